This design comes from an exercise in tuning for small area, a short achievable clock period and few clock cycles on the open sky130 flow, not from production work. At most, simulation tests tie the RTL to the original design; equivalence was not proved. Runs are listed by start time; runs that overlapped did not see each other's results, and the first one shown may already differ from the original design. Some runs may be left out. An edit can pass the tests and still lose a function that they never use. For runs 2, 5 and 6, only the layout was checked, not whether the RTL still works.

`config.mk`:
```
export PLATFORM = sky130hd
export DESIGN_NAME = lamb_lfo
export DESIGN_NICKNAME = lamb_lfo
export VERILOG_FILES = /design/flow/design.v
export SDC_FILE = /design/flow/constraint.sdc
export NUM_CORES = 4
export LEC_CHECK = 0
export CAP_MARGIN = 40
export CORE_MARGIN = 2
export CORE_UTILIZATION = 15
export PLACE_DENSITY = 0.3
export SLEW_MARGIN = 20
export SYNTH_MEMORY_MAX_BITS = 65536
```
`ptab.hex`:
```
1312d00
12fce1a
12e70c7
12d1506
12bbad4
12a6231
1290b1a
127b58e
126618a
1250f0d
123be15
1226ea1
12120af
11fd43c
11e8948
11d3fd1
11bf7d4
11ab150
1196c44
11828ad
116e68b
115a5db
114669c
11328cb
111ec69
110b171
10f77e5
10e3fc0
10d0903
10bd3ab
10a9fb6
1096d24
1083bf2
1070c1f
105ddaa
104b090
10384d0
1025a6a
101315a
10009a0
0fee339
0fdbe26
0fc9a63
0fb77f0
0fa56ca
0f936f2
0f81864
0f6fb20
0f5df23
0f4c46d
0f3aafd
0f292d0
0f17be5
0f0663a
0ef51cf
0ee3ea2
0ed2cb2
0ec1bfc
0eb0c80
0e9fe3c
0e8f12e
0e7e556
0e6dab3
0e5d141
0e4c901
0e3c1f1
0e2bc0f
0e1b75a
0e0b3d1
0dfb173
0deb03e
0ddb030
0dcb149
0dbb386
0dab6e8
0d9bb6c
0d8c111
0d7c7d7
0d6cfba
0d5d8bb
0d4e2d8
0d3ee10
0d2fa61
0d207ca
0d1164b
0d025e1
0cf368b
0ce4849
0cd5b18
0cc6ef8
0cb83e8
0ca99e6
0c9b0f1
0c8c908
0c7e22a
0c6fc55
0c61789
0c533c3
0c45103
0c36f49
0c28e91
0c1aedc
0c0d028
0bff275
0bf15c0
0be3a09
0bd5f4f
0bc8590
0bbaccb
0bad500
0b9fe2d
0b92851
0b8536b
0b77f79
0b6ac7b
0b5da70
0b50957
0b4392e
0b369f4
0b29ba8
0b1ce4a
0b101d8
0b03651
0af6bb3
0aea1ff
0add933
0ad114e
0ac4a4e
0ab8434
0aabefd
0a9faa9
0a93736
0a874a5
0a7b2f3
0a6f220
0a6322a
0a57311
0a4b4d4
0a3f772
0a33ae9
0a27f3a
0a1c462
0a10a61
0a05135
09f98df
09ee15d
09e2aad
09d74d0
09cbfc4
09c0b88
09b581b
09aa57c
099f3ab
09942a7
098926e
097e2ff
097345a
096867e
095d96a
0952d1d
0948196
093d6d5
0932cd7
092839e
091db26
0913371
0908c7c
08fe647
08f40d1
08e9c1a
08df820
08d54e2
08cb261
08c109a
08b6f8d
08acf39
08a2f9e
08990ba
088f28d
0885515
087b853
0871c45
08680eb
085e643
0854c4c
084b307
0841a73
083828d
082eb56
08254ce
081bef2
08129c2
080953e
0800165
07f6e36
07edbb0
07e49d3
07db89d
07d280e
07c9826
07c08e3
07b7a44
07aec4a
07a5ef3
079d23e
079462b
078baba
0782fe8
077a5b6
0771c23
076932f
0760ad7
075831d
074fbff
074757c
073ef93
0736a45
072e590
0726173
071ddee
0715b01
070d8aa
07056e9
06fd5bd
06f5526
06ed523
06e55b2
06dd6d5
06d5889
06cdace
06c5da4
06be10a
06b64ff
06ae983
06a6e95
069f434
0697a60
0690118
068885b
0681029
0679882
0672164
066aacf
06634c2
065bf3d
0654a3f
064d5c8
06461d6
063ee6a
0637b83
0630920
0629740
06225e3
061b509
06144b0
060d4d9
0606582
05ff6ab
05f8853
05f1a7b
05ead20
05e4044
05dd3e5
05d6802
05cfc9b
05c91b0
05c2740
05bbd4a
05b53ce
05aeacb
05a8241
05a1a2f
059b295
0594b72
058e4c6
0587e8f
05818ce
057b383
0574eab
056ea48
0568658
05622db
055bfd0
0555d37
054fb10
0549959
0543813
053d73d
05376d6
05316dd
052b753
0525838
051f989
0519b47
0513d72
050e008
050830a
0502677
04fca4e
04f6e90
04f133a
04eb84e
04e5dca
04e03af
04da9fb
04d50ae
04cf7c8
04c9f48
04c472e
04bef79
04b9829
04b413d
04aeab5
04a9491
04a3ed0
049e971
0499475
0493fda
048eba1
04897c8
0484450
047f138
0479e7f
0474c26
046fa2b
046a88e
0465750
046066e
045b5ea
04565c2
04515f7
044c687
0447773
04428b9
043da5a
0438c55
0433eaa
042f158
042a45f
04257be
0420b76
041bf85
04173ec
04128aa
040ddbe
0409328
04048e8
03ffefd
03fb568
03f6c27
03f233a
03edaa1
03e925c
03e4a69
03e02ca
03dbb7c
03d7481
03d2dd7
03ce77f
03ca177
03c5bc0
03c165a
03bd142
03b8c7b
03b4802
03b03d9
03abffd
03a7c70
03a3930
039f63e
039b398
039713f
0392f33
038ed72
038abfd
0386ad4
03829f5
037e961
037a917
0376917
0372960
036e9f3
036aacf
0366bf3
0362d60
035ef15
035b111
0357354
03535df
034f8b0
034bbc8
0347f25
03442c9
03406b1
033cadf
0338f52
0335409
0331904
032de43
032a3c6
032698b
0322f94
031f5e0
031bc6e
031833e
0314a4f
03111a2
030d937
030a10c
0306922
0303178
02ffa0e
02fc2e3
02f8bf9
02f554d
02f1ee0
02ee8b2
02eb2c2
02e7d10
02e479c
02e1265
02ddd6c
02da8af
02d742f
02d3feb
02d0be4
02cd818
02ca488
02c7133
02c3e19
02c0b3a
02bd896
02ba62b
02b73fb
02b4204
02b1047
02adec3
02aad78
02a7c66
02a4b8c
02a1aea
029ea80
029ba4e
0298a53
0295a8f
0292b02
028fbac
028cc8d
0289da3
0286ef0
0284072
028122a
027e417
027b638
027888f
0275b1a
0272dda
02700cd
026d3f4
026a74f
0267add
0264e9e
0262292
025f6b9
025cb12
0259f9d
025745b
025494a
0251e6a
024f3bc
024c93f
0249ef3
02474d7
0244aec
0242131
023f7a6
023ce4b
023a51f
0237c23
0235356
0232ab8
0230248
022da07
022b1f4
0228a0f
0226259
0223acf
0221374
021ec45
021c544
0219e6f
02177c7
021514c
0212afd
02104d9
020dee2
020b916
0209376
0206e01
02048b7
0202398
01ffea4
01fd9da
01fb53b
01f90c5
01f6c7a
01f4858
01f2460
01f0091
01edceb
01eb96f
01e961b
01e72ef
01e4fed
01e2d12
01e0a60
01de7d5
01dc572
01da337
01d8123
01d5f36
01d3d70
01d1bd1
01cfa59
01cd907
01cb7db
01c96d6
01c75f7
01c553d
01c34a9
01c143b
01bf3f1
01bd3cd
01bb3ce
01b93f4
01b743e
01b54ad
01b3540
01b15f7
01af6d2
01ad7d1
01ab8f4
01a9a3a
01a7ba3
01a5d30
01a3edf
01a20b2
01a02a7
019e4bf
019c6f9
019a955
0198bd3
0196e74
0195136
019341a
019171f
018fa45
018dd8d
018c0f6
018a47f
018882a
0186bf4
0184fe0
01833eb
0181817
017fc63
017e0cf
017c55a
017aa05
0178ecf
01773b9
01758c1
0173de9
0172330
0170895
016ee19
016d3bc
016b97c
0169f5b
0168558
0166b73
01651ac
0163802
0161e76
0160507
015ebb5
015d281
015b969
015a06e
0158790
0156ecf
015562a
0153da2
0152535
0150ce5
014f4b1
014dc98
014c49c
014acba
01494f5
0147d4a
01465bb
0144e47
01436ee
0141fb0
014088c
013f183
013da95
013c3c1
013ad07
0139667
0137fe1
0136975
0135323
0133ceb
01326cc
01310c7
012fadb
012e508
012cf4e
012b9ad
012a426
0128eb6
0127960
0126422
0124efc
01239ef
01224fa
012101d
011fb58
011e6ab
011d216
011bd98
011a932
01194e4
01180ac
0116c8c
0115884
0114492
01130b7
0111cf3
0110945
010f5af
010e22f
010cec5
010bb71
010a834
010950d
01081fc
0106f01
0105c1b
010494c
0103692
01023ed
010115e
00ffee5
00fec80
00fda31
00fc7f7
00fb5d2
00fa3c1
00f91c6
00f7fdf
00f6e0c
00f5c4e
00f4aa5
00f3910
00f278f
00f1622
00f04c9
00ef384
00ee253
00ed136
00ec02d
00eaf37
00e9e54
00e8d85
00e7cc9
00e6c21
00e5b8c
00e4b09
00e3a9a
00e2a3e
00e19f4
00e09bd
00df999
00de988
00dd988
00dc99c
00db9c1
00da9f9
00d9a43
00d8a9f
00d7b0d
00d6b8d
00d5c1f
00d4cc2
00d3d77
00d2e3e
00d1f16
00d1000
00d00fb
00cf207
00ce324
00cd453
00cc592
00cb6e3
00ca844
00c99b7
00c8b3a
00c7ccd
00c6e72
00c6026
00c51eb
00c43c1
00c35a7
00c279d
00c19a3
00c0bb9
00bfde0
00bf016
00be25c
00bd4b2
00bc717
00bb98c
00bac11
00b9ea5
00b9149
00b83fc
00b76be
00b6990
00b5c70
00b4f60
00b425f
00b356d
00b288a
00b1bb5
00b0eef
00b0238
00af590
00ae8f6
00adc6a
00acfed
00ac37f
00ab71e
00aaacc
00a9e88
00a9252
00a862b
00a7a11
00a6e05
00a6207
00a5617
00a4a34
00a3e5f
00a3298
00a26de
00a1b32
00a0f93
00a0402
009f87d
009ed06
009e19d
009d640
009caf1
009bfae
009b478
009a950
0099e34
0099325
0098822
0097d2d
0097243
0096767
0095c97
00951d3
009471c
0093c71
00931d2
0092740
0091cb9
009123f
00907d1
008fd6f
008f318
008e8ce
008de90
008d45d
008ca36
008c01a
008b60b
008ac07
008a20e
0089821
0088e3f
0088469
0087a9d
00870de
0086729
0085d80
00853e1
0084a4e
00840c6
0083748
0082dd6
008246e
0081b12
00811c0
0080878
007ff3c
007f60a
007ece2
007e3c6
007dab3
007d1ab
007c8ae
007bfba
007b6d1
007adf3
007a51e
0079c54
0079394
0078add
0078231
007798f
00770f7
0076868
0075fe4
0075769
0074ef8
0074691
0073e33
00735df
0072d95
0072554
0071d1c
00714ee
0070cca
00704af
006fc9d
006f494
006ec95
006e49f
006dcb2
006d4ce
006ccf3
006c521
006bd58
006b599
006ade2
006a634
0069e8e
00696f2
0068f5e
00687d3
0068051
00678d7
0067166
00669fe
006629e
0065b46
00653f7
0064cb0
0064572
0063e3c
006370e
0062fe9
00628cc
00621b7
0061aaa
00613a5
0060ca8
00605b3
005fec7
005f7e2
005f105
005ea30
005e363
005dc9e
005d5e1
005cf2b
005c87d
005c1d7
005bb38
005b4a1
005ae11
005a78a
005a109
0059a90
005941f
0058db5
0058752
00580f6
0057aa2
0057456
0056e10
00567d2
005619b
0055b6b
0055542
0054f20
0054905
00542f1
0053ce5
00536df
00530e0
0052ae8
00524f7
0051f0d
0051929
005134c
0050d76
00507a7
00501df
004fc1d
004f661
004f0ad
004eafe
004e557
004dfb6
004da1b
004d487
004cef9
004c972
004c3f1
004be76
004b901
004b393
004ae2b
004a8ca
004a36e
0049e19
00498ca
0049381
0048e3e
0048901
00483ca
0047e99
004796e
0047449
0046f29
0046a10
00464fd
0045fef
0045ae8
00455e6
00450e9
0044bf3
0044702
0044217
0043d32
0043852
0043378
0042ea3
00429d4
004250b
0042047
0041b88
00416cf
004121b
0040d6d
00408c4
0040421
003ff83
003faea
003f656
003f1c8
003ed3f
003e8bb
003e43c
003dfc3
003db4e
003d6df
003d275
003ce10
003c9b0
003c555
003c0ff
003bcae
003b862
003b41b
003afd9
003ab9b
003a763
003a330
0039f01
0039ad7
00396b2
0039292
0038e76
0038a5f
003864d
003823f
0037e37
0037a32
0037633
0037238
0036e41
0036a50
0036662
0036279
0035e95
0035ab5
00356da
0035303
0034f31
0034b62
0034799
00343d3
0034012
0033c55
003389d
00334e9
0033139
0032d8d
00329e6
0032643
00322a4
0031f09
0031b72
00317df
0031451
00310c6
0030d40
0004e20
0004dcb
0004d75
0004d21
0004ccc
0004c78
0004c25
0004bd1
0004b7e
0004b2c
0004ad9
0004a87
0004a36
00049e5
0004994
0004943
00048f3
00048a3
0004854
0004805
00047b6
0004767
0004719
00046cc
000467e
0004631
00045e4
0004598
000454c
0004500
00044b4
0004469
000441e
00043d4
0004389
000433f
00042f6
00042ad
0004264
000421b
00041d3
000418b
0004143
00040fc
00040b4
000406e
0004027
0003fe1
0003f9b
0003f55
0003f10
0003ecb
0003e86
0003e42
0003dfe
0003dba
0003d77
0003d33
0003cf0
0003cae
0003c6b
0003c29
0003be7
0003ba6
0003b64
0003b23
0003ae3
0003aa2
0003a62
0003a22
00039e3
00039a3
0003964
0003925
00038e7
00038a9
000386b
000382d
00037ef
00037b2
0003775
0003739
00036fc
00036c0
0003684
0003648
000360d
00035d2
0003597
000355c
0003522
00034e8
00034ae
0003474
000343b
0003402
00033c9
0003390
0003358
0003320
00032e8
00032b0
0003278
0003241
000320a
00031d4
000319d
0003167
0003131
00030fb
00030c5
0003090
000305b
0003026
0002ff1
0002fbd
0002f88
0002f54
0002f21
0002eed
0002eba
0002e87
0002e54
0002e21
0002def
0002dbc
0002d8a
0002d58
0002d27
0002cf5
0002cc4
0002c93
0002c62
0002c32
0002c01
0002bd1
0002ba1
0002b72
0002b42
0002b13
0002ae4
0002ab5
0002a86
0002a57
0002a29
00029fb
00029cd
000299f
0002972
0002944
0002917
00028ea
00028be
0002891
0002865
0002838
000280c
00027e1
00027b5
0002789
000275e
0002733
0002708
00026dd
00026b3
0002689
000265e
0002634
000260b
00025e1
00025b8
000258e
0002565
000253c
0002514
00024eb
00024c3
000249a
0002472
000244a
0002423
00023fb
00023d4
00023ad
0002386
000235f
0002338
0002311
00022eb
00022c5
000229f
0002279
0002253
000222e
0002208
00021e3
00021be
0002199
0002174
0002150
000212b
0002107
00020e3
00020bf
000209b
0002077
0002054
0002030
000200d
0001fea
0001fc7
0001fa4
0001f82
0001f5f
0001f3d
0001f1b
0001ef9
0001ed7
0001eb5
0001e94
0001e72
0001e51
0001e30
0001e0f
0001dee
0001dcd
0001dac
0001d8c
0001d6b
0001d4b
0001d2b
0001d0b
0001cec
0001ccc
0001cac
0001c8d
0001c6e
0001c4f
0001c30
0001c11
0001bf2
0001bd4
0001bb5
0001b97
0001b79
0001b5b
0001b3d
0001b1f
0001b01
0001ae4
0001ac6
0001aa9
0001a8c
0001a6f
0001a52
0001a35
0001a18
00019fc
00019df
00019c3
00019a7
000198b
000196f
0001953
0001937
000191c
0001900
00018e5
00018ca
00018ae
0001893
0001879
000185e
0001843
0001829
000180e
00017f4
00017da
00017bf
00017a5
000178c
0001772
0001758
000173f
0001725
000170c
00016f3
00016da
00016c1
00016a8
000168f
0001676
000165e
0001645
000162d
0001615
00015fc
00015e4
00015cc
00015b4
000159d
0001585
000156e
0001556
000153f
0001527
0001510
00014f9
00014e2
00014cb
00014b5
000149e
0001488
0001471
000145b
0001444
000142e
0001418
0001402
00013ec
00013d6
00013c1
00013ab
0001396
0001380
000136b
0001356
0001340
000132b
0001316
0001302
00012ed
00012d8
00012c3
00012af
000129a
0001286
0001272
000125e
000124a
0001236
0001222
000120e
00011fa
00011e6
00011d3
00011bf
00011ac
0001198
0001185
0001172
000115f
000114c
0001139
0001126
0001113
0001101
00010ee
00010dc
00010c9
00010b7
00010a5
0001092
0001080
000106e
000105c
000104a
0001038
0001027
0001015
0001003
0000ff2
0000fe0
0000fcf
0000fbe
0000fad
0000f9b
0000f8a
0000f79
0000f68
0000f57
0000f47
0000f36
0000f25
0000f15
0000f04
0000ef4
0000ee3
0000ed3
0000ec3
0000eb3
0000ea3
0000e93
0000e83
0000e73
0000e63
0000e53
0000e44
0000e34
0000e25
0000e15
0000e06
0000df6
0000de7
0000dd8
0000dc9
0000dba
0000dab
0000d9c
0000d8d
0000d7e
0000d6f
0000d60
0000d52
0000d43
0000d35
0000d26
0000d18
0000d0a
0000cfb
0000ced
0000cdf
0000cd1
0000cc3
0000cb5
0000ca7
0000c99
0000c8b
0000c7e
0000c70
0000c62
0000c55
0000c47
0000c3a
0000c2c
0000c1f
0000c12
0000c05
0000bf7
0000bea
0000bdd
0000bd0
0000bc3
0000bb7
0000baa
0000b9d
0000b90
0000b84
0000b77
0000b6a
0000b5e
0000b52
0000b45
0000b39
0000b2d
0000b20
0000b14
0000b08
0000afc
0000af0
0000ae4
0000ad8
0000acc
0000ac0
0000ab5
0000aa9
0000a9d
0000a92
0000a86
0000a7b
0000a6f
0000a64
0000a58
0000a4d
0000a42
0000a36
0000a2b
0000a20
0000a15
0000a0a
00009ff
00009f4
00009e9
00009de
00009d4
00009c9
00009be
00009b3
00009a9
000099e
0000994
0000989
000097f
0000974
000096a
0000960
0000956
000094b
0000941
0000937
000092d
0000923
0000919
000090f
0000905
00008fb
00008f1
00008e8
00008de
00008d4
00008ca
00008c1
00008b7
00008ae
00008a4
000089b
0000891
0000888
000087f
0000875
000086c
0000863
000085a
0000851
0000847
000083e
0000835
000082c
0000823
000081b
0000812
0000809
0000800
00007f7
00007ef
00007e6
00007dd
00007d5
00007cc
00007c4
00007bb
00007b3
00007aa
00007a2
0000799
0000791
0000789
0000781
0000778
0000770
0000768
0000760
0000758
0000750
0000748
0000740
0000738
0000730
0000728
0000720
0000719
0000711
0000709
0000701
00006fa
00006f2
00006eb
00006e3
00006db
00006d4
00006cc
00006c5
00006be
00006b6
00006af
00006a8
00006a0
0000699
0000692
000068b
0000683
000067c
0000675
000066e
0000667
0000660
0000659
0000652
000064b
0000644
000063e
0000637
0000630
0000629
0000622
000061c
0000615
000060e
0000608
0000601
00005fb
00005f4
00005ed
00005e7
00005e1
00005da
00005d4
00005cd
00005c7
00005c1
00005ba
00005b4
00005ae
00005a8
00005a1
000059b
0000595
000058f
0000589
0000583
000057d
0000577
0000571
000056b
0000565
000055f
0000559
0000553
000054e
0000548
0000542
000053c
0000536
0000531
000052b
0000525
0000520
000051a
0000515
000050f
000050a
0000504
00004ff
00004f9
00004f4
00004ee
00004e9
00004e3
00004de
00004d9
00004d3
00004ce
00004c9
00004c4
00004be
00004b9
00004b4
00004af
00004aa
00004a5
00004a0
000049b
0000496
0000491
000048c
0000487
0000482
000047d
0000478
0000473
000046e
0000469
0000464
0000460
000045b
0000456
0000451
000044d
0000448
0000443
000043e
000043a
0000435
0000431
000042c
0000427
0000423
000041e
000041a
0000415
0000411
000040c
0000408
0000404
00003ff
00003fb
00003f7
00003f2
00003ee
00003ea
00003e5
00003e1
00003dd
00003d9
00003d4
00003d0
00003cc
00003c8
00003c4
00003c0
00003bb
00003b7
00003b3
00003af
00003ab
00003a7
00003a3
000039f
000039b
0000397
0000393
000038f
000038c
0000388
0000384
0000380
000037c
0000378
0000375
0000371
000036d
0000369
0000366
0000362
000035e
000035a
0000357
0000353
000034f
000034c
0000348
0000345
0000341
000033e
000033a
0000336
0000333
000032f
000032c
0000328
0000325
0000322
000031e
000031b
0000317
0000314
0000311
000030d
000030a
0000307
0000303
0000300
00002fd
00002f9
00002f6
00002f3
00002f0
00002ec
00002e9
00002e6
00002e3
00002e0
00002dd
00002d9
00002d6
00002d3
00002d0
00002cd
00002ca
00002c7
00002c4
00002c1
00002be
00002bb
00002b8
00002b5
00002b2
00002af
00002ac
00002a9
00002a6
00002a3
00002a0
000029e
000029b
0000298
0000295
0000292
000028f
000028d
000028a
0000287
0000284
0000282
000027f
000027c
0000279
0000277
0000274
0000271
000026f
000026c
0000269
0000267
0000264
0000261
000025f
000025c
000025a
0000257
0000254
0000252
000024f
000024d
000024a
0000248
0000245
0000243
0000240
000023e
000023b
0000239
0000237
0000234
0000232
000022f
000022d
000022b
0000228
0000226
0000223
0000221
000021f
000021c
000021a
0000218
0000216
0000213
0000211
000020f
000020d
000020a
0000208
0000206
0000204
0000201
00001ff
00001fd
00001fb
00001f9
00001f7
00001f4
00001f2
00001f0
00001ee
00001ec
00001ea
00001e8
00001e6
00001e4
00001e1
00001df
00001dd
00001db
00001d9
00001d7
00001d5
00001d3
00001d1
00001cf
00001cd
00001cb
00001c9
00001c7
00001c5
00001c4
00001c2
00001c0
00001be
00001bc
00001ba
00001b8
00001b6
00001b4
00001b2
00001b1
00001af
00001ad
00001ab
00001a9
00001a7
00001a6
00001a4
00001a2
00001a0
000019e
000019d
000019b
0000199
0000197
0000196
0000194
0000192
0000190
000018f
000018d
000018b
000018a
0000188
0000186
0000185
0000183
0000181
0000180
000017e
000017c
000017b
0000179
0000178
0000176
0000174
0000173
0000171
0000170
000016e
000016c
000016b
0000169
0000168
0000166
0000165
0000163
0000162
0000160
000015f
000015d
000015c
000015a
0000159
0000157
0000156
0000154
0000153
0000151
0000150
000014f
000014d
000014c
000014a
0000149
0000147
0000146
0000145
0000143
0000142
0000141
000013f
000013e
000013c
000013b
000013a
0000138
0000137
0000136
0000134
0000133
0000132
0000130
000012f
000012e
000012d
000012b
000012a
0000129
0000127
0000126
0000125
0000124
0000122
0000121
0000120
000011f
000011e
000011c
000011b
000011a
0000119
0000117
0000116
0000115
0000114
0000113
0000112
0000110
000010f
000010e
000010d
000010c
000010b
0000109
0000108
0000107
0000106
0000105
0000104
0000103
0000102
0000101
00000ff
00000fe
00000fd
00000fc
00000fb
00000fa
```
`run.sh`:
```
#!/bin/bash
# synth_recipe.tcl (not shown) runs the flow's synth.tcl, then flattens the netlist and writes it again
# the make line also repeats each setting of config.mk as NAME=value (left out here)
make -C /OpenROAD-flow-scripts/flow DESIGN_CONFIG=/design/flow/config.mk WORK_HOME=/design/flow/orfs CLKGATE_MAP_FILE= SYNTH_SCRIPT=/design/flow/synth_recipe.tcl finish
```
`constraint.sdc`:
```
create_clock -name core_clock -period 12.0 [get_ports {clk}]
set_input_delay 2.4000 -clock core_clock [delete_from_list [all_inputs] [get_ports {clk}]]
set_output_delay 2.4000 -clock core_clock [all_outputs]
set_load 0.01 [all_outputs]
```
`design.v`:
```
module lfo_ptab (
    input  wire        row,
    input  wire [9:0]  col,
    output wire [24:0] period
);
    reg [24:0] mem [0:2047];
    initial $readmemh("ptab.hex", mem);
    assign period = mem[{row, col}];
endmodule
module lfo_divider #(
    parameter NB = 36,           
    parameter DB = 32            
) (
    input  wire          clk,
    input  wire          rst,
    input  wire          start,
    input  wire [NB-1:0] dividend,
    input  wire [DB-1:0] divisor,
    output reg           busy,
    output reg           done,
    output reg  [NB-1:0] quotient
);
    reg [DB:0]   rem;
    reg [DB-1:0] dvs;
    reg [6:0]    count;
    wire [DB:0] shifted = {rem[DB-1:0], quotient[NB-1]};
    wire [DB:0] diff    = shifted - {1'b0, dvs};
    always @(posedge clk) begin
        if (rst) begin
            busy  <= 1'b0;
            done  <= 1'b0;
            count <= 7'd0;
        end else begin
            done <= 1'b0;
            if (start) begin
                busy     <= 1'b1;
                rem      <= {(DB+1){1'b0}};
                dvs      <= divisor;
                quotient <= dividend;
                count    <= NB[6:0];
            end else if (busy) begin
                if (diff[DB]) begin
                    rem      <= shifted;
                    quotient <= {quotient[NB-2:0], 1'b0};
                end else begin
                    rem      <= diff;
                    quotient <= {quotient[NB-2:0], 1'b1};
                end
                count <= count - 7'd1;
                if (count == 7'd1) begin
                    busy <= 1'b0;
                    done <= 1'b1;
                end
            end
        end
    end
endmodule
module lamb_lfo (
    input  wire        clk,
    input  wire        rst,           
    input  wire        cmd_valid,
    input  wire [7:0]  cmd,
    output wire        cmd_ready,
    input  wire [1:0]  sw_raw,
    input  wire [31:0] now_ms,
    input  wire        clk_active,
    input  wire [31:0] clk_period,
    input  wire [9:0]  knob_freq,
    input  wire [9:0]  knob_duty,
    output reg  [11:0] sample_q,
    output reg         sample_wr,
    output wire        range_ind,
    output reg         range_evt
);
    localparam [31:0] S_RES         = 32'd268369920;   
    localparam        SCALE_SHIFT   = 16;
    localparam [11:0] OUT_RES       = 12'd4095;
    localparam [9:0]  ADC_MAX       = 10'd1023;
    localparam [31:0] TICK_INTERVAL = 32'd10;
    localparam [35:0] LOW_SLOWEST   = 36'd20000000;
    localparam [35:0] HIGH_FASTEST  = 36'd250;
    localparam [31:0] CROSSOVER     = 32'd90000;
    localparam [31:0] MIN_CLK_PER   = 32'd1000;
    localparam [9:0]  DUTY_MIN      = 10'd102;
    localparam [9:0]  DUTY_MAX      = 10'd920;
    localparam [9:0]  RESET_DUTY    = 10'd511;
    localparam [9:0]  EDGE_DEADZONE = 10'd4;
    localparam [9:0]  KNOB_HYST     = 10'd2;
    localparam [31:0] DEBOUNCE_MS   = 32'd50;
    localparam [31:0] RESET_INC     = 32'd268;         
    wire       accept  = cmd_valid && cmd_ready;
    wire       op_tick  = accept && (cmd == 8'h10);
    wire       op_rstph = accept && (cmd == 8'h20);
    wire       op_swchk = accept && (cmd[7:1] == 7'b0011000);
    wire       op_rauto = accept && (cmd == 8'h40);
    wire       op_pcalc = accept && (cmd == 8'h50);
    wire       op_commit= accept && (cmd == 8'h60);
    wire       ext_in = clk_active && (clk_period > MIN_CLK_PER);
    reg [31:0] phase;
    reg        rising;
    reg [31:0] inc0, inc1;
    reg [31:0] stage0, stage1;
    reg        stage_valid;
    reg        high_range;
    reg        tri_sel;
    reg        rs_prev_clocked;
    reg [9:0]  last_freq, last_duty;
    reg        last_range, last_clocked;
    reg [31:0] last_clkper;
    reg        pc_force;
    reg [1:0]  sw_stable, sw_last_raw;
    reg [31:0] sw_last_change0, sw_last_change1;
    assign range_ind = high_range;
    wire signed [33:0] ph_s   = {2'b00, phase};
    wire signed [33:0] step_p = rising ? ph_s + $signed({2'b00, inc0})
                                       : ph_s - $signed({2'b00, inc1});
    wire               top_hit = step_p >= $signed({2'b00, S_RES});
    wire signed [33:0] p_top   = top_hit ? $signed({1'b0, S_RES, 1'b0}) - step_p : step_p;
    wire               bot_hit = p_top <= 34'sd0;
    wire signed [33:0] p_new   = bot_hit ? -p_top : p_top;
    wire               r_new   = bot_hit ? 1'b1 : (top_hit ? 1'b0 : rising);
    wire [11:0]        tri_smp = p_new[SCALE_SHIFT+11:SCALE_SHIFT];
    wire        sw_s      = cmd[0];
    wire        sw_raw_s  = sw_raw[sw_s];
    wire        sw_moved  = sw_raw_s != sw_last_raw[sw_s];
    wire [31:0] sw_elapsed = sw_moved ? 32'd0 : (now_ms - (sw_s ? sw_last_change1 : sw_last_change0));
    wire        sw_fire   = (sw_elapsed >= DEBOUNCE_MS) && (sw_raw_s != sw_stable[sw_s]);
    function [9:0] snap;
        input [9:0] k;
        begin
            if (k <= EDGE_DEADZONE)                snap = 10'd0;
            else if (k >= ADC_MAX - EDGE_DEADZONE) snap = ADC_MAX;
            else                                   snap = k;
        end
    endfunction
    wire [9:0] fs = snap(knob_freq);
    wire [9:0] ds = snap(knob_duty);
    wire [9:0] f_diff = (fs > last_freq) ? fs - last_freq : last_freq - fs;
    wire [9:0] d_diff = (ds > last_duty) ? ds - last_duty : last_duty - ds;
    wire [9:0] f_acc  = (pc_force || f_diff > KNOB_HYST) ? fs : last_freq;
    wire [9:0] d_acc  = (pc_force || d_diff > KNOB_HYST) ? ds : last_duty;
    wire       pc_changed = pc_force || (f_acc != last_freq) || (d_acc != last_duty)
                         || (high_range != last_range) || (ext_in != last_clocked)
                         || (ext_in && (clk_period != last_clkper));
    localparam [3:0] P_IDLE = 4'd0,  P_PER  = 4'd1,  P_PERW = 4'd2,
                     P_DP   = 4'd3,  P_DPW  = 4'd4,  P_N0   = 4'd5,
                     P_N0W  = 4'd6,  P_N1   = 4'd7,  P_N1W  = 4'd8,
                     P_I0   = 4'd9,  P_I0W  = 4'd10, P_I1   = 4'd11,
                     P_I1W  = 4'd12;
    reg [3:0]  pstate;
    reg [9:0]  w_f;
    reg [9:0]  w_dv;
    reg        w_ext;
    reg        w_range;
    reg [31:0] w_cp;
    reg [24:0] w_per;
    reg [24:0] w_dp;
    reg [31:0] w_n0, w_n1;
    reg [31:0] w_i0;
    assign cmd_ready = (pstate == P_IDLE);
    wire [24:0] rom_per;
    lfo_ptab u_ptab (.row(w_range), .col(w_f), .period(rom_per));
    wire [9:0]  c_idx_raw = w_f / 10'd60;                        
    wire [4:0]  c_idx     = (c_idx_raw > 10'd16) ? 5'd16 : c_idx_raw[4:0];
    wire [4:0]  c_coef_w  = (c_idx >= 5'd8) ? (c_idx - 5'd7) : (5'd9 - c_idx);   
    wire [3:0]  c_coef    = c_coef_w[3:0];
    wire        c_lower   = w_f < 10'd512;
    wire [35:0] c_prod    = w_cp * c_coef;
    function [24:0] clamp_per;
        input [35:0] p;
        begin
            if (p < HIGH_FASTEST)     clamp_per = HIGH_FASTEST[24:0];
            else if (p > LOW_SLOWEST) clamp_per = LOW_SLOWEST[24:0];
            else                      clamp_per = p[24:0];
        end
    endfunction
    wire [34:0] dp_prod = w_per * w_dv;
    wire        dp_ovf  = |dp_prod[34:32];        
    reg         div_start;
    reg  [35:0] div_a;
    reg  [31:0] div_b;
    wire        div_busy, div_done;
    wire [35:0] div_q;
    lfo_divider #(.NB(36), .DB(32)) u_div (
        .clk(clk), .rst(rst), .start(div_start),
        .dividend(div_a), .divisor(div_b),
        .busy(div_busy), .done(div_done), .quotient(div_q)
    );
    always @(*) begin
        div_start = 1'b0;
        div_a     = 36'd0;
        div_b     = 32'd1;
        case (pstate)
            P_PER: begin
                div_start = w_ext && !c_lower;
                div_a     = {4'd0, w_cp};
                div_b     = {28'd0, c_coef};
            end
            P_DP: begin
                div_start = 1'b1;
                div_a     = dp_ovf ? {11'd0, w_per} : {1'b0, dp_prod};
                div_b     = {22'd0, ADC_MAX};
            end
            P_N0: begin
                div_start = 1'b1;
                div_a     = {11'd0, w_dp};
                div_b     = TICK_INTERVAL;
            end
            P_N1: begin
                div_start = 1'b1;
                div_a     = {11'd0, w_per - w_dp};
                div_b     = TICK_INTERVAL;
            end
            P_I0: begin
                div_start = 1'b1;
                div_a     = {4'd0, S_RES};
                div_b     = w_n0;
            end
            P_I1: begin
                div_start = 1'b1;
                div_a     = {4'd0, S_RES};
                div_b     = w_n1;
            end
            default: ;
        endcase
    end
    wire [31:0] div_q_min1 = (div_q == 36'd0) ? 32'd1 : div_q[31:0];
    wire [34:0] dp_first   = div_q[24:0] * w_dv;      
    always @(posedge clk) begin
        if (rst) begin
            phase           <= 32'd0;
            rising          <= 1'b1;
            inc0            <= RESET_INC;
            inc1            <= RESET_INC;
            stage0          <= RESET_INC;
            stage1          <= RESET_INC;
            stage_valid     <= 1'b0;
            high_range      <= 1'b0;
            tri_sel         <= 1'b0;
            sample_q        <= OUT_RES;
            sample_wr       <= 1'b0;
            range_evt       <= 1'b0;
            rs_prev_clocked <= 1'b0;
            last_freq       <= 10'd0;
            last_duty       <= RESET_DUTY;
            last_range      <= 1'b0;
            last_clocked    <= 1'b0;
            last_clkper     <= 32'd0;
            pc_force        <= 1'b1;
            sw_stable       <= 2'b00;
            sw_last_raw     <= 2'b00;
            sw_last_change0 <= 32'd0;
            sw_last_change1 <= 32'd0;
            pstate          <= P_IDLE;
        end else begin
            sample_wr <= 1'b0;
            range_evt <= 1'b0;
            if (op_tick) begin
                phase  <= p_new[31:0];
                rising <= r_new;
                if (tri_sel) begin
                    sample_q  <= tri_smp;
                    sample_wr <= 1'b1;
                end else if (r_new != rising) begin
                    sample_q  <= r_new ? OUT_RES : 12'd0;
                    sample_wr <= 1'b1;
                end
            end
            if (op_rstph) begin
                phase  <= 32'd0;
                rising <= 1'b1;
                if (!tri_sel && !rising) begin
                    sample_q  <= OUT_RES;
                    sample_wr <= 1'b1;
                end
            end
            if (op_swchk) begin
                if (sw_moved) begin
                    if (sw_s) sw_last_change1 <= now_ms;
                    else      sw_last_change0 <= now_ms;
                    sw_last_raw[sw_s]    <= sw_raw_s;
                end
                if (sw_fire) begin
                    sw_stable[sw_s] <= sw_raw_s;
                    if (sw_s == 1'b0) begin
                        if (!ext_in && (high_range != sw_raw_s)) begin
                            high_range <= sw_raw_s;
                            range_evt  <= 1'b1;
                        end
                    end else begin
                        tri_sel <= sw_raw_s;             
                    end
                end
            end
            if (op_rauto) begin
                if (ext_in) begin
                    if ((clk_period > CROSSOVER) && high_range) begin
                        high_range <= 1'b0;
                        range_evt  <= 1'b1;
                    end else if ((clk_period < CROSSOVER) && !high_range) begin
                        high_range <= 1'b1;
                        range_evt  <= 1'b1;
                    end
                end else if (rs_prev_clocked && (high_range != sw_stable[0])) begin
                    high_range <= sw_stable[0];
                    range_evt  <= 1'b1;
                end
                rs_prev_clocked <= ext_in;
            end
            if (op_commit && stage_valid) begin
                inc0        <= stage0;
                inc1        <= stage1;
                stage_valid <= 1'b0;
            end
            if (op_pcalc && pc_changed) begin
                last_freq    <= f_acc;
                last_duty    <= d_acc;
                last_range   <= high_range;
                last_clocked <= ext_in;
                if (ext_in) last_clkper <= clk_period;
                pc_force     <= 1'b0;
                w_f          <= f_acc;
                w_dv         <= (d_acc < DUTY_MIN) ? DUTY_MIN :
                                (d_acc > DUTY_MAX) ? DUTY_MAX : d_acc;
                w_ext        <= ext_in;
                w_range      <= high_range;
                w_cp         <= clk_period;
                pstate       <= P_PER;
            end
            case (pstate)
                P_PER: begin
                    if (!w_ext) begin
                        w_per  <= rom_per;
                        pstate <= P_DP;
                    end else if (c_lower) begin
                        w_per  <= clamp_per(c_prod);
                        pstate <= P_DP;
                    end else begin
                        pstate <= P_PERW;
                    end
                end
                P_PERW: if (div_done) begin
                    w_per  <= clamp_per(div_q);
                    pstate <= P_DP;
                end
                P_DP:  pstate <= P_DPW;
                P_DPW: if (div_done) begin
                    w_dp   <= dp_ovf ? dp_first[24:0] : div_q[24:0];
                    pstate <= P_N0;
                end
                P_N0:  pstate <= P_N0W;
                P_N0W: if (div_done) begin
                    w_n0   <= div_q_min1;
                    pstate <= P_N1;
                end
                P_N1:  pstate <= P_N1W;
                P_N1W: if (div_done) begin
                    w_n1   <= div_q_min1;
                    pstate <= P_I0;
                end
                P_I0:  pstate <= P_I0W;
                P_I0W: if (div_done) begin
                    w_i0   <= div_q_min1;
                    pstate <= P_I1;
                end
                P_I1:  pstate <= P_I1W;
                P_I1W: if (div_done) begin
                    stage0      <= w_i0;
                    stage1      <= div_q_min1;
                    stage_valid <= 1'b1;
                    pstate      <= P_IDLE;
                end
                default: ;
            endcase
        end
    end
endmodule
```
==> results of run 1 <==
-- logic make-up (layout without fill, tap and decap cells) --
family / after synthesis / in the layout / synth area share
AND/OR/NAND/NOR: 3829 / 3829 / 0.222
AO/OA/AOI/OAI: 3633 / 3633 / 0.284
buffers and inverters: 1439 / 3293 / 0.0699
adder cells (fa/ha/maj): 766 / 766 / 0.159
flip-flops: 640 / 640 / 0.201
XOR/XNOR: 310 / 310 / 0.0345
multiplexers: 217 / 217 / 0.0285
other: 0 / 163 / 0
-- worst min-delay path by stage --
stage | cells after the start | slack (ns) | start | endpoint
after detailed placement | 2 | 0.44 | inc1[22] | inc1[22]
after global placement | 2 | 0.44 | inc1[23] | inc1[23]
final | 2 | 0.41 | stage0[9] | inc0[9]
after CTS | 2 | 0.42 | stage0[9] | inc0[9]
after floorplan | 2 | 0.43 | inc1[10] | inc1[10]
after global routing | 2 | 0.44 | stage1[9] | inc1[9]
-- placed cells by master, fill, tap and decap left out, types with 163 or more instances in the layout --
cell type / instances
diode_2: 163
edfxtp_1: 300
xnor2_1: 199
fa_1: 393
nor2_1: 842
nand3_1: 252
o21ai_0: 946
inv_1: 586
a31oi_1: 182
dfxtp_1: 338
a21oi_1: 1188
ha_1: 371
buf_12: 282
and2_1: 282
buf_4: 2079
nand2_1: 1552
nor3_1: 222
-- metal layers --
layer / global-route usage / vias to the layer above / share of wire
met5: 0 / - / 0.00029
met4: 0.235 / 38 / 0.086
met3: 0.0883 / 2223 / 0.086
met2: 0.477 / 6986 / 0.42
met1: 0.406 / 53700 / 0.41
li1: - / 42500 / -
-- layout make-up --
type,instances,area [µm²],area share
Inverter,597,2250,0.0201
Sequential cell,640,15800,0.142
Clock buffer,125,2670,0.0239
Antenna cell,163,408,0.00366
Timing Repair Buffer,2520,23000,0.206
Tap cell,6942,8690,0.0779
Multi-Input combinational cell,8755,58200,0.522
Clock inverter,51,485,0.00435
-- sequential cells by signal (all words and copies together) (netlist names), 12 cells and up, named ones only --
name             cells
inc0                32
rom_per             25
sw_last_change0     32
u_div.rem           32
phase               32
stage0              32
sample_q            12
w_cp                32
w_dp                25
w_i0                32
w_per               25
sw_last_change1     32
inc1                32
stage1              32
u_div.dvs           32
w_n1                32
last_clkper         32
w_n0                32
u_div.quotient      36
-- worst min-delay path, stage by stage, from the launching register on --
cell and delay [ns]:
dfxtp_1 0.31, nand2_1 0.06, a21oi_1 0.05
-- per-stage QoR --
stage / utilization / setup slack, ns / instances / hold WS, ns / cell area [µm²]
floorplan: - / 1.69 / 10800 / 0.432 / 78600
global placement: 0.205 / 0.0421 / 19400 / 0.441 / 107000
detailed placement: 0.207 / 0.262 / 19400 / 0.444 / 108000
CTS: 0.213 / 1.12 / 19600 / 0.418 / 111000
global route: 0.213 / 0.886 / 19700 / 0.445 / 111000
finish: 0.214 / 1.19 / 19800 / 0.411 / 111000
==> flow_metrics.tcl, run 1 <==
set metrics [dict create \
    crit_path_top_delay_cell "and2_0" \
    grt_overflow_total 0 \
    synth_commonest_cells "1563 x nand2_1, 1198 x a21oi_1, 968 x o21ai_0" \
    cp.depth 36 \
    synth_cell_types 107 \
    cp_max_fo 26 \
    crit_type "in2reg" \
    finalCriticalPeriod_ns 10.81 \
    core_um2 522000 \
    clock_latency_ns 0.90 \
    critPathMostFrequentCell "buf_4" \
    fmax_ghz 0.0925 \
    regToRegEndpoint "w_per[20]" \
    netlist_top_cells_area "edfxtp_1 11%, fa_1 10%, dfxtp_1 8.7%" \
    ios 114 \
    avgSynthCellArea_um2 7.26 \
    max_stage_delay_ns 0.72 \
    rrSetupSlack_ns 2.14 \
    fill_cells 58900 \
    clk_pin_slew_worst_paths_ns 0.09 \
    num_rows 265 \
    synth_top_area_cell "edfxtp_1" \
    ctsRootBufferMaster "clkbuf_16" \
    outcome "timing/DRC/antenna clean" \
    synth.top_cell.area_share 0.115 \
    areaGrowthSynthToFinish_pct 41.8 \
    dp_hpwl_mm 728 \
    grt_max_degree 112 \
    slew_headroom 0.263 \
    cts_buffers 97 \
    grt_pass1_wl_mm 1120 \
    first_pass_iters 8 \
    cts_tree "done" \
    die_w_um 728 \
    worstSetupStartpointType "primary input" \
    die-area_um2 530000 \
    rr_startpoint "w_f[4]" \
    rsz0062_at_grt "no" \
    drc_errors 0 \
    gp_congestion 1.10 \
    postCtsSetupBuffers 0 \
    wl_per_cell_um 45.1 \
    cts_num_sinks 640 \
    fin_worst_skew_ns 0.110 \
    cts_max_path_buffers 4 \
    cap_violations 0 \
    die_h_um 728 \
    timing.final.max_slew_violations 0 \
    min_path_type "reg2reg" \
    antenna_found_initial 236 \
    worstRegToRegCells 38 \
    worst_slew_pin_slew_ns 1.10 \
    grt_pass1_vias 98700 \
    initial_core_util 0.151 \
    postCtsHoldBufs 0 \
    ys_seq_area_frac 0.201 \
    critPathCaptureType "flop" \
    drive_gt1_frac 0.224 \
    cts-htree-levels 3 \
    yosysMostFrequentCell "nand2_1" \
    finalHoldViolations 0 \
    track_usage 0.324 \
    wl_mm 892 \
    synth_warnings 3 \
    synth_nets 11700 \
    setup-tns-final_ns 0 \
    synth-async-reset-ratio 0 \
    finalSetupViolCount 0 \
    viasPerCell 5.32 \
    synth_cells 10800 \
    fin_nets 13500 \
    ctsResizeCount 0 \
    numPortBuffers 113 \
    first_iter_violations 14400 \
    worstSetupStartpoint "knob_duty[4]" \
    synth_edf_count 300 \
    cp_top_family "simple AND/OR/NAND/NOR gates" \
    critical_path_buf_inv_count 11 \
    synth-main-ff-cell "dfxtp_1" \
    cp-endpoint "rom_per[11]" \
    cp.required_ns 12.75 \
    synth-seq-cells 640 \
    postRouteAntennaNets 0 \
    vias 105000 \
    period_share 0.901 \
    critical_path_arrival_ns 11.56 \
    syn_area_um2 78600 \
]
Testbench counts, summed over its fixed seeds: cycles 447,686.
Power of run 1 is not shown: the default activity estimate is doubtful for this run.
==> run 2, diff against run 1 <==
==> design.v (replaced) <==
module lfo_ptab (
    input  wire        row,
    input  wire [9:0]  col,
    output wire [24:0] period
);
    reg [24:0] mem [0:2047];
    initial $readmemh("ptab.hex", mem);
    assign period = mem[{row, col}];
endmodule
module lfo_divider #(
    parameter K = 2
) (
    input  wire        clk,
    input  wire        load,
    input  wire [20:0] rem_in,
    input  wire [27:0] dvd_in,
    input  wire [20:0] dvs_in,
    input  wire        run,
    output reg  [20:0] rem,
    output reg  [27:0] dvd
);
    reg [20:0] dvs;
    reg [20:0] r_n;
    reg [27:0] q_n;
    reg [21:0] sh;
    reg [21:0] df;
    integer i;
    always @(*) begin
        r_n = rem;
        q_n = dvd;
        for (i = 0; i < K; i = i + 1) begin
            sh = {r_n, q_n[27]};
            df = sh - {1'b0, dvs};
            if (!df[21]) begin
                r_n = df[20:0];
                q_n = {q_n[26:0], 1'b1};
            end else begin
                r_n = sh[20:0];
                q_n = {q_n[26:0], 1'b0};
            end
        end
    end
    always @(posedge clk) begin
        if (load) begin
            rem <= rem_in;
            dvd <= dvd_in;
            dvs <= dvs_in;
        end else if (run) begin
            rem <= r_n;
            dvd <= q_n;
        end
    end
endmodule
module lamb_lfo (
    input  wire        clk,
    input  wire        rst,           
    input  wire        cmd_valid,
    input  wire [7:0]  cmd,
    output reg         cmd_ready,
    input  wire [1:0]  sw_raw,
    input  wire [31:0] now_ms,
    input  wire        clk_active,
    input  wire [31:0] clk_period,
    input  wire [9:0]  knob_freq,
    input  wire [9:0]  knob_duty,
    output reg  [11:0] sample_q,
    output reg         sample_wr,
    output wire        range_ind,
    output reg         range_evt
);
    localparam [27:0] S_RES         = 28'd268369920;   
    localparam [28:0] S_RES2        = 29'd536739840;   
    localparam [11:0] OUT_RES       = 12'd4095;
    localparam [9:0]  ADC_MAX       = 10'd1023;
    localparam [24:0] LOW_SLOWEST   = 25'd20000000;
    localparam [24:0] HIGH_FASTEST  = 25'd250;
    localparam [31:0] CROSSOVER     = 32'd90000;
    localparam [31:0] MIN_CLK_PER   = 32'd1000;
    localparam [9:0]  DUTY_MIN      = 10'd102;
    localparam [9:0]  DUTY_MAX      = 10'd920;
    localparam [9:0]  RESET_DUTY    = 10'd511;
    localparam [9:0]  EDGE_DEADZONE = 10'd4;
    localparam [9:0]  KNOB_HYST     = 10'd2;
    localparam [31:0] DEBOUNCE_MS   = 32'd50;
    localparam [27:0] RESET_INC     = 28'd268;         
    localparam K     = 2;                              
    localparam NSTEP = K * ((22 + K - 1) / K);         
    localparam CSTEP = K * ((25 + K - 1) / K);         
    reg        iv;
    reg [7:0]  ic;
    reg [1:0]  isw;
    reg [31:0] inow;
    reg        ica;
    reg [31:0] icp;
    reg [9:0]  ikf, ikd;
    always @(posedge clk) begin
        iv   <= cmd_valid && cmd_ready && !rst;
        ic   <= cmd;
        isw  <= sw_raw;
        inow <= now_ms;
        ica  <= clk_active;
        icp  <= clk_period;
        ikf  <= knob_freq;
        ikd  <= knob_duty;
    end
    wire op_tick  = iv && (ic == 8'h10);
    wire op_rstph = iv && (ic == 8'h20);
    wire op_swchk = iv && (ic[7:1] == 7'b0011000);
    wire op_rauto = iv && (ic == 8'h40);
    wire op_pcalc = iv && (ic == 8'h50);
    wire op_commit= iv && (ic == 8'h60);
    wire ext_in = ica && (icp > MIN_CLK_PER);
    reg [27:0] phase;
    reg        rising;
    reg [27:0] inc0, inc1;
    reg        stage_valid;
    reg        high_range;
    reg        tri_sel;
    reg        rs_prev_clocked;
    reg [9:0]  last_freq, last_duty;
    reg        last_range, last_clocked;
    reg [31:0] last_clkper;
    reg        pc_force;
    reg [1:0]  sw_stable, sw_last_raw;
    reg [31:0] sw_last_change0, sw_last_change1;
    assign range_ind = high_range;
    wire [28:0] up_s   = {1'b0, phase} + {1'b0, inc0};           
    wire [28:0] up_r   = S_RES2 - {1'b0, phase} - {1'b0, inc0};  
    wire        top_hit = ({1'b0, phase} + {1'b0, inc0}) >= {1'b0, S_RES};
    wire        top_bot = (phase == S_RES) && (inc0 == S_RES);   
    wire [28:0] dn_s   = {1'b0, phase} - {1'b0, inc1};           
    wire [28:0] dn_r   = {1'b0, inc1} - {1'b0, phase};           
    wire        bot_hit = phase <= inc1;
    wire [27:0] p_new  = rising ? (top_hit ? up_r[27:0] : up_s[27:0])
                                : (bot_hit ? dn_r[27:0] : dn_s[27:0]);
    wire        r_new  = rising ? (!top_hit || top_bot) : bot_hit;
    wire [11:0] tri_smp = p_new[27:16];
    wire        sw_s      = ic[0];
    wire        sw_raw_s  = isw[sw_s];
    wire        sw_moved  = sw_raw_s != sw_last_raw[sw_s];
    wire [31:0] sw_elapsed = inow - (sw_s ? sw_last_change1 : sw_last_change0);
    wire        sw_fire   = !sw_moved && (sw_elapsed >= DEBOUNCE_MS) && (sw_raw_s != sw_stable[sw_s]);
    function [9:0] snap;
        input [9:0] k;
        begin
            if (k <= EDGE_DEADZONE)                snap = 10'd0;
            else if (k >= ADC_MAX - EDGE_DEADZONE) snap = ADC_MAX;
            else                                   snap = k;
        end
    endfunction
    wire [9:0] fs = snap(ikf);
    wire [9:0] ds = snap(ikd);
    wire [9:0] f_diff = (fs > last_freq) ? fs - last_freq : last_freq - fs;
    wire [9:0] d_diff = (ds > last_duty) ? ds - last_duty : last_duty - ds;
    wire [9:0] f_acc  = (pc_force || f_diff > KNOB_HYST) ? fs : last_freq;
    wire [9:0] d_acc  = (pc_force || d_diff > KNOB_HYST) ? ds : last_duty;
    wire       pc_changed = pc_force || (f_acc != last_freq) || (d_acc != last_duty)
                         || (high_range != last_range) || (ext_in != last_clocked)
                         || (ext_in && (icp != last_clkper));
    localparam [3:0] S_IDLE = 4'd0, S_P1 = 4'd1, S_DIVC = 4'd2, S_P2 = 4'd3,
                     S_P3 = 4'd4, S_P4 = 4'd5, S_NDIV = 4'd6, S_SLOAD = 4'd7,
                     S_SDIV = 4'd8, S_PC = 4'd9;
    reg [3:0]  st;
    reg [3:0]  cnt;
    reg [24:0] per_r;
    reg [9:0]  dv_r;
    wire [24:0] rom_per;
    lfo_ptab u_ptab (.row(last_range), .col(last_freq), .period(rom_per));
    wire [9:0]  c_idx_raw = last_freq / 10'd60;
    wire [4:0]  c_idx     = (c_idx_raw > 10'd16) ? 5'd16 : c_idx_raw[4:0];
    wire [4:0]  c_coef_w  = (c_idx >= 5'd8) ? (c_idx - 5'd7) : (5'd9 - c_idx);
    wire [3:0]  c_coef    = c_coef_w[3:0];
    wire        c_lower   = last_freq < 10'd512;
    wire [35:0] c_prod    = last_clkper * c_coef;
    reg [31:0] c_lim;            
    always @(*) begin
        case (c_coef)
            4'd1: c_lim = 32'd20000001;
            4'd2: c_lim = 32'd40000002;
            4'd3: c_lim = 32'd60000003;
            4'd4: c_lim = 32'd80000004;
            4'd5: c_lim = 32'd100000005;
            4'd6: c_lim = 32'd120000006;
            4'd7: c_lim = 32'd140000007;
            4'd8: c_lim = 32'd160000008;
            default: c_lim = 32'd180000009;
        endcase
    end
    wire c_big = last_clkper >= c_lim;    
    function [24:0] clamp_per;
        input [35:0] p;
        begin
            if (p < HIGH_FASTEST)     clamp_per = HIGH_FASTEST;
            else if (p > LOW_SLOWEST) clamp_per = LOW_SLOWEST;
            else                      clamp_per = p[24:0];
        end
    endfunction
    reg         dA_load, dB_load, d_run;
    reg  [20:0] dA_rem_in, dB_rem_in, dA_dvs_in, dB_dvs_in;
    reg  [27:0] dA_dvd_in, dB_dvd_in;
    wire [20:0] dA_rem, dB_rem;
    wire [27:0] dA_dvd, dB_dvd;
    lfo_divider #(.K(K)) u_da (.clk(clk), .load(dA_load), .rem_in(dA_rem_in), .dvd_in(dA_dvd_in),
                               .dvs_in(dA_dvs_in), .run(d_run), .rem(dA_rem), .dvd(dA_dvd));
    lfo_divider #(.K(K)) u_db (.clk(clk), .load(dB_load), .rem_in(dB_rem_in), .dvd_in(dB_dvd_in),
                               .dvs_in(dB_dvs_in), .run(d_run), .rem(dB_rem), .dvd(dB_dvd));
    wire [34:0] a_val = {dA_rem[34-NSTEP:0], dA_dvd[27:28-NSTEP]};
    wire        ovf   = |a_val[34:32];
    wire [14:0] fu  = per_r[24:10];
    wire [15:0] fs1 = {1'b0, fu} + {6'd0, per_r[9:0]};
    wire [5:0]  fu2 = fs1[15:10];
    wire [10:0] fs2 = {5'd0, fu2} + {1'b0, fs1[9:0]};
    wire [14:0] per_q = fu + {9'd0, fu2} + {14'd0, (fs2 >= 11'd1023)};
    wire [24:0] m_in = (st == S_P3) ? {10'd0, per_q} : per_r;
    wire [34:0] m_out = m_in * dv_r;
    wire [34:0] nb_direct = {per_r, 10'd0} - {10'd0, per_r} + 35'd1022 - a_val;    
    wire [34:0] nb_ovf    = {per_r - a_val[34:10], 10'd0};
    function [4:0] bitlen21;
        input [20:0] v;
        integer j;
        begin
            bitlen21 = 5'd0;
            for (j = 0; j < 21; j = j + 1)
                if (v[j]) bitlen21 = j + 1;
        end
    endfunction
    wire [4:0] bl0 = bitlen21(dA_dvd[20:0]);
    wire [4:0] bl1 = bitlen21(dB_dvd[20:0]);
    wire [4:0] blm = (bl0 < bl1) ? bl0 : bl1;
    wire [4:0] smax = (blm == 5'd0) ? 5'd0 : blm - 5'd1;
    wire [4:0] sk   = smax - (smax % K);                
    wire [55:0] s_sh = {28'd0, S_RES} << sk;
    wire [4:0]  s_cnt = (5'd28 - sk) / K;
    always @(*) begin
        dA_load = 1'b0; dB_load = 1'b0; d_run = 1'b0;
        dA_rem_in = 21'd0; dA_dvd_in = 28'd0; dA_dvs_in = 21'd10230;
        dB_rem_in = 21'd0; dB_dvd_in = 28'd0; dB_dvs_in = 21'd10230;
        case (st)
            S_P1: begin
                dA_load   = 1'b1;
                dA_rem_in = {19'd0, last_clkper[CSTEP+1:CSTEP]};
                dA_dvd_in = {last_clkper[CSTEP-1:0], {(28-CSTEP){1'b0}}};
                dA_dvs_in = {17'd0, c_coef};
            end
            S_P2: begin
                dA_load   = 1'b1;
                dA_rem_in = {{(NSTEP-14){1'b0}}, m_out[34:NSTEP]};
                dA_dvd_in = {m_out[NSTEP-1:0], {(28-NSTEP){1'b0}}};
            end
            S_P3: begin
                dB_load   = !ovf;
                dB_rem_in = {{(NSTEP-14){1'b0}}, nb_direct[34:NSTEP]};
                dB_dvd_in = {nb_direct[NSTEP-1:0], {(28-NSTEP){1'b0}}};
                dA_load   = ovf;
                dA_rem_in = {{(NSTEP-14){1'b0}}, m_out[24:NSTEP-10]};
                dA_dvd_in = {m_out[NSTEP-11:0], {(38-NSTEP){1'b0}}};
                dA_dvs_in = 21'd10240;
            end
            S_P4: begin
                dB_load   = 1'b1;
                dB_rem_in = {{(NSTEP-14){1'b0}}, nb_ovf[34:NSTEP]};
                dB_dvd_in = {nb_ovf[NSTEP-1:0], {(28-NSTEP){1'b0}}};
                dB_dvs_in = 21'd10240;
            end
            S_SLOAD: begin
                dA_load   = 1'b1;
                dB_load   = 1'b1;
                dA_rem_in = s_sh[48:28];
                dB_rem_in = s_sh[48:28];
                dA_dvd_in = s_sh[27:0];
                dB_dvd_in = s_sh[27:0];
                dA_dvs_in = dA_dvd[20:0];
                dB_dvs_in = dB_dvd[20:0];
            end
            S_DIVC, S_NDIV, S_SDIV: d_run = 1'b1;
            default: ;
        endcase
    end
    always @(posedge clk) begin
        if (rst) begin
            phase           <= 28'd0;
            rising          <= 1'b1;
            inc0            <= RESET_INC;
            inc1            <= RESET_INC;
            stage_valid     <= 1'b0;
            high_range      <= 1'b0;
            tri_sel         <= 1'b0;
            sample_q        <= OUT_RES;
            sample_wr       <= 1'b0;
            range_evt       <= 1'b0;
            rs_prev_clocked <= 1'b0;
            last_freq       <= 10'd0;
            last_duty       <= RESET_DUTY;
            last_range      <= 1'b0;
            last_clocked    <= 1'b0;
            last_clkper     <= 32'd0;
            pc_force        <= 1'b1;
            sw_stable       <= 2'b00;
            sw_last_raw     <= 2'b00;
            sw_last_change0 <= 32'd0;
            sw_last_change1 <= 32'd0;
            st              <= S_IDLE;
            cnt             <= 4'd0;
            cmd_ready       <= 1'b1;
        end else begin
            sample_wr <= 1'b0;
            range_evt <= 1'b0;
            if (op_tick) begin
                phase  <= p_new;
                rising <= r_new;
                if (tri_sel) begin
                    sample_q  <= tri_smp;
                    sample_wr <= 1'b1;
                end else if (r_new != rising) begin
                    sample_q  <= r_new ? OUT_RES : 12'd0;
                    sample_wr <= 1'b1;
                end
            end
            if (op_rstph) begin
                phase  <= 28'd0;
                rising <= 1'b1;
                if (!tri_sel && !rising) begin
                    sample_q  <= OUT_RES;
                    sample_wr <= 1'b1;
                end
            end
            if (op_swchk) begin
                if (sw_moved) begin
                    if (sw_s) sw_last_change1 <= inow;
                    else      sw_last_change0 <= inow;
                    sw_last_raw[sw_s] <= sw_raw_s;
                end
                if (sw_fire) begin
                    sw_stable[sw_s] <= sw_raw_s;
                    if (sw_s == 1'b0) begin
                        if (!ext_in && (high_range != sw_raw_s)) begin
                            high_range <= sw_raw_s;
                            range_evt  <= 1'b1;
                        end
                    end else begin
                        tri_sel <= sw_raw_s;
                    end
                end
            end
            if (op_rauto) begin
                if (ext_in) begin
                    if ((icp > CROSSOVER) && high_range) begin
                        high_range <= 1'b0;
                        range_evt  <= 1'b1;
                    end else if ((icp < CROSSOVER) && !high_range) begin
                        high_range <= 1'b1;
                        range_evt  <= 1'b1;
                    end
                end else if (rs_prev_clocked && (high_range != sw_stable[0])) begin
                    high_range <= sw_stable[0];
                    range_evt  <= 1'b1;
                end
                rs_prev_clocked <= ext_in;
            end
            if (op_commit && stage_valid) begin
                inc0        <= dA_dvd;
                inc1        <= dB_dvd;
                stage_valid <= 1'b0;
            end
            cmd_ready <= 1'b0;
            case (st)
                S_IDLE: begin
                    cmd_ready <= 1'b1;
                    if (op_pcalc && pc_changed) begin
                        last_freq    <= f_acc;
                        last_duty    <= d_acc;
                        last_range   <= high_range;
                        last_clocked <= ext_in;
                        if (ext_in) last_clkper <= icp;
                        pc_force     <= 1'b0;
                        st           <= S_P1;
                        cmd_ready    <= 1'b0;
                    end
                end
                S_P1: begin
                    dv_r <= (last_duty < DUTY_MIN) ? DUTY_MIN :
                            (last_duty > DUTY_MAX) ? DUTY_MAX : last_duty;
                    if (!last_clocked) begin
                        per_r <= rom_per;
                        st    <= S_P2;
                    end else if (c_lower) begin
                        per_r <= clamp_per(c_prod);
                        st    <= S_P2;
                    end else if (c_big) begin
                        per_r <= LOW_SLOWEST;
                        st    <= S_P2;
                    end else begin
                        cnt   <= CSTEP / K;
                        st    <= S_DIVC;
                    end
                end
                S_DIVC: begin
                    cnt <= cnt - 4'd1;
                    if (cnt == 4'd1) st <= S_PC;
                end
                S_PC: begin
                    per_r <= clamp_per({11'd0, dA_dvd[24:0]});
                    st    <= S_P2;
                end
                S_P2: st <= S_P3;
                S_P3: begin
                    if (ovf) st <= S_P4;
                    else begin
                        cnt <= NSTEP / K;
                        st  <= S_NDIV;
                    end
                end
                S_P4: begin
                    cnt <= NSTEP / K;
                    st  <= S_NDIV;
                end
                S_NDIV: begin
                    cnt <= cnt - 4'd1;
                    if (cnt == 4'd1) st <= S_SLOAD;
                end
                S_SLOAD: begin
                    cnt <= s_cnt[3:0];
                    st  <= S_SDIV;
                    if (s_cnt == 5'd1) cmd_ready <= 1'b1;
                end
                S_SDIV: begin
                    cnt <= cnt - 4'd1;
                    if (cnt == 4'd2) cmd_ready <= 1'b1;
                    if (cnt == 4'd1) begin
                        stage_valid <= 1'b1;
                        st          <= S_IDLE;
                        cmd_ready   <= 1'b1;
                    end
                end
                default: st <= S_IDLE;
            endcase
            if (cmd_valid && cmd_ready && (cmd == 8'h50)) cmd_ready <= 1'b0;
        end
    end
endmodule
==> run 2 against run 1 <==
Net effect: now fails the layout checks on setup timing; critical path depth is 23 higher; clock skew shrank 0.043 ns; global-route usage down 6.5 points; sequential share of layout area is 1.3 points lower; register-to-register slack lost 2.5 ns; synthesized cell count is 1.8% lower; critical path type is now reg2reg.
==> flow_metrics.tcl, run 2 <==
set metrics [dict create \
    core_um2 509000 \
    synth_commonest_cells "1243 x a21oi_1, 1205 x nand2_1, 862 x o21ai_0" \
    first_iter_violations 13600 \
    synth-seq-cells 531 \
    max_stage_delay_ns 0.55 \
    critPathMostFrequentCell "a21oi_2" \
    crit_path_top_delay_cell "or4_4" \
    so_faults "setup timing" \
    fin_util 0.189 \
    cts_buffers 73 \
    worstRegToRegCells 59 \
    synth-async-reset-ratio 0 \
    grt_max_degree 99 \
    first_pass_iters 9 \
    synth_cells 10600 \
    initial_core_util 0.151 \
    die_w_um 719 \
    cp.required_ns 12.39 \
    synth_edf_count 175 \
    synth_cell_types 127 \
    finalHoldViolations 0 \
    synth.top_cell.area_share 0.0972 \
    regToRegEndpoint "u_da.rem[9]" \
    final_common_cell "a21oi_1" \
    yosysMostFrequentCell "a21oi_1" \
    holdPathStages 2 \
    ios 114 \
    dp_hpwl_mm 533 \
    cp_max_fo 3 \
    cts_num_sinks 531 \
    min_path_type "reg2reg" \
    min-delay-start "sw_last_change0[27]" \
    grt_pass1_wl_mm 916 \
    worst_slew_pin_slew_ns 1.10 \
    min_to "sw_last_change0[27]" \
    final_area_um2 96000 \
    syn_area_um2 76700 \
    setup_ws_ns -0.344 \
    cts_tree "done" \
    finalSetupViolCount 10 \
    final_cell_mix "1214 x a21oi_1, 1192 x nand2_1, 928 x buf_4" \
    fin_worst_skew_ns 0.0667 \
    synth_top_area_cell "ha_1" \
    critPathCaptureType "flop" \
    timing.final.max_slew_violations 0 \
    num_rows 262 \
    cp_top_family "adder cells" \
    numPortBuffers 113 \
    fmax_ghz 0.0810 \
    clk_pin_slew_worst_paths_ns 0.07 \
    crit_type "reg2reg" \
    gp_congestion 1.11 \
    synth-main-ff-cell "dfxtp_1" \
    antenna_found_initial 145 \
    cts-htree-levels 3 \
    period_share 1.03 \
    die_h_um 719 \
    setup-tns-final_ns -1.40 \
    ys_seq_area_frac 0.161 \
    cap_violations 0 \
    wl_per_cell_um 38.8 \
    critical_path_buf_inv_count 3 \
    areaGrowthSynthToFinish_pct 25.2 \
    place_area_um2 91600 \
    rsz0062_at_grt "yes" \
    track_usage 0.260 \
    synth_warnings 3 \
    grt_pass1_vias 92700 \
    wl_mm 700 \
    postRouteAntennaNets 0 \
    ctsRootBufferMaster "clkbuf_16" \
    critical_path_arrival_ns 12.73 \
    netlist_top_cells_area "ha_1 9.7%, dfxtp_1 9.3%, a21oi_1 8.1%" \
    synth_nets 11600 \
    vias 98700 \
    viasPerCell 5.48 \
    drive_gt1_frac 0.145 \
    rrSetupSlack_ns -0.34 \
    die-area_um2 517000 \
    cts_max_path_buffers 3 \
    outcome "failed layout checks" \
    grt_overflow_total 0 \
    slew_headroom 0.262 \
    clock_latency_ns 0.71 \
    finalCriticalPeriod_ns 12.34 \
    rr_startpoint "per_r[10]" \
    drc_errors 0 \
    holdWs_ns 0.452 \
    worstSetupStartpointType "flop" \
    fin_nets 12100 \
    avgSynthCellArea_um2 7.21 \
]
==> run 2: cell count changes after synthesis, moves of 55 or more <==
cell      before   now
and2_1       282   211
buf_2         64   247
clkbuf_1     694   433
nand2_1     1563  1205
fa_1         393   276
nor2_1       875   794
nor4_1        86   146
and3_1        49   114
ha_1         373   596
edfxtp_1     300   175
o21ai_0      968   862
nor2b_1      119    64
inv_1        587   687
==> run 2: cell families (layout without fill, tap and decap cells) <==
logic type	Yosys count	after routing	synth area share
flops	531	531	0.161
xor+xnor	339	339	0.0387
compound gates	3783	3783	0.310
mux	201	201	0.0292
fa+ha+maj	872	872	0.169
simple gates	3442	3442	0.212
buf+inv	1473	2005	0.0797
other cells	0	128	0
==> run 2: layer usage <==
layer  global-route usage  part of all wire  vias to the layer above  wire, µm
met3                0.109              0.11                     2593     75600
met2                0.376              0.41                     7200    286000
met1                0.305              0.39                    49000    273000
met5              0.00435           0.00097                        -       676
met4                0.192             0.091                       63     64000
li1                     -                 -                    39900         -
==> run 2: final cells by class <==
type | instances | area, µm²
fillers | 58100 | 413000
multi-input cells | 8637 | 59600
flip-flops and latches | 531 | 12400
repair buffers | 1174 | 10200
well taps | 6732 | 8420
inverters | 701 | 2650
clock buffers | 91 | 1990
clock inverters | 39 | 523
diodes | 128 | 320
==> run 2: timing repair <==
item | in CTS | in global routing
setup endpoints to repair | 18 | 22
hold buffers | 0 | 0
resized for setup | 69 | 72
setup buffers | 20 | 11
pin swaps | 63 | 80
==> run 2: worst max-delay path by stage <==
stage | start | to | slack, ns | depth (start not counted)
2_1_floorplan | per_r[10] | u_da.rem[9] | -0.03 | 59
3_3_place_gp | per_r[0] | u_da.rem[9] | -0.89 | 61
3_5_place_dp | per_r[0] | u_da.rem[6] | -0.91 | 60
4_1_cts | per_r[10] | u_da.rem[9] | -0.44 | 60
5_1_grt | per_r[10] | u_da.rem[9] | -1.07 | 60
6_report | per_r[10] | u_da.rem[9] | -0.34 | 59
==> run 2: worst min-delay path: cells and delay by family, from the launching register on <==
| family | cells | cell delay [ns] |
|---|---|---|
| DFF | 1 | 0.30 |
| AOI/OAI and AO/OA | 1 | 0.05 |
| and+or+nand+nor | 1 | 0.05 |
==> run 2: stage by stage <==
| step | setup slack [ns] | std cells |
|---|---|---|
| finish | -0.344 | 18000 |
| global placement | -0.892 | 17600 |
| floorplan | -0.0252 | 10600 |
| global route | -1.07 | 17900 |
| CTS | -0.443 | 17800 |
| detailed placement | -0.905 | 17700 |
Power of run 2 is not shown: the default activity estimate is doubtful for this run.
==> run 3, diff against run 2 <==
==> design.v (replaced) <==
module lfo_ptab (
    input  wire        row,
    input  wire [9:0]  col,
    output reg  [26:0] t1,       
    output reg  [25:0] t2,       
    output wire        c         
);
    reg [31:0] cw;
    always @(*) begin
        case ({row, col[9:5]})
            6'd0: t1 = 27'd80000000;
            6'd1: t1 = 27'd69267401;
            6'd2: t1 = 27'd59974660;
            6'd3: t1 = 27'd51928611;
            6'd4: t1 = 27'd44961999;
            6'd5: t1 = 27'd38930010;
            6'd6: t1 = 27'd33707257;
            6'd7: t1 = 27'd29185176;
            6'd8: t1 = 27'd25269766;
            6'd9: t1 = 27'd21879638;
            6'd10: t1 = 27'd18944321;
            6'd11: t1 = 27'd16402798;
            6'd12: t1 = 27'd14202240;
            6'd13: t1 = 27'd12296903;
            6'd14: t1 = 27'd10647182;
            6'd15: t1 = 27'd9218782;
            6'd16: t1 = 27'd7982014;
            6'd17: t1 = 27'd6911167;
            6'd18: t1 = 27'd5983982;
            6'd19: t1 = 27'd5181186;
            6'd20: t1 = 27'd4486091;
            6'd21: t1 = 27'd3884248;
            6'd22: t1 = 27'd3363147;
            6'd23: t1 = 27'd2911956;
            6'd24: t1 = 27'd2521295;
            6'd25: t1 = 27'd2183045;
            6'd26: t1 = 27'd1890173;
            6'd27: t1 = 27'd1636592;
            6'd28: t1 = 27'd1417031;
            6'd29: t1 = 27'd1226926;
            6'd30: t1 = 27'd1062324;
            6'd31: t1 = 27'd919806;
            6'd32: t1 = 27'd80000;
            6'd33: t1 = 27'd69753;
            6'd34: t1 = 27'd60818;
            6'd35: t1 = 27'd53027;
            6'd36: t1 = 27'd46235;
            6'd37: t1 = 27'd40313;
            6'd38: t1 = 27'd35149;
            6'd39: t1 = 27'd30647;
            6'd40: t1 = 27'd26721;
            6'd41: t1 = 27'd23298;
            6'd42: t1 = 27'd20314;
            6'd43: t1 = 27'd17712;
            6'd44: t1 = 27'd15443;
            6'd45: t1 = 27'd13465;
            6'd46: t1 = 27'd11740;
            6'd47: t1 = 27'd10236;
            6'd48: t1 = 27'd8925;
            6'd49: t1 = 27'd7782;
            6'd50: t1 = 27'd6785;
            6'd51: t1 = 27'd5916;
            6'd52: t1 = 27'd5158;
            6'd53: t1 = 27'd4497;
            6'd54: t1 = 27'd3921;
            6'd55: t1 = 27'd3419;
            6'd56: t1 = 27'd2981;
            6'd57: t1 = 27'd2599;
            6'd58: t1 = 27'd2266;
            6'd59: t1 = 27'd1976;
            6'd60: t1 = 27'd1723;
            6'd61: t1 = 27'd1502;
            6'd62: t1 = 27'd1310;
            6'd63: t1 = 27'd1142;
            default: t1 = 27'd0;
        endcase
        case ({row, col[4:0]})
            6'd0: t2 = 26'd16777216;
            6'd1: t2 = 26'd16701861;
            6'd2: t2 = 26'd16626844;
            6'd3: t2 = 26'd16552164;
            6'd4: t2 = 26'd16477820;
            6'd5: t2 = 26'd16403810;
            6'd6: t2 = 26'd16330132;
            6'd7: t2 = 26'd16256785;
            6'd8: t2 = 26'd16183767;
            6'd9: t2 = 26'd16111078;
            6'd10: t2 = 26'd16038714;
            6'd11: t2 = 26'd15966676;
            6'd12: t2 = 26'd15894962;
            6'd13: t2 = 26'd15823569;
            6'd14: t2 = 26'd15752497;
            6'd15: t2 = 26'd15681745;
            6'd16: t2 = 26'd15611310;
            6'd17: t2 = 26'd15541192;
            6'd18: t2 = 26'd15471388;
            6'd19: t2 = 26'd15401898;
            6'd20: t2 = 26'd15332720;
            6'd21: t2 = 26'd15263853;
            6'd22: t2 = 26'd15195295;
            6'd23: t2 = 26'd15127045;
            6'd24: t2 = 26'd15059102;
            6'd25: t2 = 26'd14991464;
            6'd26: t2 = 26'd14924129;
            6'd27: t2 = 26'd14857097;
            6'd28: t2 = 26'd14790367;
            6'd29: t2 = 26'd14723935;
            6'd30: t2 = 26'd14657803;
            6'd31: t2 = 26'd14591967;
            6'd32: t2 = 26'd65536;
            6'd33: t2 = 26'd65256;
            6'd34: t2 = 26'd64977;
            6'd35: t2 = 26'd64699;
            6'd36: t2 = 26'd64423;
            6'd37: t2 = 26'd64147;
            6'd38: t2 = 26'd63873;
            6'd39: t2 = 26'd63600;
            6'd40: t2 = 26'd63328;
            6'd41: t2 = 26'd63058;
            6'd42: t2 = 26'd62788;
            6'd43: t2 = 26'd62520;
            6'd44: t2 = 26'd62252;
            6'd45: t2 = 26'd61986;
            6'd46: t2 = 26'd61721;
            6'd47: t2 = 26'd61458;
            6'd48: t2 = 26'd61195;
            6'd49: t2 = 26'd60933;
            6'd50: t2 = 26'd60673;
            6'd51: t2 = 26'd60414;
            6'd52: t2 = 26'd60155;
            6'd53: t2 = 26'd59898;
            6'd54: t2 = 26'd59642;
            6'd55: t2 = 26'd59387;
            6'd56: t2 = 26'd59133;
            6'd57: t2 = 26'd58881;
            6'd58: t2 = 26'd58629;
            6'd59: t2 = 26'd58378;
            6'd60: t2 = 26'd58129;
            6'd61: t2 = 26'd57880;
            6'd62: t2 = 26'd57633;
            6'd63: t2 = 26'd57387;
            default: t2 = 26'd0;
        endcase
        case ({row, col[9:5]})
            6'd0: cw = 32'h2df5c18e;
            6'd1: cw = 32'h4d9cecec;
            6'd2: cw = 32'h0cf46dce;
            6'd3: cw = 32'h27716d09;
            6'd4: cw = 32'h0e7a7477;
            6'd5: cw = 32'h2cd5742a;
            6'd6: cw = 32'h27f44dbc;
            6'd7: cw = 32'hae5f7c1a;
            6'd8: cw = 32'hffe57feb;
            6'd9: cw = 32'h04fd8859;
            6'd10: cw = 32'h35857c48;
            6'd11: cw = 32'h0f93ea55;
            6'd12: cw = 32'h6f9cfd56;
            6'd13: cw = 32'h8ff08aff;
            6'd14: cw = 32'h800c0918;
            6'd15: cw = 32'hdea032af;
            6'd16: cw = 32'h674489da;
            6'd17: cw = 32'h25e56f3d;
            6'd18: cw = 32'hbca905f1;
            6'd19: cw = 32'he481a707;
            6'd20: cw = 32'h1e6c9b9d;
            6'd21: cw = 32'h7dfd44c6;
            6'd22: cw = 32'he5afbcb5;
            6'd23: cw = 32'h94a9f098;
            6'd24: cw = 32'hefdccb6b;
            6'd25: cw = 32'h4a3496d6;
            6'd26: cw = 32'h0c971ee6;
            6'd27: cw = 32'h4e5f827c;
            6'd28: cw = 32'h3ad61f9f;
            6'd29: cw = 32'h19434ffa;
            6'd30: cw = 32'hff3fe5dc;
            6'd31: cw = 32'h2790a05a;
            6'd32: cw = 32'h399c724a;
            6'd33: cw = 32'h89402b62;
            6'd34: cw = 32'hc9823c44;
            6'd35: cw = 32'h1fcbbe3d;
            6'd36: cw = 32'h67127a21;
            6'd37: cw = 32'h63d14520;
            6'd38: cw = 32'hebd05e82;
            6'd39: cw = 32'h7afaf109;
            6'd40: cw = 32'heb359afa;
            6'd41: cw = 32'h054170d7;
            6'd42: cw = 32'h0a7e4c6a;
            6'd43: cw = 32'h20cb0350;
            6'd44: cw = 32'ha7f2a7e5;
            6'd45: cw = 32'h9832b3e6;
            6'd46: cw = 32'h06ab1c6c;
            6'd47: cw = 32'h99f19530;
            6'd48: cw = 32'haace0e6a;
            6'd49: cw = 32'hd2d30f0c;
            6'd50: cw = 32'h5959c00c;
            6'd51: cw = 32'h5270fc32;
            6'd52: cw = 32'h7ffe3257;
            6'd53: cw = 32'hedb55a6e;
            6'd54: cw = 32'h373c003c;
            6'd55: cw = 32'h66dad5a9;
            6'd56: cw = 32'h8e07f81c;
            6'd57: cw = 32'haaad6dbb;
            6'd58: cw = 32'h1e7764b5;
            6'd59: cw = 32'h87e0003e;
            6'd60: cw = 32'h4924cc63;
            6'd61: cw = 32'had55556b;
            6'd62: cw = 32'h8c9924b4;
            6'd63: cw = 32'h83e1c719;
            default: cw = 32'd0;
        endcase
    end
    assign c = cw[col[4:0]];
endmodule
module lfo_divider (
    input  wire        clk,
    input  wire        load,
    input  wire [20:0] rem_in,
    input  wire [27:0] dvd_in,
    input  wire [20:0] dvs_in,
    input  wire [22:0] dvs3_in,
    input  wire        run,
    input  wire        set_q,         
    input  wire [27:0] q_in,
    output reg  [20:0] rem,
    output reg  [27:0] dvd
);
    reg [20:0] dvs;
    reg [22:0] dvs3;
    wire [22:0] r4 = {rem, dvd[27:26]};
    wire [23:0] t1 = {1'b0, r4} - {3'b0, dvs};
    wire [23:0] t2 = {1'b0, r4} - {2'b0, dvs, 1'b0};
    wire [23:0] t3 = {1'b0, r4} - {1'b0, dvs3};
    always @(posedge clk) begin
        if (load) begin
            rem  <= rem_in;
            dvd  <= dvd_in;
            dvs  <= dvs_in;
            dvs3 <= dvs3_in;
        end else if (set_q) begin
            dvd  <= q_in;
        end else if (run) begin
            if (!t3[23]) begin
                rem <= t3[20:0];
                dvd <= {dvd[25:0], 2'd3};
            end else if (!t2[23]) begin
                rem <= t2[20:0];
                dvd <= {dvd[25:0], 2'd2};
            end else if (!t1[23]) begin
                rem <= t1[20:0];
                dvd <= {dvd[25:0], 2'd1};
            end else begin
                rem <= r4[20:0];
                dvd <= {dvd[25:0], 2'd0};
            end
        end
    end
endmodule
module lamb_lfo (
    input  wire        clk,
    input  wire        rst,           
    input  wire        cmd_valid,
    input  wire [7:0]  cmd,
    output reg         cmd_ready,
    input  wire [1:0]  sw_raw,
    input  wire [31:0] now_ms,
    input  wire        clk_active,
    input  wire [31:0] clk_period,
    input  wire [9:0]  knob_freq,
    input  wire [9:0]  knob_duty,
    output reg  [11:0] sample_q,
    output reg         sample_wr,
    output wire        range_ind,
    output reg         range_evt
);
    localparam [27:0] S_RES         = 28'd268369920;   
    localparam [28:0] S_RES2        = 29'd536739840;   
    localparam [11:0] OUT_RES       = 12'd4095;
    localparam [9:0]  ADC_MAX       = 10'd1023;
    localparam [24:0] LOW_SLOWEST   = 25'd20000000;
    localparam [24:0] HIGH_FASTEST  = 25'd250;
    localparam [31:0] CROSSOVER     = 32'd90000;
    localparam [31:0] MIN_CLK_PER   = 32'd1000;
    localparam [9:0]  DUTY_MIN      = 10'd102;
    localparam [9:0]  DUTY_MAX      = 10'd920;
    localparam [9:0]  RESET_DUTY    = 10'd511;
    localparam [9:0]  EDGE_DEADZONE = 10'd4;
    localparam [31:0] DEBOUNCE_MS   = 32'd50;
    localparam [27:0] RESET_INC     = 28'd268;         
    function [9:0] snap;
        input [9:0] k;
        begin
            if (k <= EDGE_DEADZONE)                snap = 10'd0;
            else if (k >= ADC_MAX - EDGE_DEADZONE) snap = ADC_MAX;
            else                                   snap = k;
        end
    endfunction
    reg        iv;
    reg [7:0]  ic;
    reg [1:0]  isw;
    reg [31:0] inow;
    reg        iext;              
    reg        icgt, iclt;        
    reg [31:0] icp;
    reg [9:0]  ikf, ikd;          
    always @(posedge clk) begin
        iv   <= cmd_valid && cmd_ready && !rst;
        ic   <= cmd;
        isw  <= sw_raw;
        inow <= now_ms;
        iext <= clk_active && (clk_period > MIN_CLK_PER);
        icgt <= clk_period > CROSSOVER;
        iclt <= clk_period < CROSSOVER;
        icp  <= clk_period;
        ikf  <= snap(knob_freq);
        ikd  <= snap(knob_duty);
    end
    wire op_tick  = iv && (ic == 8'h10);
    wire op_rstph = iv && (ic == 8'h20);
    wire op_swchk = iv && (ic[7:1] == 7'b0011000);
    wire op_rauto = iv && (ic == 8'h40);
    wire op_pcalc = iv && (ic == 8'h50);
    wire op_commit= iv && (ic == 8'h60);
    reg [27:0] phase;
    reg        rising;
    reg [27:0] inc0, inc1;
    reg        stage_valid;
    reg        high_range;
    reg        tri_sel;
    reg        rs_prev_clocked;
    reg [9:0]  last_freq, last_duty;
    reg        last_range, last_clocked;
    reg [31:0] last_clkper;
    reg        pc_force;
    reg [1:0]  sw_stable, sw_last_raw;
    reg [31:0] sw_last_change0, sw_last_change1;
    assign range_ind = high_range;
    wire [28:0] up_s   = {1'b0, phase} + {1'b0, inc0};           
    wire [28:0] up_r   = S_RES2 - {1'b0, phase} - {1'b0, inc0};  
    wire        top_hit = ({1'b0, phase} + {1'b0, inc0}) >= {1'b0, S_RES};
    wire        top_bot = (phase == S_RES) && (inc0 == S_RES);   
    wire [28:0] dn_s   = {1'b0, phase} - {1'b0, inc1};           
    wire [28:0] dn_r   = {1'b0, inc1} - {1'b0, phase};           
    wire        bot_hit = phase <= inc1;
    wire [27:0] p_new  = rising ? (top_hit ? up_r[27:0] : up_s[27:0])
                                : (bot_hit ? dn_r[27:0] : dn_s[27:0]);
    wire        r_new  = rising ? (!top_hit || top_bot) : bot_hit;
    wire [11:0] tri_smp = p_new[27:16];
    wire        sw_s      = ic[0];
    wire        sw_raw_s  = isw[sw_s];
    wire        sw_moved  = sw_raw_s != sw_last_raw[sw_s];
    wire [31:0] sw_elapsed = inow - (sw_s ? sw_last_change1 : sw_last_change0);
    wire        sw_fire   = !sw_moved && (sw_elapsed >= DEBOUNCE_MS) && (sw_raw_s != sw_stable[sw_s]);
    wire [10:0] f_d   = {1'b0, ikf} - {1'b0, last_freq};
    wire [10:0] d_d   = {1'b0, ikd} - {1'b0, last_duty};
    wire        f_big = f_d[10] ? (f_d < 11'h7fe) : (f_d > 11'd2);    
    wire        d_big = d_d[10] ? (d_d < 11'h7fe) : (d_d > 11'd2);
    wire        pc_changed = pc_force || f_big || d_big
                         || (high_range != last_range) || (iext != last_clocked)
                         || (iext && (icp != last_clkper));
    localparam [3:0] S_IDLE = 4'd0,  S_P1 = 4'd1,   S_P1X = 4'd2,  S_ROMM = 4'd3,
                     S_CMUL = 4'd4,  S_CDIV = 4'd5, S_PF = 4'd6,   S_XMUL = 4'd7,
                     S_NCHK = 4'd8,  S_AMUL = 4'd9, S_NDIV = 4'd10, S_N1A = 4'd11,
                     S_N1B = 4'd12,  S_SLOAD = 4'd13, S_SDIV = 4'd14;
    reg [3:0]  st;
    reg [3:0]  cntA, cntB;
    reg [9:0]  dv_r;
    reg [3:0]  coef_r;
    reg        lower_r;
    reg        pf_div;
    reg        ovf_r;
    reg        corr_r;
    reg [4:0]  sk_r;
    wire [9:0] dvc = (last_duty < DUTY_MIN) ? DUTY_MIN :
                     (last_duty > DUTY_MAX) ? DUTY_MAX : last_duty;
    wire [26:0] t1;
    wire [25:0] t2;
    wire        tc;
    lfo_ptab u_ptab (.row(last_range), .col(last_freq), .t1(t1), .t2(t2), .c(tc));
    function [4:0] idx60;
        input [9:0] f;
        integer j;
        begin
            idx60 = 5'd0;
            for (j = 1; j <= 16; j = j + 1)
                if (f >= 60 * j) idx60 = j;
        end
    endfunction
    wire [4:0]  c_idx    = idx60(last_freq);
    wire [4:0]  c_coef_w = (c_idx >= 5'd8) ? (c_idx - 5'd7) : (5'd9 - c_idx);
    reg [31:0] c_lim;            
    always @(*) begin
        case (coef_r)
            4'd1: c_lim = 32'd20000001;
            4'd2: c_lim = 32'd40000002;
            4'd3: c_lim = 32'd60000003;
            4'd4: c_lim = 32'd80000004;
            4'd5: c_lim = 32'd100000005;
            4'd6: c_lim = 32'd120000006;
            4'd7: c_lim = 32'd140000007;
            4'd8: c_lim = 32'd160000008;
            default: c_lim = 32'd180000009;
        endcase
    end
    wire cp_big = |last_clkper[31:25];        
    wire c_big  = last_clkper >= c_lim;       
    function [24:0] clamp_per;
        input [28:0] p;
        begin
            if (p < HIGH_FASTEST)     clamp_per = HIGH_FASTEST;
            else if (p > LOW_SLOWEST) clamp_per = LOW_SLOWEST;
            else                      clamp_per = p[24:0];
        end
    endfunction
    reg  [26:0] M;
    reg  [28:0] acc;
    reg  [25:0] mq;
    reg         bprev;
    reg  [3:0]  mcnt;
    wire        b_neg = mq[1];
    wire        b_two = (mq[1] & ~mq[0] & ~bprev) | (~mq[1] & mq[0] & bprev);
    wire        b_zero = (mq[1] & mq[0] & bprev) | (~mq[1] & ~mq[0] & ~bprev);
    wire [28:0] b_mag = b_zero ? 29'd0 : (b_two ? {1'b0, M, 1'b0} : {2'b0, M});
    wire [30:0] b_sum = {{2{acc[28]}}, acc} + {{2{b_neg}}, (b_neg ? ~b_mag : b_mag)} + {30'd0, b_neg};
    wire [28:0] acc_n = b_sum[30:2];
    wire [34:0] prod6 = {acc_n[22:0], b_sum[1:0], mq[25:16]};
    reg  [15:0] fold1;
    reg         fold_c;
    reg  [14:0] a_r;
    wire [10:0] fold2 = {5'd0, fold1[15:10]} + {1'b0, fold1[9:0]};
    reg         dA_load, dB_load;
    reg  [20:0] dA_rem_in, dB_rem_in, dA_dvs_in, dB_dvs_in;
    reg  [22:0] dA_dvs3_in, dB_dvs3_in;
    reg  [27:0] dA_dvd_in, dB_dvd_in;
    reg         dB_setq;
    wire [27:0] dB_q_in;
    wire [20:0] dA_rem, dB_rem;
    wire [27:0] dA_dvd, dB_dvd;
    lfo_divider u_da (.clk(clk), .load(dA_load), .rem_in(dA_rem_in), .dvd_in(dA_dvd_in),
                      .dvs_in(dA_dvs_in), .dvs3_in(dA_dvs3_in), .run(cntA != 4'd0),
                      .set_q(1'b0), .q_in(28'd0), .rem(dA_rem), .dvd(dA_dvd));
    lfo_divider u_db (.clk(clk), .load(dB_load), .rem_in(dB_rem_in), .dvd_in(dB_dvd_in),
                      .dvs_in(dB_dvs_in), .dvs3_in(dB_dvs3_in), .run(cntB != 4'd0),
                      .set_q(dB_setq), .q_in(dB_q_in), .rem(dB_rem), .dvd(dB_dvd));
    wire [3:0]  p_r  = dB_rem[13:10];
    reg  [13:0] r0_lim;           
    always @(*) begin
        case (p_r)
            4'd0: r0_lim = 14'd1022;
            4'd1: r0_lim = 14'd2045;
            4'd2: r0_lim = 14'd3068;
            4'd3: r0_lim = 14'd4091;
            4'd4: r0_lim = 14'd5114;
            4'd5: r0_lim = 14'd6137;
            4'd6: r0_lim = 14'd7160;
            4'd7: r0_lim = 14'd8183;
            4'd8: r0_lim = 14'd9206;
            default: r0_lim = 14'd10229;
        endcase
    end
    wire        n_corr = ovf_r ? (p_r < dA_rem[13:10]) : (dA_rem[13:0] > r0_lim);
    wire [21:0] n1_v   = dB_dvd[21:0] - dA_dvd[21:0] - {21'd0, corr_r};
    assign dB_q_in = {6'd0, n1_v};
    function [4:0] bitlen22;
        input [21:0] v;
        integer j;
        begin
            bitlen22 = 5'd0;
            for (j = 0; j < 22; j = j + 1)
                if (v[j]) bitlen22 = j + 1;
        end
    endfunction
    wire [4:0]  blP  = bitlen22(dB_dvd[21:0]);
    wire [4:0]  skv  = (blP > 5'd5) ? (blP - 5'd5) : 5'd0;
    wire [55:0] s_sh = {28'd0, S_RES} << sk_r;
    always @(*) begin
        dA_load = 1'b0; dB_load = 1'b0; dB_setq = 1'b0;
        dA_rem_in = 21'd0; dA_dvd_in = 28'd0; dA_dvs_in = 21'd10230; dA_dvs3_in = 23'd30690;
        dB_rem_in = 21'd0; dB_dvd_in = 28'd0; dB_dvs_in = 21'd10240; dB_dvs3_in = 23'd30720;
        case (st)
            S_P1X: begin                     
                dA_load    = !lower_r && !c_big;
                dA_rem_in  = {19'd0, last_clkper[27:26]};
                dA_dvd_in  = {last_clkper[25:0], 2'b00};
                dA_dvs_in  = {17'd0, coef_r};
                dA_dvs3_in = {18'd0, coef_r, 1'b0} + {19'd0, coef_r};
            end
            S_XMUL: begin
                dB_load    = (mcnt == 4'd6);
                dB_rem_in  = {8'd0, M[24:12]};
                dB_dvd_in  = {M[11:0], 16'd0};
                dA_load    = (mcnt == 4'd1);
                dA_rem_in  = {8'd0, prod6[34:22]};
                dA_dvd_in  = {prod6[21:0], 6'd0};
            end
            S_AMUL: begin                    
                dA_load    = (mcnt == 4'd1);
                dA_rem_in  = {8'd0, prod6[24:12]};
                dA_dvd_in  = {prod6[11:0], 16'd0};
                dA_dvs_in  = 21'd10240;
                dA_dvs3_in = 23'd30720;
            end
            S_N1B: dB_setq = 1'b1;
            S_SLOAD: begin
                dA_load    = 1'b1;
                dB_load    = 1'b1;
                dA_rem_in  = s_sh[48:28];
                dB_rem_in  = s_sh[48:28];
                dA_dvd_in  = s_sh[27:0];
                dB_dvd_in  = s_sh[27:0];
                dA_dvs_in  = dA_dvd[20:0];
                dB_dvs_in  = dB_dvd[20:0];
                dA_dvs3_in = {1'b0, dA_dvd[20:0], 1'b0} + {2'b0, dA_dvd[20:0]};
                dB_dvs3_in = {1'b0, dB_dvd[20:0], 1'b0} + {2'b0, dB_dvd[20:0]};
            end
            default: ;
        endcase
    end
    always @(posedge clk) begin
        if (rst) begin
            phase           <= 28'd0;
            rising          <= 1'b1;
            inc0            <= RESET_INC;
            inc1            <= RESET_INC;
            stage_valid     <= 1'b0;
            high_range      <= 1'b0;
            tri_sel         <= 1'b0;
            sample_q        <= OUT_RES;
            sample_wr       <= 1'b0;
            range_evt       <= 1'b0;
            rs_prev_clocked <= 1'b0;
            last_freq       <= 10'd0;
            last_duty       <= RESET_DUTY;
            last_range      <= 1'b0;
            last_clocked    <= 1'b0;
            last_clkper     <= 32'd0;
            pc_force        <= 1'b1;
            sw_stable       <= 2'b00;
            sw_last_raw     <= 2'b00;
            sw_last_change0 <= 32'd0;
            sw_last_change1 <= 32'd0;
            st              <= S_IDLE;
            cntA            <= 4'd0;
            cntB            <= 4'd0;
            mcnt            <= 4'd0;
            cmd_ready       <= 1'b1;
        end else begin
            sample_wr <= 1'b0;
            range_evt <= 1'b0;
            if (op_tick) begin
                phase  <= p_new;
                rising <= r_new;
                if (tri_sel) begin
                    sample_q  <= tri_smp;
                    sample_wr <= 1'b1;
                end else if (r_new != rising) begin
                    sample_q  <= r_new ? OUT_RES : 12'd0;
                    sample_wr <= 1'b1;
                end
            end
            if (op_rstph) begin
                phase  <= 28'd0;
                rising <= 1'b1;
                if (!tri_sel && !rising) begin
                    sample_q  <= OUT_RES;
                    sample_wr <= 1'b1;
                end
            end
            if (op_swchk) begin
                if (sw_moved) begin
                    if (sw_s) sw_last_change1 <= inow;
                    else      sw_last_change0 <= inow;
                    sw_last_raw[sw_s] <= sw_raw_s;
                end
                if (sw_fire) begin
                    sw_stable[sw_s] <= sw_raw_s;
                    if (sw_s == 1'b0) begin
                        if (!iext && (high_range != sw_raw_s)) begin
                            high_range <= sw_raw_s;
                            range_evt  <= 1'b1;
                        end
                    end else begin
                        tri_sel <= sw_raw_s;
                    end
                end
            end
            if (op_rauto) begin
                if (iext) begin
                    if (icgt && high_range) begin
                        high_range <= 1'b0;
                        range_evt  <= 1'b1;
                    end else if (iclt && !high_range) begin
                        high_range <= 1'b1;
                        range_evt  <= 1'b1;
                    end
                end else if (rs_prev_clocked && (high_range != sw_stable[0])) begin
                    high_range <= sw_stable[0];
                    range_evt  <= 1'b1;
                end
                rs_prev_clocked <= iext;
            end
            if (op_commit && stage_valid) begin
                inc0        <= dA_dvd;
                inc1        <= dB_dvd;
                stage_valid <= 1'b0;
            end
            if (cntA != 4'd0) cntA <= cntA - 4'd1;
            if (cntB != 4'd0) cntB <= cntB - 4'd1;
            if (mcnt != 4'd0) begin
                acc   <= acc_n;
                mq    <= {b_sum[1:0], mq[25:2]};
                bprev <= mq[1];
                mcnt  <= mcnt - 4'd1;
            end
            fold1  <= {1'b0, M[24:10]} + {6'd0, M[9:0]};
            fold_c <= fold2 >= 11'd1023;
            a_r    <= M[24:10] + {9'd0, fold1[15:10]} + {14'd0, fold_c};
            cmd_ready <= 1'b0;
            case (st)
                S_IDLE: begin
                    cmd_ready <= 1'b1;
                    if (op_pcalc && pc_changed) begin
                        if (pc_force || f_big) last_freq <= ikf;
                        if (pc_force || d_big) last_duty <= ikd;
                        last_range   <= high_range;
                        last_clocked <= iext;
                        if (iext) last_clkper <= icp;
                        pc_force     <= 1'b0;
                        st           <= S_P1;
                        cmd_ready    <= 1'b0;
                    end
                end
                S_P1: begin
                    dv_r    <= dvc;
                    coef_r  <= c_coef_w[3:0];
                    lower_r <= last_freq < 10'd512;
                    bprev   <= 1'b0;
                    if (!last_clocked) begin
                        M    <= t1;
                        mq   <= t2;
                        acc  <= last_range ? {10'd0, tc, 18'd0} : {2'd0, tc, 26'd0};
                        mcnt <= last_range ? 4'd9 : 4'd13;
                        st   <= S_ROMM;
                    end else begin
                        st   <= S_P1X;
                    end
                end
                S_P1X: begin
                    if (lower_r ? cp_big : c_big) begin
                        M    <= {2'd0, LOW_SLOWEST};
                        acc  <= 29'd0;
                        mq   <= {16'd0, dv_r};
                        mcnt <= 4'd6;
                        st   <= S_XMUL;
                    end else if (lower_r) begin
                        M      <= {2'd0, last_clkper[24:0]};
                        mq     <= {22'd0, coef_r};
                        acc    <= 29'd0;
                        mcnt   <= 4'd3;
                        pf_div <= 1'b0;
                        st     <= S_CMUL;
                    end else begin
                        cntA   <= 4'd13;
                        pf_div <= 1'b1;
                        st     <= S_CDIV;
                    end
                end
                S_ROMM: begin
                    if (mcnt == 4'd1) begin
                        M     <= acc_n[26:0];
                        acc   <= 29'd0;
                        mq    <= {16'd0, dv_r};
                        bprev <= 1'b0;
                        mcnt  <= 4'd6;
                        st    <= S_XMUL;
                    end
                end
                S_CMUL: if (mcnt == 4'd1) st <= S_PF;
                S_CDIV: if (cntA == 4'd1) st <= S_PF;
                S_PF: begin
                    M     <= {2'd0, clamp_per(pf_div ? {3'd0, dA_dvd[25:0]} : {acc[22:0], mq[25:20]})};
                    acc   <= 29'd0;
                    mq    <= {16'd0, dv_r};
                    bprev <= 1'b0;
                    mcnt  <= 4'd6;
                    st    <= S_XMUL;
                end
                S_XMUL: begin
                    if (mcnt == 4'd6) cntB <= 4'd11;
                    if (mcnt == 4'd1) begin
                        cntA <= 4'd11;
                        st   <= S_NCHK;
                    end
                end
                S_NCHK: begin
                    ovf_r <= |dA_rem[12:10];
                    if (|dA_rem[12:10]) begin
                        M     <= {12'd0, a_r};
                        acc   <= 29'd0;
                        mq    <= {16'd0, dv_r};
                        bprev <= 1'b0;
                        mcnt  <= 4'd6;
                        st    <= S_AMUL;
                    end else begin
                        st    <= S_NDIV;
                    end
                end
                S_AMUL: begin
                    if (mcnt == 4'd1) begin
                        cntA <= 4'd11;
                        st   <= S_NDIV;
                    end
                end
                S_NDIV: if (cntA <= 4'd1 && cntB <= 4'd1) st <= S_N1A;
                S_N1A: begin
                    corr_r <= n_corr;
                    sk_r   <= {skv[4:1], 1'b0};
                    st     <= S_N1B;
                end
                S_N1B: st <= S_SLOAD;
                S_SLOAD: begin
                    cntA <= 4'd14 - sk_r[4:1];
                    cntB <= 4'd14 - sk_r[4:1];
                    st   <= S_SDIV;
                end
                S_SDIV: begin
                    if (cntA == 4'd2) cmd_ready <= 1'b1;
                    if (cntA == 4'd1) begin
                        stage_valid <= 1'b1;
                        st          <= S_IDLE;
                        cmd_ready   <= 1'b1;
                    end
                end
                default: st <= S_IDLE;
            endcase
            if (cmd_valid && cmd_ready && (cmd == 8'h50)) cmd_ready <= 1'b0;
        end
    end
endmodule
==> config.mk (replaced) <==
export PLATFORM = sky130hd
export DESIGN_NAME = lamb_lfo
export DESIGN_NICKNAME = lamb_lfo
export VERILOG_FILES = /design/flow/design.v
export SDC_FILE = /design/flow/constraint.sdc
export NUM_CORES = 4
export LEC_CHECK = 0
export CAP_MARGIN = 20
export CORE_MARGIN = 2
export CORE_UTILIZATION = 55
export PLACE_DENSITY = 0.65
export SLEW_MARGIN = 20
export SYNTH_MEMORY_MAX_BITS = 65536
removed: ptab.hex
==> run 3 against run 2 <==
Net effect: the run now finishes clean; first-iteration DRC count decreased by 54%; die area shrank 79%; clock skew shrank 0.0073 ns; final cell count decreased by 52%; non-clock buffer count decreased by 965; sequential cell count rose by 155; via count is 43% lower; worst hold slack improved by 0.0013 ns; final area is 34% lower; sequential share of layout area grew 14 points; highest routed layer unchanged.
==> flow_metrics.tcl, run 3 <==
set metrics [dict create \
    outcome "timing/DRC/antenna clean" \
    crit_type "reg2reg" \
    track_usage 0.376 \
    drive_gt1_frac 0.0495 \
    critical_path_arrival_ns 6.29 \
    final_common_cell "nand2_1" \
    synth_commonest_cells "835 x nand2_1, 758 x a21oi_1, 685 x nor2_1" \
    yosysMostFrequentCell "nand2_1" \
    worstSetupStartpointType "flop" \
    synth.top_cell.area_share 0.164 \
    holdPathStages 2 \
    syn_area_um2 58900 \
    initial_core_util 0.557 \
    cts-htree-levels 3 \
    synth_cell_types 116 \
    timing.final.max_slew_violations 0 \
    postCtsSetupBuffers 0 \
    period_share 0.483 \
    first_iter_violations 6259 \
    core_um2 106000 \
    cp_max_fo 51 \
    worst_slew_pin_slew_ns 1.05 \
    rsz0062_at_grt "no" \
    finalCriticalPeriod_ns 5.80 \
    gr-max-usage-layer "met2" \
    areaGrowthSynthToFinish_pct 8.19 \
    ctsRootBufferMaster "clkbuf_16" \
    avgSynthCellArea_um2 8.00 \
    numPortBuffers 113 \
    crit_path_top_delay_cell "and2_1" \
    ys_seq_area_frac 0.288 \
    wl_mm 212 \
    critPathCaptureType "flop" \
    fmax_ghz 0.172 \
    synth_edf_count 321 \
    dp_hpwl_mm 159 \
    min_path_type "reg2reg" \
    first_pass_iters 10 \
    cts_tree "done" \
    dp_cells 8539 \
    fin_worst_skew_ns 0.0594 \
    synth_top_area_cell "edfxtp_1" \
    critPathMostFrequentCell "a21oi_1" \
    cts_max_path_buffers 3 \
    num_rows 119 \
    critical_path_buf_inv_count 1 \
    grt_pass1_vias 53300 \
    final_cell_mix "834 x nand2_1, 756 x a21oi_1, 681 x nor2_1" \
    cts_num_sinks 686 \
    fin_nets 7922 \
    clock_latency_ns 0.70 \
    cp_cell_sequence "buf_4 -> xor2_1 -> and2_1 -> a221oi_1 -> fa_1 -> a21o_1 -> a21oi_1 -> o21ai_0 -> a31o_2 -> o21ai_0 -> a311oi_1 -> a211o_1 -> a21oi_1 -> nand2b_1 -> a21oi_1 -> or3b_2 -> a31oi_1" \
    synth-seq-cells 686 \
    synth_warnings 3 \
    finalHoldViolations 0 \
    synth-main-ff-cell "dfxtp_1" \
    grt_overflow_total 0 \
    die_w_um 331 \
    synth_cells 7354 \
    vias 56600 \
    clk_pin_slew_worst_paths_ns 0.06 \
    ios 114 \
    instances_no_fill 8687 \
    grt_use_met2 0.611 \
    cap_violations 0 \
    synth-async-reset-ratio 0 \
    synth_nets 8047 \
    postRouteAntennaNets 0 \
    finalSetupViolCount 0 \
    die-area_um2 110000 \
    fill_cells 9688 \
    drc_errors 0 \
    ctsResizeCount 0 \
    viasPerCell 6.51 \
    grt_max_degree 90 \
    setup_ws_ns 6.20 \
    antenna_found_initial 1 \
    cp_top_family "compound AO/OA/AOI/OAI gates" \
    wl_per_cell_um 24.4 \
    max_stage_delay_ns 0.82 \
    grt_util_met3 0.0627 \
    cts_buffers 78 \
    place_ws_ns 6.44 \
    slew_headroom 0.303 \
    use_met1 0.466 \
    setup-tns-final_ns 0 \
    netlist_top_cells_area "edfxtp_1 16%, dfxtp_1 12%, ha_1 12%" \
    gp_congestion 1.03 \
    postCtsHoldBufs 0 \
    die_h_um 331 \
    grt_pass1_wl_mm 319 \
    cp.depth 17 \
    worstRegToRegCells 17 \
    cp.required_ns 12.49 \
]
-- run 3: cell types whose count changed in the layout (fill, tap and decap cells not counted), moves of 146 or more --
cell      before  now
o21ai_0      841  453
inv_1        672  449
a21oi_1     1214  756
and2_1       207   49
fa_1         267   23
buf_4        928   95
nand2_1     1192  834
edfxtp_1     175  321
-- run 3: layer usage --
layer,part of all wire,vias up
met5,0.000057,-
met4,0.070,2
met3,0.083,722
met2,0.45,2651
met1,0.39,26700
li1,-,26500
-- run 3: worst reg2reg max path, cell delays in order (launching register included) --
cell,delay (ns)
edfxtp_1,0.35
buf_4,0.44
xor2_1,0.32
and2_1,0.82
a221oi_1,0.29
fa_1,0.51
a21o_1,0.21
a21oi_1,0.26
o21ai_0,0.19
a31o_2,0.29
o21ai_0,0.31
a311oi_1,0.26
a211o_1,0.31
a21oi_1,0.20
nand2b_1,0.14
a21oi_1,0.08
or3b_2,0.44
a31oi_1,0.18
-- run 3: cell families after synthesis --
logic type	count (synthesis)	synth area share
and+or+nand+nor	2322	0.179
AOI/OAI and AO/OA	2315	0.253
buffers and inverters	869	0.0576
DFF	686	0.288
adders and majority gates	596	0.130
xor gates and xnor gates	344	0.0512
muxes	222	0.0412
-- run 3: layout make-up --
class	count	area, µm²	share of cell area
well taps	1391	1740	0.0273
flip-flops and latches	686	17000	0.266
inverters	455	1710	0.0269
clock buffers	103	2190	0.0344
multi-input cells	5799	38600	0.606
clock inverters	43	604	0.00949
repair buffers	209	1870	0.0293
diodes	1	2.50	0.0000393
-- run 3: stage by stage --
stage | utilization | cell area, µm² | hold WS (ns)
after floorplan | - | 58900 | 0.433
after global placement | 0.576 | 60900 | 0.441
after detailed placement | 0.576 | 60900 | 0.446
after CTS | 0.602 | 63600 | 0.454
after global routing | 0.602 | 63700 | 0.471
final | 0.602 | 63700 | 0.453
-- run 3: final timing paths --
path,startpoint,endpoint,slack (ns)
setup / recovery,mq[0],acc[28],6.20
hold / removal,sw_last_change1[11],sw_last_change1[11],0.45
setup reg to reg,mq[0],acc[28],6.20
hold reg to reg,sw_last_change1[11],sw_last_change1[11],0.45
Testbench counts for the RTL of run 3, summed over its fixed seeds: cycles 161,791.
Power of run 3 is not shown: the default activity estimate is doubtful for this run.
==> run 4, diff against run 3 <==
--- a/design.v
+++ b/design.v
@@ -414,11 +414,14 @@
     reg  [26:0] M;
     reg  [28:0] acc;
     reg  [25:0] mq;
-    reg         bprev;
     reg  [3:0]  mcnt;
-    wire        b_neg = mq[1];
-    wire        b_two = (mq[1] & ~mq[0] & ~bprev) | (~mq[1] & mq[0] & bprev);
-    wire        b_zero = (mq[1] & mq[0] & bprev) | (~mq[1] & ~mq[0] & ~bprev);
+    function [2:0] bdec;
+        input [2:0] y;       
+        begin
+            bdec = {y[2], (y == 3'b100) || (y == 3'b011), (y == 3'b000) || (y == 3'b111)};
+        end
+    endfunction
+    reg         b_neg, b_two, b_zero;
     wire [28:0] b_mag = b_zero ? 29'd0 : (b_two ? {1'b0, M, 1'b0} : {2'b0, M});
     wire [30:0] b_sum = {{2{acc[28]}}, acc} + {{2{b_neg}}, (b_neg ? ~b_mag : b_mag)} + {30'd0, b_neg};
     wire [28:0] acc_n = b_sum[30:2];
@@ -608,7 +611,7 @@
             if (mcnt != 4'd0) begin
                 acc   <= acc_n;
                 mq    <= {b_sum[1:0], mq[25:2]};
-                bprev <= mq[1];
+                {b_neg, b_two, b_zero} <= bdec(mq[3:1]);
                 mcnt  <= mcnt - 4'd1;
             end
             fold1  <= {1'b0, M[24:10]} + {6'd0, M[9:0]};
@@ -633,10 +636,10 @@
                     dv_r    <= dvc;
                     coef_r  <= c_coef_w[3:0];
                     lower_r <= last_freq < 10'd512;
-                    bprev   <= 1'b0;
                     if (!last_clocked) begin
                         M    <= t1;
                         mq   <= t2;
+                        {b_neg, b_two, b_zero} <= bdec({t2[1:0], 1'b0});
                         acc  <= last_range ? {10'd0, tc, 18'd0} : {2'd0, tc, 26'd0};
                         mcnt <= last_range ? 4'd9 : 4'd13;
                         st   <= S_ROMM;
@@ -649,11 +652,13 @@
                         M    <= {2'd0, LOW_SLOWEST};
                         acc  <= 29'd0;
                         mq   <= {16'd0, dv_r};
+                        {b_neg, b_two, b_zero} <= bdec({dv_r[1:0], 1'b0});
                         mcnt <= 4'd6;
                         st   <= S_XMUL;
                     end else if (lower_r) begin
                         M      <= {2'd0, last_clkper[24:0]};
                         mq     <= {22'd0, coef_r};
+                        {b_neg, b_two, b_zero} <= bdec({coef_r[1:0], 1'b0});
                         acc    <= 29'd0;
                         mcnt   <= 4'd3;
                         pf_div <= 1'b0;
@@ -669,7 +674,7 @@
                         M     <= acc_n[26:0];
                         acc   <= 29'd0;
                         mq    <= {16'd0, dv_r};
-                        bprev <= 1'b0;
+                        {b_neg, b_two, b_zero} <= bdec({dv_r[1:0], 1'b0});
                         mcnt  <= 4'd6;
                         st    <= S_XMUL;
                     end
@@ -680,7 +685,7 @@
                     M     <= {2'd0, clamp_per(pf_div ? {3'd0, dA_dvd[25:0]} : {acc[22:0], mq[25:20]})};
                     acc   <= 29'd0;
                     mq    <= {16'd0, dv_r};
-                    bprev <= 1'b0;
+                        {b_neg, b_two, b_zero} <= bdec({dv_r[1:0], 1'b0});
                     mcnt  <= 4'd6;
                     st    <= S_XMUL;
                 end
@@ -697,7 +702,7 @@
                         M     <= {12'd0, a_r};
                         acc   <= 29'd0;
                         mq    <= {16'd0, dv_r};
-                        bprev <= 1'b0;
+                        {b_neg, b_two, b_zero} <= bdec({dv_r[1:0], 1'b0});
                         mcnt  <= 4'd6;
                         st    <= S_AMUL;
                     end else begin
==> run 4 against run 3 <==
Net effect: via count down 0.98%; area after synthesis down 0.63%; sequential share of layout area up 0.23 points; final cell count down 0.48%; global-route usage down 0.14 points; clock skew down 0.0037 ns; worst hold slack about the same; final area down 0.65%; register-to-register slack better by 0.58 ns; critical path type unchanged.
==> flow_metrics.tcl, run 4 <==
set metrics [dict create \
    numPortBuffers 113 \
    crit_type "reg2reg" \
    ios 114 \
    finalHoldViolations 0 \
    min_path_type "reg2reg" \
    areaGrowthSynthToFinish_pct 8.16 \
    final_common_cell "nand2_1" \
    num_rows 119 \
    postRouteAntennaNets 0 \
    cts_tree "done" \
    initial_core_util 0.555 \
    vias 56000 \
    worst_slew_pin_slew_ns 1.28 \
    synth-seq-cells 687 \
    critical_path_arrival_ns 5.59 \
    synth_nets 7993 \
    die_w_um 330 \
    netlist_top_cells_area "edfxtp_1 17%, dfxtp_1 12%, ha_1 12%" \
    fin_worst_skew_ns 0.0557 \
    ys_seq_area_frac 0.290 \
    seq_area_um2 17000 \
    multi_input_area_um2 38400 \
    setup-tns-final_ns 0 \
    first_pass_iters 9 \
    die_h_um 330 \
    core_um2 105000 \
    ctsRootBufferMaster "clkbuf_16" \
    slew_headroom 0.145 \
    synth_commonest_cells "803 x nand2_1, 750 x a21oi_1, 697 x nor2_1" \
    synth-async-reset-ratio 0 \
    final_cell_mix "803 x nand2_1, 749 x a21oi_1, 691 x nor2_1" \
    gp_congestion 1.05 \
    fin_nets 7878 \
    finalCriticalPeriod_ns 5.22 \
    synth.top_cell.area_share 0.165 \
    cts_max_path_buffers 3 \
    drive_gt1_frac 0.0493 \
    worstSetupStartpointType "flop" \
    period_share 0.435 \
    fill_cells 9706 \
    dp_hpwl_mm 158 \
    cap_violations 0 \
    synth_edf_count 322 \
    timing.final.max_slew_violations 0 \
    track_usage 0.375 \
    synth_cell_types 106 \
    cts-htree-levels 3 \
    max_stage_delay_ns 0.86 \
    grt_max_degree 84 \
    ctsResizeCount 0 \
    yosysMostFrequentCell "nand2_1" \
    outcome "timing/DRC/antenna clean" \
    crit_path_top_delay_cell "ha_1" \
    finalSetupViolCount 0 \
    clock_latency_ns 0.72 \
    viasPerCell 6.48 \
    synth_cells 7297 \
    synth_warnings 3 \
    fin_util 0.600 \
    rrSetupSlack_ns 6.78 \
    cts_buffers 78 \
    avgSynthCellArea_um2 8.01 \
    rsz0062_at_grt "no" \
    critPathCaptureType "flop" \
    cp_cell_sequence "buf_4 -> clkinv_1 -> ha_1 -> nand2_1 -> nand3_1 -> o21ai_0 -> mux4_2 -> mux4_2 -> nand2_1 -> o21ai_0 -> mux2_2 -> nor2_1 -> o32ai_1" \
    postCtsSetupBuffers 0 \
    wl_per_cell_um 24.3 \
    grt_pass1_wl_mm 315 \
    drc_errors 0 \
    syn_area_um2 58500 \
    cts_num_sinks 687 \
    grt_pass1_vias 52100 \
    wl_mm 210 \
    cp_max_fo 23 \
    die-area_um2 109000 \
    first_iter_violations 6543 \
    clk_pin_slew_worst_paths_ns 0.06 \
    cp.required_ns 12.37 \
    fmax_ghz 0.192 \
    antenna_found_initial 10 \
    grt_overflow_total 0 \
    synth_top_area_cell "edfxtp_1" \
    synth-main-ff-cell "dfxtp_1" \
    postCtsHoldBufs 0 \
]
==> run 4: cell count changes after synthesis, moves of 15 or more <==
cell      before  now
inv_1        450  435
a211oi_1      99  125
mux2i_1      186  224
clkbuf_1     306  291
a21o_1       149  170
and2_1        51   36
a31oi_1       73   89
o22ai_1       74   48
nand2_1      835  803
xor2_1       152  170
o21a_1        83   55
a221oi_1      73   57
o21ai_0      453  479
==> run 4: worst max-delay path, delay by kind of cell, from the launching register on <==
| kind | cells | cell delay, ns |
|---|---|---|
| multiplexers | 3 | 1.29 |
| AND/OR/NAND/NOR | 4 | 1.23 |
| adder cells (fa/ha/maj) | 1 | 0.86 |
| buffers and inverters | 2 | 0.83 |
| AO/OA/AOI/OAI | 3 | 0.38 |
| flip-flops | 1 | 0.30 |
==> run 4: metal layers <==
metal | wire length, µm | global-route usage | share of wire
met1 | 85800 | 0.491 | 0.41
met2 | 92000 | 0.581 | 0.44
met3 | 20200 | 0.0820 | 0.096
met4 | 12100 | 0.192 | 0.058
met5 | 98 | 0.00435 | 0.00047
==> run 4: layout make-up <==
cell class              count  area share
diodes                      8    0.000316
clock buffers             105      0.0342
clock inverters            39     0.00744
inverters                 445      0.0265
multi-input cells        5766       0.606
flip-flops and latches    687       0.269
well taps                1391      0.0275
repair buffers            204      0.0289
==> run 4: kinds of logic (layout without fill, tap and decap cells) <==
logic type                 count (synthesis)  in the layout  synth area share
adders and majority gates                598            598             0.131
buffers and inverters                    844            793            0.0558
and+or+nand+nor                         2291           2291             0.177
muxes                                    259            259            0.0480
other                                      0              8                 0
xor gates and xnor gates                 367            367            0.0551
DFF                                      687            687             0.290
AOI/OAI and AO/OA                       2251           2251             0.243
==> run 4: path summary, 6_finish.rpt <==
path	to	startpoint	cells past startpoint
worst min-delay path	sw_last_change0[12]	sw_last_change0[12]	2
worst max register to register	acc[18]	last_freq[6]	13
worst max-delay path	acc[18]	last_freq[6]	13
worst min register to register	sw_last_change0[12]	sw_last_change0[12]	2
==> run 4: per-stage QoR <==
| step | worst slack, ns | instance area [µm²] | hold slack (ns) | std cells |
|---|---|---|---|---|
| final | 6.78 | 63300 | 0.454 | 8645 |
| after global routing | 6.48 | 63300 | 0.473 | 8643 |
| after CTS | 6.92 | 63200 | 0.454 | 8636 |
| after detailed placement | 6.97 | 60600 | 0.446 | 8492 |
| after global placement | 7.00 | 60600 | 0.440 | 8492 |
| after floorplan | 6.23 | 58500 | 0.432 | 7297 |
Testbench counts for the RTL of run 4, summed over its fixed seeds: cycles 161,791.
Power of run 4 is not shown: the default activity estimate is doubtful for this run.
==> run 5, diff against run 4 <==
--- a/design.v
+++ b/design.v
@@ -227,9 +227,10 @@
     reg [20:0] dvs;
     reg [22:0] dvs3;
     wire [22:0] r4 = {rem, dvd[27:26]};
-    wire [23:0] t1 = {1'b0, r4} - {3'b0, dvs};
-    wire [23:0] t2 = {1'b0, r4} - {2'b0, dvs, 1'b0};
-    wire [23:0] t3 = {1'b0, r4} - {1'b0, dvs3};
+    wire [23:0] t1, t2, t3;
+    lfo_add #(.W(24)) u_t1 (.a({1'b0, r4}), .b(~{3'b0, dvs}),       .cin(1'b1), .s(t1), .cout());
+    lfo_add #(.W(24)) u_t2 (.a({1'b0, r4}), .b(~{2'b0, dvs, 1'b0}), .cin(1'b1), .s(t2), .cout());
+    lfo_add #(.W(24)) u_t3 (.a({1'b0, r4}), .b(~{1'b0, dvs3}),      .cin(1'b1), .s(t3), .cout());
     always @(posedge clk) begin
         if (load) begin
             rem  <= rem_in;
@@ -255,6 +256,38 @@
         end
     end
 endmodule
+module lfo_add #(
+    parameter W = 32
+) (
+    input  wire [W-1:0] a,
+    input  wire [W-1:0] b,
+    input  wire         cin,
+    output wire [W-1:0] s,
+    output wire         cout
+);
+    localparam L = $clog2(W + 1);
+    wire [W:0] g [0:L];
+    wire [W:0] p [0:L];
+    assign g[0] = {a & b, cin};
+    assign p[0] = {a ^ b, 1'b0};
+    genvar k, i;
+    generate
+        for (k = 0; k < L; k = k + 1) begin : lvl
+            for (i = 0; i <= W; i = i + 1) begin : bitk
+                if ((i >> k) & 1) begin : comb
+                    localparam integer J = ((i >> k) << k) - 1;
+                    assign g[k+1][i] = g[k][i] | (p[k][i] & g[k][J]);
+                    assign p[k+1][i] = p[k][i] & p[k][J];
+                end else begin : pass
+                    assign g[k+1][i] = g[k][i];
+                    assign p[k+1][i] = p[k][i];
+                end
+            end
+        end
+    endgenerate
+    assign s    = p[0][W:1] ^ g[L][W-1:0];
+    assign cout = g[L][W];
+endmodule
 module lamb_lfo (
     input  wire        clk,
     input  wire        rst,           
@@ -322,6 +355,7 @@
     wire op_commit= iv && (ic == 8'h60);
     reg [27:0] phase;
     reg        rising;
+    reg        sp_tri, sp_pulse, sp_prev, sp_rst;    
     reg [27:0] inc0, inc1;
     reg        stage_valid;
     reg        high_range;
@@ -334,21 +368,29 @@
     reg [1:0]  sw_stable, sw_last_raw;
     reg [31:0] sw_last_change0, sw_last_change1;
     assign range_ind = high_range;
-    wire [28:0] up_s   = {1'b0, phase} + {1'b0, inc0};           
-    wire [28:0] up_r   = S_RES2 - {1'b0, phase} - {1'b0, inc0};  
-    wire        top_hit = ({1'b0, phase} + {1'b0, inc0}) >= {1'b0, S_RES};
+    localparam [28:0] NEG_S = 29'h20000000 - {1'b0, S_RES};       
+    wire [28:0] up_s, up_r, dn_s, dn_r, top_t;
+    lfo_add #(.W(29)) u_ups (.a({1'b0, phase}), .b({1'b0, inc0}), .cin(1'b0), .s(up_s), .cout());
+    wire [28:0] ur_x = S_RES2 ^ ~{1'b0, phase} ^ ~{1'b0, inc0};
+    wire [28:0] ur_c = (S_RES2 & ~{1'b0, phase}) | (S_RES2 & ~{1'b0, inc0}) | (~{1'b0, phase} & ~{1'b0, inc0});
+    lfo_add #(.W(29)) u_upr (.a(ur_x), .b({ur_c[27:0], 1'b1}), .cin(1'b1), .s(up_r), .cout());
+    wire [28:0] tt_x = {1'b0, phase} ^ {1'b0, inc0} ^ NEG_S;
+    wire [28:0] tt_c = ({1'b0, phase} & {1'b0, inc0}) | ({1'b0, phase} & NEG_S) | ({1'b0, inc0} & NEG_S);
+    lfo_add #(.W(29)) u_top (.a(tt_x), .b({tt_c[27:0], 1'b0}), .cin(1'b0), .s(top_t), .cout());
+    wire        top_hit = !top_t[28];
     wire        top_bot = (phase == S_RES) && (inc0 == S_RES);   
-    wire [28:0] dn_s   = {1'b0, phase} - {1'b0, inc1};           
-    wire [28:0] dn_r   = {1'b0, inc1} - {1'b0, phase};           
-    wire        bot_hit = phase <= inc1;
+    lfo_add #(.W(29)) u_dns (.a({1'b0, phase}), .b(~{1'b0, inc1}), .cin(1'b1), .s(dn_s), .cout());
+    lfo_add #(.W(29)) u_dnr (.a({1'b0, inc1}), .b(~{1'b0, phase}), .cin(1'b1), .s(dn_r), .cout());
+    wire        bot_hit = !dn_r[28];                             
     wire [27:0] p_new  = rising ? (top_hit ? up_r[27:0] : up_s[27:0])
                                 : (bot_hit ? dn_r[27:0] : dn_s[27:0]);
     wire        r_new  = rising ? (!top_hit || top_bot) : bot_hit;
-    wire [11:0] tri_smp = p_new[27:16];
     wire        sw_s      = ic[0];
     wire        sw_raw_s  = isw[sw_s];
     wire        sw_moved  = sw_raw_s != sw_last_raw[sw_s];
-    wire [31:0] sw_elapsed = inow - (sw_s ? sw_last_change1 : sw_last_change0);
+    wire [31:0] sw_elapsed;
+    lfo_add #(.W(32)) u_swe (.a(inow), .b(~(sw_s ? sw_last_change1 : sw_last_change0)),
+                             .cin(1'b1), .s(sw_elapsed), .cout());
     wire        sw_fire   = !sw_moved && (sw_elapsed >= DEBOUNCE_MS) && (sw_raw_s != sw_stable[sw_s]);
     wire [10:0] f_d   = {1'b0, ikf} - {1'b0, last_freq};
     wire [10:0] d_d   = {1'b0, ikd} - {1'b0, last_duty};
@@ -360,7 +402,7 @@
     localparam [3:0] S_IDLE = 4'd0,  S_P1 = 4'd1,   S_P1X = 4'd2,  S_ROMM = 4'd3,
                      S_CMUL = 4'd4,  S_CDIV = 4'd5, S_PF = 4'd6,   S_XMUL = 4'd7,
                      S_NCHK = 4'd8,  S_AMUL = 4'd9, S_NDIV = 4'd10, S_N1A = 4'd11,
-                     S_N1B = 4'd12,  S_SLOAD = 4'd13, S_SDIV = 4'd14;
+                     S_N1B = 4'd12,  S_SLOAD = 4'd13, S_SDIV = 4'd14, S_P1R = 4'd15;
     reg [3:0]  st;
     reg [3:0]  cntA, cntB;
     reg [9:0]  dv_r;
@@ -369,6 +411,7 @@
     reg        pf_div;
     reg        ovf_r;
     reg        corr_r;
+    reg        c_r;
     reg [4:0]  sk_r;
     wire [9:0] dvc = (last_duty < DUTY_MIN) ? DUTY_MIN :
                      (last_duty > DUTY_MAX) ? DUTY_MAX : last_duty;
@@ -387,22 +430,8 @@
     endfunction
     wire [4:0]  c_idx    = idx60(last_freq);
     wire [4:0]  c_coef_w = (c_idx >= 5'd8) ? (c_idx - 5'd7) : (5'd9 - c_idx);
-    reg [31:0] c_lim;            
-    always @(*) begin
-        case (coef_r)
-            4'd1: c_lim = 32'd20000001;
-            4'd2: c_lim = 32'd40000002;
-            4'd3: c_lim = 32'd60000003;
-            4'd4: c_lim = 32'd80000004;
-            4'd5: c_lim = 32'd100000005;
-            4'd6: c_lim = 32'd120000006;
-            4'd7: c_lim = 32'd140000007;
-            4'd8: c_lim = 32'd160000008;
-            default: c_lim = 32'd180000009;
-        endcase
-    end
     wire cp_big = |last_clkper[31:25];        
-    wire c_big  = last_clkper >= c_lim;       
+    wire c_big  = |last_clkper[31:28];        
     function [24:0] clamp_per;
         input [28:0] p;
         begin
@@ -423,7 +452,9 @@
     endfunction
     reg         b_neg, b_two, b_zero;
     wire [28:0] b_mag = b_zero ? 29'd0 : (b_two ? {1'b0, M, 1'b0} : {2'b0, M});
-    wire [30:0] b_sum = {{2{acc[28]}}, acc} + {{2{b_neg}}, (b_neg ? ~b_mag : b_mag)} + {30'd0, b_neg};
+    wire [30:0] b_sum;
+    lfo_add #(.W(31)) u_mul (.a({{2{acc[28]}}, acc}), .b({{2{b_neg}}, (b_neg ? ~b_mag : b_mag)}),
+                             .cin(b_neg), .s(b_sum), .cout());
     wire [28:0] acc_n = b_sum[30:2];
     wire [34:0] prod6 = {acc_n[22:0], b_sum[1:0], mq[25:16]};
     reg  [15:0] fold1;
@@ -482,8 +513,8 @@
         case (st)
             S_P1X: begin                     
                 dA_load    = !lower_r && !c_big;
-                dA_rem_in  = {19'd0, last_clkper[27:26]};
-                dA_dvd_in  = {last_clkper[25:0], 2'b00};
+                dA_rem_in  = 21'd0;
+                dA_dvd_in  = last_clkper[27:0];
                 dA_dvs_in  = {17'd0, coef_r};
                 dA_dvs3_in = {18'd0, coef_r, 1'b0} + {19'd0, coef_r};
             end
@@ -492,8 +523,8 @@
                 dB_rem_in  = {8'd0, M[24:12]};
                 dB_dvd_in  = {M[11:0], 16'd0};
                 dA_load    = (mcnt == 4'd1);
-                dA_rem_in  = {8'd0, prod6[34:22]};
-                dA_dvd_in  = {prod6[21:0], 6'd0};
+                dA_rem_in  = {6'd0, prod6[34:20]};
+                dA_dvd_in  = {prod6[19:0], 8'd0};
             end
             S_AMUL: begin                    
                 dA_load    = (mcnt == 4'd1);
@@ -546,27 +577,36 @@
             cntB            <= 4'd0;
             mcnt            <= 4'd0;
             cmd_ready       <= 1'b1;
+            sp_tri          <= 1'b0;
+            sp_pulse        <= 1'b0;
+            sp_rst          <= 1'b0;
         end else begin
             sample_wr <= 1'b0;
             range_evt <= 1'b0;
+            if (sp_tri) begin
+                sample_q  <= phase[27:16];
+                sample_wr <= 1'b1;
+            end else if (sp_pulse && (rising != sp_prev)) begin
+                sample_q  <= rising ? OUT_RES : 12'd0;
+                sample_wr <= 1'b1;
+            end else if (sp_rst) begin
+                sample_q  <= OUT_RES;
+                sample_wr <= 1'b1;
+            end
+            sp_tri   <= 1'b0;
+            sp_pulse <= 1'b0;
+            sp_rst   <= 1'b0;
             if (op_tick) begin
-                phase  <= p_new;
-                rising <= r_new;
-                if (tri_sel) begin
-                    sample_q  <= tri_smp;
-                    sample_wr <= 1'b1;
-                end else if (r_new != rising) begin
-                    sample_q  <= r_new ? OUT_RES : 12'd0;
-                    sample_wr <= 1'b1;
-                end
+                phase    <= p_new;
+                rising   <= r_new;
+                sp_tri   <= tri_sel;
+                sp_pulse <= !tri_sel;
+                sp_prev  <= rising;
             end
             if (op_rstph) begin
                 phase  <= 28'd0;
                 rising <= 1'b1;
-                if (!tri_sel && !rising) begin
-                    sample_q  <= OUT_RES;
-                    sample_wr <= 1'b1;
-                end
+                sp_rst <= !tri_sel && !rising;
             end
             if (op_swchk) begin
                 if (sw_moved) begin
@@ -640,9 +680,8 @@
                         M    <= t1;
                         mq   <= t2;
                         {b_neg, b_two, b_zero} <= bdec({t2[1:0], 1'b0});
-                        acc  <= last_range ? {10'd0, tc, 18'd0} : {2'd0, tc, 26'd0};
-                        mcnt <= last_range ? 4'd9 : 4'd13;
-                        st   <= S_ROMM;
+                        c_r  <= tc;
+                        st   <= S_P1R;
                     end else begin
                         st   <= S_P1X;
                     end
@@ -664,11 +703,16 @@
                         pf_div <= 1'b0;
                         st     <= S_CMUL;
                     end else begin
-                        cntA   <= 4'd13;
+                        cntA   <= 4'd14;
                         pf_div <= 1'b1;
                         st     <= S_CDIV;
                     end
                 end
+                S_P1R: begin
+                    acc  <= last_range ? {10'd0, c_r, 18'd0} : {2'd0, c_r, 26'd0};
+                    mcnt <= last_range ? 4'd9 : 4'd13;
+                    st   <= S_ROMM;
+                end
                 S_ROMM: begin
                     if (mcnt == 4'd1) begin
                         M     <= acc_n[26:0];
@@ -682,7 +726,7 @@
                 S_CMUL: if (mcnt == 4'd1) st <= S_PF;
                 S_CDIV: if (cntA == 4'd1) st <= S_PF;
                 S_PF: begin
-                    M     <= {2'd0, clamp_per(pf_div ? {3'd0, dA_dvd[25:0]} : {acc[22:0], mq[25:20]})};
+                    M     <= {2'd0, clamp_per(pf_div ? {1'd0, dA_dvd} : {acc[22:0], mq[25:20]})};
                     acc   <= 29'd0;
                     mq    <= {16'd0, dv_r};
                         {b_neg, b_two, b_zero} <= bdec({dv_r[1:0], 1'b0});
@@ -692,13 +736,13 @@
                 S_XMUL: begin
                     if (mcnt == 4'd6) cntB <= 4'd11;
                     if (mcnt == 4'd1) begin
-                        cntA <= 4'd11;
+                        cntA <= 4'd10;
                         st   <= S_NCHK;
                     end
                 end
                 S_NCHK: begin
-                    ovf_r <= |dA_rem[12:10];
-                    if (|dA_rem[12:10]) begin
+                    ovf_r <= |dA_rem[14:12];
+                    if (|dA_rem[14:12]) begin
                         M     <= {12'd0, a_r};
                         acc   <= 29'd0;
                         mq    <= {16'd0, dv_r};
==> run 5 against run 4 <==
Net effect: area after synthesis decreased by 4.4%; final cell count fell by 6.0%; die area is 4.3% lower; maximum frequency is 10% lower; synthesized cell count down 6.9%; utilization increased by 0.48 points; worst hold slack got worse by 0.0047 ns; count of clock-buffer cells in the layout grew 2; routed wire length decreased by 4.3%; critical path type unchanged; critical endpoint is now last_clkper[1]; largest cell class unchanged.
==> flow_metrics.tcl, run 5 <==
set metrics [dict create \
    cp_max_fo 33 \
    die-area_um2 104000 \
    finalSetupViolCount 0 \
    yosysMostFrequentCell "nand2_1" \
    first_iter_violations 6551 \
    drive_gt1_frac 0.0508 \
    dp_cells 7981 \
    synth-main-ff-cell "dfxtp_1" \
    syn_area_um2 55900 \
    numPortBuffers 113 \
    synth_cells 6792 \
    ios 114 \
    fin_worst_skew_ns 0.0368 \
    finalCriticalPeriod_ns 5.81 \
    crit_type "reg2reg" \
    fin_nets 7426 \
    ys_seq_area_frac 0.300 \
    num_rows 116 \
    synth_edf_count 324 \
    clk_pin_slew_worst_paths_ns 0.06 \
    synth_cell_types 114 \
    synth-async-reset-ratio 0 \
    avgSynthCellArea_um2 8.24 \
    worstSetupStartpoint "last_freq[1]" \
    synth_warnings 8 \
    die_w_um 323 \
    critPathMostFrequentCell "nor2_1" \
    use_met1 0.512 \
    synth-seq-cells 675 \
    grt_pass1_vias 48900 \
    fin_util 0.605 \
    synth.top_cell.area_share 0.174 \
    slew_headroom 0.222 \
    viasPerCell 6.46 \
    gp_congestion 1.02 \
    synth_top_area_cell "edfxtp_1" \
    cts-htree-levels 3 \
    outcome "timing/DRC/antenna clean" \
    worst_slew_pin_slew_ns 1.15 \
    synth_nets 7513 \
    crit_path_top_delay_cell "o41ai_1" \
    grt_pass1_wl_mm 301 \
    rr_startpoint "last_freq[1]" \
    max_stage_delay_ns 0.99 \
    cts_buffers 78 \
    ctsResizeCount 0 \
    min_path_type "reg2reg" \
    grt_use_met2 0.567 \
    initial_core_util 0.557 \
    synth_commonest_cells "742 x nand2_1, 692 x a21oi_1, 628 x nor2_1" \
    netlist_top_cells_area "edfxtp_1 17%, dfxtp_1 13%, ha_1 12%" \
    min-delay-start "sw_last_change1[29]" \
    grt_util_met3 0.0746 \
    die_h_um 323 \
    fill_cells 9176 \
    core_um2 100000 \
    vias 52500 \
    multi_input_area_um2 36200 \
    first_pass_iters 6 \
    areaGrowthSynthToFinish_pct 8.62 \
    cp_cell_sequence "inv_1 -> fa_1 -> a21o_1 -> a21oi_1 -> o21bai_1 -> a2111oi_0 -> nor2_1 -> xnor2_1 -> o41ai_1 -> a211o_2 -> or2_2 -> mux2i_1 -> nor2_1" \
    final_common_cell "nand2_1" \
    ctsRootBufferMaster "clkbuf_16" \
    setup-tns-final_ns 0 \
    critPathCaptureType "flop" \
    worstSetupStartpointType "flop" \
    seq_area_um2 16800 \
    grt_overflow_total 0 \
    fmax_ghz 0.172 \
    cts_max_path_buffers 3 \
    critical_path_arrival_ns 6.32 \
    cts_tree "done" \
    gr-max-usage-layer "met2" \
    cp.required_ns 12.51 \
    antenna_found_initial 5 \
    grt_max_degree 87 \
    clock_latency_ns 0.67 \
    instances_no_fill 8128 \
    dp_hpwl_mm 150 \
    period_share 0.484 \
    postCtsSetupBuffers 0 \
    postRouteAntennaNets 0 \
    cts_num_sinks 675 \
    wl_per_cell_um 24.8 \
    track_usage 0.376 \
    drc_errors 0 \
    final_cell_mix "739 x nand2_1, 691 x a21oi_1, 626 x nor2_1" \
    cap_violations 0 \
    wl_mm 201 \
    finalHoldViolations 0 \
    timing.final.max_slew_violations 0 \
    rsz0062_at_grt "no" \
    postCtsHoldBufs 0 \
]
==> run 5: cell types whose count changed after synthesis, moves of 20 or more <==
cell,delta
a21oi_1,-58
mux2i_1,-26
nor2_1,-69
o21ai_0,-83
a21o_1,-70
fa_1,+46
ha_1,-21
nor2b_1,-24
a211oi_1,-23
nand2_1,-61
o31ai_1,-20
xnor2_1,-37
buf_2,-35
==> run 5: worst max-delay path, delay by kind of cell (launching register included) <==
kind            cells  cell delay, ns
compound gates      6            2.22
xor+xnor            1            0.15
fa+ha+maj           1            0.58
buf+inv             1            0.56
flops               1            0.89
mux                 1            0.27
simple gates        3            0.95
==> run 5: logic make-up (layout without fill, tap and decap cells) <==
logic type / count (synthesis) / after routing / synth area share
fa+ha+maj: 623 / 623 / 0.149
compound gates: 1992 / 1992 / 0.227
buf+inv: 817 / 795 / 0.0557
mux: 230 / 230 / 0.0439
other cells: 0 / 1 / 0
xor+xnor: 339 / 339 / 0.0531
simple gates: 2116 / 2116 / 0.172
flops: 675 / 675 / 0.300
==> run 5: worst paths after layout <==
| check | endpoint | slack [ns] | cells past startpoint |
|---|---|---|---|
| worst min register to register | sw_last_change1[29] | 0.45 | 2 |
| worst max register to register | last_clkper[1] | 6.19 | 13 |
| worst max-delay path | last_clkper[1] | 6.19 | 13 |
| worst min-delay path | sw_last_change1[29] | 0.45 | 2 |
==> run 5: metal layers <==
metal | part of all wire | vias to the layer above
met4 | 0.059 | 6
met2 | 0.43 | 2829
met1 | 0.41 | 24800
li1 | - | 24300
met3 | 0.10 | 586
met5 | 0.00022 | -
==> run 5: final cells by class <==
class | instances | share of cell area
antenna | 1 | 0.0000412
clock buffer | 107 | 0.0368
clock inverter | 38 | 0.00614
inverter | 448 | 0.0277
multi-input combinational | 5300 | 0.595
sequential | 675 | 0.276
tap | 1357 | 0.0279
timing repair buffer | 202 | 0.0300
==> run 5: stage by stage <==
step	setup slack, ns	area [µm²]	hold WS, ns
2_1_floorplan	6.37	55900	0.406
3_3_place_gp	6.30	58100	0.438
3_5_place_dp	6.16	58100	0.444
4_1_cts	6.10	60700	0.451
5_1_grt	5.78	60800	0.469
6_report	6.19	60800	0.449
Power of run 5 is not shown: the default activity estimate is doubtful for this run.
==> run 6, diff against run 5 <==
==> flow/run.sh (new file) <==
#!/bin/bash
# Layout flow: the standard ORFS layout (standard.sh, standard synthesis unchanged), with
# repair_timing asked to keep 8 ns of setup slack at the design's 12 ns clock, so that the
# resizer also works on paths that already meet 12 ns. Constraints and clock are the design's.
# The make output goes to standard.log; ORFS keeps each step's full log under orfs/logs/.
set -euo pipefail
bash standard.sh SETUP_SLACK_MARGIN=8 finish > standard.log 2>&1
==> standard.sh (new file) <==
#!/bin/bash
# synth_recipe.tcl (not shown) runs the flow's synth.tcl, then flattens the netlist and writes it again
# the make line also repeats each setting of config.mk as NAME=value (left out here)
make -C /OpenROAD-flow-scripts/flow DESIGN_CONFIG=/design/flow/config.mk WORK_HOME=/design/flow/orfs CLKGATE_MAP_FILE= SYNTH_SCRIPT=/design/flow/synth_recipe.tcl "${@:-finish}"
removed: run.sh
==> run 6 against run 5 <==
Net effect: first-iteration DRC count rose by 0.93%; final area rose by 4.8%; worst setup slack improved by 1.1 ns; non-clock buffer count rose by 143; worst hold slack improved by 0.00088 ns; utilization rose by 2.9 points; still clean; maximum frequency rose by 24%; sequential share of layout area fell by 1.2 points.
==> flow_metrics.tcl, run 6 <==
set metrics [dict create \
    outcome "timing/DRC/antenna clean" \
    fin_util 0.634 \
    final_cell_mix "733 x nand2_1, 664 x a21oi_1, 617 x nor2_1" \
    crit_type "reg2reg" \
    critical_path_arrival_ns 5.23 \
    synth-async-reset-ratio 0 \
    die_w_um 323 \
    vias 53700 \
    synth-main-ff-cell "dfxtp_1" \
    synth.top_cell.area_share 0.174 \
    setup-tns-final_ns 0 \
    initial_core_util 0.557 \
    cp_max_fo 8 \
    critPathCaptureType "flop" \
    synth_cells 6792 \
    postRouteAntennaNets 0 \
    timing.final.max_slew_violations 0 \
    wl_mm 207 \
    dp_hpwl_mm 150 \
    synth_top_area_cell "edfxtp_1" \
    fin_nets 7576 \
    instances_no_fill 8279 \
    worstSetupStartpoint "ic[0]" \
    netlist_top_cells_area "edfxtp_1 17%, dfxtp_1 13%, ha_1 12%" \
    first_pass_iters 9 \
    worstRegToRegCells 21 \
    slew_headroom 0.214 \
    worstSetupStartpointType "flop" \
    drc_errors 0 \
    cp-endpoint "high_range" \
    final_common_cell "nand2_1" \
    finalSetupViolCount 0 \
    ctsRootBufferMaster "clkbuf_16" \
    grt_pass1_wl_mm 305 \
    cts_tree "done" \
    first_iter_violations 6612 \
    cts_buffers 80 \
    period_share 0.392 \
    clk_pin_slew_worst_paths_ns 0.06 \
    synth_warnings 8 \
    dp_cells 7981 \
    synth_nets 7513 \
    finalCriticalPeriod_ns 4.70 \
    cap_violations 0 \
    worst_slew_pin_slew_ns 1.17 \
    ios 114 \
    min_path_type "reg2reg" \
    numPortBuffers 113 \
    cp.required_ns 12.53 \
    cts-htree-levels 3 \
    syn_area_um2 55900 \
    areaGrowthSynthToFinish_pct 13.8 \
    synth_commonest_cells "742 x nand2_1, 692 x a21oi_1, 628 x nor2_1" \
    synth-seq-cells 675 \
    cts_max_path_buffers 3 \
    rsz0062_at_grt "yes" \
    regToRegEndpoint "high_range" \
    cts_num_sinks 675 \
    gp_congestion 1.06 \
    synth_edf_count 324 \
    setup_ws_ns 7.30 \
    fin_worst_skew_ns 0.0466 \
    grt_pass1_vias 49700 \
    place_ws_ns 6.54 \
    die-area_um2 104000 \
    wl_per_cell_um 25.0 \
    track_usage 0.381 \
    rr_startpoint "ic[0]" \
    viasPerCell 6.49 \
    yosysMostFrequentCell "nand2_1" \
    grt_max_degree 85 \
    synth_cell_types 114 \
    fmax_ghz 0.213 \
    drive_gt1_frac 0.105 \
    num_rows 116 \
    grt_overflow_total 0 \
    die_h_um 323 \
    finalHoldViolations 0 \
    antenna_found_initial 6 \
    rrSetupSlack_ns 7.30 \
    avgSynthCellArea_um2 8.24 \
    ys_seq_area_frac 0.300 \
    clock_latency_ns 0.70 \
    core_um2 100000 \
]
## run 6: changes by cell type in the layout (fill, tap and decap cells not counted), sizes merged
cell,before,now
clkinvlp,4,14
clkdlybuf4s50,112,98
and3,55,56
clkbuf,107,101
dlymetal6s2s,0,1
bufbuf,0,2
dlygate4sd2,0,13
bufinv,4,7
diode,1,2
buf,90,228
nor2,628,629
inv,448,442
or2,19,20
clkinv,30,36
## run 6: worst min-delay path by stage
stage / start / end / cells after the start
final: sw_last_change1[20] / sw_last_change1[20] / 2
after global routing: sw_last_change1[12] / sw_last_change1[12] / 2
after CTS: sw_last_change1[20] / sw_last_change1[20] / 2
after detailed placement: sw_last_change1[20] / sw_last_change1[20] / 2
after global placement: sw_last_change1[20] / sw_last_change1[20] / 2
after floorplan: rising / sp_prev / 0
## run 6: routing by layer
metal / vias up / track usage / share of wire
li1: 24700 / - / -
met1: 25500 / 0.490 / 0.39
met2: 2861 / 0.606 / 0.45
met3: 676 / 0.0613 / 0.092
met4: 6 / 0.220 / 0.066
met5: - / 0 / 0.00021
## run 6: area by class of cell
| cell class | count | area, µm² |
|---|---|---|
| timing repair inverter | 2 | 10.0 |
| fill | 8908 | 36800 |
| clock inverter | 49 | 606 |
| inverter | 448 | 1710 |
| tap | 1357 | 1700 |
| sequential | 675 | 16800 |
| clock buffer | 98 | 2140 |
| antenna | 2 | 5.00 |
| multi-input combinational | 5303 | 37500 |
| timing repair buffer | 345 | 3210 |
## run 6: critical path, cell delays in order, from the launching register on
cell	delay [ns]
dfxtp_4	0.35
buf_12	0.14
buf_12	0.13
mux2i_1	0.11
ha_2	0.33
nor2_1	0.05
or3_4	0.39
a21oi_4	0.15
o211ai_1	0.11
and2_1	0.17
fa_1	0.48
o211ai_1	0.11
a2111oi_1	0.35
nand3_1	0.17
a2111oi_2	0.22
nor4b_2	0.25
nand4_1	0.14
nor4_2	0.16
nand4_1	0.16
o2111ai_2	0.23
mux2i_1	0.24
o31ai_2	0.07
## run 6: metrics by stage
| step | hold WS, ns | area (µm²) |
|---|---|---|
| 3_5_place_dp | 0.443 | 58100 |
| 2_1_floorplan | 0.406 | 56000 |
| 3_3_place_gp | 0.438 | 58100 |
| 5_1_grt | 0.470 | 63700 |
| 4_1_cts | 0.450 | 61900 |
| 6_report | 0.450 | 63700 |
## run 6: logic make-up after synthesis
family | synth area share
compound gates | 0.227
xor+xnor | 0.0531
fa+ha+maj | 0.149
buf+inv | 0.0557
flops | 0.300
mux | 0.0439
simple gates | 0.172
## run 6: repair_timing
item | 4_1_cts | 5_1_grt
gates cloned | 6 | 5
setup buffers | 51 | 87
pin swaps | 36 | 97
hold buffers | 0 | 0
gates resized for setup | 145 | 231
endpoints found under the setup margin | 407 | 211
Power of run 6 is not shown: the default activity estimate is doubtful for this run.
==> run 7, diff against run 6 <==
--- a/design.v
+++ b/design.v
@@ -221,8 +221,11 @@
     input  wire        run,
     input  wire        set_q,         
     input  wire [27:0] q_in,
+    input  wire        load3,         
     output reg  [20:0] rem,
-    output reg  [27:0] dvd
+    output reg  [27:0] dvd,
+    output wire [27:0] dvd_nx,        
+    output wire [22:0] dvs3_q
 );
     reg [20:0] dvs;
     reg [22:0] dvs3;
@@ -231,7 +234,10 @@
     lfo_add #(.W(24)) u_t1 (.a({1'b0, r4}), .b(~{3'b0, dvs}),       .cin(1'b1), .s(t1), .cout());
     lfo_add #(.W(24)) u_t2 (.a({1'b0, r4}), .b(~{2'b0, dvs, 1'b0}), .cin(1'b1), .s(t2), .cout());
     lfo_add #(.W(24)) u_t3 (.a({1'b0, r4}), .b(~{1'b0, dvs3}),      .cin(1'b1), .s(t3), .cout());
+    assign dvs3_q = dvs3;
+    assign dvd_nx = {dvd[25:0], !t3[23] ? 2'd3 : !t2[23] ? 2'd2 : !t1[23] ? 2'd1 : 2'd0};
     always @(posedge clk) begin
+        if (load3) dvs3 <= dvs3_in;
         if (load) begin
             rem  <= rem_in;
             dvd  <= dvd_in;
@@ -265,7 +271,16 @@
     output wire [W-1:0] s,
     output wire         cout
 );
-    localparam L = $clog2(W + 1);
+    function integer levels;             
+        input integer n;
+        integer j;
+        begin
+            levels = 0;
+            for (j = 1; j < n; j = j * 2)
+                levels = levels + 1;
+        end
+    endfunction
+    localparam L = levels(W + 1);
     wire [W:0] g [0:L];
     wire [W:0] p [0:L];
     assign g[0] = {a & b, cin};
@@ -411,8 +426,11 @@
     reg        pf_div;
     reg        ovf_r;
     reg        corr_r;
-    reg        c_r;
     reg [4:0]  sk_r;
+    wire       per_small = ~|M[24:16];                   
+    wire       x_ovf     = !per_small && (|dA_rem[14:12]);    
+    wire       sdiv_last = (st == S_SDIV) && (cntA == 4'd1);
+    wire       pc_exec   = (st == S_IDLE) || sdiv_last;
     wire [9:0] dvc = (last_duty < DUTY_MIN) ? DUTY_MIN :
                      (last_duty > DUTY_MAX) ? DUTY_MAX : last_duty;
     wire [26:0] t1;
@@ -465,16 +483,19 @@
     reg  [20:0] dA_rem_in, dB_rem_in, dA_dvs_in, dB_dvs_in;
     reg  [22:0] dA_dvs3_in, dB_dvs3_in;
     reg  [27:0] dA_dvd_in, dB_dvd_in;
-    reg         dB_setq;
-    wire [27:0] dB_q_in;
+    reg         dB_load3;
+    wire [27:0] dA_nx, dB_nx;
+    wire [22:0] dB_dvs3;
     wire [20:0] dA_rem, dB_rem;
     wire [27:0] dA_dvd, dB_dvd;
     lfo_divider u_da (.clk(clk), .load(dA_load), .rem_in(dA_rem_in), .dvd_in(dA_dvd_in),
                       .dvs_in(dA_dvs_in), .dvs3_in(dA_dvs3_in), .run(cntA != 4'd0),
-                      .set_q(1'b0), .q_in(28'd0), .rem(dA_rem), .dvd(dA_dvd));
+                      .set_q(1'b0), .q_in(28'd0), .load3(1'b0), .rem(dA_rem), .dvd(dA_dvd),
+                      .dvd_nx(dA_nx), .dvs3_q());
     lfo_divider u_db (.clk(clk), .load(dB_load), .rem_in(dB_rem_in), .dvd_in(dB_dvd_in),
                       .dvs_in(dB_dvs_in), .dvs3_in(dB_dvs3_in), .run(cntB != 4'd0),
-                      .set_q(dB_setq), .q_in(dB_q_in), .rem(dB_rem), .dvd(dB_dvd));
+                      .set_q(1'b0), .q_in(28'd0), .load3(dB_load3), .rem(dB_rem), .dvd(dB_dvd),
+                      .dvd_nx(dB_nx), .dvs3_q(dB_dvs3));
     wire [3:0]  p_r  = dB_rem[13:10];
     reg  [13:0] r0_lim;           
     always @(*) begin
@@ -492,8 +513,18 @@
         endcase
     end
     wire        n_corr = ovf_r ? (p_r < dA_rem[13:10]) : (dA_rem[13:0] > r0_lim);
-    wire [21:0] n1_v   = dB_dvd[21:0] - dA_dvd[21:0] - {21'd0, corr_r};
-    assign dB_q_in = {6'd0, n1_v};
+    wire [21:0] n1_v;
+    lfo_add #(.W(22)) u_n1 (.a(dB_dvd[21:0]), .b(~dA_dvd[21:0]), .cin(!corr_r), .s(n1_v), .cout());
+    wire [22:0] t3_a = dB_dvs3;
+    wire [22:0] t3_b = ~{2'b0, dA_dvd[20:0]};
+    wire [22:0] t3_c = ~{1'b0, dA_dvd[20:0], 1'b0};
+    wire [22:0] t3_d = corr_r ? 23'h7fffff : 23'd2;        
+    wire [22:0] t3_s1 = t3_a ^ t3_b ^ t3_c;
+    wire [22:0] t3_c1 = {(t3_a[21:0] & t3_b[21:0]) | (t3_a[21:0] & t3_c[21:0]) | (t3_b[21:0] & t3_c[21:0]), 1'b0};
+    wire [22:0] t3_s2 = t3_s1 ^ t3_c1 ^ t3_d;
+    wire [22:0] t3_c2 = {(t3_s1[21:0] & t3_c1[21:0]) | (t3_s1[21:0] & t3_d[21:0]) | (t3_c1[21:0] & t3_d[21:0]), 1'b0};
+    wire [22:0] n1x3;
+    lfo_add #(.W(23)) u_n13 (.a(t3_s2), .b(t3_c2), .cin(1'b0), .s(n1x3), .cout());
     function [4:0] bitlen22;
         input [21:0] v;
         integer j;
@@ -507,7 +538,7 @@
     wire [4:0]  skv  = (blP > 5'd5) ? (blP - 5'd5) : 5'd0;
     wire [55:0] s_sh = {28'd0, S_RES} << sk_r;
     always @(*) begin
-        dA_load = 1'b0; dB_load = 1'b0; dB_setq = 1'b0;
+        dA_load = 1'b0; dB_load = 1'b0; dB_load3 = 1'b0;
         dA_rem_in = 21'd0; dA_dvd_in = 28'd0; dA_dvs_in = 21'd10230; dA_dvs3_in = 23'd30690;
         dB_rem_in = 21'd0; dB_dvd_in = 28'd0; dB_dvs_in = 21'd10240; dB_dvs3_in = 23'd30720;
         case (st)
@@ -523,8 +554,8 @@
                 dB_rem_in  = {8'd0, M[24:12]};
                 dB_dvd_in  = {M[11:0], 16'd0};
                 dA_load    = (mcnt == 4'd1);
-                dA_rem_in  = {6'd0, prod6[34:20]};
-                dA_dvd_in  = {prod6[19:0], 8'd0};
+                dA_rem_in  = per_small ? {9'd0, prod6[25:14]} : {6'd0, prod6[34:20]};
+                dA_dvd_in  = per_small ? {prod6[13:0], 14'd0} : {prod6[19:0], 8'd0};
             end
             S_AMUL: begin                    
                 dA_load    = (mcnt == 4'd1);
@@ -533,7 +564,10 @@
                 dA_dvs_in  = 21'd10240;
                 dA_dvs3_in = 23'd30720;
             end
-            S_N1B: dB_setq = 1'b1;
+            S_N1A: begin                     
+                dB_load3   = 1'b1;
+                dB_dvs3_in = {1'b0, dB_dvd[20:0], 1'b0} + {2'b0, dB_dvd[20:0]};
+            end
             S_SLOAD: begin
                 dA_load    = 1'b1;
                 dB_load    = 1'b1;
@@ -542,9 +576,9 @@
                 dA_dvd_in  = s_sh[27:0];
                 dB_dvd_in  = s_sh[27:0];
                 dA_dvs_in  = dA_dvd[20:0];
-                dB_dvs_in  = dB_dvd[20:0];
+                dB_dvs_in  = n1_v[20:0];
                 dA_dvs3_in = {1'b0, dA_dvd[20:0], 1'b0} + {2'b0, dA_dvd[20:0]};
-                dB_dvs3_in = {1'b0, dB_dvd[20:0], 1'b0} + {2'b0, dB_dvd[20:0]};
+                dB_dvs3_in = n1x3;
             end
             default: ;
         endcase
@@ -641,11 +675,6 @@
                 end
                 rs_prev_clocked <= iext;
             end
-            if (op_commit && stage_valid) begin
-                inc0        <= dA_dvd;
-                inc1        <= dB_dvd;
-                stage_valid <= 1'b0;
-            end
             if (cntA != 4'd0) cntA <= cntA - 4'd1;
             if (cntB != 4'd0) cntB <= cntB - 4'd1;
             if (mcnt != 4'd0) begin
@@ -659,19 +688,7 @@
             a_r    <= M[24:10] + {9'd0, fold1[15:10]} + {14'd0, fold_c};
             cmd_ready <= 1'b0;
             case (st)
-                S_IDLE: begin
-                    cmd_ready <= 1'b1;
-                    if (op_pcalc && pc_changed) begin
-                        if (pc_force || f_big) last_freq <= ikf;
-                        if (pc_force || d_big) last_duty <= ikd;
-                        last_range   <= high_range;
-                        last_clocked <= iext;
-                        if (iext) last_clkper <= icp;
-                        pc_force     <= 1'b0;
-                        st           <= S_P1;
-                        cmd_ready    <= 1'b0;
-                    end
-                end
+                S_IDLE: cmd_ready <= 1'b1;
                 S_P1: begin
                     dv_r    <= dvc;
                     coef_r  <= c_coef_w[3:0];
@@ -680,8 +697,9 @@
                         M    <= t1;
                         mq   <= t2;
                         {b_neg, b_two, b_zero} <= bdec({t2[1:0], 1'b0});
-                        c_r  <= tc;
-                        st   <= S_P1R;
+                        acc  <= last_range ? {10'd0, tc, 18'd0} : {2'd0, tc, 26'd0};
+                        mcnt <= last_range ? 4'd9 : 4'd13;
+                        st   <= S_ROMM;
                     end else begin
                         st   <= S_P1X;
                     end
@@ -708,11 +726,6 @@
                         st     <= S_CDIV;
                     end
                 end
-                S_P1R: begin
-                    acc  <= last_range ? {10'd0, c_r, 18'd0} : {2'd0, c_r, 26'd0};
-                    mcnt <= last_range ? 4'd9 : 4'd13;
-                    st   <= S_ROMM;
-                end
                 S_ROMM: begin
                     if (mcnt == 4'd1) begin
                         M     <= acc_n[26:0];
@@ -736,13 +749,13 @@
                 S_XMUL: begin
                     if (mcnt == 4'd6) cntB <= 4'd11;
                     if (mcnt == 4'd1) begin
-                        cntA <= 4'd10;
+                        cntA <= per_small ? 4'd7 : 4'd10;
                         st   <= S_NCHK;
                     end
                 end
                 S_NCHK: begin
-                    ovf_r <= |dA_rem[14:12];
-                    if (|dA_rem[14:12]) begin
+                    ovf_r <= x_ovf;
+                    if (x_ovf) begin
                         M     <= {12'd0, a_r};
                         acc   <= 29'd0;
                         mq    <= {16'd0, dv_r};
@@ -763,24 +776,43 @@
                 S_N1A: begin
                     corr_r <= n_corr;
                     sk_r   <= {skv[4:1], 1'b0};
-                    st     <= S_N1B;
+                    st     <= S_SLOAD;
                 end
-                S_N1B: st <= S_SLOAD;
                 S_SLOAD: begin
                     cntA <= 4'd14 - sk_r[4:1];
                     cntB <= 4'd14 - sk_r[4:1];
                     st   <= S_SDIV;
                 end
                 S_SDIV: begin
-                    if (cntA == 4'd2) cmd_ready <= 1'b1;
+                    if (cntA <= 4'd3) cmd_ready <= 1'b1;
                     if (cntA == 4'd1) begin
                         stage_valid <= 1'b1;
                         st          <= S_IDLE;
-                        cmd_ready   <= 1'b1;
                     end
                 end
                 default: st <= S_IDLE;
             endcase
+            if (pc_exec && op_pcalc && pc_changed) begin
+                if (pc_force || f_big) last_freq <= ikf;
+                if (pc_force || d_big) last_duty <= ikd;
+                last_range   <= high_range;
+                last_clocked <= iext;
+                if (iext) last_clkper <= icp;
+                pc_force     <= 1'b0;
+                st           <= S_P1;
+                cmd_ready    <= 1'b0;
+            end
+            if (op_commit) begin
+                if (sdiv_last) begin
+                    inc0        <= dA_nx;
+                    inc1        <= dB_nx;
+                    stage_valid <= 1'b0;
+                end else if (stage_valid) begin
+                    inc0        <= dA_dvd;
+                    inc1        <= dB_dvd;
+                    stage_valid <= 1'b0;
+                end
+            end
             if (cmd_valid && cmd_ready && (cmd == 8'h50)) cmd_ready <= 1'b0;
         end
     end
==> run 7 against run 6 <==
Net effect: still clean; sequential cell count unchanged; first-iteration DRC count up 0.48%; maximum frequency up 6.0%; synthesized cell count up 0.54%; critical path depth down 1; worst hold slack worse by 0.0013 ns; register-to-register slack better by 0.27 ns; count of clock-buffer cells in the layout up 8; final area up 4.7%; clock skew up 0.0097 ns; highest routed layer unchanged.
==> flow_metrics.tcl, run 7 <==
set metrics [dict create \
    outcome "timing/DRC/antenna clean" \
    synth_nets 7634 \
    numPortBuffers 113 \
    fin_nets 7739 \
    cp.depth 20 \
    setup_ws_ns 7.57 \
    synth_warnings 10 \
    ctsRootBufferMaster "clkbuf_16" \
    cts_tree "done" \
    grt_overflow_total 0 \
    dp_hpwl_mm 157 \
    wl_met2_mm 96.2 \
    die_w_um 329 \
    crit_type "reg2reg" \
    postCtsHoldBufs 0 \
    crit_path_top_delay_cell "fa_1" \
    first_pass_iters 9 \
    initial_core_util 0.554 \
    first_iter_violations 6644 \
    period_share 0.369 \
    synth_cell_types 120 \
    grt_pass1_vias 51700 \
    fin_worst_skew_ns 0.0563 \
    drive_gt1_frac 0.112 \
    setup-tns-final_ns 0 \
    num_rows 119 \
    synth_top_area_cell "edfxtp_1" \
    slew_headroom 0.191 \
    max_stage_delay_ns 0.46 \
    synth_simple_gate_area_frac 0.158 \
    worst_slew_pin_slew_ns 1.21 \
    critPathCaptureType "flop" \
    areaGrowthSynthToFinish_pct 14.5 \
    finalSetupViolCount 0 \
    rr_startpoint "ic[0]" \
    synth_comb_area_leader "compound AO/OA/AOI/OAI gates" \
    cap_violations 0 \
    synthAdderAreaFrac 0.167 \
    clock_latency_ns 0.72 \
    core_um2 105000 \
    synth.top_cell.area_share 0.167 \
    postRouteAntennaNets 0 \
    ys_seq_area_frac 0.288 \
    synth-async-reset-ratio 0 \
    critical_path_arrival_ns 5.01 \
    gp_congestion 1.01 \
    ios 114 \
    cp_max_fo 6 \
    grt_pass1_wl_mm 321 \
    antenna_found_initial 5 \
    viasPerCell 6.59 \
    vias 55300 \
    final_common_cell "nor2_1" \
    worstSetupStartpoint "ic[0]" \
    critical_path_buf_inv_count 2 \
    dr_wl_met3_mm 20.1 \
    track_usage 0.387 \
    finalHoldViolations 0 \
    cp_cell_sequence "buf_12 -> buf_16 -> mux2i_2 -> ha_1 -> a21oi_2 -> nand2_2 -> o21ai_4 -> o21bai_1 -> a21o_1 -> fa_1 -> a211oi_2 -> o2111ai_1 -> nor3_1 -> nand4_1 -> nor4b_2 -> o2111a_1 -> nand4_1 -> o31ai_4 -> mux2i_1 -> nor2_1" \
    wl_per_cell_um 26.0 \
    place_ws_ns 6.78 \
    cts_num_sinks 675 \
    yosysMostFrequentCell "nor2_1" \
    rsz0062_at_grt "yes" \
    wl_met1_mm 86.7 \
    die-area_um2 108000 \
    critPathMostFrequentCell "nand4_1" \
    finalCriticalPeriod_ns 4.43 \
    worstRegToRegCells 20 \
    regToRegEndpoint "tri_sel" \
    top_layer "met5" \
    synth-xor-area-share 0.0517 \
    synth_commonest_cells "661 x nor2_1, 601 x nand2_1, 591 x ha_1" \
    muxShareOfSynthArea 0.0551 \
    cp_top_family "compound AO/OA/AOI/OAI gates" \
    synth-seq-cells 675 \
    worstSetupStartpointType "flop" \
    synth_cells 6829 \
    drc_errors 0 \
    syn_area_um2 58200 \
    cts_buffers 81 \
    synth_compound_area_frac 0.227 \
    synth-main-ff-cell "dfxtp_1" \
    avgSynthCellArea_um2 8.53 \
    clk_pin_slew_worst_paths_ns 0.06 \
    final_cell_mix "646 x nor2_1, 595 x nand2_1, 568 x ha_1" \
    rrSetupSlack_ns 7.57 \
    cp-endpoint "tri_sel" \
    cts-htree-levels 3 \
    fmax_ghz 0.226 \
    grt_max_degree 94 \
    holdWs_ns 0.448 \
    fin_util 0.634 \
    cts_max_path_buffers 3 \
    cp.required_ns 12.57 \
    netlist_top_cells_area "edfxtp_1 17%, ha_1 13%, dfxtp_1 12%" \
    synth_edf_count 324 \
    die_h_um 329 \
    timing.final.max_slew_violations 0 \
    min_path_type "reg2reg" \
    wl_mm 218 \
]
-- run 7: cell types whose count changed after synthesis, sizes merged, moves of 20 or more --
cell and delta:
clkbuf -20, inv -21, a21oi -133, o21a +24, mux2i +58, buf +25
nor2 +34, nand2b +22, a211oi +57, nand2 -140, ha +37, fa +47
and2 -22
-- run 7: tightest hold or removal path, cell delays in order (launching register included) --
cell and delay (ns):
dfxtp_1 0.31, nand2_1 0.05, a21oi_1 0.05
-- run 7: routing by layer --
| metal | vias to the layer above | GRT usage |
|---|---|---|
| met5 | - | 0 |
| met4 | 4 | 0.232 |
| met3 | 788 | 0.0724 |
| met2 | 3001 | 0.598 |
| met1 | 26400 | 0.504 |
| li1 | 25100 | - |
-- run 7: cells by family after synthesis --
logic type / count (synthesis)
XOR/XNOR: 341
buffers and inverters: 802
AO/OA/AOI/OAI: 2006
flip-flops: 675
AND/OR/NAND/NOR: 2004
multiplexers: 293
adder cells (fa/ha/maj): 708
-- run 7: what timing repair did --
action | in CTS | in global routing
setup endpoints to repair | 231 | 130
pin swaps | 43 | 97
resized for setup | 186 | 196
setup buffers | 89 | 84
gates cloned | 7 | 3
hold endpoints to repair | 0 | 0
-- run 7: how the worst min path moves through the flow --
stage	start	to	cells after the start	slack [ns]
2_1_floorplan	rising	sp_prev	0	0.41
3_3_place_gp	sw_last_change0[28]	sw_last_change0[28]	2	0.44
3_5_place_dp	sw_last_change0[29]	sw_last_change0[29]	2	0.44
4_1_cts	sw_last_change0[29]	sw_last_change0[29]	2	0.45
5_1_grt	sw_last_change0[29]	sw_last_change0[29]	2	0.47
6_report	sw_last_change1[0]	sw_last_change1[0]	2	0.45
-- run 7: layout make-up --
class	instances	area (µm²)
inverters	428	1680
well taps	1391	1740
flip-flops and latches	675	16800
fillers	9115	38400
clock inverters	42	549
clock buffers	106	2350
diodes	5	12.5
repair buffers	394	3770
multi-input cells	5354	39700
-- run 7: per-stage QoR --
step / std cells / cell area, µm²
5_1_grt: 8392 / 66700
2_1_floorplan: 6829 / 58400
4_1_cts: 8303 / 65100
6_report: 8395 / 66700
3_3_place_gp: 8058 / 60500
3_5_place_dp: 8059 / 60500
Testbench counts for the RTL of run 7, summed over its fixed seeds: cycles 154,460.
Power of run 7 is not shown: the default activity estimate is doubtful for this run.
==> run 8, diff against run 7 <==
--- a/design.v
+++ b/design.v
@@ -382,7 +382,9 @@
     reg        pc_force;
     reg [1:0]  sw_stable, sw_last_raw;
     reg [31:0] sw_last_change0, sw_last_change1;
-    assign range_ind = high_range;
+    reg        range_ind_q;       
+    reg        rev;               
+    assign range_ind = range_ind_q;
     localparam [28:0] NEG_S = 29'h20000000 - {1'b0, S_RES};       
     wire [28:0] up_s, up_r, dn_s, dn_r, top_t;
     lfo_add #(.W(29)) u_ups (.a({1'b0, phase}), .b({1'b0, inc0}), .cin(1'b0), .s(up_s), .cout());
@@ -403,10 +405,19 @@
     wire        sw_s      = ic[0];
     wire        sw_raw_s  = isw[sw_s];
     wire        sw_moved  = sw_raw_s != sw_last_raw[sw_s];
-    wire [31:0] sw_elapsed;
-    lfo_add #(.W(32)) u_swe (.a(inow), .b(~(sw_s ? sw_last_change1 : sw_last_change0)),
-                             .cin(1'b1), .s(sw_elapsed), .cout());
-    wire        sw_fire   = !sw_moved && (sw_elapsed >= DEBOUNCE_MS) && (sw_raw_s != sw_stable[sw_s]);
+    wire [31:0] sw_lc     = sw_s ? sw_last_change1 : sw_last_change0;
+    wire [6:0]  sw_lo     = {1'b0, inow[5:0]} - {1'b0, sw_lc[5:0]};
+    wire [25:0] sw_hx     = inow[31:6] ^ sw_lc[31:6];
+    reg  [25:0] sw_inc;    
+    integer     swi;
+    always @(*) begin
+        sw_inc[0] = 1'b1;
+        for (swi = 1; swi < 26; swi = swi + 1)
+            sw_inc[swi] = sw_inc[swi-1] & sw_lc[5+swi];
+    end
+    wire        sw_hi_ok  = sw_lo[6] ? (sw_hx == sw_inc) : (sw_hx == 26'd0);
+    wire        sw_recent = sw_hi_ok && (sw_lo[5:0] < DEBOUNCE_MS[5:0]);
+    wire        sw_fire   = !sw_moved && !sw_recent && (sw_raw_s != sw_stable[sw_s]);
     wire [10:0] f_d   = {1'b0, ikf} - {1'b0, last_freq};
     wire [10:0] d_d   = {1'b0, ikd} - {1'b0, last_duty};
     wire        f_big = f_d[10] ? (f_d < 11'h7fe) : (f_d > 11'd2);    
@@ -584,6 +595,7 @@
         endcase
     end
     always @(posedge clk) begin
+        rev = 1'b0;
         if (rst) begin
             phase           <= 28'd0;
             rising          <= 1'b1;
@@ -591,6 +603,7 @@
             inc1            <= RESET_INC;
             stage_valid     <= 1'b0;
             high_range      <= 1'b0;
+            range_ind_q     <= 1'b0;
             tri_sel         <= 1'b0;
             sample_q        <= OUT_RES;
             sample_wr       <= 1'b0;
@@ -616,7 +629,6 @@
             sp_rst          <= 1'b0;
         end else begin
             sample_wr <= 1'b0;
-            range_evt <= 1'b0;
             if (sp_tri) begin
                 sample_q  <= phase[27:16];
                 sample_wr <= 1'b1;
@@ -653,7 +665,7 @@
                     if (sw_s == 1'b0) begin
                         if (!iext && (high_range != sw_raw_s)) begin
                             high_range <= sw_raw_s;
-                            range_evt  <= 1'b1;
+                            rev         = 1'b1;
                         end
                     end else begin
                         tri_sel <= sw_raw_s;
@@ -664,14 +676,14 @@
                 if (iext) begin
                     if (icgt && high_range) begin
                         high_range <= 1'b0;
-                        range_evt  <= 1'b1;
+                        rev         = 1'b1;
                     end else if (iclt && !high_range) begin
                         high_range <= 1'b1;
-                        range_evt  <= 1'b1;
+                        rev         = 1'b1;
                     end
                 end else if (rs_prev_clocked && (high_range != sw_stable[0])) begin
                     high_range <= sw_stable[0];
-                    range_evt  <= 1'b1;
+                    rev         = 1'b1;
                 end
                 rs_prev_clocked <= iext;
             end
@@ -802,6 +814,8 @@
                 st           <= S_P1;
                 cmd_ready    <= 1'b0;
             end
+            range_evt   <= rev;
+            range_ind_q <= range_ind_q ^ rev;
             if (op_commit) begin
                 if (sdiv_last) begin
                     inc0        <= dA_nx;
==> run 8 against run 7 <==
Net effect: still clean; sequential cell count grew 1; register-to-register slack got worse by 0.03 ns; first-iteration DRC count shrank 5.4%; final area down 0.88%; non-clock buffer count rose by 22; utilization up 0.52 points; critical endpoint is now u_db.dvs3[16].
==> flow_metrics.tcl, run 8 <==
set metrics [dict create \
    die_w_um 327 \
    ctsRootBufferMaster "clkbuf_16" \
    rr_startpoint "u_da.dvd[2]" \
    regToRegEndpoint "u_db.dvs3[16]" \
    num_rows 118 \
    die_h_um 327 \
    cp_max_fo 4 \
    worst_slew_pin_slew_ns 1.07 \
    final_common_cell "nand2_1" \
    vias 54000 \
    die-area_um2 107000 \
    synth_commonest_cells "628 x nand2_1, 620 x nor2_1, 580 x a21oi_1" \
    cts_tree "done" \
    ys_seq_area_frac 0.293 \
    synth-seq-cells 676 \
    finalCriticalPeriod_ns 4.46 \
    final_cell_mix "621 x nand2_1, 603 x nor2_1, 538 x a21oi_1" \
    core_um2 103000 \
    cts_max_path_buffers 3 \
    cap_violations 0 \
    worstSetupStartpointType "flop" \
    synth_edf_count 324 \
    slew_headroom 0.263 \
    synth.top_cell.area_share 0.170 \
    cts-htree-levels 3 \
    first_iter_violations 6284 \
    grt_max_degree 100 \
    setup-tns-final_ns 0 \
    drc_errors 0 \
    synth_nets 7514 \
    holdPathStages 2 \
    track_usage 0.390 \
    antenna_found_initial 7 \
    critical_path_arrival_ns 4.89 \
    fill_cells 9010 \
    gp_congestion 1.04 \
    wl_mm 218 \
    rsz0062_at_grt "yes" \
    cts_num_sinks 676 \
    viasPerCell 6.50 \
    fmax_ghz 0.224 \
    first_pass_iters 9 \
    seq_area_um2 16800 \
    synth_top_area_cell "edfxtp_1" \
    finalHoldViolations 0 \
    clock_latency_ns 0.70 \
    period_share 0.372 \
    multi_input_area_um2 39000 \
    wl_per_cell_um 26.2 \
    grt_overflow_total 0 \
    fin_worst_skew_ns 0.0494 \
    ios 114 \
    areaGrowthSynthToFinish_pct 15.5 \
    drive_gt1_frac 0.120 \
    min_to "sw_last_change0[20]" \
    max_stage_delay_ns 0.52 \
    synth_cells 6739 \
    clk_pin_slew_worst_paths_ns 0.06 \
    grt_pass1_wl_mm 318 \
    numPortBuffers 113 \
    min-delay-start "sw_last_change0[20]" \
    synth-main-ff-cell "dfxtp_1" \
    synth_warnings 9 \
    avgSynthCellArea_um2 8.49 \
    finalSetupViolCount 0 \
    worstRegToRegCells 19 \
    cts_buffers 79 \
    postCtsHoldBufs 0 \
    crit_path_top_delay_cell "fa_1" \
    synth-async-reset-ratio 0 \
    cp_cell_sequence "clkinvlp_4 -> fa_1 -> fa_1 -> fa_2 -> a21o_1 -> a21o_1 -> a21oi_2 -> o21bai_2 -> a21oi_2 -> o21a_1 -> nor3_4 -> buf_4 -> buf_6 -> nor2_4 -> nor2b_1 -> nor2_2 -> fa_2 -> xnor2_1 -> a32o_1" \
    dp_hpwl_mm 157 \
    grt_pass1_vias 50500 \
    min_path_type "reg2reg" \
    rrSetupSlack_ns 7.54 \
    outcome "timing/DRC/antenna clean" \
    postRouteAntennaNets 0 \
    timing.final.max_slew_violations 0 \
    cp.required_ns 12.43 \
    synth_cell_types 102 \
    netlist_top_cells_area "edfxtp_1 17%, ha_1 12%, dfxtp_1 12%" \
    syn_area_um2 57200 \
    yosysMostFrequentCell "nand2_1" \
    initial_core_util 0.554 \
    crit_type "reg2reg" \
    fin_nets 7641 \
    critPathCaptureType "flop" \
]
[run 8: layout make-up]
class,instances,share of cell area
diodes,4,0.000151
clock inverters,36,0.00877
multi-input cells,5267,0.590
inverters,425,0.0254
repair inverters,1,0.0000757
repair buffers,416,0.0592
flip-flops and latches,676,0.255
clock buffers,110,0.0353
well taps,1380,0.0261
[run 8: worst max path at each step]
stage,start,to,cells past startpoint
6_report,u_da.dvd[2],u_db.dvs3[16],19
5_1_grt,u_da.dvd[2],u_db.dvs3[20],18
4_1_cts,u_da.dvd[1],u_db.dvs3[22],17
3_5_place_dp,u_da.dvd[1],u_db.dvs3[22],20
2_1_floorplan,corr_r,u_db.dvs3[22],15
3_3_place_gp,b_two,u_da.rem[7],18
[run 8: per-stage QoR]
step,utilization,instances,area (µm²),hold WS (ns),setup WS (ns)
floorplan,-,6739,57300,0.406,7.67
global placement,0.576,7959,59500,0.439,7.03
detailed placement,0.576,7959,59500,0.443,6.99
CTS,0.620,8201,64100,0.452,7.65
global route,0.639,8313,66100,0.474,7.35
finish,0.639,8315,66100,0.453,7.54
[run 8: what timing repair did]
| action | 4_1_cts | 5_1_grt |
|---|---|---|
| setup buffers | 90 | 104 |
| setup endpoints to repair | 308 | 255 |
| endpoints found under the hold margin | 0 | 0 |
| gates cloned | 6 | 6 |
| gates resized for setup | 198 | 240 |
| pin swaps | 55 | 131 |
[run 8: worst max-delay path, delay by kind of cell (launching register included)]
kind	cells	cell delay, ns
buffers and inverters	3	0.47
AOI/OAI and AO/OA	7	1.22
xor gates and xnor gates	1	0.08
DFF	1	0.41
adders and majority gates	4	1.64
and+or+nand+nor	4	0.37
[run 8: metal layers]
layer | vias up | part of all wire | track usage
met2 | 2909 | 0.44 | 0.606
met1 | 25600 | 0.39 | 0.490
met5 | - | 0.00011 | 0
met3 | 783 | 0.090 | 0.0751
li1 | 24700 | - | -
met4 | 4 | 0.082 | 0.267
[run 8: cells by family after synthesis]
group,count (synthesis),synth area share
simple gates,1971,0.158
mux,279,0.0533
compound gates,1961,0.222
flops,676,0.293
buf+inv,800,0.0533
fa+ha+maj,677,0.163
xor+xnor,375,0.0574
Testbench counts for the RTL of run 8, summed over its fixed seeds: cycles 154,460.
Power of run 8 is not shown: the default activity estimate is doubtful for this run.
==> run 9, diff against run 8 <==
==> flow/run.sh (replaced) <==
#!/bin/bash
# Layout flow: the standard ORFS layout (standard.sh, standard synthesis unchanged), with
# repair_timing asked to keep 7.6 ns of setup slack at the design's 12 ns clock, so that the
# resizer also works on paths that already meet 12 ns. Constraints and clock are the design's.
# The make output goes to standard.log; ORFS keeps each step's full log under orfs/logs/.
set -euo pipefail
bash standard.sh SETUP_SLACK_MARGIN=7.6 finish > standard.log 2>&1
==> run 9 against run 8 <==
Net effect: area after synthesis did not move; count of clock-buffer cells in the layout stayed put; die area unchanged; sequential share of layout area rose by 0.98 points; via count fell by 1.5%; sequential cell count unchanged; worst setup slack gained 0.023 ns; global-route usage shrank 0.85 points; maximum frequency rose by 0.51%; critical endpoint is now u_db.dvs3[21]; largest cell class unchanged; highest routed layer unchanged.
==> flow_metrics.tcl, run 9 <==
set metrics [dict create \
    outcome "timing/DRC/antenna clean" \
    die_w_um 327 \
    setup-tns-final_ns 0 \
    finalHoldViolations 0 \
    ctsRootBufferMaster "clkbuf_16" \
    synth-async-reset-ratio 0 \
    critPathCaptureType "flop" \
    core_um2 103000 \
    worstSetupStartpointType "flop" \
    final_common_cell "nand2_1" \
    yosysMostFrequentCell "nand2_1" \
    finalCriticalPeriod_ns 4.44 \
    die_h_um 327 \
    cts_buffers 81 \
    postRouteAntennaNets 0 \
    grt_pass1_wl_mm 313 \
    critical_path_arrival_ns 4.82 \
    first_pass_iters 7 \
    fin_worst_skew_ns 0.0275 \
    antenna_found_initial 6 \
    synth-main-ff-cell "dfxtp_1" \
    track_usage 0.381 \
    fin_util 0.615 \
    synth-xor-area-share 0.0574 \
    cp_max_fo 4 \
    fmax_ghz 0.225 \
    dp_hpwl_mm 156 \
    timing.final.max_slew_violations 0 \
    numPortBuffers 113 \
    drive_gt1_frac 0.0782 \
    viasPerCell 6.50 \
    instances_no_fill 8183 \
    clk_pin_slew_worst_paths_ns 0.06 \
    cp.required_ns 12.38 \
    muxShareOfSynthArea 0.0533 \
    wl_per_cell_um 25.8 \
    synth_top_area_cell "edfxtp_1" \
    syn_area_um2 57200 \
    cts_num_sinks 676 \
    first_iter_violations 6209 \
    worst_slew_pin_slew_ns 1.36 \
    synth_simple_gate_area_frac 0.158 \
    synth_commonest_cells "628 x nand2_1, 620 x nor2_1, 580 x a21oi_1" \
    setup_ws_ns 7.56 \
    drc_errors 0 \
    grt_pass1_vias 50000 \
    synth.top_cell.area_share 0.170 \
    cts_max_path_buffers 3 \
    synth_edf_count 324 \
    avgSynthCellArea_um2 8.49 \
    period_share 0.370 \
    synth_compound_area_frac 0.222 \
    ys_seq_area_frac 0.293 \
    initial_core_util 0.554 \
    cap_violations 0 \
    clock_latency_ns 0.68 \
    cts-htree-levels 3 \
    vias 53200 \
    cts_tree "done" \
    wl_mm 211 \
    dp_cells 7953 \
    num_rows 118 \
    synth_cells 6739 \
    postCtsHoldBufs 0 \
    ios 114 \
    place_ws_ns 6.92 \
    synthAdderAreaFrac 0.163 \
    fin_nets 7514 \
    die-area_um2 107000 \
    finalSetupViolCount 0 \
    synth_warnings 9 \
    grt_overflow_total 0 \
    synth_cell_types 102 \
    synth-seq-cells 676 \
    crit_type "reg2reg" \
    min_path_type "reg2reg" \
    rsz0062_at_grt "yes" \
    netlist_top_cells_area "edfxtp_1 17%, ha_1 12%, dfxtp_1 12%" \
    grt_max_degree 108 \
    slew_headroom 0.0879 \
    synth_comb_area_leader "compound AO/OA/AOI/OAI gates" \
    final_cell_mix "623 x nand2_1, 614 x nor2_1, 567 x a21oi_1" \
    gp_congestion 1.02 \
    synth_nets 7514 \
    areaGrowthSynthToFinish_pct 11.1 \
]
## run 9: cell types whose count changed in the layout (fill, tap and decap cells not counted), sizes merged, moves of 3 or more
cell           change
dlygate4sd2        -6
inv                +8
clkinvlp           -5
buf              -125
clkinv             +4
diode              -3
bufinv             -7
dlymetal6s2s       -5
bufbuf             -3
clkdlybuf4s50     +11
## run 9: final cells by class
cell class,instances,area (µm²)
clock buffer,110,2340
inverter,425,1650
multi-input combinational,5265,38000
timing repair buffer,289,2680
clock inverter,36,374
fill,9178,39800
sequential,676,16800
tap,1380,1730
timing repair inverter,1,5.00
antenna,1,2.50
## run 9: logic make-up (layout without fill, tap and decap cells)
logic type | after synthesis | count (layout)
muxes | 279 | 279
buffers and inverters | 800 | 861
DFF | 676 | 676
adders and majority gates | 677 | 677
xor gates and xnor gates | 375 | 375
AOI/OAI and AO/OA | 1961 | 1963
other | 0 | 1
and+or+nand+nor | 1971 | 1971
## run 9: final timing paths
| check | from | end | slack, ns | cells past startpoint |
|---|---|---|---|---|
| max | u_db.dvs3[3] | u_db.dvs3[21] | 7.56 | 16 |
| min | sw_last_change1[5] | sw_last_change1[5] | 0.45 | 2 |
| max reg2reg | u_db.dvs3[3] | u_db.dvs3[21] | 7.56 | 16 |
| min reg2reg | sw_last_change1[5] | sw_last_change1[5] | 0.45 | 2 |
## run 9: stage by stage
stage,cell area [µm²],hold slack [ns]
after floorplan,57200,0.406
after global placement,59400,0.438
after detailed placement,59500,0.447
after CTS,62700,0.455
after global routing,63500,0.475
final,63500,0.453
## run 9: critical path, stage by stage (launching register included)
cell	delay, ns
edfxtp_1	0.52
fa_1	0.61
fa_1	0.48
ha_1	0.33
a21o_1	0.19
a21o_1	0.21
a21oi_2	0.17
o21bai_2	0.10
a21oi_2	0.18
o21a_1	0.15
nor3_2	0.07
o211ai_1	0.25
nand3_2	0.17
o41ai_4	0.35
buf_4	0.17
xnor2_1	0.11
o22ai_1	0.10
## run 9: timing repair
item                                    4_1_cts  5_1_grt
endpoints found under the setup margin      122      236
endpoints found under the hold margin         0        0
gates resized for setup                      62       96
gates cloned                                  1        6
pin swaps                                     8       22
setup buffers                                27       49
## run 9: per-layer routing
metal	wire length, µm	vias to the layer above	global-route usage
li1	-	24400	-
met1	83200	25300	0.484
met2	94600	2690	0.607
met3	17700	752	0.0665
met4	15400	10	0.228
met5	62	-	0
Power of run 9 is not shown: the default activity estimate is doubtful for this run.
==> run 10, diff against run 9 <==
--- a/design.v
+++ b/design.v
@@ -523,19 +523,22 @@
             default: r0_lim = 14'd10229;
         endcase
     end
-    wire        n_corr = ovf_r ? (p_r < dA_rem[13:10]) : (dA_rem[13:0] > r0_lim);
+    reg  [13:0] r0_lim_r;         
+    reg  [3:0]  p_r_r;
+    wire        n_corr = ovf_r ? (p_r_r < dA_rem[13:10]) : (dA_rem[13:0] > r0_lim_r);
     wire [21:0] n1_v;
     lfo_add #(.W(22)) u_n1 (.a(dB_dvd[21:0]), .b(~dA_dvd[21:0]), .cin(!corr_r), .s(n1_v), .cout());
+    wire [22:0] p3;
+    lfo_add #(.W(23)) u_p3 (.a({1'b0, dB_dvd[20:0], 1'b0}), .b({2'b0, dB_dvd[20:0]}), .cin(1'b0), .s(p3), .cout());
     wire [22:0] t3_a = dB_dvs3;
     wire [22:0] t3_b = ~{2'b0, dA_dvd[20:0]};
     wire [22:0] t3_c = ~{1'b0, dA_dvd[20:0], 1'b0};
-    wire [22:0] t3_d = corr_r ? 23'h7fffff : 23'd2;        
     wire [22:0] t3_s1 = t3_a ^ t3_b ^ t3_c;
-    wire [22:0] t3_c1 = {(t3_a[21:0] & t3_b[21:0]) | (t3_a[21:0] & t3_c[21:0]) | (t3_b[21:0] & t3_c[21:0]), 1'b0};
-    wire [22:0] t3_s2 = t3_s1 ^ t3_c1 ^ t3_d;
-    wire [22:0] t3_c2 = {(t3_s1[21:0] & t3_c1[21:0]) | (t3_s1[21:0] & t3_d[21:0]) | (t3_c1[21:0] & t3_d[21:0]), 1'b0};
-    wire [22:0] n1x3;
-    lfo_add #(.W(23)) u_n13 (.a(t3_s2), .b(t3_c2), .cin(1'b0), .s(n1x3), .cout());
+    wire [22:0] t3_c1 = {(t3_a[21:0] & t3_b[21:0]) | (t3_a[21:0] & t3_c[21:0]) | (t3_b[21:0] & t3_c[21:0]), 1'b1};
+    wire [22:0] p3n;                                        
+    lfo_add #(.W(23)) u_p3n (.a(t3_s1), .b(t3_c1), .cin(1'b1), .s(p3n), .cout());
+    wire [22:0] n1x3;                                       
+    lfo_add #(.W(23)) u_n13 (.a(dB_dvs3), .b(corr_r ? 23'h7ffffd : 23'd0), .cin(1'b0), .s(n1x3), .cout());
     function [4:0] bitlen22;
         input [21:0] v;
         integer j;
@@ -575,9 +578,13 @@
                 dA_dvs_in  = 21'd10240;
                 dA_dvs3_in = 23'd30720;
             end
+            S_NDIV: begin                    
+                dB_load3   = (cntB == 4'd0);
+                dB_dvs3_in = p3;
+            end
             S_N1A: begin                     
                 dB_load3   = 1'b1;
-                dB_dvs3_in = {1'b0, dB_dvd[20:0], 1'b0} + {2'b0, dB_dvd[20:0]};
+                dB_dvs3_in = p3n;
             end
             S_SLOAD: begin
                 dA_load    = 1'b1;
@@ -784,7 +791,11 @@
                         st   <= S_NDIV;
                     end
                 end
-                S_NDIV: if (cntA <= 4'd1 && cntB <= 4'd1) st <= S_N1A;
+                S_NDIV: begin
+                    r0_lim_r <= r0_lim;
+                    p_r_r    <= p_r;
+                    if (cntA <= 4'd1 && cntB == 4'd0) st <= S_N1A;
+                end
                 S_N1A: begin
                     corr_r <= n_corr;
                     sk_r   <= {skv[4:1], 1'b0};
==> flow/run.sh (replaced) <==
#!/bin/bash
# Layout flow: the standard ORFS layout (standard.sh, standard synthesis unchanged), with
# repair_timing asked to keep 8 ns of setup slack at the design's 12 ns clock, so that the
# resizer also works on paths that already meet 12 ns. Constraints and clock are the design's.
# The make output goes to standard.log; ORFS keeps each step's full log under orfs/logs/.
set -euo pipefail
bash standard.sh SETUP_SLACK_MARGIN=8 finish > standard.log 2>&1
==> run 10 against run 9 <==
Net effect: sequential cell count rose by 3; utilization rose by 2.3 points; sequential share of layout area fell by 0.80 points; critical path type unchanged; highest routed layer unchanged.
==> flow_metrics.tcl, run 10 <==
set metrics [dict create \
    first_pass_iters 9 \
    die_w_um 328 \
    gp_congestion 1.04 \
    place_area_um2 60000 \
    cp.required_ns 12.41 \
    drive_gt1_frac 0.109 \
    timing.final.max_slew_violations 0 \
    ys_seq_area_frac 0.293 \
    postCtsHoldBufs 0 \
    synth_edf_count 334 \
    clock_latency_ns 0.70 \
    critPathCaptureType "flop" \
    holdWs_ns 0.452 \
    synth_nets 7588 \
    wl_mm 216 \
    syn_area_um2 57800 \
    die-area_um2 108000 \
    grt_max_degree 95 \
    grt_util_met3 0.0801 \
    crit_type "reg2reg" \
    seq_area_um2 17000 \
    period_share 0.337 \
    fin_worst_skew_ns 0.0568 \
    min_path_type "reg2reg" \
    cts-htree-levels 3 \
    max_stage_delay_ns 0.38 \
    drc_errors 0 \
    rrSetupSlack_ns 7.96 \
    grt_pass1_wl_mm 318 \
    fmax_ghz 0.248 \
    synth-main-ff-cell "dfxtp_1" \
    num_rows 118 \
    critical_path_buf_inv_count 4 \
    final_cell_mix "638 x nor2_1, 620 x nand2_1, 557 x ha_1" \
    synth_cell_types 103 \
    netlist_top_cells_area "edfxtp_1 17%, ha_1 13%, dfxtp_1 12%" \
    antenna_found_initial 7 \
    vias 54700 \
    die_h_um 328 \
    cts_num_sinks 679 \
    synth_commonest_cells "658 x nor2_1, 625 x nand2_1, 581 x ha_1" \
    rsz0062_at_grt "yes" \
    grt_overflow_total 0 \
    synth_cells 6811 \
    cp_cell_sequence "buf_6 -> buf_12 -> mux2i_1 -> nor2_1 -> xor2_1 -> ha_1 -> a21o_1 -> a31o_4 -> a211oi_4 -> buf_6 -> a21oi_4 -> o31ai_4 -> buf_4 -> o22ai_4 -> or2_4 -> a31oi_4 -> xnor2_2 -> mux2i_1 -> o21ai_1" \
    clk_pin_slew_worst_paths_ns 0.06 \
    slew_headroom 0.150 \
    ctsRootBufferMaster "clkbuf_16" \
    cts_buffers 81 \
    core_um2 104000 \
    crit_path_top_delay_cell "edfxtp_1" \
    synth_top_area_cell "edfxtp_1" \
    ios 114 \
    viasPerCell 6.55 \
    worstSetupStartpointType "flop" \
    synth.top_cell.area_share 0.174 \
    cts_max_path_buffers 3 \
    cap_violations 0 \
    fill_cells 9009 \
    cp_top_family "compound AO/OA/AOI/OAI gates" \
    synth-seq-cells 679 \
    avgSynthCellArea_um2 8.48 \
    cp_max_fo 6 \
    gr-max-usage-layer "met2" \
    grt_use_met2 0.597 \
    use_met1 0.498 \
    areaGrowthSynthToFinish_pct 14.6 \
    postRouteAntennaNets 0 \
    grt_pass1_vias 51200 \
    numPortBuffers 113 \
    final_common_cell "nor2_1" \
    finalCriticalPeriod_ns 4.04 \
    first_iter_violations 6737 \
    dp_hpwl_mm 156 \
    yosysMostFrequentCell "nor2_1" \
    initial_core_util 0.557 \
    synth_warnings 9 \
    cts_tree "done" \
    critical_path_arrival_ns 4.44 \
    finalHoldViolations 0 \
    setup-tns-final_ns 0 \
    final_area_um2 66200 \
    wl_per_cell_um 25.8 \
    multi_input_area_um2 39400 \
    track_usage 0.384 \
    synth-async-reset-ratio 0 \
    outcome "timing/DRC/antenna clean" \
    worst_slew_pin_slew_ns 1.24 \
    fin_nets 7682 \
    finalSetupViolCount 0 \
]
run 10: cell types whose count changed after synthesis, sizes merged, moves of 14 or more:
cell    before  now
nor2b       62   81
a21oi      582  541
a31oi       71   94
fa         113   98
o221ai      26   54
o21ai      417  445
a221o       30   10
nor2       620  659
and3        44   30
ha         564  581
nor3       125  151
run 10: metrics by stage:
stage	utilization	setup WS, ns	instances
2_1_floorplan	-	8.01	6811
3_3_place_gp	0.578	7.16	8016
3_5_place_dp	0.578	7.06	8017
4_1_cts	0.619	7.98	8251
5_1_grt	0.638	7.78	8354
6_report	0.638	7.96	8357
run 10: worst paths after layout:
path | from | endpoint | cells past startpoint
worst min-delay path | sw_last_change0[30] | sw_last_change0[30] | 2
worst max register to register | b_two | acc[26] | 19
worst max-delay path | b_two | acc[26] | 19
worst min register to register | sw_last_change0[30] | sw_last_change0[30] | 2
run 10: cell families after synthesis:
family	after synthesis	share of synthesized area
simple gates	2006	0.159
compound gates	1979	0.222
buf+inv	795	0.0526
fa+ha+maj	679	0.160
flops	679	0.293
xor+xnor	389	0.0590
mux	284	0.0546
run 10: what timing repair did:
action                                  CTS  global route
pin swaps                                34            93
endpoints found under the hold margin     0             0
gates cloned                              6             7
setup buffers                            78            93
endpoints found under the setup margin  273           177
gates resized for setup                 188           214
run 10: layer usage:
layer	up-vias	share of wire
met1	26200	0.40
met4	8	0.063
met3	743	0.096
li1	24900	-
met2	2870	0.44
met5	-	0.00024
run 10: worst reg2reg max path, delay by kind of cell, from the launching register on:
family | cells | cell delay, ns
multiplexers | 2 | 0.32
adder cells (fa/ha/maj) | 1 | 0.38
buffers and inverters | 4 | 0.63
flip-flops | 1 | 0.38
AND/OR/NAND/NOR | 2 | 0.36
AO/OA/AOI/OAI | 8 | 1.42
XOR/XNOR | 2 | 0.27
run 10: area by class of cell:
cell class	instances	share of cell area
clock inverter	48	0.00883
multi-input combinational	5340	0.595
inverter	420	0.0248
antenna	5	0.000189
tap	1380	0.0261
timing repair buffer	383	0.0551
sequential	679	0.257
clock buffer	102	0.0333
Testbench counts for the RTL of run 10, summed over its fixed seeds: cycles 154,460.
Power of run 10 is not shown: the default activity estimate is doubtful for this run.
==> run 11, diff against run 10 <==
==> flow/run.sh (replaced) <==
#!/bin/bash
# Layout flow: the standard ORFS layout (standard.sh, standard synthesis unchanged), with
# repair_timing asked to keep 7.7 ns of setup slack at the design's 12 ns clock, so that the
# resizer also works on paths that already meet 12 ns. Constraints and clock are the design's.
# The make output goes to standard.log; ORFS keeps each step's full log under orfs/logs/.
set -euo pipefail
bash standard.sh SETUP_SLACK_MARGIN=7.7 finish > standard.log 2>&1
--- a/config.mk
+++ b/config.mk
@@ -5,6 +5,7 @@
 export SDC_FILE = /design/flow/constraint.sdc
 export NUM_CORES = 4
 export LEC_CHECK = 0
+export ABC_AREA = 1
 export CAP_MARGIN = 20
 export CORE_MARGIN = 2
 export CORE_UTILIZATION = 55
==> run 11 against run 10 <==
Net effect: worst hold slack lost 0.0039 ns; sequential share of layout area increased by 0.92 points; clock skew shrank 0.0070 ns; sequential cell count unchanged; worst setup slack got worse by 0.35 ns; maximum frequency down 7.9%; still clean on timing, DRC and antenna; highest routed layer unchanged; register-to-register slack lost 0.35 ns; routed wire length increased by 7.6%.
==> flow_metrics.tcl, run 11 <==
set metrics [dict create \
    worstRegToRegCells 29 \
    ctsRootBufferMaster "clkbuf_16" \
    grt_overflow_total 0 \
    synth_commonest_cells "1270 x nand2_1, 1068 x inv_1, 677 x o21ai_0" \
    synth-seq-cells 679 \
    place_area_um2 58900 \
    syn_area_um2 56400 \
    ios 114 \
    synth_cells 7559 \
    rrSetupSlack_ns 7.62 \
    netlist_top_cells_area "edfxtp_1 18%, ha_1 13%, dfxtp_1 12%" \
    die-area_um2 105000 \
    muxShareOfSynthArea 0.00178 \
    die_h_um 324 \
    wl_mm 232 \
    synth_compound_area_frac 0.207 \
    critPathCaptureType "flop" \
    die_w_um 324 \
    first_iter_violations 7528 \
    cp_top_family "simple AND/OR/NAND/NOR gates" \
    cts_tree "done" \
    postRouteAntennaNets 0 \
    antenna_found_initial 8 \
    core_um2 102000 \
    dp_hpwl_mm 172 \
    initial_core_util 0.554 \
    vias 57400 \
    clock_latency_ns 0.71 \
    cp_max_fo 4 \
    grt_pass1_wl_mm 333 \
    areaGrowthSynthToFinish_pct 13.2 \
    crit_type "reg2reg" \
    ys_seq_area_frac 0.300 \
    track_usage 0.421 \
    synth_simple_gate_area_frac 0.190 \
    regToRegEndpoint "u_db.dvs3[22]" \
    critical_path_arrival_ns 4.80 \
    critical_path_buf_inv_count 4 \
    finalHoldViolations 0 \
    drive_gt1_frac 0.0864 \
    synth_cell_types 74 \
    wl_per_cell_um 25.5 \
    synth_warnings 9 \
    critPathMostFrequentCell "nand2_2" \
    num_rows 117 \
    setup_ws_ns 7.62 \
    cts_max_path_buffers 3 \
    rr_startpoint "u_da.dvd[5]" \
    grt_pass1_vias 53800 \
    holdPathStages 2 \
    postCtsHoldBufs 0 \
    cp.required_ns 12.41 \
    final_cell_mix "1227 x nand2_1, 1041 x inv_1, 654 x o21ai_0" \
    gp_congestion 1.07 \
    synth_edf_count 334 \
    grt_max_degree 106 \
    fin_nets 8442 \
    cap_violations 0 \
    first_pass_iters 7 \
    final_common_cell "nand2_1" \
    min_to "last_freq[9]" \
    fmax_ghz 0.228 \
    numPortBuffers 113 \
    setup-tns-final_ns 0 \
    synthAdderAreaFrac 0.164 \
    fin_worst_skew_ns 0.0498 \
    cts-htree-levels 3 \
    synth.top_cell.area_share 0.178 \
    yosysMostFrequentCell "nand2_1" \
    min_path_type "reg2reg" \
    cts_num_sinks 679 \
    synth-async-reset-ratio 0 \
    synth_comb_area_leader "compound AO/OA/AOI/OAI gates" \
    avgSynthCellArea_um2 7.46 \
    crit_path_top_delay_cell "edfxtp_1" \
    worst_slew_pin_slew_ns 1.30 \
    viasPerCell 6.31 \
    place_ws_ns 6.65 \
    synth-main-ff-cell "dfxtp_1" \
    finalSetupViolCount 0 \
    rsz0062_at_grt "yes" \
    synth_top_area_cell "edfxtp_1" \
    fill_cells 9085 \
    outcome "timing/DRC/antenna clean" \
    period_share 0.365 \
    clk_pin_slew_worst_paths_ns 0.06 \
    min-delay-start "ikf[9]" \
    finalCriticalPeriod_ns 4.38 \
    worstSetupStartpointType "flop" \
    slew_headroom 0.121 \
    synth-xor-area-share 0.0432 \
    final_area_um2 63800 \
    cts_buffers 80 \
    drc_errors 0 \
    synth_nets 8336 \
    max_stage_delay_ns 0.59 \
    timing.final.max_slew_violations 0 \
]
[run 11: cell types whose count changed after synthesis, sizes merged, moves of 70 or more]
cell / previous run / this run
o21ai: 445 / 725
nand2: 626 / 1278
nor3: 151 / 72
a21oi: 541 / 650
nor2b: 81 / 0
mux2i: 240 / 10
nand2b: 70 / 0
inv: 415 / 1079
xnor2: 206 / 61
a21o: 100 / 14
nand3: 129 / 306
[run 11: final cells by class]
class | count | area (µm²) | share of cell area
multi-input cells | 5490 | 35100 | 0.550
flip-flops and latches | 679 | 17000 | 0.266
inverters | 1092 | 4200 | 0.0658
repair buffers | 321 | 2990 | 0.0469
clock buffers | 108 | 2290 | 0.0359
well taps | 1368 | 1710 | 0.0268
clock inverters | 42 | 553 | 0.00866
diodes | 4 | 10.0 | 0.000157
repair inverters | 1 | 7.51 | 0.000118
[run 11: logic make-up after synthesis]
group                      count (synthesis)
buffers and inverters                   1393
muxes                                     10
xor gates and xnor gates                 278
and+or+nand+nor                         2525
adders and majority gates                679
AOI/OAI and AO/OA                       1995
DFF                                      679
[run 11: how the worst max path moves through the flow]
stage               endpoint          from  cells after the start  slack, ns
2_1_floorplan          M[13]         b_two                     26       7.83
3_3_place_gp     u_da.rem[0]  u_da.dvd[27]                     27       6.85
3_5_place_dp     u_da.rem[6]         b_two                     25       6.65
4_1_cts        u_da.dvs3[21]   u_da.dvd[1]                     24       7.70
5_1_grt        u_db.dvs3[21]   u_da.dvd[1]                     31       7.40
6_report       u_db.dvs3[22]   u_da.dvd[5]                     29       7.62
[run 11: repair_timing]
action                     in CTS  in global routing
resized for setup              93                208
pin swaps                      14                 78
setup buffers                  29                 73
setup endpoints to repair     269                253
cloned                          3                  8
[run 11: worst register-to-register path, delay by kind of cell, from the launching register on]
| family | cells | cell delay [ns] |
|---|---|---|
| adders and majority gates | 2 | 0.79 |
| AOI/OAI and AO/OA | 3 | 0.43 |
| buffers and inverters | 4 | 0.63 |
| DFF | 1 | 0.59 |
| and+or+nand+nor | 19 | 1.51 |
| xor gates and xnor gates | 1 | 0.12 |
[run 11: routing by layer]
metal  track usage  part of all wire  up-vias
li1              -                 -    26000
met1         0.514              0.37    26800
met2         0.649              0.43     3685
met3         0.122              0.12      997
met4         0.274             0.086        6
met5             0           0.00032        -
[run 11: per-stage QoR]
step | utilization | hold slack [ns] | cells
after CTS | 0.612 | 0.451 | 9019
after global placement | 0.578 | 0.441 | 8835
after floorplan | - | 0.406 | 7559
final | 0.627 | 0.448 | 9105
after global routing | 0.627 | 0.466 | 9102
after detailed placement | 0.579 | 0.440 | 8837
Power of run 11 is not shown: the default activity estimate is doubtful for this run.
==> run 12, diff against run 11 <==
--- a/design.v
+++ b/design.v
@@ -438,6 +438,7 @@
     reg        ovf_r;
     reg        corr_r;
     reg [4:0]  sk_r;
+    reg        f_p1x, f_xfirst, f_xlast, f_alast, f_ndiv, f_n1a, f_sload;
     wire       per_small = ~|M[24:16];                   
     wire       x_ovf     = !per_small && (|dA_rem[14:12]);    
     wire       sdiv_last = (st == S_SDIV) && (cntA == 4'd1);
@@ -555,51 +556,50 @@
         dA_load = 1'b0; dB_load = 1'b0; dB_load3 = 1'b0;
         dA_rem_in = 21'd0; dA_dvd_in = 28'd0; dA_dvs_in = 21'd10230; dA_dvs3_in = 23'd30690;
         dB_rem_in = 21'd0; dB_dvd_in = 28'd0; dB_dvs_in = 21'd10240; dB_dvs3_in = 23'd30720;
-        case (st)
-            S_P1X: begin                     
-                dA_load    = !lower_r && !c_big;
-                dA_rem_in  = 21'd0;
-                dA_dvd_in  = last_clkper[27:0];
-                dA_dvs_in  = {17'd0, coef_r};
-                dA_dvs3_in = {18'd0, coef_r, 1'b0} + {19'd0, coef_r};
-            end
-            S_XMUL: begin
-                dB_load    = (mcnt == 4'd6);
-                dB_rem_in  = {8'd0, M[24:12]};
-                dB_dvd_in  = {M[11:0], 16'd0};
-                dA_load    = (mcnt == 4'd1);
-                dA_rem_in  = per_small ? {9'd0, prod6[25:14]} : {6'd0, prod6[34:20]};
-                dA_dvd_in  = per_small ? {prod6[13:0], 14'd0} : {prod6[19:0], 8'd0};
-            end
-            S_AMUL: begin                    
-                dA_load    = (mcnt == 4'd1);
-                dA_rem_in  = {8'd0, prod6[24:12]};
-                dA_dvd_in  = {prod6[11:0], 16'd0};
-                dA_dvs_in  = 21'd10240;
-                dA_dvs3_in = 23'd30720;
-            end
-            S_NDIV: begin                    
-                dB_load3   = (cntB == 4'd0);
-                dB_dvs3_in = p3;
-            end
-            S_N1A: begin                     
-                dB_load3   = 1'b1;
-                dB_dvs3_in = p3n;
-            end
-            S_SLOAD: begin
-                dA_load    = 1'b1;
-                dB_load    = 1'b1;
-                dA_rem_in  = s_sh[48:28];
-                dB_rem_in  = s_sh[48:28];
-                dA_dvd_in  = s_sh[27:0];
-                dB_dvd_in  = s_sh[27:0];
-                dA_dvs_in  = dA_dvd[20:0];
-                dB_dvs_in  = n1_v[20:0];
-                dA_dvs3_in = {1'b0, dA_dvd[20:0], 1'b0} + {2'b0, dA_dvd[20:0]};
-                dB_dvs3_in = n1x3;
-            end
-            default: ;
-        endcase
+        if (f_p1x) begin                     
+            dA_load    = !lower_r && !c_big;
+            dA_rem_in  = 21'd0;
+            dA_dvd_in  = last_clkper[27:0];
+            dA_dvs_in  = {17'd0, coef_r};
+            dA_dvs3_in = {18'd0, coef_r, 1'b0} + {19'd0, coef_r};
+        end
+        if (f_xfirst) begin                  
+            dB_load    = 1'b1;
+            dB_rem_in  = {8'd0, M[24:12]};
+            dB_dvd_in  = {M[11:0], 16'd0};
+        end
+        if (f_xlast) begin
+            dA_load    = 1'b1;
+            dA_rem_in  = per_small ? {9'd0, prod6[25:14]} : {6'd0, prod6[34:20]};
+            dA_dvd_in  = per_small ? {prod6[13:0], 14'd0} : {prod6[19:0], 8'd0};
+        end
+        if (f_alast) begin                   
+            dA_load    = 1'b1;
+            dA_rem_in  = {8'd0, prod6[24:12]};
+            dA_dvd_in  = {prod6[11:0], 16'd0};
+            dA_dvs_in  = 21'd10240;
+            dA_dvs3_in = 23'd30720;
+        end
+        if (f_ndiv && cntB == 4'd0) begin    
+            dB_load3   = 1'b1;
+            dB_dvs3_in = p3;
+        end
+        if (f_n1a) begin                     
+            dB_load3   = 1'b1;
+            dB_dvs3_in = p3n;
+        end
+        if (f_sload) begin
+            dA_load    = 1'b1;
+            dB_load    = 1'b1;
+            dA_rem_in  = s_sh[48:28];
+            dB_rem_in  = s_sh[48:28];
+            dA_dvd_in  = s_sh[27:0];
+            dB_dvd_in  = s_sh[27:0];
+            dA_dvs_in  = dA_dvd[20:0];
+            dB_dvs_in  = n1_v[20:0];
+            dA_dvs3_in = {1'b0, dA_dvd[20:0], 1'b0} + {2'b0, dA_dvd[20:0]};
+            dB_dvs3_in = n1x3;
+        end
     end
     always @(posedge clk) begin
         rev = 1'b0;
@@ -631,6 +631,13 @@
             cntB            <= 4'd0;
             mcnt            <= 4'd0;
             cmd_ready       <= 1'b1;
+            f_p1x           <= 1'b0;
+            f_xfirst        <= 1'b0;
+            f_xlast         <= 1'b0;
+            f_alast         <= 1'b0;
+            f_ndiv          <= 1'b0;
+            f_n1a           <= 1'b0;
+            f_sload         <= 1'b0;
             sp_tri          <= 1'b0;
             sp_pulse        <= 1'b0;
             sp_rst          <= 1'b0;
@@ -706,6 +713,12 @@
             fold_c <= fold2 >= 11'd1023;
             a_r    <= M[24:10] + {9'd0, fold1[15:10]} + {14'd0, fold_c};
             cmd_ready <= 1'b0;
+            f_p1x    <= 1'b0;
+            f_xfirst <= 1'b0;
+            f_xlast  <= 1'b0;
+            f_alast  <= 1'b0;
+            f_n1a    <= 1'b0;
+            f_sload  <= 1'b0;
             case (st)
                 S_IDLE: cmd_ready <= 1'b1;
                 S_P1: begin
@@ -721,6 +734,7 @@
                         st   <= S_ROMM;
                     end else begin
                         st   <= S_P1X;
+                        f_p1x <= 1'b1;
                     end
                 end
                 S_P1X: begin
@@ -731,6 +745,7 @@
                         {b_neg, b_two, b_zero} <= bdec({dv_r[1:0], 1'b0});
                         mcnt <= 4'd6;
                         st   <= S_XMUL;
+                        f_xfirst <= 1'b1;
                     end else if (lower_r) begin
                         M      <= {2'd0, last_clkper[24:0]};
                         mq     <= {22'd0, coef_r};
@@ -753,6 +768,7 @@
                         {b_neg, b_two, b_zero} <= bdec({dv_r[1:0], 1'b0});
                         mcnt  <= 4'd6;
                         st    <= S_XMUL;
+                        f_xfirst <= 1'b1;
                     end
                 end
                 S_CMUL: if (mcnt == 4'd1) st <= S_PF;
@@ -764,9 +780,11 @@
                         {b_neg, b_two, b_zero} <= bdec({dv_r[1:0], 1'b0});
                     mcnt  <= 4'd6;
                     st    <= S_XMUL;
+                        f_xfirst <= 1'b1;
                 end
                 S_XMUL: begin
                     if (mcnt == 4'd6) cntB <= 4'd11;
+                    if (mcnt == 4'd2) f_xlast <= 1'b1;
                     if (mcnt == 4'd1) begin
                         cntA <= per_small ? 4'd7 : 4'd10;
                         st   <= S_NCHK;
@@ -783,23 +801,27 @@
                         st    <= S_AMUL;
                     end else begin
                         st    <= S_NDIV;
+                        f_ndiv <= 1'b1;
                     end
                 end
                 S_AMUL: begin
+                    if (mcnt == 4'd2) f_alast <= 1'b1;
                     if (mcnt == 4'd1) begin
                         cntA <= 4'd11;
                         st   <= S_NDIV;
+                        f_ndiv <= 1'b1;
                     end
                 end
                 S_NDIV: begin
                     r0_lim_r <= r0_lim;
                     p_r_r    <= p_r;
-                    if (cntA <= 4'd1 && cntB == 4'd0) st <= S_N1A;
+                    if (cntA <= 4'd1 && cntB == 4'd0) begin st <= S_N1A; f_n1a <= 1'b1; f_ndiv <= 1'b0; end
                 end
                 S_N1A: begin
                     corr_r <= n_corr;
                     sk_r   <= {skv[4:1], 1'b0};
                     st     <= S_SLOAD;
+                    f_sload <= 1'b1;
                 end
                 S_SLOAD: begin
                     cntA <= 4'd14 - sk_r[4:1];
==> flow/run.sh (replaced) <==
#!/bin/bash
# Layout flow: the standard ORFS layout (standard.sh, standard synthesis unchanged), with
# repair_timing asked to keep 8 ns of setup slack at the design's 12 ns clock, so that the
# resizer also works on paths that already meet 12 ns. Constraints and clock are the design's.
# The make output goes to standard.log; ORFS keeps each step's full log under orfs/logs/.
set -euo pipefail
bash standard.sh SETUP_SLACK_MARGIN=8 finish > standard.log 2>&1
--- a/config.mk
+++ b/config.mk
@@ -5,7 +5,6 @@
 export SDC_FILE = /design/flow/constraint.sdc
 export NUM_CORES = 4
 export LEC_CHECK = 0
-export ABC_AREA = 1
 export CAP_MARGIN = 20
 export CORE_MARGIN = 2
 export CORE_UTILIZATION = 55
==> run 12 against run 11 <==
Net effect: maximum frequency up 3.3%; highest routed layer unchanged; routed wire length down 6.8%; via count down 3.1%; worst setup slack better by 0.14 ns; largest cell class unchanged; non-clock buffer count down 24; global-route usage down 4.3 points; register-to-register slack better by 0.14 ns; still clean.
==> flow_metrics.tcl, run 12 <==
set metrics [dict create \
    fill_cells 9498 \
    die_h_um 332 \
    synth_compound_area_frac 0.222 \
    synth.top_cell.area_share 0.169 \
    cp_max_fo 6 \
    cts_tree "done" \
    synth_comb_area_leader "compound AO/OA/AOI/OAI gates" \
    die-area_um2 110000 \
    antenna_found_initial 4 \
    synth_commonest_cells "715 x nand2_1, 592 x nor2_1, 584 x ha_1" \
    gp_congestion 1.06 \
    worstSetupStartpointType "flop" \
    syn_area_um2 59200 \
    grt_overflow_total 0 \
    synth_top_area_cell "edfxtp_1" \
    critical_path_arrival_ns 4.68 \
    fin_nets 7739 \
    numPortBuffers 113 \
    synthAdderAreaFrac 0.157 \
    drc_errors 0 \
    grt_pass1_vias 52400 \
    wl_per_cell_um 25.7 \
    clk_pin_slew_worst_paths_ns 0.06 \
    core_um2 107000 \
    first_pass_iters 7 \
    synth-async-reset-ratio 0 \
    netlist_top_cells_area "edfxtp_1 17%, ha_1 12%, dfxtp_1 12%" \
    drive_gt1_frac 0.0814 \
    cts_buffers 81 \
    ctsRootBufferMaster "clkbuf_16" \
    fin_worst_skew_ns 0.0474 \
    rsz0062_at_grt "yes" \
    wl_mm 216 \
    areaGrowthSynthToFinish_pct 10.9 \
    cts-htree-levels 3 \
    synth_cells 6962 \
    cts_num_sinks 686 \
    track_usage 0.378 \
    final_cell_mix "707 x nand2_1, 589 x nor2_1, 569 x ha_1" \
    yosysMostFrequentCell "nand2_1" \
    synth-seq-cells 686 \
    num_rows 120 \
    postRouteAntennaNets 0 \
    first_iter_violations 6741 \
    ios 114 \
    dp_hpwl_mm 159 \
    postCtsHoldBufs 0 \
    final_common_cell "nand2_1" \
    cp.required_ns 12.43 \
    worst_slew_pin_slew_ns 1.09 \
    grt_max_degree 94 \
    finalCriticalPeriod_ns 4.24 \
    clock_latency_ns 0.70 \
    synth_edf_count 334 \
    critPathCaptureType "flop" \
    ys_seq_area_frac 0.289 \
    die_w_um 332 \
    synth_nets 7742 \
    initial_core_util 0.554 \
    muxShareOfSynthArea 0.0560 \
    setup-tns-final_ns 0 \
    timing.final.max_slew_violations 0 \
    grt_pass1_wl_mm 323 \
    synth_cell_types 110 \
    vias 55700 \
    fmax_ghz 0.236 \
    finalSetupViolCount 0 \
    cap_violations 0 \
    finalHoldViolations 0 \
    cts_max_path_buffers 3 \
    synth_warnings 9 \
    avgSynthCellArea_um2 8.50 \
    period_share 0.354 \
    outcome "timing/DRC/antenna clean" \
    viasPerCell 6.60 \
    synth-xor-area-share 0.0574 \
    synth_simple_gate_area_frac 0.166 \
    synth-main-ff-cell "dfxtp_1" \
    min_path_type "reg2reg" \
    slew_headroom 0.270 \
    crit_type "reg2reg" \
]
==> run 12: changes by cell type in the layout (fill, tap and decap cells not counted), sizes merged, moves of 57 or more <==
cell	before	now
nand3	306	126
nand2	1279	715
o21ai	725	395
mux2i	10	250
nor2b	0	78
nor2	649	592
inv	1071	408
xnor2	61	207
nor3	72	146
nand2b	0	91
a21oi	650	549
a211oi	66	138
a21o	14	117
==> run 12: cells by family after synthesis <==
family                   Yosys count
multiplexers                     308
flip-flops                       686
AND/OR/NAND/NOR                 2104
buffers and inverters            806
XOR/XNOR                         388
adder cells (fa/ha/maj)          682
AO/OA/AOI/OAI                   1988
==> run 12: worst paths after layout <==
kind | startpoint | endpoint | slack, ns | cells after the start
worst max-delay path | b_two | M[13] | 7.76 | 15
worst min-delay path | sw_last_change1[31] | sw_last_change1[31] | 0.46 | 2
worst max register to register | b_two | M[13] | 7.76 | 15
worst min register to register | sw_last_change1[31] | sw_last_change1[31] | 0.46 | 2
==> run 12: what timing repair did <==
item                       4_1_cts  5_1_grt
pin swaps                       13       42
resized for setup               82      104
cloned                           3        2
setup buffers                   36       54
setup endpoints to repair      240      210
==> run 12: cell type report <==
type                            count  area, µm²  share of cell area
Timing Repair Buffer              297       2750              0.0420
Inverter                          422       1640              0.0249
Sequential cell                   686      17100               0.261
Clock buffer                      106       2230              0.0340
Tap cell                         1403       1760              0.0268
Multi-Input combinational cell   5471      39600               0.603
Antenna cell                        4       10.0            0.000153
Clock inverter                     42        567             0.00864
==> run 12: critical path, stage by stage, from the launching register on <==
cell and delay, ns:
edfxtp_1 0.52, buf_12 0.21, mux2i_1 0.13, nor2_1 0.16, xor2_1 0.17, ha_2 0.31
a21o_1 0.21, a31oi_4 0.21, o21ai_4 0.12, o211ai_1 0.22, nand2_1 0.13, fa_2 0.51
a222oi_1 0.49, nand3_1 0.24, a31oi_2 0.26, nand2_1 0.08
==> run 12: per-layer routing <==
metal	track usage	share of wire
met1	0.476	0.39
met3	0.0724	0.092
met2	0.602	0.45
met4	0.227	0.073
met5	0	0.000079
==> run 12: per-stage QoR <==
stage | cells | worst slack [ns] | util | hold WS (ns) | instance area, µm²
6_report | 8431 | 7.76 | 0.614 | 0.455 | 65600
5_1_grt | 8428 | 7.71 | 0.614 | 0.473 | 65600
4_1_cts | 8371 | 7.86 | 0.605 | 0.453 | 64700
3_5_place_dp | 8184 | 7.30 | 0.573 | 0.446 | 61300
3_3_place_gp | 8184 | 7.36 | 0.573 | 0.441 | 61300
2_1_floorplan | 6962 | 8.03 | - | 0.406 | 59200
Testbench counts for the RTL of run 12, summed over its fixed seeds: cycles 154,460.
Power of run 12 is not shown: the default activity estimate is doubtful for this run.
==> run 13, diff against run 12 <==
--- a/design.v
+++ b/design.v
@@ -437,6 +437,7 @@
     reg        pf_div;
     reg        ovf_r;
     reg        corr_r;
+    reg        c_r;
     reg [4:0]  sk_r;
     reg        f_p1x, f_xfirst, f_xlast, f_alast, f_ndiv, f_n1a, f_sload;
     wire       per_small = ~|M[24:16];                   
@@ -729,9 +730,8 @@
                         M    <= t1;
                         mq   <= t2;
                         {b_neg, b_two, b_zero} <= bdec({t2[1:0], 1'b0});
-                        acc  <= last_range ? {10'd0, tc, 18'd0} : {2'd0, tc, 26'd0};
-                        mcnt <= last_range ? 4'd9 : 4'd13;
-                        st   <= S_ROMM;
+                        c_r  <= tc;
+                        st   <= S_P1R;
                     end else begin
                         st   <= S_P1X;
                         f_p1x <= 1'b1;
@@ -760,6 +760,11 @@
                         st     <= S_CDIV;
                     end
                 end
+                S_P1R: begin                 
+                    acc  <= last_range ? {10'd0, c_r, 18'd0} : {2'd0, c_r, 26'd0};
+                    mcnt <= last_range ? 4'd9 : 4'd13;
+                    st   <= S_ROMM;
+                end
                 S_ROMM: begin
                     if (mcnt == 4'd1) begin
                         M     <= acc_n[26:0];
==> run 13 against run 12 <==
Net effect: still clean; die area fell by 1.3%; clock skew fell by 0.0060 ns; via count rose by 0.12%; non-clock buffer count rose by 44; highest routed layer unchanged.
==> flow_metrics.tcl, run 13 <==
set metrics [dict create \
    cts_max_path_buffers 3 \
    yosysMostFrequentCell "nor2_1" \
    period_share 0.351 \
    die_h_um 330 \
    vias 55700 \
    netlist_top_cells_area "edfxtp_1 17%, ha_1 12%, dfxtp_1 12%" \
    synth-seq-cells 687 \
    syn_area_um2 58400 \
    fill_cells 9194 \
    num_rows 119 \
    slew_headroom 0.187 \
    grt_pass1_vias 52300 \
    viasPerCell 6.61 \
    synth_nets 7688 \
    synth_cells 6925 \
    grt_pass1_wl_mm 326 \
    initial_core_util 0.555 \
    fmax_ghz 0.237 \
    fin_worst_skew_ns 0.0414 \
    rsz0062_at_grt "yes" \
    drive_gt1_frac 0.0949 \
    worstRegToRegCells 19 \
    grt_overflow_total 0 \
    synth_commonest_cells "662 x nor2_1, 616 x nand2_1, 604 x a21oi_1" \
    finalSetupViolCount 0 \
    ys_seq_area_frac 0.293 \
    outcome "timing/DRC/antenna clean" \
    place_area_um2 60600 \
    track_usage 0.393 \
    cp-endpoint "u_da.rem[6]" \
    first_pass_iters 9 \
    finalCriticalPeriod_ns 4.21 \
    regToRegEndpoint "u_da.rem[6]" \
    ctsRootBufferMaster "clkbuf_16" \
    die-area_um2 109000 \
    synth.top_cell.area_share 0.172 \
    fin_nets 7732 \
    worstSetupStartpoint "b_two" \
    crit_type "reg2reg" \
    synth_top_area_cell "edfxtp_1" \
    cts_tree "done" \
    synth_edf_count 335 \
    worst_slew_pin_slew_ns 1.22 \
    cp_max_fo 8 \
    ios 114 \
    die_w_um 330 \
    rrSetupSlack_ns 7.79 \
    final_cell_mix "658 x nor2_1, 607 x nand2_1, 591 x a21oi_1" \
    areaGrowthSynthToFinish_pct 13.1 \
    wl_per_cell_um 26.5 \
    synth_warnings 9 \
    clk_pin_slew_worst_paths_ns 0.06 \
    wl_mm 223 \
    cts_buffers 83 \
    antenna_found_initial 5 \
    critPathCaptureType "flop" \
    holdPathStages 2 \
    critical_path_arrival_ns 4.65 \
    drc_errors 0 \
    worstSetupStartpointType "flop" \
    gp_congestion 1.05 \
    finalHoldViolations 0 \
    numPortBuffers 113 \
    final_common_cell "nor2_1" \
    grt_max_degree 95 \
    min_path_type "reg2reg" \
    min-delay-start "sw_last_change1[0]" \
    core_um2 105000 \
    first_iter_violations 6504 \
    timing.final.max_slew_violations 0 \
    cts_num_sinks 687 \
    rr_startpoint "b_two" \
    final_area_um2 66000 \
    setup-tns-final_ns 0 \
    dp_hpwl_mm 161 \
    postRouteAntennaNets 0 \
    synth_cell_types 99 \
    synth-async-reset-ratio 0 \
    clock_latency_ns 0.70 \
    synth-main-ff-cell "dfxtp_1" \
    cp.required_ns 12.43 \
    avgSynthCellArea_um2 8.43 \
    cap_violations 0 \
    postCtsHoldBufs 0 \
    cts-htree-levels 3 \
]
[run 13: cell types whose count changed after synthesis, moves of 17 or more]
cell and change:
o21ai_1 -29, buf_2 -42, and3_1 -21, mux2_2 -19
nand2_1 -99, a21oi_1 +55, ha_1 -17, nand2b_1 -24
nor3_1 -22, o21ai_0 +91, nor2_1 +70, clkbuf_1 +39
[run 13: worst min-delay path by stage]
stage / end / slack [ns]
after global routing: sw_last_change1[0] / 0.47
after detailed placement: sw_last_change0[29] / 0.45
after CTS: sw_last_change0[29] / 0.45
after floorplan: sw_last_change0[25] / 0.43
after global placement: sw_last_change0[25] / 0.44
final: sw_last_change1[0] / 0.45
[run 13: cells by family (layout without fill, tap and decap cells)]
family | Yosys count | in the layout | synth area share
AOI/OAI and AO/OA | 2089 | 2091 | 0.231
xor gates and xnor gates | 386 | 386 | 0.0579
adders and majority gates | 666 | 666 | 0.155
buffers and inverters | 815 | 927 | 0.0537
DFF | 687 | 687 | 0.293
muxes | 284 | 284 | 0.0514
other | 0 | 1 | 0
and+or+nand+nor | 1998 | 1998 | 0.157
[run 13: metal layers]
| layer | part of all wire | vias up | GRT usage |
|---|---|---|---|
| met2 | 0.44 | 3126 | 0.615 |
| met5 | 0.00019 | - | 0 |
| met1 | 0.39 | 26500 | 0.495 |
| met3 | 0.091 | 867 | 0.0753 |
| met4 | 0.078 | 6 | 0.256 |
| li1 | - | 25300 | - |
[run 13: area by class of cell]
type                    count  area, µm²  area share
repair buffers            341       3230      0.0489
clock buffers             106       2290      0.0346
well taps                1391       1740      0.0264
flip-flops and latches    687      17200       0.260
inverters                 431       1680      0.0255
multi-input cells        5425      39300       0.595
clock inverters            49        678      0.0103
diodes                      1       2.50   0.0000379
[run 13: per-stage QoR]
step	hold WS [ns]	util	setup slack, ns	instances
after global placement	0.440	0.576	6.84	8146
after floorplan	0.432	-	7.99	6925
after detailed placement	0.446	0.576	6.82	8146
after CTS	0.453	0.612	7.88	8346
final	0.452	0.627	7.79	8431
after global routing	0.473	0.627	7.57	8431
[run 13: critical path, stage by stage, from the launching register on]
cell and delay [ns]:
edfxtp_1 0.44, buf_12 0.18, buf_12 0.15, mux2i_1 0.12, nor2_1 0.15, xor2_1 0.27, ha_2 0.28, o21a_1 0.14
o21ai_1 0.06, nand2b_1 0.09, inv_2 0.04, a211o_1 0.27, a31oi_4 0.20, inv_2 0.07, fa_2 0.43, xor2_4 0.19
mux2i_1 0.12, a22o_1 0.27, a221oi_2 0.35, o31ai_1 0.13
[run 13: what timing repair did]
item / in CTS / in global routing
cloned: 3 / 7
setup buffers: 42 / 77
setup endpoints to repair: 180 / 161
pin swaps: 11 / 55
gates resized for setup: 120 / 188
Testbench counts for the RTL of run 13, summed over its fixed seeds: cycles 155,320.
Power of run 13 is not shown: the default activity estimate is doubtful for this run.
==> run 14, diff against run 13 <==
==> design.v: back to that of run 10 <==
==> flow/run.sh (replaced) <==
#!/bin/bash
# Layout flow: the standard ORFS layout (standard.sh, standard synthesis unchanged), with
# repair_timing asked to keep 7.8 ns of setup slack at the design's 12 ns clock, so that the
# resizer also works on paths that already meet 12 ns. Constraints and clock are the design's.
# The make output goes to standard.log; ORFS keeps each step's full log under orfs/logs/.
set -euo pipefail
bash standard.sh SETUP_SLACK_MARGIN=7.8 finish > standard.log 2>&1
==> run 14 against run 13 <==
Net effect: maximum frequency increased by 1.2%; largest cell class unchanged; critical path depth decreased by 4; die area decreased by 1.0%; routed wire length decreased by 5.0%; highest routed layer unchanged; still clean on timing, DRC and antenna.
==> flow_metrics.tcl, run 14 <==
set metrics [dict create \
    core_um2 104000 \
    cp.required_ns 12.40 \
    rr_startpoint "last_freq[5]" \
    drive_gt1_frac 0.0794 \
    synth-async-reset-ratio 0 \
    num_rows 118 \
    synth-seq-cells 679 \
    seq_area_um2 17000 \
    die_h_um 328 \
    min-delay-start "sw_last_change0[15]" \
    areaGrowthSynthToFinish_pct 11.5 \
    crit_type "reg2reg" \
    min_to "sw_last_change0[15]" \
    worstSetupStartpointType "flop" \
    fin_worst_skew_ns 0.0513 \
    synth-main-ff-cell "dfxtp_1" \
    first_iter_violations 6615 \
    cts-htree-levels 3 \
    synth_top_area_cell "edfxtp_1" \
    synth_edf_count 334 \
    synth_cell_types 103 \
    grt_max_degree 117 \
    cp_cell_sequence "inv_1 -> buf_4 -> ha_4 -> inv_1 -> ha_2 -> nor2_1 -> a311oi_1 -> a21oi_1 -> mux4_2 -> nand2_1 -> o21ai_0 -> mux4_2 -> a22o_1 -> nand2_1 -> o21ai_0" \
    worst_slew_pin_slew_ns 1.19 \
    cap_violations 0 \
    worstRegToRegCells 15 \
    postRouteAntennaNets 0 \
    grt_pass1_vias 50600 \
    grt_overflow_total 0 \
    slew_headroom 0.202 \
    crit_path_top_delay_cell "mux4_2" \
    die-area_um2 108000 \
    setup-tns-final_ns 0 \
    ios 114 \
    cts_max_path_buffers 3 \
    fin_nets 7576 \
    vias 53700 \
    outcome "timing/DRC/antenna clean" \
    cts_tree "done" \
    period_share 0.347 \
    cts_buffers 79 \
    antenna_found_initial 7 \
    synth_cells 6811 \
    synth_commonest_cells "658 x nor2_1, 625 x nand2_1, 581 x ha_1" \
    ys_seq_area_frac 0.293 \
    timing.final.max_slew_violations 0 \
    clock_latency_ns 0.71 \
    finalSetupViolCount 0 \
    die_w_um 328 \
    critPathCaptureType "flop" \
    finalHoldViolations 0 \
    final_cell_mix "647 x nor2_1, 622 x nand2_1, 571 x ha_1" \
    fmax_ghz 0.240 \
    final_common_cell "nor2_1" \
    cts_num_sinks 679 \
    synth_warnings 9 \
    rrSetupSlack_ns 7.84 \
    holdPathStages 2 \
    finalCriticalPeriod_ns 4.16 \
    cp_max_fo 15 \
    max_stage_delay_ns 0.52 \
    drc_errors 0 \
    postCtsHoldBufs 0 \
    multi_input_area_um2 38600 \
    syn_area_um2 57800 \
    numPortBuffers 113 \
    gp_congestion 1.04 \
    wl_mm 212 \
    synth.top_cell.area_share 0.174 \
    synth_nets 7588 \
    wl_per_cell_um 25.7 \
    rsz0062_at_grt "yes" \
    dp_hpwl_mm 156 \
    ctsRootBufferMaster "clkbuf_16" \
    min_path_type "reg2reg" \
    netlist_top_cells_area "edfxtp_1 17%, ha_1 13%, dfxtp_1 12%" \
    first_pass_iters 9 \
    viasPerCell 6.51 \
    regToRegEndpoint "acc[26]" \
    track_usage 0.382 \
    critical_path_arrival_ns 4.56 \
    fill_cells 9211 \
    clk_pin_slew_worst_paths_ns 0.06 \
    initial_core_util 0.557 \
    yosysMostFrequentCell "nor2_1" \
    avgSynthCellArea_um2 8.48 \
    grt_pass1_wl_mm 316 \
]
[run 14: changes by cell type after synthesis, sizes merged, moves of 13 or more]
cell | before | now
nor4 | 49 | 34
o211ai | 82 | 113
ha | 567 | 581
a21boi | 30 | 17
a31oi | 75 | 94
a21o | 122 | 100
o311ai | 20 | 36
a221oi | 64 | 46
a21oi | 607 | 541
and2 | 51 | 35
o221ai | 40 | 54
o21a | 59 | 73
nor3 | 122 | 151
a211oi | 151 | 132
[run 14: logic make-up after synthesis]
group / Yosys count / synth area share
AO/OA/AOI/OAI: 1979 / 0.222
XOR/XNOR: 389 / 0.0590
adder cells (fa/ha/maj): 679 / 0.160
buffers and inverters: 795 / 0.0526
flip-flops: 679 / 0.293
multiplexers: 284 / 0.0546
AND/OR/NAND/NOR: 2006 / 0.159
[run 14: critical path, delay by kind of cell (launching register included)]
| kind | cells | cell delay, ns |
|---|---|---|
| compound gates | 5 | 0.89 |
| simple gates | 3 | 0.26 |
| mux | 2 | 1.00 |
| fa+ha+maj | 2 | 0.67 |
| flops | 1 | 0.34 |
| buf+inv | 3 | 0.67 |
[run 14: per-layer routing]
metal | routed length, µm | GRT usage
met3 | 20200 | 0.0782
met2 | 92800 | 0.587
met5 | 23 | 0
met4 | 14000 | 0.214
met1 | 85200 | 0.501
[run 14: how the worst max path moves through the flow]
| stage | startpoint | to | slack (ns) | cells past startpoint |
|---|---|---|---|---|
| 2_1_floorplan | last_freq[9] | last_clkper[10] | 7.81 | 18 |
| 3_3_place_gp | last_freq[3] | last_duty[0] | 7.24 | 14 |
| 3_5_place_dp | last_freq[3] | last_duty[0] | 6.99 | 14 |
| 4_1_cts | b_two | u_da.rem[11] | 7.78 | 17 |
| 5_1_grt | u_da.dvd[1] | u_db.dvs3[22] | 7.67 | 15 |
| 6_report | last_freq[5] | acc[26] | 7.84 | 15 |
[run 14: through the flow]
step | hold slack, ns | instance area [µm²] | std cells | worst slack [ns] | utilization
2_1_floorplan | 0.431 | 57800 | 6811 | 7.81 | -
3_3_place_gp | 0.437 | 60000 | 8020 | 7.24 | 0.578
3_5_place_dp | 0.443 | 60000 | 8020 | 6.99 | 0.578
4_1_cts | 0.450 | 63500 | 8193 | 7.78 | 0.611
5_1_grt | 0.461 | 64400 | 8249 | 7.67 | 0.621
6_report | 0.449 | 64400 | 8250 | 7.84 | 0.621
[run 14: repair_timing]
action	CTS	global route
pin swaps	11	26
endpoints found under the setup margin	179	254
gates resized for setup	76	118
setup buffers	26	46
cloned	1	5
[run 14: final cells by class]
type                       count  area share
multi-input combinational   5339       0.599
sequential                   679       0.263
timing repair buffer         280      0.0407
clock buffer                 105      0.0350
tap                         1380      0.0268
inverter                     420      0.0249
clock inverter                41     0.00969
antenna                        6    0.000233
Testbench counts for the RTL of run 14, summed over its fixed seeds: cycles 154,460.
Power of run 14 is not shown: the default activity estimate is doubtful for this run.
==> run 15, diff against run 14 <==
==> flow/run.sh (replaced) <==
#!/bin/bash
# Layout flow: the standard ORFS layout (standard.sh, standard synthesis unchanged), with
# repair_timing asked to keep 8 ns of setup slack at the design's 12 ns clock, so that the
# resizer also works on paths that already meet 12 ns. Constraints and clock are the design's.
# The make output goes to standard.log; ORFS keeps each step's full log under orfs/logs/.
set -euo pipefail
bash standard.sh SETUP_SLACK_MARGIN=8 finish > standard.log 2>&1
--- a/config.mk
+++ b/config.mk
@@ -7,7 +7,7 @@
 export LEC_CHECK = 0
 export CAP_MARGIN = 20
 export CORE_MARGIN = 2
-export CORE_UTILIZATION = 55
-export PLACE_DENSITY = 0.65
+export CORE_UTILIZATION = 65
+export PLACE_DENSITY = 0.75
 export SLEW_MARGIN = 20
 export SYNTH_MEMORY_MAX_BITS = 65536
==> run 15 against run 14 <==
Net effect: still clean; final cell count is 1.5% lower; count of clock-buffer cells in the layout is 8 lower; maximum frequency is 1.5% higher; critical path depth is 2 lower; clock skew is 0.0016 ns higher; synthesized cell count stayed put; via count is 4.6% higher; first-iteration DRC count is 22% higher; worst setup slack better by 0.062 ns; final area is 1.7% higher; global-route usage is 6.0 points higher.
==> flow_metrics.tcl, run 15 <==
set metrics [dict create \
    vias 56200 \
    areaGrowthSynthToFinish_pct 13.4 \
    synth-seq-cells 679 \
    synth_cells 6811 \
    cts_max_path_buffers 3 \
    cp.required_ns 12.43 \
    ctsRootBufferMaster "clkbuf_16" \
    final_cell_mix "637 x nor2_1, 618 x nand2_1, 557 x ha_1" \
    slew_headroom 0.157 \
    first_iter_violations 8091 \
    grt_overflow_total 0 \
    fin_nets 7666 \
    timing.final.max_slew_violations 0 \
    grt_pass1_wl_mm 311 \
    grt_pass1_vias 52200 \
    synth_nets 7588 \
    final_common_cell "nor2_1" \
    synth_warnings 9 \
    netlist_top_cells_area "edfxtp_1 17%, ha_1 13%, dfxtp_1 12%" \
    cp_cell_sequence "clkinvlp_4 -> buf_4 -> fa_1 -> ha_1 -> and2_1 -> o21ai_0 -> o211ai_1 -> a31oi_1 -> nor2b_1 -> nor2_2 -> mux2i_1 -> o21ai_0 -> a211o_1" \
    drc_errors 0 \
    ys_seq_area_frac 0.293 \
    num_rows 109 \
    die_h_um 302 \
    synth_edf_count 334 \
    avgSynthCellArea_um2 8.48 \
    clock_latency_ns 0.71 \
    syn_area_um2 57800 \
    first_pass_iters 15 \
    cp_max_fo 6 \
    crit_path_top_delay_cell "edfxtp_1" \
    wl_mm 212 \
    cts_tree "done" \
    initial_core_util 0.655 \
    synth_comb_area_leader "compound AO/OA/AOI/OAI gates" \
    track_usage 0.442 \
    drive_gt1_frac 0.105 \
    postRouteAntennaNets 0 \
    gp_congestion 1.10 \
    synthAdderAreaFrac 0.160 \
    core_um2 88200 \
    yosysMostFrequentCell "nor2_1" \
    clk_pin_slew_worst_paths_ns 0.06 \
    worst_slew_pin_slew_ns 1.23 \
    synth.top_cell.area_share 0.174 \
    synth-main-ff-cell "dfxtp_1" \
    setup-tns-final_ns 0 \
    fill_cells 6423 \
    fmax_ghz 0.244 \
    fin_worst_skew_ns 0.0530 \
    cts-htree-levels 3 \
    synth-xor-area-share 0.0590 \
    instances_no_fill 8123 \
    outcome "timing/DRC/antenna clean" \
    dp_cells 7795 \
    antenna_found_initial 10 \
    finalSetupViolCount 0 \
    synth_top_area_cell "edfxtp_1" \
    rsz0062_at_grt "yes" \
    synth_simple_gate_area_frac 0.159 \
    muxShareOfSynthArea 0.0546 \
    critPathMostFrequentCell "o21ai_0" \
    min_path_type "reg2reg" \
    finalHoldViolations 0 \
    critPathCaptureType "flop" \
    worstSetupStartpointType "flop" \
    dp_hpwl_mm 149 \
    die_w_um 302 \
    cap_violations 0 \
    cts_num_sinks 679 \
    cts_buffers 78 \
    critical_path_arrival_ns 4.53 \
    wl_per_cell_um 26.1 \
    synth_commonest_cells "658 x nor2_1, 625 x nand2_1, 581 x ha_1" \
    grt_max_degree 124 \
    finalCriticalPeriod_ns 4.10 \
    crit_type "reg2reg" \
    synth_compound_area_frac 0.222 \
    synth-async-reset-ratio 0 \
    viasPerCell 6.91 \
    ios 114 \
    max_stage_delay_ns 0.76 \
    numPortBuffers 113 \
    synth_cell_types 103 \
    period_share 0.342 \
    die-area_um2 91300 \
]
## run 15: layout make-up
cell class,instances,area (µm²),area share
Multi-Input combinational cell,5341,39200,0.598
Sequential cell,679,17000,0.259
Timing Repair Buffer,367,3440,0.0525
Clock buffer,97,2120,0.0323
Inverter,420,1640,0.0250
Tap cell,1165,1460,0.0222
Clock inverter,45,634,0.00968
Antenna cell,7,17.5,0.000267
Timing Repair inverter,2,10.0,0.000153
## run 15: logic make-up after synthesis
kind of cell | count (synthesis)
compound gates | 1979
xor+xnor | 389
fa+ha+maj | 679
buf+inv | 795
flops | 679
mux | 284
simple gates | 2006
## run 15: stage by stage
step / hold WS [ns] / area, µm² / setup slack (ns) / utilization
after floorplan: 0.431 / 57800 / 8.01 / -
after global placement: 0.437 / 59600 / 6.92 / 0.676
after detailed placement: 0.443 / 59600 / 6.82 / 0.676
after CTS: 0.451 / 63800 / 7.95 / 0.723
after global routing: 0.471 / 65500 / 7.86 / 0.743
final: 0.456 / 65500 / 7.90 / 0.743
## run 15: final timing paths
check,startpoint,end,slack [ns],depth (start not counted)
max reg2reg,u_da.dvd[14],u_db.dvs3[22],7.90,13
min reg2reg,sw_last_change0[10],sw_last_change0[10],0.46,2
max,u_da.dvd[14],u_db.dvs3[22],7.90,13
min,sw_last_change0[10],sw_last_change0[10],0.46,2
## run 15: routing by layer
layer / GRT usage / vias to the layer above / part of all wire
li1: - / 24900 / -
met1: 0.560 / 26400 / 0.37
met2: 0.678 / 3809 / 0.43
met3: 0.106 / 1041 / 0.12
met4: 0.283 / 6 / 0.080
met5: 0 / - / 0.00017
## run 15: repair_timing
action | 4_1_cts | 5_1_grt
cloned | 8 | 5
gates resized for setup | 175 | 205
hold buffers | 0 | 0
pin swaps | 35 | 68
setup buffers | 81 | 85
endpoints found under the setup margin | 388 | 168
## run 15: critical path, delay by kind of cell (launching register included)
family                     cells  cell delay [ns]
adders and majority gates      2             0.84
and+or+nand+nor                3             0.43
buffers and inverters          2             0.52
DFF                            1             0.76
muxes                          1             0.24
AOI/OAI and AO/OA              5             1.08
Power of run 15 is not shown: the default activity estimate is doubtful for this run.
==> run 16, diff against run 15 <==
--- a/design.v
+++ b/design.v
@@ -439,6 +439,7 @@
     reg        corr_r;
     reg [4:0]  sk_r;
     wire       per_small = ~|M[24:16];                   
+    wire       per_tiny  = ~|M[24:13];                   
     wire       x_ovf     = !per_small && (|dA_rem[14:12]);    
     wire       sdiv_last = (st == S_SDIV) && (cntA == 4'd1);
     wire       pc_exec   = (st == S_IDLE) || sdiv_last;
@@ -565,11 +566,13 @@
             end
             S_XMUL: begin
                 dB_load    = (mcnt == 4'd6);
-                dB_rem_in  = {8'd0, M[24:12]};
-                dB_dvd_in  = {M[11:0], 16'd0};
+                dB_rem_in  = per_small ? {9'd0, M[15:4]} : {8'd0, M[24:12]};
+                dB_dvd_in  = per_small ? {M[3:0], 24'd0} : {M[11:0], 16'd0};
                 dA_load    = (mcnt == 4'd1);
-                dA_rem_in  = per_small ? {9'd0, prod6[25:14]} : {6'd0, prod6[34:20]};
-                dA_dvd_in  = per_small ? {prod6[13:0], 14'd0} : {prod6[19:0], 8'd0};
+                dA_rem_in  = per_tiny  ? {8'd0, prod6[22:10]} :
+                             per_small ? {9'd0, prod6[25:14]} : {6'd0, prod6[34:20]};
+                dA_dvd_in  = per_tiny  ? {prod6[9:0], 18'd0} :
+                             per_small ? {prod6[13:0], 14'd0} : {prod6[19:0], 8'd0};
             end
             S_AMUL: begin                    
                 dA_load    = (mcnt == 4'd1);
@@ -766,9 +769,9 @@
                     st    <= S_XMUL;
                 end
                 S_XMUL: begin
-                    if (mcnt == 4'd6) cntB <= 4'd11;
+                    if (mcnt == 4'd6) cntB <= per_small ? 4'd7 : 4'd11;
                     if (mcnt == 4'd1) begin
-                        cntA <= per_small ? 4'd7 : 4'd10;
+                        cntA <= per_tiny ? 4'd5 : per_small ? 4'd7 : 4'd10;
                         st   <= S_NCHK;
                     end
                 end
==> flow/run.sh (replaced) <==
#!/bin/bash
# Layout flow: the standard ORFS layout (standard.sh, standard synthesis unchanged), with
# repair_timing asked to keep 7.8 ns of setup slack at the design's 12 ns clock, so that the
# resizer also works on paths that already meet 12 ns. Constraints and clock are the design's.
# The make output goes to standard.log; ORFS keeps each step's full log under orfs/logs/.
set -euo pipefail
bash standard.sh SETUP_SLACK_MARGIN=7.8 finish > standard.log 2>&1
--- a/config.mk
+++ b/config.mk
@@ -7,7 +7,7 @@
 export LEC_CHECK = 0
 export CAP_MARGIN = 20
 export CORE_MARGIN = 2
-export CORE_UTILIZATION = 65
-export PLACE_DENSITY = 0.75
+export CORE_UTILIZATION = 55
+export PLACE_DENSITY = 0.65
 export SLEW_MARGIN = 20
 export SYNTH_MEMORY_MAX_BITS = 65536
==> run 16 against run 15 <==
Net effect: die area rose by 19%; worst setup slack got worse by 0.11 ns; sequential cell count unchanged; largest cell class unchanged; register-to-register slack got worse by 0.11 ns; critical path type unchanged; final cell count up 3.7%; clock skew up 0.0080 ns; first-iteration DRC count down 19%; critical endpoint is now acc[18]; final area decreased by 1.4%; critical path depth stayed put; worst hold slack lost 0.0064 ns.
==> flow_metrics.tcl, run 16 <==
set metrics [dict create \
    synth_cells 6996 \
    cts_buffers 80 \
    cap_violations 0 \
    synth_cell_types 102 \
    fin_nets 7731 \
    worst_slew_pin_slew_ns 1.24 \
    fmax_ghz 0.237 \
    antenna_found_initial 11 \
    initial_core_util 0.554 \
    ys_seq_area_frac 0.290 \
    first_pass_iters 6 \
    synth-main-ff-cell "dfxtp_1" \
    postRouteAntennaNets 0 \
    grt_pass1_vias 52500 \
    syn_area_um2 58400 \
    final_common_cell "nand2_1" \
    setup-tns-final_ns 0 \
    fin_worst_skew_ns 0.0610 \
    finalSetupViolCount 0 \
    clock_latency_ns 0.70 \
    avgSynthCellArea_um2 8.34 \
    finalHoldViolations 0 \
    grt_pass1_wl_mm 325 \
    synth_top_area_cell "edfxtp_1" \
    ctsRootBufferMaster "clkbuf_16" \
    cts_tree "done" \
    rsz0062_at_grt "yes" \
    wl_per_cell_um 26.1 \
    numPortBuffers 113 \
    crit_type "reg2reg" \
    track_usage 0.390 \
    period_share 0.351 \
    drive_gt1_frac 0.0748 \
    synth.top_cell.area_share 0.172 \
    cp_max_fo 38 \
    finalCriticalPeriod_ns 4.21 \
    clk_pin_slew_worst_paths_ns 0.06 \
    timing.final.max_slew_violations 0 \
    gp_congestion 1.02 \
    first_iter_violations 6531 \
    yosysMostFrequentCell "nand2_1" \
    synth-async-reset-ratio 0 \
    cp.required_ns 12.50 \
    netlist_top_cells_area "edfxtp_1 17%, ha_1 12%, dfxtp_1 12%" \
    ios 114 \
    dp_hpwl_mm 162 \
    viasPerCell 6.63 \
    synth_commonest_cells "722 x nand2_1, 684 x nor2_1, 580 x ha_1" \
    core_um2 105000 \
    cts-htree-levels 3 \
    drc_errors 0 \
    critPathCaptureType "flop" \
    max_stage_delay_ns 0.73 \
    crit_path_top_delay_cell "a2111oi_1" \
    cp_cell_sequence "clkbuf_8 -> ha_2 -> buf_4 -> ha_1 -> or3_1 -> o21ai_0 -> o211ai_1 -> o211ai_1 -> a2111oi_1 -> a22oi_1 -> o211ai_1 -> nand3_1 -> o21ai_0" \
    wl_mm 219 \
    num_rows 119 \
    grt_overflow_total 0 \
    outcome "timing/DRC/antenna clean" \
    synth-seq-cells 679 \
    die_h_um 330 \
    grt_max_degree 99 \
    critical_path_arrival_ns 4.71 \
    vias 55800 \
    slew_headroom 0.171 \
    synth_edf_count 334 \
    synth_warnings 9 \
    areaGrowthSynthToFinish_pct 10.7 \
    min_path_type "reg2reg" \
    critPathMostFrequentCell "o211ai_1" \
    final_cell_mix "717 x nand2_1, 671 x nor2_1, 567 x ha_1" \
    cts_max_path_buffers 3 \
    fill_cells 9319 \
    postCtsHoldBufs 0 \
    die_w_um 330 \
    worstSetupStartpointType "flop" \
    die-area_um2 109000 \
    synth_nets 7772 \
    cts_num_sinks 679 \
]
run 16: cell types whose count changed after synthesis, moves of 26 or more:
| cell | delta |
|---|---|
| a211oi_1 | -33 |
| a21oi_1 | +27 |
| a311oi_1 | +48 |
| mux2i_1 | -49 |
| nand2_1 | +97 |
| nor2_1 | +26 |
| o211ai_1 | -27 |
run 16: per-stage QoR:
stage / utilization / worst slack [ns] / instance area, µm² / hold WS (ns) / instances
after floorplan: - / 7.81 / 58400 / 0.421 / 6996
after global placement: 0.576 / 6.62 / 60600 / 0.434 / 8203
after detailed placement: 0.576 / 6.45 / 60600 / 0.444 / 8203
after CTS: 0.607 / 7.81 / 63900 / 0.450 / 8377
after global routing: 0.614 / 7.65 / 64600 / 0.469 / 8418
final: 0.614 / 7.79 / 64600 / 0.449 / 8421
run 16: cell families (layout without fill, tap and decap cells):
kind of cell | after synthesis | count (layout) | synth area share
other | 0 | 9 | 0
buffers and inverters | 827 | 851 | 0.0538
multiplexers | 237 | 237 | 0.0458
XOR/XNOR | 397 | 397 | 0.0596
AO/OA/AOI/OAI | 2004 | 2004 | 0.223
AND/OR/NAND/NOR | 2173 | 2174 | 0.169
flip-flops | 679 | 679 | 0.290
adder cells (fa/ha/maj) | 679 | 679 | 0.158
run 16: final timing paths:
kind | depth (start not counted) | from | endpoint | slack, ns
setup / recovery | 13 | last_freq[5] | acc[18] | 7.79
hold / removal | 2 | sw_last_change0[3] | sw_last_change0[3] | 0.45
setup reg to reg | 13 | last_freq[5] | acc[18] | 7.79
hold reg to reg | 2 | sw_last_change0[3] | sw_last_change0[3] | 0.45
run 16: final cells by class:
cell class	count	area [µm²]	share of cell area
Antenna cell	9	22.5	0.000348
Clock inverter	42	551	0.00852
Tap cell	1391	1740	0.0269
Inverter	430	1650	0.0256
Clock buffer	106	2210	0.0342
Sequential cell	679	17000	0.262
Timing Repair Buffer	273	2500	0.0386
Multi-Input combinational cell	5491	39000	0.603
run 16: timing repair:
action | CTS | global route
gates cloned | 2 | 0
setup endpoints to repair | 151 | 126
pin swaps | 7 | 20
setup buffers | 24 | 35
resized for setup | 67 | 98
run 16: critical path, delay by kind of cell, from the launching register on:
kind	cells	cell delay, ns
compound gates	7	1.72
fa+ha+maj	2	0.97
buf+inv	2	0.60
flops	1	0.34
simple gates	2	0.33
run 16: metal layers:
layer  vias to the layer above  GRT usage  part of all wire
li1                      25300          -                 -
met1                     26600      0.503              0.39
met5                         -          0           0.00019
met4                         6      0.249             0.073
met2                      3069      0.603              0.44
met3                       841     0.0695             0.097
Testbench counts for the RTL of run 16, summed over its fixed seeds: cycles 153,584.
Power of run 16 is not shown: the default activity estimate is doubtful for this run.
==> run 17, diff against run 16 <==
--- a/design.v
+++ b/design.v
@@ -462,6 +462,11 @@
     wire [4:0]  c_coef_w = (c_idx >= 5'd8) ? (c_idx - 5'd7) : (5'd9 - c_idx);
     wire cp_big = |last_clkper[31:25];        
     wire c_big  = |last_clkper[31:28];        
+    wire c_pow2 = !lower_r && !c_big &&
+                  ((coef_r == 4'd1) || (coef_r == 4'd2) || (coef_r == 4'd4) || (coef_r == 4'd8));
+    wire [27:0] cp_sh = coef_r[3] ? {3'd0, last_clkper[27:3]} :
+                        coef_r[2] ? {2'd0, last_clkper[27:2]} :
+                        coef_r[1] ? {1'd0, last_clkper[27:1]} : last_clkper[27:0];
     function [24:0] clamp_per;
         input [28:0] p;
         begin
@@ -558,7 +563,7 @@
         dB_rem_in = 21'd0; dB_dvd_in = 28'd0; dB_dvs_in = 21'd10240; dB_dvs3_in = 23'd30720;
         case (st)
             S_P1X: begin                     
-                dA_load    = !lower_r && !c_big;
+                dA_load    = !lower_r && !c_big && !c_pow2;
                 dA_rem_in  = 21'd0;
                 dA_dvd_in  = last_clkper[27:0];
                 dA_dvs_in  = {17'd0, coef_r};
@@ -727,8 +732,8 @@
                     end
                 end
                 S_P1X: begin
-                    if (lower_r ? cp_big : c_big) begin
-                        M    <= {2'd0, LOW_SLOWEST};
+                    if ((lower_r ? cp_big : c_big) || c_pow2) begin
+                        M    <= c_pow2 ? {2'd0, clamp_per({1'b0, cp_sh})} : {2'd0, LOW_SLOWEST};
                         acc  <= 29'd0;
                         mq   <= {16'd0, dv_r};
                         {b_neg, b_two, b_zero} <= bdec({dv_r[1:0], 1'b0});
==> run 17 against run 16 <==
Net effect: still clean on timing, DRC and antenna; sequential cell count unchanged; sequential share of layout area decreased by 0.77 points; maximum frequency decreased by 0.28%; register-to-register slack about the same; final cell count increased by 2.2%; clock skew increased by 0.0048 ns; via count increased by 2.1%; routed wire length about the same; worst setup slack got worse by 0.012 ns; worst hold slack improved by 0.0029 ns; count of clock-buffer cells in the layout decreased by 3; critical path type unchanged; largest cell class unchanged; highest routed layer unchanged.
==> flow_metrics.tcl, run 17 <==
set metrics [dict create \
    outcome "timing/DRC/antenna clean" \
    worstSetupStartpointType "flop" \
    synth_compound_area_frac 0.230 \
    grt_pass1_wl_mm 328 \
    synth_top_area_cell "edfxtp_1" \
    wl_per_cell_um 25.5 \
    cts_tree "done" \
    synth_cell_types 109 \
    syn_area_um2 60200 \
    ys_seq_area_frac 0.281 \
    synth_nets 7935 \
    multi_input_area_um2 40600 \
    synth.top_cell.area_share 0.167 \
    timing.final.max_slew_violations 0 \
    fmax_ghz 0.237 \
    min-delay-start "sw_last_change0[4]" \
    core_um2 109000 \
    critical_path_arrival_ns 4.67 \
    first_iter_violations 6638 \
    die_w_um 335 \
    fill_cells 9592 \
    finalSetupViolCount 0 \
    finalCriticalPeriod_ns 4.22 \
    yosysMostFrequentCell "nor2_1" \
    numPortBuffers 113 \
    synthAdderAreaFrac 0.155 \
    final_cell_mix "642 x nand2_1, 641 x nor2_1, 595 x a21oi_1" \
    wl_mm 220 \
    areaGrowthSynthToFinish_pct 10.6 \
    ios 114 \
    min_to "sw_last_change0[4]" \
    synth_edf_count 334 \
    worst_slew_pin_slew_ns 1.15 \
    cts-htree-levels 3 \
    cts_buffers 80 \
    setup-tns-final_ns 0 \
    cap_violations 0 \
    critPathCaptureType "flop" \
    viasPerCell 6.62 \
    cts_max_path_buffers 3 \
    synth_simple_gate_area_frac 0.162 \
    clock_latency_ns 0.71 \
    grt_overflow_total 0 \
    fin_worst_skew_ns 0.0658 \
    regToRegEndpoint "u_da.rem[11]" \
    synth-main-ff-cell "dfxtp_1" \
    cp_max_fo 5 \
    clk_pin_slew_worst_paths_ns 0.06 \
    synth_comb_area_leader "compound AO/OA/AOI/OAI gates" \
    initial_core_util 0.554 \
    netlist_top_cells_area "edfxtp_1 17%, ha_1 12%, dfxtp_1 11%" \
    grt_max_degree 95 \
    muxShareOfSynthArea 0.0602 \
    synth-seq-cells 679 \
    track_usage 0.379 \
    vias 57000 \
    rsz0062_at_grt "yes" \
    rrSetupSlack_ns 7.78 \
    drc_errors 0 \
    synth_cells 7152 \
    synth-xor-area-share 0.0573 \
    fin_nets 7902 \
    min_path_type "reg2reg" \
    postRouteAntennaNets 0 \
    num_rows 121 \
    ctsRootBufferMaster "clkbuf_16" \
    cp.required_ns 12.44 \
    rr_startpoint "M[2]" \
    cts_num_sinks 679 \
    antenna_found_initial 9 \
    finalHoldViolations 0 \
    final_common_cell "nand2_1" \
    avgSynthCellArea_um2 8.41 \
    period_share 0.352 \
    worstRegToRegCells 16 \
    drive_gt1_frac 0.0778 \
    holdPathStages 2 \
    slew_headroom 0.228 \
    seq_area_um2 17000 \
    die-area_um2 112000 \
    postCtsHoldBufs 0 \
    die_h_um 335 \
    synth_warnings 9 \
    crit_type "reg2reg" \
    gp_congestion 1.05 \
    grt_pass1_vias 53700 \
    synth_commonest_cells "650 x nor2_1, 646 x nand2_1, 604 x a21oi_1" \
    dp_hpwl_mm 160 \
    synth-async-reset-ratio 0 \
    first_pass_iters 7 \
]
[run 17: cell types whose count changed after synthesis, sizes merged, moves of 31 or more]
cell	change
xnor2	+31
xor2	-34
a21oi	+38
mux2i	+92
a311oi	-45
nor2	-34
a211oi	+72
nand2	-74
[run 17: routing by layer]
layer	vias up	part of all wire	GRT usage
met4	6	0.065	0.216
met2	3071	0.44	0.592
met5	-	0.00015	0
li1	26100	-	-
met1	27100	0.39	0.485
met3	733	0.098	0.0803
[run 17: worst max-delay path, cell delays in order (launching register included)]
cell and delay, ns:
edfxtp_1 0.60, mux2i_1 0.24, nor2_1 0.07, xor2_1 0.15, ha_1 0.33, o21a_1 0.12, nor2_1 0.05, a211o_1 0.28
a211o_1 0.33, a21o_1 0.22, a21oi_2 0.20, inv_1 0.10, fa_2 0.62, nor2_1 0.06, or3_1 0.30, a31oi_1 0.21
o22ai_1 0.10
[run 17: cell families after synthesis]
group | Yosys count
and+or+nand+nor | 2099
AOI/OAI and AO/OA | 2117
buffers and inverters | 839
xor gates and xnor gates | 394
DFF | 679
muxes | 338
adders and majority gates | 686
[run 17: repair_timing]
action                                  in CTS  in global routing
gates cloned                                 6                  0
setup buffers                               19                 60
gates resized for setup                     54                 84
pin swaps                                    8                 15
endpoints found under the setup margin     211                185
[run 17: worst max path at each step]
stage	from	end	slack (ns)	cells past startpoint
2_1_floorplan	last_freq[7]	coef_r[2]	7.82	21
3_3_place_gp	last_freq[0]	last_clkper[0]	7.22	15
3_5_place_dp	last_freq[0]	last_clkper[6]	7.12	15
4_1_cts	u_da.dvd[26]	u_da.rem[20]	7.80	13
5_1_grt	b_two	u_da.rem[11]	7.64	16
6_report	M[2]	u_da.rem[11]	7.78	16
[run 17: final cells by class]
class,count,area share
Inverter,424,0.0246
Multi-Input combinational cell,5639,0.611
Clock inverter,43,0.00893
Timing Repair Buffer,295,0.0412
Sequential cell,679,0.255
Clock buffer,103,0.0331
Tap cell,1414,0.0266
Antenna cell,7,0.000263
[run 17: per-stage QoR]
stage	std cells	hold WS, ns	instance area, µm²	util	setup slack, ns
after CTS	8537	0.453	65600	0.604	7.80
final	8604	0.452	66600	0.612	7.78
after global placement	8366	0.437	62300	0.573	7.22
after global routing	8601	0.464	66500	0.612	7.64
after detailed placement	8366	0.445	62300	0.573	7.12
after floorplan	7152	0.406	60200	-	7.82
Testbench counts for the RTL of run 17, summed over its fixed seeds: cycles 152,444.
Power of run 17 is not shown: the default activity estimate is doubtful for this run.

-- separate check: timing with driven ports --
The results above use ideal ports. As a check the final layouts listed here were re-extracted and re-timed, cells and wires unchanged. Step 1, drivers: a clkbuf_16 drives clk and a buf_2 each remaining input, both assumed. Step 2 adds t to the input delays and takes it off the output delays; t is the mean of the earliest and latest rising clock arrival at the registers after step 1. Input paths then give back, and output paths get back, about the clock's delay inside the block. Three values: ideal, step 1, step 2; two values: the first two.
run	t, ns	slack for setup (ns)	clock arrival spread, ns	slew at the worst register clock pin (ns)	cell pins on the clock port's net
run 1	0.939	1.194 / 1.260 / 0.322	0.111 / 0.111	0.09 / 0.09	1
run 2	0.781	-0.344 / -0.344 / -0.344	0.081 / 0.080	0.07 / 0.07	1
run 3	0.742	6.202 / 6.202 / 6.202	0.065 / 0.065	0.07 / 0.07	1
run 4	0.762	6.785 / 6.785 / 6.785	0.058 / 0.057	0.07 / 0.07	1
run 5	0.732	6.192 / 6.192 / 6.192	0.041 / 0.041	0.08 / 0.08	1
run 6	0.747	7.300 / 7.300 / 7.300	0.047 / 0.046	0.07 / 0.07	1
run 7	0.770	7.567 / 7.567 / 7.250	0.056 / 0.056	0.07 / 0.07	1
run 8	0.751	7.538 / 7.538 / 7.449	0.050 / 0.050	0.07 / 0.07	1
run 9	0.744	7.560 / 7.560 / 7.107	0.031 / 0.031	0.07 / 0.07	1
run 10	0.748	7.962 / 7.962 / 7.371	0.060 / 0.060	0.07 / 0.07	1
run 11	0.764	7.616 / 7.616 / 7.227	0.050 / 0.050	0.07 / 0.07	1
run 12	0.748	7.757 / 7.757 / 7.414	0.050 / 0.050	0.07 / 0.07	1
run 13	0.756	7.785 / 7.785 / 7.420	0.050 / 0.051	0.09 / 0.09	1
run 14	0.757	7.835 / 7.790 / 7.148	0.051 / 0.052	0.07 / 0.07	1
run 15	0.754	7.898 / 7.898 / 7.366	0.053 / 0.054	0.07 / 0.07	1
run 16	0.748	7.789 / 7.789 / 7.145	0.062 / 0.063	0.07 / 0.07	1
run 17	0.752	7.777 / 7.777 / 7.358	0.069 / 0.068	0.07 / 0.07	1
For run 1, which loses most, drivers alone change the setup slack by +0.066 ns; drivers and shift together by -0.872 ns.
